From an optimization exercise on the open Yosys and OpenROAD flow, aimed at small area and a short achievable clock period; shortcuts taken in it are not production practice. Where RTL was checked, it was by simulation tests only, not by an equivalence proof against the original. The runs stand in the order in which they began. Some may have run side by side, so a run need not build on the results above it, and the first need not be the original design. Not every run is shown, and edits may drop behaviour that the tests do not exercise. For runs 1 to 7, 12 to 15 and 17, only the layout was checked, not whether the RTL still works. No activity file was given, so power comes from the tool's default toggle rates.

$ cat design/flow/config.mk
export PLATFORM = sky130hd
export DESIGN_NAME = robbus_engine
export DESIGN_NICKNAME = robbus_engine
export VERILOG_FILES = /design/flow/design.v
export SDC_FILE = /design/flow/constraint.sdc
export NUM_CORES = 4
export LEC_CHECK = 0
export CAP_MARGIN = 20
export CORE_MARGIN = 2
export CORE_UTILIZATION = 40
export SLEW_MARGIN = 20
$ cat design/flow/constraint.sdc
create_clock -name core_clock -period 6.0 [get_ports {clk}]
set_input_delay 1.2000 -clock core_clock [delete_from_list [all_inputs] [get_ports {clk}]]
set_output_delay 1.2000 -clock core_clock [all_outputs]
set_load 0.01 [all_outputs]
$ cat design/flow/design.v
module robbus_engine (
    input  wire         clk,
    input  wire         ev_valid,
    input  wire [9:0]   ev,
    input  wire [7:0]   store_rdata,
    input  wire [127:0] h_reply,
    output reg          tx_valid,
    output reg  [7:0]   tx_data,
    output wire         store_we,
    output wire [7:0]   store_wdata,
    output wire         h_call,
    output wire [127:0] h_arg
);
    localparam BUF_CAP = 64;
    localparam IN_CAP  = 16;
    localparam OUT_CAP = 16;
    localparam [7:0] ESC     = 8'h00;
    localparam [7:0] MK_SVC  = 8'h01;
    localparam [7:0] MK_REG  = 8'h02;
    localparam [7:0] MK_GRP  = 8'h03;
    localparam [7:0] SHIFT   = 8'h04;
    localparam [7:0] REPLY_BIT = 8'h80;
    localparam [7:0] SVC_ECHO        = 8'h10;
    localparam [7:0] SVC_DESCRIBE    = 8'h11;
    localparam [7:0] SVC_CHANGE_ADDR = 8'h12;
    localparam [2:0] RX_IDLE      = 3'd0;
    localparam [2:0] RX_WADDR     = 3'd1;
    localparam [2:0] RX_WGMASK    = 3'd2;
    localparam [2:0] RX_WLEN      = 3'd3;
    localparam [2:0] RX_WDATA     = 3'd4;
    localparam [2:0] RX_WCSUM     = 3'd5;
    localparam [2:0] TX_IDLE      = 3'd0;
    localparam [2:0] TX_START     = 3'd1;
    localparam [2:0] TX_ADDR      = 3'd2;
    localparam [2:0] TX_LEN       = 3'd3;
    localparam [2:0] TX_DATA      = 3'd4;
    reg [7:0] addr;
    reg [2:0] rx_state;
    reg       rx_esc;
    reg       is_svc;
    reg       is_grp;
    reg [7:0] rx_sum;
    reg [7:0] grp_addr;
    reg [7:0] rx_len;
    reg [7:0] rx_idx;
    reg [7:0] buf_mem [0:BUF_CAP-1];
    reg [2:0] tx_state;
    reg       tx_esc;
    reg [7:0] tx_sum;
    reg [7:0] tx_len;
    reg [7:0] tx_idx;
    reg [7:0] tx_mark;
    wire       ev_rx    = ev_valid && (ev[9:8] == 2'b00);
    wire       ev_tick  = ev_valid && (ev[9:8] == 2'b01);
    wire       ev_reset = ev_valid && (ev[9:8] == 2'b10);
    wire [7:0] b        = ev[7:0];
    wire       cls_esc  = ev_rx && !rx_esc && (b == ESC);
    wire       cls_mark = ev_rx && !rx_esc && (b == MK_SVC || b == MK_REG || b == MK_GRP);
    wire       cls_data = ev_rx && (rx_esc || b > MK_GRP);
    wire [7:0] v        = rx_esc ? (b - SHIFT) : b;
    wire [7:0] rx_sum_next = rx_sum + v;
    wire csum_ok   = cls_data && (rx_state == RX_WCSUM) && (rx_sum_next == 8'h00);
    wire do_cmd    = csum_ok && !is_svc;             
    wire do_prime_cmd = do_cmd && !is_grp;           
    wire [7:0] svc_cmd = buf_mem[0];
    wire do_echo     = csum_ok && is_svc && (svc_cmd == SVC_ECHO);
    wire do_describe = csum_ok && is_svc && (svc_cmd == SVC_DESCRIBE);
    wire ca_valid    = (buf_mem[2] == addr) && (buf_mem[3] == (addr ^ buf_mem[1]));
    wire do_chaddr   = csum_ok && is_svc && (svc_cmd == SVC_CHANGE_ADDR) && ca_valid;
    assign h_call      = do_cmd;
    assign store_we    = do_chaddr;
    assign store_wdata = buf_mem[1];
    genvar gi;
    generate
        for (gi = 0; gi < IN_CAP; gi = gi + 1) begin : g_harg
            assign h_arg[8*gi +: 8] = buf_mem[gi];
        end
    endgenerate
    wire [7:0] tx_rd = (tx_idx < BUF_CAP) ? buf_mem[tx_idx[5:0]] : 8'h00;
    reg [7:0] tx_v;          
    reg       tx_add_sum;    
    always @(*) begin
        tx_v       = 8'h00;
        tx_add_sum = 1'b0;
        case (tx_state)
            TX_ADDR: begin tx_v = addr | REPLY_BIT; tx_add_sum = 1'b1; end
            TX_LEN:  begin tx_v = tx_len;           tx_add_sum = 1'b1; end
            TX_DATA: begin
                if (tx_idx < tx_len) begin
                    tx_v = tx_rd;
                    tx_add_sum = 1'b1;
                end else begin
                    tx_v = 8'h00 - tx_sum;
                end
            end
            default: ;
        endcase
    end
    reg       tx_done;
    always @(*) begin
        tx_valid = 1'b0;
        tx_data  = 8'h00;
        tx_done  = 1'b0;
        if (ev_tick) begin
            if (tx_state == TX_START) begin
                tx_valid = 1'b1;
                tx_data  = tx_mark;
            end else if (tx_state != TX_IDLE) begin
                tx_valid = 1'b1;
                if (tx_esc) begin
                    tx_data = tx_v + SHIFT;
                    tx_done = 1'b1;
                end else if (tx_v <= MK_GRP) begin
                    tx_data = ESC;
                end else begin
                    tx_data = tx_v;
                    tx_done = 1'b1;
                end
            end
        end
    end
    integer i;
    always @(posedge clk) begin
        if (ev_reset) begin
            addr     <= store_rdata;
            rx_state <= RX_IDLE;
            rx_esc   <= 1'b0;
            is_svc   <= 1'b0;
            is_grp   <= 1'b0;
            rx_sum   <= 8'h00;
            tx_state <= TX_IDLE;
            tx_esc   <= 1'b0;
            tx_sum   <= 8'h00;
            for (i = 0; i < BUF_CAP; i = i + 1)
                buf_mem[i] <= 8'h00;
        end else if (ev_rx) begin
            rx_esc <= cls_esc;
            if (cls_mark) begin
                rx_sum   <= 8'h00;
                is_svc   <= (b == MK_SVC);
                is_grp   <= (b == MK_GRP);
                rx_state <= RX_WADDR;
            end else if (cls_data) begin
                case (rx_state)
                    RX_WADDR: begin
                        if (v[7]) begin
                            rx_state <= RX_IDLE;             
                        end else if (!is_grp) begin
                            if (v == addr) begin
                                rx_sum   <= rx_sum_next;
                                rx_state <= RX_WLEN;
                            end else begin
                                rx_state <= RX_IDLE;         
                            end
                        end else begin
                            grp_addr <= v;
                            rx_sum   <= rx_sum_next;
                            rx_state <= RX_WGMASK;
                        end
                    end
                    RX_WGMASK: begin
                        rx_sum <= rx_sum_next;
                        if ((v & grp_addr) == (v & addr))
                            rx_state <= RX_WLEN;
                        else
                            rx_state <= RX_IDLE;
                    end
                    RX_WLEN: begin
                        rx_sum <= rx_sum_next;
                        rx_len <= v;
                        rx_idx <= 8'h00;
                        rx_state <= (v == 8'h00) ? RX_WCSUM : RX_WDATA;
                    end
                    RX_WDATA: begin
                        rx_sum <= rx_sum_next;
                        if (rx_idx < BUF_CAP)
                            buf_mem[rx_idx[5:0]] <= v;
                        rx_idx <= rx_idx + 8'd1;
                        if (rx_idx + 8'd1 == rx_len)
                            rx_state <= RX_WCSUM;
                    end
                    RX_WCSUM: begin
                        rx_sum   <= rx_sum_next;
                        rx_state <= RX_IDLE;
                        if (csum_ok) begin
                            if (is_svc) begin
                                if (do_echo) begin
                                    tx_mark  <= MK_SVC;
                                    tx_len   <= rx_len;
                                    tx_idx   <= 8'h00;
                                    tx_sum   <= 8'h00;
                                    tx_esc   <= 1'b0;
                                    tx_state <= TX_START;
                                end else if (do_describe || do_chaddr) begin
                                    if (do_chaddr)
                                        addr <= buf_mem[1];
                                    buf_mem[0] <= IN_CAP;
                                    buf_mem[1] <= OUT_CAP;
                                    tx_mark  <= MK_SVC;
                                    tx_len   <= 8'd2;
                                    tx_idx   <= 8'h00;
                                    tx_sum   <= 8'h00;
                                    tx_esc   <= 1'b0;
                                    tx_state <= TX_START;
                                end
                            end else begin
                                for (i = 0; i < OUT_CAP; i = i + 1)
                                    buf_mem[i] <= h_reply[8*i +: 8];
                                if (!is_grp) begin
                                    tx_mark  <= MK_REG;
                                    tx_len   <= OUT_CAP;
                                    tx_idx   <= 8'h00;
                                    tx_sum   <= 8'h00;
                                    tx_esc   <= 1'b0;
                                    tx_state <= TX_START;
                                end
                            end
                        end
                    end
                    default: ;   
                endcase
            end
        end else if (ev_tick) begin
            case (tx_state)
                TX_START: tx_state <= TX_ADDR;
                TX_ADDR, TX_LEN, TX_DATA: begin
                    tx_esc <= !tx_done;
                    if (tx_done && tx_add_sum)
                        tx_sum <= tx_sum + tx_v;
                    if (tx_done) begin
                        case (tx_state)
                            TX_ADDR: tx_state <= TX_LEN;
                            TX_LEN:  tx_state <= TX_DATA;
                            default: begin
                                if (tx_idx < tx_len)
                                    tx_idx <= tx_idx + 8'd1;
                                else
                                    tx_state <= TX_IDLE;
                            end
                        endcase
                    end
                end
                default: ;
            endcase
        end
    end
endmodule
$ cat design/flow/run.sh
#!/bin/bash
# synth_recipe.tcl (not shown) runs the flow's synth.tcl, then flattens the netlist and writes it again
# the make line also repeats each setting of config.mk as NAME=value (left out here)
make -C /OpenROAD-flow-scripts/flow DESIGN_CONFIG=/design/flow/config.mk WORK_HOME=/design/flow/orfs CLKGATE_MAP_FILE= SYNTH_SCRIPT=/design/flow/synth_recipe.tcl finish
==> results of run 1 <==
[synthesized netlist by cell type (33+ instances only)]
cell,instances,area [um2]
and3_1,60,375
xor2_1,39,342
edfxtp_1,561,16800
a22o_1,51,447
inv_1,35,131
mux4_2,120,2700
nand2_1,285,1070
o21ai_0,80,400
ha_1,36,450
nand3_1,41,205
mux2i_1,77,771
a21oi_1,33,165
clkbuf_1,105,394
nor2_1,413,1550
[flip-flops by register name (all words and copies together), names as in the netlist, 7 cells and up, named ones only]
signal and cells:
rx_len 8, rx_idx 8, rx_sum 8, buf_mem 512
tx_idx 8, grp_addr 7, tx_sum 8, addr 8
tx_len 8
[per-layer routing]
layer | vias up | global-route usage [%] | routed length [um]
li1 | 9350 | - | -
met1 | 11100 | 38.0 | 41600
met2 | 1345 | 41.1 | 46600
met3 | 195 | 8.32 | 13100
met4 | 6 | 9.24 | 3820
met5 | - | 0 | 42
[worst register-to-register path, delay by kind of cell (launching register included)]
kind,cells,cell delay (ps)
XOR/XNOR,1,230
multiplexers,4,1570
adder cells (fa/ha/maj),1,310
flip-flops,1,550
AND/OR/NAND/NOR,2,290
AO/OA/AOI/OAI,6,1050
buffers and inverters,3,810
[path summary, 6_finish.rpt]
kind                            startpoint         end  slack, ps  cells after the start
worst min register to register      is_grp      is_grp        470                      2
worst min-delay path                is_grp      is_grp        470                      2
worst max-delay path              register  tx_data[0]        150                     13
worst max register to register    register   tx_sum[7]       1090                     17
[cell families after synthesis]
logic type               Yosys count
XOR/XNOR                          72
buffers and inverters            208
AND/OR/NAND/NOR                  934
AO/OA/AOI/OAI                    284
multiplexers                     201
flip-flops                       593
adder cells (fa/ha/maj)           38
[per-stage QoR]
| step | std cells | util [%] |
|---|---|---|
| floorplan | 2330 | - |
| global placement | 3568 | 46.7 |
| detailed placement | 3568 | 46.7 |
| CTS | 3684 | 49.4 |
| global route | 3688 | 49.5 |
| finish | 3690 | 49.5 |
[final cells by class]
class | count | area [um2]
fill | 6325 | 36700
multi-input combinational | 1529 | 10800
clock buffer | 70 | 1560
tap | 959 | 1200
timing repair buffer | 453 | 4380
clock inverter | 41 | 290
sequential | 593 | 17500
antenna | 4 | 10.0
inverter | 41 | 154
[power groups by stage]
stage	Combinational, mW	Clock (mW)	Sequential, mW
after floorplan	0.469	0	4.71
after global placement	0.847	0	4.76
after detailed placement	0.857	0	4.76
after CTS	0.874	3.66	4.67
after global routing	0.937	3.82	4.68
final	0.889	3.64	4.67
[what timing repair did]
action / 4_1_cts / 5_1_grt
setup buffers: 5 / 2
pin swaps: 0 / 2
setup endpoints to repair: 7 / 8
gates resized for setup: 3 / 11
==> flow_summary.ini, run 1 <==
[layout]
drive_above_1_share_pct = 15.0
layout_commonest_cell = edfxtp_1
final_cell_mix = edfxtp_1, nor2_1, clkdlybuf4s50_1, nand2_1, buf_4
postLayoutCellArea_um2 = 35900
area_growth_pct = 23.0
final_nets = 2865

[global_route]
antenna_found_initial = 8
grt.overflow.total = 0
grt_pass1_vias = 21300
grt_max_degree = 70
track_usage_pct = 27.4
grt_pass1_wl_um = 148000

[status]
status = no timing/DRC/antenna violations

[setup_path]
crit_top_cell = mux4_2
critPathArrivalTime_ps = 4650
path_cells = buf_12, mux4_2, mux4_2, mux2i_1, o21ai_0, a21oi_2, ha_1, inv_1, nor4b_2, nand3_1, a32oi_1, nor2_1, clkdlybuf4s50_1
startpoint_type = register
critPathTopFamily = multiplexers
cp_slowest_stage_delay_ps = 580
cp_slowest_cell = mux4_2
crit_buf_inv = 3
worst-path-max-fanout = 14
worstPathRequired_ps = 4800
endpoint_kind = output pin
critical_path_class = register to output pin

[synth]
yosys-mux-area-fraction_pct = 12.0
yosys.area_share.simple_pct = 14.0
synth_cell_types = 75
ys_ff_latch = 593
synth_comb_area_leader = simple AND/OR/NAND/NOR gates
synth_xor_area_share_pct = 2.21
syn_area_um2 = 29200
synth_compound_area_share_pct = 6.79
synth_cells = 2330
syn_area_per_cell_um2 = 12.5
ys_warn_count = 1
synth_nets = 2516
synth-adder-area-share_pct = 1.68
async_flop_share_pct = 0
ys.flop_type = edfxtp_1
synth-edff-count = 561
ys_seq_area_share_pct = 59.9

[sta]
fmax_mhz = 171
fin_crit_sh_pct = 97.5
final_max_slew_viol_count = 0
hold_ws_ps = 474
tns_ps = 0
fin_crit_ps = 5850
layout_setup_ws_ps = 149
worst_pin_slew_ps = 1030
rsz0062_at_grt = false
hold_violations = 0
slew_headroom_pct = 31.3
setup_viol = 0
finalClockSkew_ps = 20.7

[placement]
place_ws_ps = -147
hpwl_um = 74700
placed_area_um2 = 33900
io_buffers = 294
place_congestion = 0.956

[clock_tree]
tritoncts = done
cts_inserted_buffers = 61
clk_pin_slew_worst_paths_ps = 60
cts_root_buffer = clkbuf_16
clkLatencyLatePin_ps = 640
numClockSinks = 593
postCtsHoldBufs = 0
h-tree-depth = 2
clk_path_buf_depth = 3

[power_and_ir_drop]
pwr-share-seq_pct = 50.8
power_mw = 9.20
clkPwrFrac_pct = 39.6
power_density_nw_per_um2 = 256
sw_frac_of_total_pct = 24.4
p_leak_nw = 13.3
internal_power_mw = 6.95
p_comb_share_pct = 9.7
power.switching_mw = 2.25
vdd_drop_max_mv = 0.242

[drt]
wl_um = 105000
dr.first_iter.drc_count = 3159
detail_route.first_pass.iterations = 6
wl_per_cell_um = 28.5
viasPerCell = 5.96
ant_nets = 0
drc = 0
route.vias.total = 22000

[floorplanning]
dieArea_um2 = 75200
dieHeight_um = 274
rows = 99
start_util_pct = 40.2
dieWidth_um = 274
coreArea_um2 = 72600
ios = 295

[hold_path]
hp-class = register to register

[job]
max-cap-violations = 0
==> run 2: changes to the inputs <==
==> design/flow/design.v (replaced) <==
module robbus_engine (
    input  wire         clk,
    input  wire         ev_valid,
    input  wire [9:0]   ev,
    input  wire [7:0]   store_rdata,
    input  wire [127:0] h_reply,
    output wire         tx_valid,
    output wire [7:0]   tx_data,
    output wire         store_we,
    output wire [7:0]   store_wdata,
    output wire         h_call,
    output wire [127:0] h_arg
);
    localparam [2:0] RX_IDLE   = 3'd0;
    localparam [2:0] RX_WADDR  = 3'd1;
    localparam [2:0] RX_WGMASK = 3'd2;
    localparam [2:0] RX_WLEN   = 3'd3;
    localparam [2:0] RX_WDATA  = 3'd4;
    localparam [2:0] RX_WCSUM  = 3'd5;
    localparam [2:0] TX_IDLE  = 3'd0;
    localparam [2:0] TX_START = 3'd1;
    localparam [2:0] TX_ADDR  = 3'd2;
    localparam [2:0] TX_LEN   = 3'd3;
    localparam [2:0] TX_DATA  = 3'd4;
    reg [7:0]   addr;
    reg [2:0]   rx_state;
    reg         rx_esc;
    reg         is_svc;
    reg         is_grp;
    reg [7:0]   rx_nsum;     
    reg [7:0]   grp_x;       
    reg [7:0]   rx_len;
    reg [7:0]   rx_idx;
    reg [511:0] bm;          
    reg [2:0]   tx_state;
    reg         tx_esc;
    reg [7:0]   tx_nsum;     
    reg [7:0]   tx_rem;      
    reg [6:0]   tx_idx;      
    reg         tx_svc;      
    wire [7:0] buf0 = bm[7:0];
    wire [7:0] buf1 = bm[15:8];
    wire [7:0] buf2 = bm[23:16];
    wire [7:0] buf3 = bm[31:24];
    wire       ev_rx    = ev_valid & ~ev[9] & ~ev[8];
    wire       ev_tick  = ev_valid & ~ev[9] &  ev[8];
    wire       ev_reset = ev_valid &  ev[9] & ~ev[8];
    wire [7:0] b        = ev[7:0];
    wire       b_small  = (b[7:2] == 6'd0);
    wire       cls_esc  = ev_rx & ~rx_esc & b_small & (b[1:0] == 2'd0);
    wire       cls_mark = ev_rx & ~rx_esc & b_small & (b[1:0] != 2'd0);
    wire       cls_data = ev_rx & (rx_esc | ~b_small);
    wire [7:0] v        = rx_esc ? {b[7:2] - 6'd1, b[1:0]} : b;
    wire st_idle  = (rx_state == RX_IDLE);
    wire st_waddr = (rx_state == RX_WADDR);
    wire st_wgm   = (rx_state == RX_WGMASK);
    wire st_wlen  = (rx_state == RX_WLEN);
    wire st_wdata = (rx_state == RX_WDATA);
    wire st_wcsum = (rx_state == RX_WCSUM);
    wire [7:0] csum_tgt = rx_esc ? {rx_nsum[7:2] + 6'd1, rx_nsum[1:0]} : rx_nsum;
    wire       tgt_ok   = rx_esc | (csum_tgt[7:2] != 6'd0);
    wire       csum_ok  = ev_rx & st_wcsum & tgt_ok & (b == csum_tgt);
    wire ca_valid  = (buf2 == addr) & (buf3 == (addr ^ buf1));
    wire svc_echo  = (buf0 == 8'h10);
    wire svc_desc  = (buf0 == 8'h11);
    wire svc_ca    = (buf0 == 8'h12) & ca_valid;
    wire h_wr      = csum_ok & ~is_svc;                  
    wire svc_wr    = csum_ok & is_svc & (svc_desc | svc_ca);
    wire do_echo   = csum_ok & is_svc & svc_echo;
    wire do_prime  = (h_wr & ~is_grp) | svc_wr | do_echo;
    assign h_call      = h_wr;
    assign store_we    = csum_ok & is_svc & svc_ca;
    assign store_wdata = buf1;
    assign h_arg       = bm[127:0];
    wire       rx_wr = cls_data & st_wdata & ~rx_idx[7] & ~rx_idx[6];
    wire [7:0] wbus  = {8{~ev[9]}} & (st_wdata ? v : 8'h10);
    genvar gk;
    generate
        for (gk = 0; gk < 64; gk = gk + 1) begin : g_buf
            wire en = ev_reset | (rx_wr & (rx_idx[5:0] == gk))
                    | ((gk < 16) ? h_wr : 1'b0)
                    | ((gk < 2) ? svc_wr : 1'b0);
            wire [7:0] d;
            if (gk < 16) begin : g_h
                assign d = h_wr ? h_reply[8*gk +: 8] : wbus;
            end else begin : g_n
                assign d = wbus;
            end
            always @(posedge clk)
                if (en) bm[8*gk +: 8] <= d;
        end
    endgenerate
    wire [7:0] tx_rd  = tx_idx[6] ? 8'h00 : bm[8*tx_idx[5:0] +: 8];
    wire       tx_more = (tx_rem != 8'd0);
    reg [7:0] tx_v;
    reg       tx_add;
    always @(*) begin
        tx_v   = 8'h00;
        tx_add = 1'b0;
        case (tx_state)
            TX_ADDR: begin tx_v = addr | 8'h80; tx_add = 1'b1; end
            TX_LEN:  begin tx_v = tx_rem;       tx_add = 1'b1; end
            TX_DATA: begin
                if (tx_more) begin tx_v = tx_rd; tx_add = 1'b1; end
                else           tx_v = tx_nsum;
            end
            default: ;
        endcase
    end
    wire tx_small = (tx_v[7:2] == 6'd0);
    wire tx_done  = tx_esc | ~tx_small;
    wire tx_act   = (tx_state != TX_IDLE);
    assign tx_valid = ev_tick & tx_act;
    assign tx_data  = (tx_state == TX_START) ? {6'd0, ~tx_svc, tx_svc} :
                      tx_esc ? {tx_v[7:2] + 6'd1, tx_v[1:0]} :
                      tx_small ? 8'h00 : tx_v;
    always @(posedge clk) begin
        if (ev_reset) begin
            addr     <= store_rdata;
            rx_state <= RX_IDLE;
            rx_esc   <= 1'b0;
            tx_state <= TX_IDLE;
            tx_esc   <= 1'b0;
        end else if (ev_rx) begin
            rx_esc <= cls_esc;
            if (cls_mark) begin
                rx_nsum  <= 8'h00;
                is_svc   <= (b[1:0] == 2'd1);
                is_grp   <= (b[1:0] == 2'd3);
                rx_state <= RX_WADDR;
            end else if (cls_data) begin
                rx_nsum <= rx_nsum - v;
                case (rx_state)
                    RX_WADDR: begin
                        grp_x <= v ^ addr;
                        if (v[7])
                            rx_state <= RX_IDLE;
                        else if (is_grp)
                            rx_state <= RX_WGMASK;
                        else if (v == addr)
                            rx_state <= RX_WLEN;
                        else
                            rx_state <= RX_IDLE;
                    end
                    RX_WGMASK: begin
                        if ((v & grp_x) == 8'h00)
                            rx_state <= RX_WLEN;
                        else
                            rx_state <= RX_IDLE;
                    end
                    RX_WLEN: begin
                        rx_len   <= v;
                        rx_idx   <= 8'h00;
                        rx_state <= (v == 8'h00) ? RX_WCSUM : RX_WDATA;
                    end
                    RX_WDATA: begin
                        rx_idx <= rx_idx + 8'd1;
                        if (rx_idx + 8'd1 == rx_len)
                            rx_state <= RX_WCSUM;
                    end
                    RX_WCSUM: begin
                        rx_state <= RX_IDLE;
                        if (svc_ca)
                            if (csum_ok & is_svc) addr <= buf1;
                        if (do_prime) begin
                            tx_svc   <= is_svc;
                            tx_rem   <= ~is_svc ? 8'd16 : svc_echo ? rx_len : 8'd2;
                            tx_idx   <= 7'd0;
                            tx_nsum  <= 8'h00;
                            tx_esc   <= 1'b0;
                            tx_state <= TX_START;
                        end
                    end
                    default: ;
                endcase
            end
        end else if (ev_tick) begin
            case (tx_state)
                TX_START: tx_state <= TX_ADDR;
                TX_ADDR, TX_LEN, TX_DATA: begin
                    tx_esc <= ~tx_done;
                    if (tx_done) begin
                        if (tx_add)
                            tx_nsum <= tx_nsum - tx_v;
                        case (tx_state)
                            TX_ADDR: tx_state <= TX_LEN;
                            TX_LEN:  tx_state <= TX_DATA;
                            default: begin
                                if (tx_more) begin
                                    tx_rem <= tx_rem - 8'd1;
                                    if (~tx_idx[6])
                                        tx_idx <= tx_idx + 7'd1;
                                end else
                                    tx_state <= TX_IDLE;
                            end
                        endcase
                    end
                end
                default: ;
            endcase
        end
    end
endmodule
==> run 2 against run 1 <==
Global-route usage shrank 5.2 points. Sequential power is essentially flat. First-iteration DRC count down 38%. Non-clock buffer count fell by 30. Synthesized cell count shrank 20%. Largest cell class unchanged.
==> flow_summary.ini, run 2 <==
[status]
status = no timing/DRC/antenna violations

[setup_path]
crit_buf_inv = 3
r2r_setup_slack_ps = 1060
critical_path_class = register to output pin
endpoint_kind = output pin
cp_slowest_cell = nor2b_1
startpoint_type = register
crit_top_cell = nand3_1
critPathArrivalTime_ps = 4670
worstPathRequired_ps = 4800
worst-path-max-fanout = 13
critPathTopFamily = simple AND/OR/NAND/NOR gates
path_cells = nor2b_1, buf_4, a21oi_1, o21ai_0, nand3_1, nand3_1, inv_1, nor4_1, xor2_1, clkdlybuf4s50_1
cp_slowest_stage_delay_ps = 790

[power_and_ir_drop]
p_leak_nw = 12.3
vdd_drop_max_mv = 0.233
power_mw = 9.01
power_density_nw_per_um2 = 272

[drt]
ant_nets = 0
dr.first_iter.drc_count = 1966
wl_um = 80100
viasPerCell = 5.62
detail_route.first_pass.iterations = 5
wl_per_cell_um = 26.4
drc = 0
route.vias.total = 17100

[synth]
synth_area_leaders = edfxtp_1, mux4_2, buf_4, mux2i_1, a21o_1
synth_top_cell_area_share_pct = 63.2
async_flop_share_pct = 0
syn_area_um2 = 27500
ys_warn_count = 1
ys_seq_area_share_pct = 63.8
syn_area_per_cell_um2 = 14.8
synth_cell_types = 71
ys.flop_type = edfxtp_1
synth_common_cells = edfxtp_1, nand2_1, buf_4
yosys.area.top_type = edfxtp_1
synth.most_common_cell = edfxtp_1
synth_cells = 1858
synth-edff-count = 578
synth_nets = 2033
ys_ff_latch = 586

[global_route]
met3_usage_pct = 3.50
grt_pass1_vias = 16800
grt_max_degree = 131
grt_use_met1_pct = 31.0
busiest_layer = met2
grt_pass1_wl_um = 115000
met2_usage_pct = 36.6
antenna_found_initial = 1
track_usage_pct = 22.2
grt.overflow.total = 0

[clock_tree]
clkLatencyLatePin_ps = 660
clk_path_buf_depth = 3
numClockSinks = 586
cts_inserted_buffers = 61
postCtsHoldBufs = 0
tritoncts = done
clk_pin_slew_worst_paths_ps = 60
h-tree-depth = 2
cts_root_buffer = clkbuf_16

[placement]
placed_cells = 2922
hpwl_um = 56600
place_congestion = 0.905
place_ws_ps = 486
placed_area_um2 = 31100
io_buffers = 294

[layout]
largest_reg_flops = 512
regMostFlops = bm
final_core_util_pct = 48.5
fill_cells = 5793
regArea_um2 = 17500
postLayoutCellArea_um2 = 33100
multi_input_area_um2 = 8390
finalNonFillerCells = 3039
area_growth_pct = 20.5
final_nets = 2284
final_cell_mix = edfxtp_1, clkdlybuf4s50_1, nand2_1, buf_4, mux4_2
drive_above_1_share_pct = 16.0
layout_commonest_cell = edfxtp_1

[sta]
layout_setup_ws_ps = 127
hold_violations = 0
hold_ws_ps = 571
setup_viol = 0
final_max_slew_viol_count = 0
fin_crit_sh_pct = 97.9
slew_headroom_pct = 30.2
worst_pin_slew_ps = 1040
tns_ps = 0
fin_crit_ps = 5870
rsz0062_at_grt = false
finalClockSkew_ps = 54.9
fmax_mhz = 170

[floorplanning]
ios = 295
dieHeight_um = 266
start_util_pct = 40.2
dieWidth_um = 266
coreArea_um2 = 68200
rows = 96
dieArea_um2 = 70800

[job]
max-cap-violations = 0

[hold_path]
hp-class = register to register
## run 2: cell count changes after synthesis, sizes merged, moves of 13 or more
| cell | change |
|---|---|
| a21o | +99 |
| xnor2 | +16 |
| buf | +108 |
| clkbuf | -41 |
| nor2 | -335 |
| nand3 | -16 |
| and3 | -57 |
| mux4 | -13 |
| mux2i | +13 |
| nand2 | -122 |
| a32o | -15 |
| edfxtp | +17 |
| a22o | -48 |
| dfxtp | -24 |
## run 2: layout make-up
type	instances	area share [%]
repair buffers	423	12.3
clock inverters	34	0.911
diodes	1	0.00756
inverters	36	0.408
multi-input cells	1001	25.4
flip-flops and latches	586	52.9
well taps	882	3.33
clock buffers	76	4.78
## run 2: final timing paths
check / from / endpoint / cells after the start
max: tx_idx[3] / tx_data[7] / 10
min: tx_state[1] / tx_state[1] / 2
max reg2reg: tx_idx[0] / tx_nsum[7] / 18
min reg2reg: tx_state[1] / tx_state[1] / 2
## run 2: metal layers
| layer | routed length (um) | share of wire (%) |
|---|---|---|
| met2 | 38600 | 48 |
| met5 | 0 | 0 |
| met4 | 1830 | 2.3 |
| met1 | 34000 | 42 |
| met3 | 5730 | 7.1 |
## run 2: worst register-to-register path: stages (launching register included)
cell and delay [ps]:
edfxtp_1 340, buf_4 180, buf_4 300, buf_6 250, mux4_2 560, mux4_2 510
mux2i_1 400, o221ai_1 240, a21oi_1 220, ha_1 260, nor2b_1 120, o21ai_0 180
nand2b_1 120, a21o_1 200, a21o_1 200, a31oi_1 200, xor2_1 200, xnor2_1 140
nor2_1 50
## run 2: timing repair
item | 4_1_cts | 5_1_grt
endpoints found under the setup margin | 4 | 5
endpoints found under the hold margin | 0 | 0
cloned | 1 | 1
pin swaps | 0 | 2
resized for setup | 4 | 10
setup buffers | 2 | 2
## run 2: cell families (layout without fill, tap and decap cells)
group	Yosys count	in the layout	share of synthesized area (%)
DFF	586	586	63.8
and+or+nand+nor	371	371	6.27
AOI/OAI and AO/OA	323	323	7.89
buffers and inverters	271	569	6.05
muxes	199	199	12.1
xor gates and xnor gates	81	81	2.58
adders and majority gates	27	27	1.28
other	0	1	0
## run 2: report_power, final
part / total [mW] / switching (mW) / internal, mW
clock: 3.59 / 1.59 / 2.00
sequential: 4.65 / 0.0666 / 4.58
combinational: 0.771 / 0.408 / 0.363
==> run 3: changes to the inputs <==
--- a/design/flow/config.mk
+++ b/design/flow/config.mk
@@ -8,4 +8,5 @@
 export CAP_MARGIN = 20
 export CORE_MARGIN = 2
 export CORE_UTILIZATION = 40
+export SETUP_SLACK_MARGIN = 2.0
 export SLEW_MARGIN = 20
==> run 3 against run 2 <==
Total power grew 3.6%. Clock power grew 7.0%. Clock skew grew 3.4 ps. Count of clock-buffer cells in the layout shrank 3. Non-clock buffer count grew 66. Via count grew 3.0%. Combinational power grew 9.6%. Worst setup slack gained 640 ps. Critical path depth is the same. Register-to-register slack gained 190 ps.
==> flow_summary.ini, run 3 <==
[status]
status = no timing/DRC/antenna violations

[layout]
largest_reg_flops = 512
final_cell_mix = edfxtp_1, clkdlybuf4s50_1, nand2_1, buf_4, mux4_2
drive_above_1_share_pct = 22.7
postLayoutCellArea_um2 = 34400
regMostFlops = bm
final_nets = 2349
area_growth_pct = 25.2
layout_commonest_cell = edfxtp_1

[drt]
wl_per_cell_um = 26.7
detail_route.first_pass.iterations = 6
wl_um = 82900
route.vias.total = 17600
dr.first_iter.drc_count = 2000
viasPerCell = 5.66
drc = 0
ant_nets = 0

[synth]
syn_area_um2 = 27500
yosys.area.top_type = edfxtp_1
ys.flop_type = edfxtp_1
ys_warn_count = 1
synth_top_cell_area_share_pct = 63.2
synth_cells = 1858
synth_area_leaders = edfxtp_1, mux4_2, buf_4, mux2i_1, a21o_1
synth.most_common_cell = edfxtp_1
ys_ff_latch = 586
synth-edff-count = 578
syn_area_per_cell_um2 = 14.8
synth_cell_types = 71
ys_seq_area_share_pct = 63.8
synth_common_cells = edfxtp_1, nand2_1, buf_4
async_flop_share_pct = 0
synth_nets = 2033

[sta]
fin_crit_ps = 5230
slew_headroom_pct = 24.7
fmax_mhz = 191
finalClockSkew_ps = 58.3
setup_viol = 0
fin_crit_sh_pct = 87.2
tns_ps = 0
worst_pin_slew_ps = 1130
layout_setup_ws_ps = 765
hold_violations = 0
rsz0062_at_grt = true
final_max_slew_viol_count = 0

[setup_path]
worst-path-max-fanout = 14
critPathArrivalTime_ps = 4030
critical_path_class = register to output pin
startpoint_type = register
worstPathRequired_ps = 4800
endpoint_kind = output pin

[placement]
io_buffers = 294
place_ws_ps = 669
hpwl_um = 56400
placed_area_um2 = 31000
place_congestion = 0.923

[clock_tree]
clkLatencyLatePin_ps = 670
tritoncts = done
clk_path_buf_depth = 3
clk_pin_slew_worst_paths_ps = 60
cts_root_buffer = clkbuf_16
numClockSinks = 586
h-tree-depth = 2
cts_inserted_buffers = 60

[power_and_ir_drop]
power_density_nw_per_um2 = 272
power_mw = 9.34
p_leak_nw = 13.0
vdd_drop_max_mv = 0.252

[hold_path]
hp-class = register to register

[floorplanning]
rows = 96
dieHeight_um = 266
start_util_pct = 40.2
dieWidth_um = 266
ios = 295
dieArea_um2 = 70800
coreArea_um2 = 68200

[global_route]
grt_pass1_vias = 17500
grt_pass1_wl_um = 119000
grt.overflow.total = 0
track_usage_pct = 23.1
grt_max_degree = 82
antenna_found_initial = 0

[job]
max-cap-violations = 0
[run 3: changes by cell type in the layout (fill, tap and decap cells not counted), sizes merged]
cell / delta
inv: +3
bufbuf: +1
dlygate4sd2: +3
buf: +80
bufinv: +5
dlymetal6s2s: +1
clkbuf: -1
clkdlybuf4s15: +1
clkdlybuf4s50: -22
clkinv: -3
[run 3: power breakdown]
part	internal (mW)	leakage, nW	switching [mW]	total, mW
registers	4.58	5.51	0.0691	4.65
logic	0.398	6.48	0.447	0.845
clock network	2.19	0.968	1.65	3.84
total	7.17	13.0	2.16	9.34
[run 3: layer usage]
layer / global-route usage (%) / routed length [um]
met4: 6.47 / 2130
met2: 37.9 / 40100
met5: 0 / 0
met1: 31.9 / 34100
met3: 4.01 / 6480
[run 3: final timing paths]
| check | slack (ps) | start | to | cells past startpoint |
|---|---|---|---|---|
| worst max register to register | 1250 | tx_idx[0] | tx_nsum[7] | 22 |
| worst min register to register | 560 | tx_state[1] | tx_state[1] | 2 |
| worst max-delay path | 770 | tx_idx[0] | tx_data[0] | 10 |
| worst min-delay path | 560 | tx_state[1] | tx_state[1] | 2 |
[run 3: repair_timing]
action	CTS	global route
pin swaps	20	42
setup endpoints to repair	135	99
gates cloned	7	1
setup buffers	51	21
resized for setup	142	92
endpoints found under the hold margin	0	0
hold buffers	0	0
[run 3: cells by family (layout without fill, tap and decap cells)]
group	Yosys count	count (layout)	synth area share (%)
DFF	586	586	63.8
and+or+nand+nor	371	371	6.27
AOI/OAI and AO/OA	323	323	7.89
buffers and inverters	271	637	6.05
muxes	199	199	12.1
xor gates and xnor gates	81	81	2.58
adders and majority gates	27	27	1.28
other	0	1	0
[run 3: final cells by class]
type | instances | area (um2)
Inverter | 36 | 138
Fill cell | 5686 | 33800
Multi-Input combinational cell | 1001 | 8830
Clock inverter | 39 | 455
Timing Repair Buffer | 489 | 4780
Clock buffer | 73 | 1550
Tap cell | 882 | 1100
Sequential cell | 586 | 17500
Antenna cell | 1 | 2.50
[run 3: per-stage QoR]
step	cells	hold slack, ps	util [%]
5_1_grt	3106	616	50.4
6_report	3107	559	50.4
4_1_cts	3083	552	49.6
3_5_place_dp	2913	544	45.4
3_3_place_gp	2912	530	45.4
2_1_floorplan	1858	513	-
[run 3: critical path: stages, from the launching register on]
cell and delay, ps:
edfxtp_1 410, buf_6 130, buf_12 120, buf_16 170, mux4_2 550, mux4_2 570
a21oi_4 250, o211ai_1 220, or4_4 590, a22o_4 250, buf_6 110
==> run 4: changes to the inputs <==
--- a/design/flow/design.v
+++ b/design/flow/design.v
@@ -27,7 +27,7 @@
     reg         rx_esc;
     reg         is_svc;
     reg         is_grp;
-    reg [7:0]   rx_nsum;     
+    reg [7:0]   rx_tgt;      
     reg [7:0]   grp_x;       
     reg [7:0]   rx_len;
     reg [7:0]   rx_idx;
@@ -38,6 +38,7 @@
     reg [7:0]   tx_rem;      
     reg [6:0]   tx_idx;      
     reg         tx_svc;      
+    reg [7:0]   tx_cur;      
     wire [7:0] buf0 = bm[7:0];
     wire [7:0] buf1 = bm[15:8];
     wire [7:0] buf2 = bm[23:16];
@@ -57,9 +58,8 @@
     wire st_wlen  = (rx_state == RX_WLEN);
     wire st_wdata = (rx_state == RX_WDATA);
     wire st_wcsum = (rx_state == RX_WCSUM);
-    wire [7:0] csum_tgt = rx_esc ? {rx_nsum[7:2] + 6'd1, rx_nsum[1:0]} : rx_nsum;
-    wire       tgt_ok   = rx_esc | (csum_tgt[7:2] != 6'd0);
-    wire       csum_ok  = ev_rx & st_wcsum & tgt_ok & (b == csum_tgt);
+    wire       tgt_ok   = rx_esc | (rx_tgt[7:2] != 6'd0);
+    wire       csum_ok  = ev_rx & st_wcsum & tgt_ok & (b == rx_tgt);
     wire ca_valid  = (buf2 == addr) & (buf3 == (addr ^ buf1));
     wire svc_echo  = (buf0 == 8'h10);
     wire svc_desc  = (buf0 == 8'h11);
@@ -90,8 +90,9 @@
                 if (en) bm[8*gk +: 8] <= d;
         end
     endgenerate
-    wire [7:0] tx_rd  = tx_idx[6] ? 8'h00 : bm[8*tx_idx[5:0] +: 8];
     wire       tx_more = (tx_rem != 8'd0);
+    wire [6:0] tx_idx1 = tx_idx + 7'd1;
+    wire [7:0] tx_rd1  = tx_idx1[6] ? 8'h00 : bm[8*tx_idx1[5:0] +: 8];
     reg [7:0] tx_v;
     reg       tx_add;
     always @(*) begin
@@ -101,7 +102,7 @@
             TX_ADDR: begin tx_v = addr | 8'h80; tx_add = 1'b1; end
             TX_LEN:  begin tx_v = tx_rem;       tx_add = 1'b1; end
             TX_DATA: begin
-                if (tx_more) begin tx_v = tx_rd; tx_add = 1'b1; end
+                if (tx_more) begin tx_v = tx_cur; tx_add = 1'b1; end
                 else           tx_v = tx_nsum;
             end
             default: ;
@@ -123,13 +124,15 @@
             tx_esc   <= 1'b0;
         end else if (ev_rx) begin
             rx_esc <= cls_esc;
+            if (cls_esc)
+                rx_tgt <= rx_tgt + 8'd4;
             if (cls_mark) begin
-                rx_nsum  <= 8'h00;
+                rx_tgt   <= 8'h00;
                 is_svc   <= (b[1:0] == 2'd1);
                 is_grp   <= (b[1:0] == 2'd3);
                 rx_state <= RX_WADDR;
             end else if (cls_data) begin
-                rx_nsum <= rx_nsum - v;
+                rx_tgt <= rx_tgt - b;
                 case (rx_state)
                     RX_WADDR: begin
                         grp_x <= v ^ addr;
@@ -189,7 +192,7 @@
                                 if (tx_more) begin
                                     tx_rem <= tx_rem - 8'd1;
                                     if (~tx_idx[6])
-                                        tx_idx <= tx_idx + 7'd1;
+                                        tx_idx <= tx_idx1;
                                 end else
                                     tx_state <= TX_IDLE;
                             end
@@ -200,4 +203,15 @@
             endcase
         end
     end
+    wire [7:0] h_at_tx = h_reply[8*tx_idx[3:0] +: 8];
+    always @(posedge clk) begin
+        if (ev_tick & (tx_state == TX_DATA) & tx_done & tx_more)
+            tx_cur <= tx_rd1;
+        else if (do_prime)
+            tx_cur <= h_wr ? h_reply[7:0] : svc_wr ? 8'h10 : buf0;
+        else if (h_wr & (tx_idx[6:4] == 3'd0))
+            tx_cur <= h_at_tx;
+        else if (rx_wr & (rx_idx[5:0] == tx_idx[5:0]) & ~tx_idx[6])
+            tx_cur <= wbus;
+    end
 endmodule
==> run 4 against run 3 <==
Largest cell class unchanged. First-iteration DRC count down 7.0%. Synthesized cell count up 1.6%. Final cell count up 0.71%. Worst hold slack better by 18 ps. Count of clock-buffer cells in the layout down 7. Area after synthesis up 5.6%. Sequential share of layout area down 0.22 points. Critical path depth up 4. Critical path type unchanged. Highest routed layer unchanged. Clock power up 2%. Core utilization down 1.5 points. Total power up 6.4%. Worst setup slack better by 820 ps.
==> flow_summary.ini, run 4 <==
[clock_tree]
cts_root_buffer = clkbuf_16
tritoncts = done
clkLatencyLatePin_ps = 650
h-tree-depth = 2
clk_pin_slew_worst_paths_ps = 70
clk_path_buf_depth = 3
numClockSinks = 594
postCtsHoldBufs = 0
cts_inserted_buffers = 59

[placement]
place_ws_ps = 880
hpwl_um = 66000
place_congestion = 0.993
io_buffers = 294

[synth]
ys_seq_area_share_pct = 61.3
synth_common_cells = edfxtp_1, mux4_2, nand2_1
synth.most_common_cell = edfxtp_1
ys_warn_count = 1
synth_cell_types = 64
ys.flop_type = edfxtp_1
yosys.area.top_type = edfxtp_1
async_flop_share_pct = 0
synth_cells = 1887
synth_area_leaders = edfxtp_1, mux4_2, buf_4, a21o_1, nand2_1
synth_top_cell_area_share_pct = 60.7
syn_area_per_cell_um2 = 15.4
synth_nets = 2063
syn_area_um2 = 29000
synth-edff-count = 586
ys_ff_latch = 594

[layout]
layout_commonest_cell = edfxtp_1
drive_above_1_share_pct = 24.0
area_growth_pct = 20.8
regMostFlops = bm
final_core_util_pct = 48.9
largest_reg_flops = 512
final_nets = 2303
fill_cells = 6084
final_cell_mix = edfxtp_1, clkdlybuf4s50_1, mux4_2, nand2_1, buf_4

[floorplanning]
coreArea_um2 = 71600
dieHeight_um = 273
dieArea_um2 = 74600
ios = 295
rows = 98
start_util_pct = 40.5
dieWidth_um = 273

[power_and_ir_drop]
p_comb_share_pct = 12.8
vdd_drop_max_mv = 0.248
p_leak_nw = 12.7
power_mw = 9.93
clkPwrFrac_pct = 39.2
power.switching_mw = 2.40
sw_frac_of_total_pct = 24.2
pwr-share-seq_pct = 48.0
internal_power_mw = 7.53
power_density_nw_per_um2 = 284

[setup_path]
worst-path-max-fanout = 5
critical_path_class = register to output pin
startpoint_type = register
worstPathRequired_ps = 4800
critPathArrivalTime_ps = 3220
endpoint_kind = output pin

[drt]
drc = 0
viasPerCell = 5.82
ant_nets = 0
dr.first_iter.drc_count = 1859
wl_um = 92500
detail_route.first_pass.iterations = 5
route.vias.total = 18200
wl_per_cell_um = 29.6

[sta]
final_max_slew_viol_count = 0
tns_ps = 0
fin_crit_sh_pct = 73.6
worst_pin_slew_ps = 1120
rsz0062_at_grt = true
setup_viol = 0
finalClockSkew_ps = 29.5
layout_setup_ws_ps = 1580
hold_violations = 0
fin_crit_ps = 4420
fmax_mhz = 226
slew_headroom_pct = 24.7

[hold_path]
hp-class = register to register

[global_route]
track_usage_pct = 24.6
grt_pass1_vias = 18200
grt_pass1_wl_um = 132000
antenna_found_initial = 4
grt.overflow.total = 0
grt_max_degree = 130

[status]
status = no timing/DRC/antenna violations

[job]
max-cap-violations = 0
==> run 4: power by group through the flow <==
stage | clock [mW] | combinational [mW] | sequential [mW]
global placement | 0 | 1.17 | 4.84
detailed placement | 0 | 1.18 | 4.85
floorplan | 0 | 0.759 | 4.79
global route | 4.13 | 1.36 | 4.77
finish | 3.90 | 1.27 | 4.76
CTS | 3.96 | 1.23 | 4.76
==> run 4: kinds of logic (layout without fill, tap and decap cells) <==
group           count (synthesis)  after routing  synth area share [%]
mux                           237            237                  16.6
xor+xnor                       83             83                  2.56
flops                         594            594                  61.3
buf+inv                       288            578                  5.72
other cells                     0              2                     0
compound gates                291            291                  6.58
fa+ha+maj                      28             28                  1.26
simple gates                  366            366                  6.02
==> run 4: repair_timing <==
item	in CTS	in global routing
endpoints found under the setup margin	411	250
pin swaps	12	14
setup buffers	26	10
endpoints found under the hold margin	0	0
resized for setup	102	23
gates cloned	1	0
==> run 4: layer usage <==
layer	track usage [%]	vias to the layer above	share of wire, %
met5	0	-	0
met4	6.86	0	2.6
met3	5.54	124	9.3
met2	39.8	902	48
met1	33.5	9499	40
li1	-	7678	-
==> run 4: path summary, 6_finish.rpt <==
| kind | cells after the start | from | to | slack, ps |
|---|---|---|---|---|
| setup / recovery | 14 | tx_rem[0] | tx_data[2] | 1580 |
| hold / removal | 2 | rx_state[1] | rx_state[1] | 580 |
| setup reg to reg | 9 | tx_idx[1] | tx_cur[1] | 2060 |
| hold reg to reg | 2 | rx_state[1] | rx_state[1] | 580 |
==> run 4: area by class of cell <==
cell class              instances  area [um2]  area share [%]
clock buffers                  66        1500            4.29
repair buffers                428        4010            11.5
flip-flops and latches        594       17800            50.7
clock inverters                45         547            1.56
inverters                      39         149           0.425
well taps                     950        1190            3.40
diodes                          2        5.00          0.0143
multi-input cells            1005        9840            28.1
==> run 4: critical path: stages (launching register included) <==
cell	delay, ps
edfxtp_1	420
inv_2	100
ha_4	140
nor3b_4	190
and2_4	200
mux2i_1	180
o22a_1	200
ha_2	180
nor2b_4	120
o21ai_1	60
and3b_1	210
and4b_2	280
nand2b_4	150
nor2_1	40
buf_2	130
==> run 4: through the flow <==
| step | area, um2 | cells | hold WS [ps] |
|---|---|---|---|
| floorplan | 29000 | 1887 | 523 |
| global placement | 32400 | 2979 | 547 |
| detailed placement | 32400 | 2979 | 555 |
| CTS | 34900 | 3117 | 565 |
| global route | 35000 | 3128 | 630 |
| finish | 35000 | 3129 | 578 |
==> run 5: changes to the inputs <==
==> design/flow/flow/run.sh (new file) <==
#!/bin/bash
# The standard layout, with the port buffers made of the smallest buffer cell.
set -euo pipefail
export BUFFER_PORTS_ARGS="-buffer_cell sky130_fd_sc_hd__buf_1"
bash standard.sh > standard_flow.log 2>&1
==> design/flow/standard.sh (new file) <==
#!/bin/bash
# synth_recipe.tcl (not shown) runs the flow's synth.tcl, then flattens the netlist and writes it again
# the make line also repeats each setting of config.mk as NAME=value (left out here)
make -C /OpenROAD-flow-scripts/flow DESIGN_CONFIG=/design/flow/config.mk WORK_HOME=/design/flow/orfs CLKGATE_MAP_FILE= SYNTH_SCRIPT=/design/flow/synth_recipe.tcl "${@:-finish}"
removed: design/flow/run.sh
==> run 5 against run 4 <==
Final area is 5.3% lower. Area after synthesis stayed put. First-iteration DRC count is 26% higher. Sequential cell count stayed put. Still clean on timing, DRC and antenna. Sequential share of layout area is 2.9 points higher. Register-to-register slack better by 130 ps. Fmax is 0.94% higher. Routed wire length is 4.5% lower. Sequential power hardly changed. Via count is 0.84% higher. Combinational power is 13% lower. Count of clock-buffer cells in the layout is 19 higher.
==> flow_summary.ini, run 5 <==
[status]
status = no timing/DRC/antenna violations

[synth]
synth_area_leaders = edfxtp_1, mux4_2, buf_4, a21o_1, nand2_1
synth.most_common_cell = edfxtp_1
syn_area_per_cell_um2 = 15.4
synth_common_cells = edfxtp_1, mux4_2, nand2_1
synth_nets = 2063
ys_ff_latch = 594
async_flop_share_pct = 0
ys_seq_area_share_pct = 61.3
synth_cells = 1887
yosys.area.top_type = edfxtp_1
ys.flop_type = edfxtp_1
ys_warn_count = 1
synth-edff-count = 586
syn_area_um2 = 29000
synth_top_cell_area_share_pct = 60.7
synth_cell_types = 64

[clock_tree]
clkLatencyLatePin_ps = 620
clk_pin_slew_worst_paths_ps = 60
cts_root_buffer = clkbuf_16
tritoncts = done
h-tree-depth = 3
cts_inserted_buffers = 67
clk_path_buf_depth = 3
numClockSinks = 594

[sta]
hold_violations = 0
fin_crit_sh_pct = 72.9
fmax_mhz = 229
worst_pin_slew_ps = 1140
rsz0062_at_grt = true
hold_ws_ps = 597
finalClockSkew_ps = 28.8
setup_viol = 0
final_max_slew_viol_count = 0
slew_headroom_pct = 22.0
fin_crit_ps = 4370
layout_setup_ws_ps = 1630
tns_ps = 0

[global_route]
grt_pass1_wl_um = 128000
grt.overflow.total = 0
antenna_found_initial = 9
grt_pass1_vias = 18300
grt_max_degree = 92
track_usage_pct = 23.7

[setup_path]
crit_buf_inv = 2
cp_slowest_cell = edfxtp_1
critical_path_class = register to output pin
startpoint_type = register
critPathArrivalTime_ps = 3170
worstPathRequired_ps = 4800
cp_slowest_stage_delay_ps = 420
worstReg2RegStart = tx_idx[0]
cp-startpoint = tx_rem[0]
endpoint_kind = output pin
critPathTopFamily = simple AND/OR/NAND/NOR gates
path_cells = inv_2, ha_4, nor3b_4, and2_4, mux2i_1, o22a_2, ha_1, nor2b_2, o21ai_1, and3b_1, and4b_2, nand2b_4, nor2_1, buf_2
worst-path-max-fanout = 4

[layout]
final_cell_mix = edfxtp_1, buf_1, mux4_2, nand2_1, buf_4
regArea_um2 = 17800
final_nets = 2301
drive_above_1_share_pct = 22.8
fill_cells = 6314
final_core_util_pct = 46.3
regMostFlops = bm
area_growth_pct = 14.3
multi_input_area_um2 = 9810
largest_reg_flops = 512
layout_commonest_cell = edfxtp_1

[drt]
wl_met3_um = 9380
routed.top_layer = met4
met1_length_um = 34300
wl_per_cell_um = 28.2
route.vias.total = 18400
ant_nets = 0
wl_met2_um = 41200
viasPerCell = 5.86
wl_um = 88300
detail_route.first_pass.iterations = 5
dr.first_iter.drc_count = 2345
drc = 0

[floorplanning]
dieWidth_um = 273
dieHeight_um = 273
dieArea_um2 = 74600
coreArea_um2 = 71600
rows = 98
ios = 295
start_util_pct = 40.5

[placement]
hpwl_um = 62300
place_ws_ps = 1280
place_congestion = 0.989
io_buffers = 294

[hold_path]
min_from = rx_state[1]
hp-class = register to register

[power_and_ir_drop]
power_density_nw_per_um2 = 297
p_leak_nw = 11.9
vdd_drop_max_mv = 0.167

[job]
max-cap-violations = 0
run 5: cell counts after synthesis:
No cell type changed its count.
run 5: report_power, final:
part	internal (mW)	switching (mW)	leakage [nW]
Combinational	0.498	0.617	5.32
Clock	2.30	1.68	1.03
Sequential	4.66	0.0964	5.60
run 5: worst paths after layout:
path	endpoint	slack, ps	cells past startpoint
min	rx_state[1]	600	2
min reg2reg	rx_state[1]	600	2
max	tx_data[3]	1630	14
max reg2reg	tx_cur[1]	2190	7
run 5: stage by stage:
stage          total power [mW]  instances  instance area [um2]
3_5_place_dp               5.89       2981                30600
2_1_floorplan              5.55       1887                29000
4_1_cts                    9.90       3117                33000
3_3_place_gp               5.87       2981                30600
6_report                   9.85       3133                33100
5_1_grt                    10.2       3129                33100
run 5: area by class of cell:
cell class	count	share of cell area [%]
diodes	8	0.0604
flip-flops and latches	594	53.6
clock inverters	34	0.936
clock buffers	85	5.39
repair buffers	416	6.41
multi-input cells	1007	29.6
inverters	39	0.442
well taps	950	3.59
run 5: repair_timing:
item | CTS | global route
hold buffers | 0 | 0
pin swaps | 9 | 8
setup buffers | 15 | 8
endpoints found under the setup margin | 162 | 418
resized for setup | 35 | 22
gates cloned | 2 | 0
run 5: logic make-up (layout without fill, tap and decap cells):
family / Yosys count / after routing / share of synthesized area, %
and+or+nand+nor: 366 / 368 / 6.02
xor gates and xnor gates: 83 / 83 / 2.56
muxes: 237 / 237 / 16.6
buffers and inverters: 288 / 574 / 5.72
adders and majority gates: 28 / 28 / 1.26
DFF: 594 / 594 / 61.3
AOI/OAI and AO/OA: 291 / 291 / 6.58
other: 0 / 8 / 0
run 5: worst reg2reg max path, cell delays in order, from the launching register on:
cell and delay, ps:
edfxtp_1 400, buf_4 550, buf_16 540, mux4_2 710
mux4_2 530, mux2i_1 310, o21ai_0 200, a32o_1 300
run 5: routing by layer:
metal  track usage [%]  vias to the layer above
met5                 0                        -
met4              9.16                        0
met3              6.68                      203
met2              36.8                     1048
met1              31.6                     9418
li1                  -                     7687
==> run 6: changes to the inputs <==
--- a/design/flow/design.v
+++ b/design/flow/design.v
@@ -28,17 +28,17 @@
     reg         is_svc;
     reg         is_grp;
     reg [7:0]   rx_tgt;      
-    reg [7:0]   grp_x;       
-    reg [7:0]   rx_len;
+    reg [7:0]   rx_len;      
     reg [7:0]   rx_idx;
     reg [511:0] bm;          
     reg [2:0]   tx_state;
     reg         tx_esc;
     reg [7:0]   tx_nsum;     
     reg [7:0]   tx_rem;      
-    reg [6:0]   tx_idx;      
+    reg [6:0]   tx_nx;       
     reg         tx_svc;      
     reg [7:0]   tx_cur;      
+    reg [7:0]   tx_out;      
     wire [7:0] buf0 = bm[7:0];
     wire [7:0] buf1 = bm[15:8];
     wire [7:0] buf2 = bm[23:16];
@@ -52,10 +52,6 @@
     wire       cls_mark = ev_rx & ~rx_esc & b_small & (b[1:0] != 2'd0);
     wire       cls_data = ev_rx & (rx_esc | ~b_small);
     wire [7:0] v        = rx_esc ? {b[7:2] - 6'd1, b[1:0]} : b;
-    wire st_idle  = (rx_state == RX_IDLE);
-    wire st_waddr = (rx_state == RX_WADDR);
-    wire st_wgm   = (rx_state == RX_WGMASK);
-    wire st_wlen  = (rx_state == RX_WLEN);
     wire st_wdata = (rx_state == RX_WDATA);
     wire st_wcsum = (rx_state == RX_WCSUM);
     wire       tgt_ok   = rx_esc | (rx_tgt[7:2] != 6'd0);
@@ -90,31 +86,31 @@
                 if (en) bm[8*gk +: 8] <= d;
         end
     endgenerate
+    wire s_start = (tx_state == TX_START);
+    wire s_addr  = (tx_state == TX_ADDR);
+    wire s_len   = (tx_state == TX_LEN);
+    wire s_data  = (tx_state == TX_DATA);
     wire       tx_more = (tx_rem != 8'd0);
-    wire [6:0] tx_idx1 = tx_idx + 7'd1;
-    wire [7:0] tx_rd1  = tx_idx1[6] ? 8'h00 : bm[8*tx_idx1[5:0] +: 8];
-    reg [7:0] tx_v;
-    reg       tx_add;
-    always @(*) begin
-        tx_v   = 8'h00;
-        tx_add = 1'b0;
-        case (tx_state)
-            TX_ADDR: begin tx_v = addr | 8'h80; tx_add = 1'b1; end
-            TX_LEN:  begin tx_v = tx_rem;       tx_add = 1'b1; end
-            TX_DATA: begin
-                if (tx_more) begin tx_v = tx_cur; tx_add = 1'b1; end
-                else           tx_v = tx_nsum;
-            end
-            default: ;
-        endcase
-    end
-    wire tx_small = (tx_v[7:2] == 6'd0);
-    wire tx_done  = tx_esc | ~tx_small;
-    wire tx_act   = (tx_state != TX_IDLE);
-    assign tx_valid = ev_tick & tx_act;
-    assign tx_data  = (tx_state == TX_START) ? {6'd0, ~tx_svc, tx_svc} :
-                      tx_esc ? {tx_v[7:2] + 6'd1, tx_v[1:0]} :
-                      tx_small ? 8'h00 : tx_v;
+    wire [7:0] x       = s_len ? tx_rem : (tx_more ? tx_cur : tx_nsum);
+    wire       x_small = (x[7:2] == 6'd0);
+    wire [7:0] x_p4    = {x[7:2] + 6'd1, x[1:0]};
+    wire       x_done  = tx_esc | ~x_small;
+    wire [7:0] rd_nx   = tx_nx[6] ? 8'h00 : bm[8*tx_nx[5:0] +: 8];
+    wire       adv_len  = ev_tick & s_len & x_done;
+    wire       adv_data = ev_tick & s_data & x_done & tx_more;
+    wire [7:0] nsum_n   = tx_nsum - x;
+    wire       more_n   = s_len ? tx_more : (tx_rem != 8'd1);
+    wire [7:0] x_n      = more_n ? (s_len ? tx_cur : rd_nx) : nsum_n;
+    wire [7:0] x_n_out  = (x_n[7:2] == 6'd0) ? 8'h00 : x_n;
+    wire [3:0] h_sel    = tx_nx[3:0] - 4'd1;
+    wire [7:0] h_at_tx  = h_reply[8*h_sel +: 8];
+    wire       h_hit    = h_wr & ((tx_nx[6:4] == 3'd0) | (tx_nx == 7'd16));
+    wire       rx_hit   = rx_wr & ({1'b0, rx_idx[5:0]} + 7'd1 == tx_nx);
+    wire [7:0] cur_w    = h_hit ? h_at_tx : wbus;
+    wire [7:0] cur_w_out = tx_esc ? {cur_w[7:2] + 6'd1, cur_w[1:0]}
+                         : (cur_w[7:2] == 6'd0) ? 8'h00 : cur_w;
+    assign tx_valid = ev_tick & (tx_state != TX_IDLE);
+    assign tx_data  = tx_out;
     always @(posedge clk) begin
         if (ev_reset) begin
             addr     <= store_rdata;
@@ -135,7 +131,7 @@
                 rx_tgt <= rx_tgt - b;
                 case (rx_state)
                     RX_WADDR: begin
-                        grp_x <= v ^ addr;
+                        rx_len <= v ^ addr;
                         if (v[7])
                             rx_state <= RX_IDLE;
                         else if (is_grp)
@@ -146,7 +142,7 @@
                             rx_state <= RX_IDLE;
                     end
                     RX_WGMASK: begin
-                        if ((v & grp_x) == 8'h00)
+                        if ((v & rx_len) == 8'h00)
                             rx_state <= RX_WLEN;
                         else
                             rx_state <= RX_IDLE;
@@ -163,12 +159,12 @@
                     end
                     RX_WCSUM: begin
                         rx_state <= RX_IDLE;
-                        if (svc_ca)
-                            if (csum_ok & is_svc) addr <= buf1;
+                        if (csum_ok & is_svc & svc_ca)
+                            addr <= buf1;
                         if (do_prime) begin
                             tx_svc   <= is_svc;
                             tx_rem   <= ~is_svc ? 8'd16 : svc_echo ? rx_len : 8'd2;
-                            tx_idx   <= 7'd0;
+                            tx_nx    <= 7'd1;
                             tx_nsum  <= 8'h00;
                             tx_esc   <= 1'b0;
                             tx_state <= TX_START;
@@ -180,38 +176,50 @@
         end else if (ev_tick) begin
             case (tx_state)
                 TX_START: tx_state <= TX_ADDR;
-                TX_ADDR, TX_LEN, TX_DATA: begin
-                    tx_esc <= ~tx_done;
-                    if (tx_done) begin
-                        if (tx_add)
-                            tx_nsum <= tx_nsum - tx_v;
-                        case (tx_state)
-                            TX_ADDR: tx_state <= TX_LEN;
-                            TX_LEN:  tx_state <= TX_DATA;
-                            default: begin
-                                if (tx_more) begin
-                                    tx_rem <= tx_rem - 8'd1;
-                                    if (~tx_idx[6])
-                                        tx_idx <= tx_idx1;
-                                end else
-                                    tx_state <= TX_IDLE;
-                            end
-                        endcase
+                TX_ADDR: begin
+                    tx_nsum  <= tx_nsum - (addr | 8'h80);
+                    tx_state <= TX_LEN;
+                end
+                TX_LEN, TX_DATA: begin
+                    tx_esc <= ~x_done;
+                    if (x_done) begin
+                        if (s_len | tx_more)
+                            tx_nsum <= nsum_n;
+                        if (s_len)
+                            tx_state <= TX_DATA;
+                        else if (tx_more) begin
+                            tx_rem <= tx_rem - 8'd1;
+                            if (~(tx_nx[6] & tx_nx[0]))
+                                tx_nx <= tx_nx + 7'd1;
+                        end else
+                            tx_state <= TX_IDLE;
                     end
                 end
                 default: ;
             endcase
         end
     end
-    wire [7:0] h_at_tx = h_reply[8*tx_idx[3:0] +: 8];
     always @(posedge clk) begin
-        if (ev_tick & (tx_state == TX_DATA) & tx_done & tx_more)
-            tx_cur <= tx_rd1;
+        if (adv_data)
+            tx_cur <= rd_nx;
         else if (do_prime)
             tx_cur <= h_wr ? h_reply[7:0] : svc_wr ? 8'h10 : buf0;
-        else if (h_wr & (tx_idx[6:4] == 3'd0))
-            tx_cur <= h_at_tx;
-        else if (rx_wr & (rx_idx[5:0] == tx_idx[5:0]) & ~tx_idx[6])
-            tx_cur <= wbus;
+        else if (h_hit | rx_hit)
+            tx_cur <= cur_w;
+    end
+    always @(posedge clk) begin
+        if (ev_tick) begin
+            if (s_start)
+                tx_out <= addr | 8'h80;
+            else if (s_addr)
+                tx_out <= (tx_rem[7:2] == 6'd0) ? 8'h00 : tx_rem;
+            else if (~x_done)
+                tx_out <= x_p4;
+            else if (adv_len | adv_data)
+                tx_out <= x_n_out;
+        end else if (do_prime)
+            tx_out <= {6'd0, ~is_svc, is_svc};
+        else if ((h_hit | rx_hit) & s_data & tx_more)
+            tx_out <= cur_w_out;
     end
 endmodule
==> design/flow/run.sh (new file) <==
#!/bin/bash
# synth_recipe.tcl (not shown) runs the flow's synth.tcl, then flattens the netlist and writes it again
# the make line also repeats each setting of config.mk as NAME=value (left out here)
make -C /OpenROAD-flow-scripts/flow DESIGN_CONFIG=/design/flow/config.mk WORK_HOME=/design/flow/orfs CLKGATE_MAP_FILE= SYNTH_SCRIPT=/design/flow/synth_recipe.tcl finish
--- a/design/flow/config.mk
+++ b/design/flow/config.mk
@@ -8,5 +8,5 @@
 export CAP_MARGIN = 20
 export CORE_MARGIN = 2
 export CORE_UTILIZATION = 40
-export SETUP_SLACK_MARGIN = 2.0
+export SETUP_SLACK_MARGIN = 2.6
 export SLEW_MARGIN = 20
removed: design/flow/flow/run.sh
removed: design/flow/standard.sh
==> run 6 against run 5 <==
Combinational power up 11%. Register-to-register slack better by 30 ps. Core utilization up 3.8 points. Final area up 14%. Largest cell class unchanged. Clock skew down 4.3 ps. Sequential cell count down 1.
==> flow_summary.ini, run 6 <==
[synth]
synth_cells = 2185
ys.flop_type = edfxtp_1
synth_top_cell_area_share_pct = 57.6
synth-edff-count = 585
ys_warn_count = 1
synth_common_cells = edfxtp_1, buf_4, mux4_2
synth_nets = 2367
syn_area_per_cell_um2 = 14.0
synth_cell_types = 95
synth_area_leaders = edfxtp_1, mux4_2, buf_4, a21o_1, mux2i_1
async_flop_share_pct = 0
ys_seq_area_share_pct = 58.1
syn_area_um2 = 30500
synth.most_common_cell = edfxtp_1
yosys.area.top_type = edfxtp_1
ys_ff_latch = 593

[drt]
route.vias.total = 21400
dr.first_iter.drc_count = 2723
drc = 0
wl_um = 107000
viasPerCell = 6.18
ant_nets = 0
wl_per_cell_um = 30.9
detail_route.first_pass.iterations = 5

[setup_path]
cp_slowest_stage_delay_ps = 310
critical_path_class = primary input to output pin
r2r-end = tx_out[1]
critPathArrivalTime_ps = 2750
r2r_cells = 15
endpoint_kind = output pin
worstPathRequired_ps = 4800
startpoint_type = primary input
r2r_setup_slack_ps = 2220
worst-path-max-fanout = 8
path_cells = buf_12, inv_6, ha_4, nand3_4, a211o_1, nand2b_4, nor2_4, nor4b_4, buf_2
worstReg2RegStart = tx_rem[1]
cp_slowest_cell = a211o_1

[global_route]
grt.overflow.total = 0
grt_max_degree = 66
met2_usage_pct = 43.5
met3_usage_pct = 5.50
grt_use_met1_pct = 36.3
grt_pass1_vias = 21000
track_usage_pct = 26.9
antenna_found_initial = 5
grt_pass1_wl_um = 152000
busiest_layer = met2

[power_and_ir_drop]
p_leak_nw = 14.0
power_density_nw_per_um2 = 259
power_mw = 9.81
vdd_drop_max_mv = 0.183

[clock_tree]
h-tree-depth = 3
clk_path_buf_depth = 3
clk_pin_slew_worst_paths_ps = 60
postCtsHoldBufs = 0
cts_root_buffer = clkbuf_16
clkLatencyLatePin_ps = 620
tritoncts = done
cts_inserted_buffers = 66
numClockSinks = 593

[layout]
drive_above_1_share_pct = 25.5
final_core_util_pct = 50.1
regMostFlops = bm
final_nets = 2625
layout_commonest_cell = edfxtp_1
fill_cells = 6264
area_growth_pct = 24.4
largest_reg_flops = 512
final_cell_mix = edfxtp_1, clkdlybuf4s50_1, buf_4, mux4_2, a21o_1

[hold_path]
hp-class = register to register
min_from = tx_state[1]
holdPathStages = 2
min_to = tx_state[1]

[placement]
io_buffers = 294
place_congestion = 0.971
hpwl_um = 72500
place_ws_ps = 866

[job]
max-cap-violations = 0

[floorplanning]
coreArea_um2 = 75700
start_util_pct = 40.3
dieHeight_um = 280
dieArea_um2 = 78500
rows = 101
ios = 295
dieWidth_um = 280

[sta]
setup_viol = 0
layout_setup_ws_ps = 2050
final_max_slew_viol_count = 0
worst_pin_slew_ps = 1060
fin_crit_sh_pct = 65.9
hold_violations = 0
fmax_mhz = 253
slew_headroom_pct = 28.8
rsz0062_at_grt = true
finalClockSkew_ps = 24.5
fin_crit_ps = 3950
tns_ps = 0

[status]
status = no timing/DRC/antenna violations
==> run 6: changes by cell type in the layout (fill, tap and decap cells not counted), sizes merged, moves of 34 or more <==
cell           before  now
clkdlybuf4s50       0  281
nor2               73  110
mux4              194  153
a21oi              34   68
buf               410  182
==> run 6: through the flow <==
step           instance area, um2  hold slack, ps  std cells
2_1_floorplan               31000             555       2185
3_3_place_gp                33900             527       3231
3_5_place_dp                33900             531       3231
4_1_cts                     37500             585       3448
5_1_grt                     37900             634       3468
6_report                    37900             625       3469
==> run 6: cell type report <==
| cell class | count | area [um2] | area share, % |
|---|---|---|---|
| clock buffer | 82 | 1730 | 4.57 |
| sequential | 593 | 17700 | 46.7 |
| inverter | 41 | 185 | 0.488 |
| clock inverter | 32 | 268 | 0.706 |
| antenna | 2 | 5.00 | 0.0132 |
| multi-input combinational | 1269 | 12100 | 32.0 |
| tap | 978 | 1220 | 3.23 |
| timing repair buffer | 472 | 4640 | 12.2 |
==> run 6: timing repair <==
action,4_1_cts,5_1_grt
endpoints found under the setup margin,742,396
setup buffers,95,18
resized for setup,189,50
cloned,8,0
pin swaps,40,30
==> run 6: worst max path at each step <==
stage,start,to,cells after the start
2_1_floorplan,ev[1],h_call,9
3_3_place_gp,ev[1],store_we,9
3_5_place_dp,ev[1],store_we,9
4_1_cts,ev[3],store_we,9
5_1_grt,rx_tgt[2],h_call,9
6_report,ev[1],store_we,9
==> run 6: critical path, delay by kind of cell <==
kind | cells | cell delay (ps)
AND/OR/NAND/NOR | 4 | 610
buffers and inverters | 3 | 340
adder cells (fa/ha/maj) | 1 | 270
AO/OA/AOI/OAI | 1 | 310
==> run 6: cells by family (layout without fill, tap and decap cells) <==
family,count (synthesis),count (layout),synth area share [%]
adders and majority gates,35,35,1.48
and+or+nand+nor,448,449,7.40
other,0,2,0
xor gates and xnor gates,95,95,2.93
AOI/OAI and AO/OA,466,466,10.3
DFF,593,593,58.1
muxes,224,224,13.7
buffers and inverters,324,627,6.05
==> run 6: power breakdown <==
part	total, mW	internal [mW]	leakage [nW]	switching (mW)
registers	4.74	4.65	5.60	0.0907
logic	1.23	0.552	7.40	0.678
clock network	3.84	2.15	0.961	1.69
==> run 6: routing by layer <==
layer	routed length (um)	part of all wire, %
met1	41900	39
met2	50900	47
met3	10200	9.5
met5	41	0.038
met4	4140	3.9
==> run 7: changes to the inputs <==
==> design/flow/flow/run.sh (new file) <==
#!/bin/bash
# The standard layout, with the port buffers made of the smallest buffer cell.
set -euo pipefail
export BUFFER_PORTS_ARGS="-buffer_cell sky130_fd_sc_hd__buf_1"
bash standard.sh > standard_flow.log 2>&1
==> design/flow/standard.sh (new file) <==
#!/bin/bash
# synth_recipe.tcl (not shown) runs the flow's synth.tcl, then flattens the netlist and writes it again
# the make line also repeats each setting of config.mk as NAME=value (left out here)
make -C /OpenROAD-flow-scripts/flow DESIGN_CONFIG=/design/flow/config.mk WORK_HOME=/design/flow/orfs CLKGATE_MAP_FILE= SYNTH_SCRIPT=/design/flow/synth_recipe.tcl "${@:-finish}"
--- a/design/flow/config.mk
+++ b/design/flow/config.mk
@@ -8,5 +8,6 @@
 export CAP_MARGIN = 20
 export CORE_MARGIN = 2
 export CORE_UTILIZATION = 40
+export CTS_BUF_LIST = sky130_fd_sc_hd__clkbuf_4 sky130_fd_sc_hd__clkbuf_8
 export SETUP_SLACK_MARGIN = 2.6
 export SLEW_MARGIN = 20
removed: design/flow/run.sh
==> run 7 against run 6 <==
Global-route usage fell by 0.30 points. Final area shrank 4.5%. Largest cell class unchanged. Critical path type unchanged. Largest power group unchanged. Non-clock buffer count down 9.
==> flow_summary.ini, run 7 <==
[status]
status = no timing/DRC/antenna violations

[synth]
ys.flop_type = edfxtp_1
synth_nets = 2367
synth_cells = 2185
ys_ff_latch = 593
synth_common_cells = edfxtp_1, buf_4, mux4_2
syn_area_um2 = 30500
yosys.area.top_type = edfxtp_1
synth_top_cell_area_share_pct = 57.6
synth.most_common_cell = edfxtp_1
synth-edff-count = 585
syn_area_per_cell_um2 = 14.0
synth_area_leaders = edfxtp_1, mux4_2, buf_4, a21o_1, mux2i_1
async_flop_share_pct = 0
ys_warn_count = 1
synth_cell_types = 95
ys_seq_area_share_pct = 58.1

[sta]
layout_setup_ws_ps = 2100
final_max_slew_viol_count = 0
tns_ps = 0
hold_violations = 0
rsz0062_at_grt = true
fin_crit_sh_pct = 65.0
worst_pin_slew_ps = 977
fmax_mhz = 257
slew_headroom_pct = 34.4
setup_viol = 0
finalClockSkew_ps = 40.9
fin_crit_ps = 3900

[setup_path]
startpoint_type = primary input
path_cells = buf_6, inv_4, ha_4, nand3_4, a211o_1, nand2b_4, nor2_4, nor4b_4, buf_2
r2r_setup_slack_ps = 2190
crit_buf_inv = 3
r2r_cells = 13
worst-path-max-fanout = 3
critical_path_class = primary input to output pin
critPathTopFamily = simple AND/OR/NAND/NOR gates
worstPathRequired_ps = 4800
critPathArrivalTime_ps = 2700
worstReg2RegStart = tx_rem[4]
cp_slowest_cell = ha_4
cp_slowest_stage_delay_ps = 280
r2r-end = tx_out[1]
endpoint_kind = output pin

[clock_tree]
tritoncts = done
cts_root_buffer = clkbuf_8
cts_inserted_buffers = 100
clkLatencyLatePin_ps = 720
postCtsHoldBufs = 0
numClockSinks = 593
h-tree-depth = 3
clk_pin_slew_worst_paths_ps = 60
clk_path_buf_depth = 3

[global_route]
busiest_layer = met2
grt_use_met1_pct = 36.0
grt_pass1_wl_um = 151000
grt.overflow.total = 0
track_usage_pct = 26.6
grt_max_degree = 122
grt_pass1_vias = 21100
met3_usage_pct = 6.27
antenna_found_initial = 4
met2_usage_pct = 41.3

[layout]
final_core_util_pct = 47.9
final_cell_mix = edfxtp_1, buf_1, mux4_2, buf_4, a21o_1
postLayoutCellArea_um2 = 36200
fill_cells = 6582
area_growth_pct = 18.8
layout_commonest_cell = edfxtp_1
drive_above_1_share_pct = 28.5
regMostFlops = bm
final_nets = 2649
largest_reg_flops = 512

[power_and_ir_drop]
p_leak_nw = 13.3
power_density_nw_per_um2 = 267
vdd_drop_max_mv = 0.156

[drt]
wl_per_cell_um = 30.1
ant_nets = 0
dr.first_iter.drc_count = 2632
route.vias.total = 21500
wl_um = 106000
drc = 0
detail_route.first_pass.iterations = 8
viasPerCell = 6.08

[hold_path]
holdPathStages = 2
min_to = tx_state[1]
hp-class = register to register
min_from = tx_state[1]

[placement]
placed_area_um2 = 32000
hpwl_um = 71400
io_buffers = 294
place_congestion = 0.965
place_ws_ps = 1210

[job]
max-cap-violations = 0

[floorplanning]
dieWidth_um = 280
dieHeight_um = 280
dieArea_um2 = 78500
ios = 295
rows = 101
start_util_pct = 40.3
coreArea_um2 = 75700
run 7: worst max path at each step:
| stage | start | endpoint | slack (ps) | cells past startpoint |
|---|---|---|---|---|
| 2_1_floorplan | ev[1] | h_call | 2220 | 9 |
| 3_3_place_gp | ev[9] | bm[207] | 1360 | 8 |
| 3_5_place_dp | ev[9] | bm[207] | 1210 | 8 |
| 4_1_cts | ev[6] | store_we | 2100 | 9 |
| 5_1_grt | ev[1] | store_we | 2020 | 9 |
| 6_report | ev[2] | store_we | 2100 | 9 |
run 7: worst register-to-register path, stage by stage, from the launching register on:
cell and delay, ps:
edfxtp_1 430, or4_4 630, nor2_8 190, nand2_4 70, a31oi_4 220, ha_4 190, inv_4 40, maj3_2 330
and4b_1 210, or4_4 460, a22oi_2 220, o2111ai_2 160, nor4_2 300, o21ai_1 90
run 7: cell type report:
type                            count  area, um2  area share (%)
Timing Repair Buffer              463       2800            7.73
Sequential cell                   593      17700            48.9
Antenna cell                        5       12.5          0.0345
Tap cell                          978       1220            3.38
Clock buffer                      124       1570            4.33
Multi-Input combinational cell   1268      12200            33.7
Clock inverter                     61        492            1.36
Inverter                           41        190           0.525
run 7: power breakdown:
group | internal (mW) | leakage, nW | switching (mW)
Sequential | 4.65 | 5.60 | 0.0845
Combinational | 0.476 | 6.62 | 0.688
Clock | 2.04 | 1.08 | 1.73
run 7: repair_timing:
action / 4_1_cts / 5_1_grt
pin swaps: 46 / 35
gates cloned: 6 / 1
setup buffers: 90 / 24
endpoints found under the setup margin: 694 / 338
gates resized for setup: 177 / 55
hold endpoints to repair: 0 / 0
run 7: cells by family (layout without fill, tap and decap cells):
kind of cell / after synthesis / in the layout / synth area share, %
buffers and inverters: 324 / 689 / 6.05
muxes: 224 / 224 / 13.7
and+or+nand+nor: 448 / 448 / 7.40
xor gates and xnor gates: 95 / 95 / 2.93
other: 0 / 5 / 0
DFF: 593 / 593 / 58.1
AOI/OAI and AO/OA: 466 / 466 / 10.3
adders and majority gates: 35 / 35 / 1.48
run 7: routing by layer:
layer,part of all wire [%],up-vias
met5,0,-
met4,4.4,0
met2,46,1325
li1,-,8927
met1,40,11000
met3,10,248
run 7: through the flow:
stage	power (mW)	cells	hold slack [ps]
2_1_floorplan	5.42	2185	555
3_3_place_gp	5.72	3222	527
3_5_place_dp	5.73	3222	552
4_1_cts	9.64	3503	562
5_1_grt	9.98	3532	613
6_report	9.67	3533	597
==> run 8: changes to the inputs <==
--- a/design/flow/design.v
+++ b/design/flow/design.v
@@ -17,11 +17,11 @@
     localparam [2:0] RX_WLEN   = 3'd3;
     localparam [2:0] RX_WDATA  = 3'd4;
     localparam [2:0] RX_WCSUM  = 3'd5;
-    localparam [2:0] TX_IDLE  = 3'd0;
-    localparam [2:0] TX_START = 3'd1;
-    localparam [2:0] TX_ADDR  = 3'd2;
-    localparam [2:0] TX_LEN   = 3'd3;
-    localparam [2:0] TX_DATA  = 3'd4;
+    localparam [2:0] TX_IDLE  = 3'b000;
+    localparam [2:0] TX_START = 3'b100;
+    localparam [2:0] TX_ADDR  = 3'b101;
+    localparam [2:0] TX_LEN   = 3'b110;
+    localparam [2:0] TX_DATA  = 3'b111;
     reg [7:0]   addr;
     reg [2:0]   rx_state;
     reg         rx_esc;
@@ -30,6 +30,10 @@
     reg [7:0]   rx_tgt;      
     reg [7:0]   rx_len;      
     reg [7:0]   rx_idx;
+    reg         f_h;         
+    reg         f_ca;        
+    reg         f_sw;        
+    reg         f_pr;        
     reg [511:0] bm;          
     reg [2:0]   tx_state;
     reg         tx_esc;
@@ -52,20 +56,16 @@
     wire       cls_mark = ev_rx & ~rx_esc & b_small & (b[1:0] != 2'd0);
     wire       cls_data = ev_rx & (rx_esc | ~b_small);
     wire [7:0] v        = rx_esc ? {b[7:2] - 6'd1, b[1:0]} : b;
+    wire st_wlen  = (rx_state == RX_WLEN);
     wire st_wdata = (rx_state == RX_WDATA);
     wire st_wcsum = (rx_state == RX_WCSUM);
-    wire       tgt_ok   = rx_esc | (rx_tgt[7:2] != 6'd0);
-    wire       csum_ok  = ev_rx & st_wcsum & tgt_ok & (b == rx_tgt);
-    wire ca_valid  = (buf2 == addr) & (buf3 == (addr ^ buf1));
-    wire svc_echo  = (buf0 == 8'h10);
-    wire svc_desc  = (buf0 == 8'h11);
-    wire svc_ca    = (buf0 == 8'h12) & ca_valid;
-    wire h_wr      = csum_ok & ~is_svc;                  
-    wire svc_wr    = csum_ok & is_svc & (svc_desc | svc_ca);
-    wire do_echo   = csum_ok & is_svc & svc_echo;
-    wire do_prime  = (h_wr & ~is_grp) | svc_wr | do_echo;
+    wire       csum_eq  = ev_rx & (b == rx_tgt);
+    wire h_wr      = csum_eq & f_h;                      
+    wire svc_wr    = csum_eq & f_sw;
+    wire do_prime  = csum_eq & f_pr;
+    wire do_ca     = csum_eq & f_ca;
     assign h_call      = h_wr;
-    assign store_we    = csum_ok & is_svc & svc_ca;
+    assign store_we    = do_ca;
     assign store_wdata = buf1;
     assign h_arg       = bm[127:0];
     wire       rx_wr = cls_data & st_wdata & ~rx_idx[7] & ~rx_idx[6];
@@ -86,6 +86,26 @@
                 if (en) bm[8*gk +: 8] <= d;
         end
     endgenerate
+    wire [7:0] tgt_sub  = rx_tgt - b;
+    wire       ent_cs   = cls_data & ((st_wlen & (v == 8'h00))
+                                    | (st_wdata & (rx_idx + 8'd1 == rx_len)));
+    wire       stay_cs  = st_wcsum & ~ev_reset & ~cls_mark & ~cls_data;
+    wire       n_ok     = ent_cs ? (tgt_sub[7:2] != 6'd0)
+                                 : (cls_esc | rx_esc | (rx_tgt[7:2] != 6'd0));
+    wire       n_cs     = (ent_cs | stay_cs) & n_ok;
+    wire [7:0] nb0 = (rx_wr & (rx_idx[5:0] == 6'd0)) ? wbus : buf0;
+    wire [7:0] nb1 = (rx_wr & (rx_idx[5:0] == 6'd1)) ? wbus : buf1;
+    wire [7:0] nb2 = (rx_wr & (rx_idx[5:0] == 6'd2)) ? wbus : buf2;
+    wire [7:0] nb3 = (rx_wr & (rx_idx[5:0] == 6'd3)) ? wbus : buf3;
+    wire       n_echo = (nb0 == 8'h10);
+    wire       n_desc = (nb0 == 8'h11);
+    wire       n_ca   = (nb0 == 8'h12) & (nb2 == addr) & (nb3 == (addr ^ nb1));
+    always @(posedge clk) begin
+        f_h  <= n_cs & ~is_svc;
+        f_ca <= n_cs & is_svc & n_ca;
+        f_sw <= n_cs & is_svc & (n_desc | n_ca);
+        f_pr <= n_cs & (is_svc ? (n_echo | n_desc | n_ca) : ~is_grp);
+    end
     wire s_start = (tx_state == TX_START);
     wire s_addr  = (tx_state == TX_ADDR);
     wire s_len   = (tx_state == TX_LEN);
@@ -109,7 +129,7 @@
     wire [7:0] cur_w    = h_hit ? h_at_tx : wbus;
     wire [7:0] cur_w_out = tx_esc ? {cur_w[7:2] + 6'd1, cur_w[1:0]}
                          : (cur_w[7:2] == 6'd0) ? 8'h00 : cur_w;
-    assign tx_valid = ev_tick & (tx_state != TX_IDLE);
+    assign tx_valid = ev_tick & tx_state[2];
     assign tx_data  = tx_out;
     always @(posedge clk) begin
         if (ev_reset) begin
@@ -159,11 +179,11 @@
                     end
                     RX_WCSUM: begin
                         rx_state <= RX_IDLE;
-                        if (csum_ok & is_svc & svc_ca)
+                        if (do_ca)
                             addr <= buf1;
                         if (do_prime) begin
                             tx_svc   <= is_svc;
-                            tx_rem   <= ~is_svc ? 8'd16 : svc_echo ? rx_len : 8'd2;
+                            tx_rem   <= ~is_svc ? 8'd16 : f_sw ? 8'd2 : rx_len;
                             tx_nx    <= 7'd1;
                             tx_nsum  <= 8'h00;
                             tx_esc   <= 1'b0;
--- a/design/flow/config.mk
+++ b/design/flow/config.mk
@@ -8,6 +8,7 @@
 export CAP_MARGIN = 20
 export CORE_MARGIN = 2
 export CORE_UTILIZATION = 40
-export CTS_BUF_LIST = sky130_fd_sc_hd__clkbuf_4 sky130_fd_sc_hd__clkbuf_8
+export CTS_CLUSTER_DIAMETER = 60
+export CTS_CLUSTER_SIZE = 24
 export SETUP_SLACK_MARGIN = 2.6
 export SLEW_MARGIN = 20
==> run 8 against run 7 <==
Still clean. Final area rose by 4.3%. Via count rose by 7.1%. Sequential share of layout area fell by 1.8 points. Register-to-register slack improved by 170 ps. Clock skew rose by 15 ps. First-iteration DRC count rose by 11%.
==> flow_summary.ini, run 8 <==
[setup_path]
crit_buf_inv = 3
worstPathRequired_ps = 6340
r2r-end = tx_out[0]
crit_top_cell = buf_12
endpoint_kind = register
critPathTopFamily = compound AO/OA/AOI/OAI gates
critical_path_class = register to register
path_cells = buf_12, buf_12, bufbuf_16, mux4_2, a22oi_1, a21oi_1, o21ai_0, nand2_1, mux2i_2, nand2b_1, a211oi_2, o21ai_1
r2r_setup_slack_ps = 2360
cp_slowest_cell = mux4_2
worstReg2RegStart = tx_nx[0]
r2r_cells = 12
startpoint_type = register
critPathArrivalTime_ps = 3980
cp_slowest_stage_delay_ps = 490
worst-path-max-fanout = 5

[clock_tree]
clk_pin_slew_worst_paths_ps = 90
cts_root_buffer = clkbuf_16
cts_inserted_buffers = 46
clk_path_buf_depth = 3
h-tree-depth = 2
tritoncts = done
numClockSinks = 597
clkLatencyLatePin_ps = 650

[global_route]
track_usage_pct = 27.1
grt_pass1_wl_um = 160000
antenna_found_initial = 13
grt.overflow.total = 0
grt_pass1_vias = 22300
grt_max_degree = 79

[synth]
synth_xor_area_share_pct = 3.13
synth_cells = 2429
synth-edff-count = 585
synth_cell_types = 108
ys.flop_type = edfxtp_1
ys_warn_count = 1
yosys-mux-area-fraction_pct = 14.5
syn_area_per_cell_um2 = 13.1
ys_seq_area_share_pct = 55.9
synth.most_common_cell = edfxtp_1
synth_common_cells = edfxtp_1, nand2_1, mux4_2
synth-adder-area-share_pct = 1.38
synth_comb_area_leader = multiplexers
syn_area_um2 = 31800
yosys.area.top_type = edfxtp_1
synth_area_leaders = edfxtp_1, mux4_2, nand2_1, buf_4, xnor2_1
yosys.area_share.simple_pct = 10.6
synth_compound_area_share_pct = 7.92
ys_ff_latch = 597
async_flop_share_pct = 0
synth_top_cell_area_share_pct = 55.2
synth_nets = 2611

[layout]
final_nets = 2855
largest_reg_flops = 512
fill_cells = 6966
regMostFlops = bm
layout_commonest_cell = edfxtp_1
final_cell_mix = edfxtp_1, nand2_1, buf_1, mux4_2, buf_4
final_core_util_pct = 47.9
area_growth_pct = 18.7
drive_above_1_share_pct = 25.8

[placement]
place_ws_ps = 1070
io_buffers = 294
hpwl_um = 78600
place_congestion = 0.972

[sta]
slew_headroom_pct = 23.9
layout_setup_ws_ps = 2360
fin_crit_sh_pct = 60.7
fmax_mhz = 274
setup_viol = 0
worst_pin_slew_ps = 1140
finalClockSkew_ps = 56.3
rsz0062_at_grt = true
fin_crit_ps = 3640
hold_ws_ps = 653
tns_ps = 0
final_max_slew_viol_count = 0
hold_violations = 0

[hold_path]
holdPathStages = 2
min_to = tx_state[2]
hp-class = register to register
min_from = tx_state[2]

[floorplanning]
ios = 295
dieArea_um2 = 81900
dieHeight_um = 286
coreArea_um2 = 78900
start_util_pct = 40.4
dieWidth_um = 286
rows = 103

[drt]
route.vias.total = 23000
detail_route.first_pass.iterations = 6
drc = 0
wl_um = 114000
wl_per_cell_um = 30.4
viasPerCell = 6.11
dr.first_iter.drc_count = 2914
ant_nets = 0

[power_and_ir_drop]
power_density_nw_per_um2 = 235
vdd_drop_max_mv = 0.203
power_mw = 8.87
p_leak_nw = 13.3

[job]
max-cap-violations = 0

[status]
status = no timing/DRC/antenna violations
run 8: changes by cell type in the layout (fill, tap and decap cells not counted), sizes merged, moves of 13 or more:
cell	change
clkbuf	-77
inv	+16
nand2	+256
clkinv	-34
buf	+26
nor2	-13
nand3	+14
mux4	+16
a21o	-111
o21ai	+18
run 8: repair_timing:
action	in CTS	in global routing
gates cloned	10	1
pin swaps	39	63
setup endpoints to repair	710	371
resized for setup	152	105
setup buffers	83	55
hold buffers	0	0
run 8: power by group:
part | leakage [nW] | total (mW) | switching (mW) | internal (mW)
Combinational | 6.88 | 0.686 | 0.403 | 0.283
Sequential | 5.62 | 4.71 | 0.0690 | 4.64
Clock | 0.818 | 3.47 | 1.75 | 1.72
run 8: stage by stage:
stage               instance area, um2  cells
floorplan                        32400   2429
global placement                 33300   3526
detailed placement               33300   3526
CTS                              36600   3703
global route                     37800   3767
finish                           37800   3769
run 8: worst max-delay path by stage:
stage | from | end | slack (ps) | depth (start not counted)
after global routing | tx_nx[0] | tx_out[1] | 2200 | 12
final | tx_nx[0] | tx_out[0] | 2360 | 12
after floorplan | ev[4] | tx_out[1] | 2180 | 8
after detailed placement | ev[1] | tx_nx[5] | 1070 | 11
after CTS | ev[9] | bm[380] | 2380 | 7
after global placement | ev[2] | tx_out[7] | 1120 | 13
run 8: area by class of cell:
type,count,area (um2),share of cell area [%]
inverter,49,215,0.569
sequential,597,17800,47.1
multi-input combinational,1490,13300,35.2
tap,1050,1310,3.48
clock inverter,35,524,1.39
clock buffer,49,1180,3.13
timing repair buffer,489,3420,9.05
antenna,10,25.0,0.0662
run 8: routing by layer:
layer,up-vias,global-route usage (%),part of all wire (%)
met4,12,10.1,3.9
met2,1372,43.3,47
met1,11800,36.6,39
li1,9590,-,-
met5,-,0,0.093
met3,247,5.84,10
run 8: logic make-up after synthesis:
group / after synthesis
flops: 597
mux: 244
fa+ha+maj: 34
simple gates: 717
xor+xnor: 104
compound gates: 388
buf+inv: 345
run 8: worst reg2reg max path: stages, from the launching register on:
cell       delay [ps]
edfxtp_1          400
buf_12            160
buf_12            160
bufbuf_16         290
mux4_2            490
a22oi_1           330
a21oi_1           180
o21ai_0           280
nand2_1           250
mux2i_2           290
nand2b_1          100
a211oi_2          310
o21ai_1           130
==> run 9: changes to the inputs <==
--- a/design/flow/config.mk
+++ b/design/flow/config.mk
@@ -8,7 +8,6 @@
 export CAP_MARGIN = 20
 export CORE_MARGIN = 2
 export CORE_UTILIZATION = 40
-export CTS_CLUSTER_DIAMETER = 60
-export CTS_CLUSTER_SIZE = 24
+export CTS_BUF_LIST = sky130_fd_sc_hd__clkbuf_4 sky130_fd_sc_hd__clkbuf_8
 export SETUP_SLACK_MARGIN = 2.6
 export SLEW_MARGIN = 20
==> run 9 against run 8 <==
Still clean. Worst setup slack improved by 49 ps. Register-to-register slack improved by 120 ps. Worst hold slack worse by 77 ps.
==> flow_summary.ini, run 9 <==
[setup_path]
crit_buf_inv = 2
cp_slowest_stage_delay_ps = 380
cp-startpoint = ev[7]
r2r_cells = 13
worstReg2RegStart = tx_nx[0]
startpoint_type = primary input
endpoint_kind = output pin
critPathArrivalTime_ps = 2400
path_cells = buf_1, xnor2_4, and4_4, and2_4, buf_6
worst-path-max-fanout = 5
critical_path_class = primary input to output pin
r2r_setup_slack_ps = 2480
r2r-end = tx_out[0]
cp_slowest_cell = xnor2_4
critPathTopFamily = simple AND/OR/NAND/NOR gates
worstPathRequired_ps = 4800

[placement]
place_ws_ps = 1070
hpwl_um = 78600
io_buffers = 294
place_congestion = 0.972

[power_and_ir_drop]
clkPwrFrac_pct = 40.7
internal_power_mw = 6.88
vdd_drop_max_mv = 0.151
p_comb_share_pct = 7.2
pwr-share-seq_pct = 52.0
sw_frac_of_total_pct = 24.2
power.switching_mw = 2.19
power_density_nw_per_um2 = 242
p_leak_nw = 13.3

[sta]
fin_crit_sh_pct = 59.9
fin_crit_ps = 3600
tns_ps = 0
layout_setup_ws_ps = 2400
setup_viol = 0
finalClockSkew_ps = 21.8
fmax_mhz = 278
final_max_slew_viol_count = 0
rsz0062_at_grt = true
slew_headroom_pct = 22.8
worst_pin_slew_ps = 1160
hold_violations = 0

[synth]
async_flop_share_pct = 0
ys_seq_area_share_pct = 55.9
synth-edff-count = 585
ys_warn_count = 1
synth_top_cell_area_share_pct = 55.2
synth_cells = 2429
ys.flop_type = edfxtp_1
syn_area_um2 = 31800
synth_cell_types = 108
yosys.area.top_type = edfxtp_1
synth_nets = 2611
syn_area_per_cell_um2 = 13.1
synth_area_leaders = edfxtp_1, mux4_2, nand2_1, buf_4, xnor2_1
synth.most_common_cell = edfxtp_1
ys_ff_latch = 597
synth_common_cells = edfxtp_1, nand2_1, mux4_2

[layout]
final_cell_mix = edfxtp_1, nand2_1, buf_1, mux4_2, buf_4
largest_reg_flops = 512
area_growth_pct = 17.5
final_nets = 2877
layout_commonest_cell = edfxtp_1
regMostFlops = bm
drive_above_1_share_pct = 26.2
fill_cells = 7095

[clock_tree]
clk_pin_slew_worst_paths_ps = 60
numClockSinks = 597
cts_root_buffer = clkbuf_8
cts_inserted_buffers = 99
clk_path_buf_depth = 3
clkLatencyLatePin_ps = 730
postCtsHoldBufs = 0
tritoncts = done
h-tree-depth = 3

[hold_path]
min_to = tx_state[2]
min_from = tx_state[2]
holdPathStages = 2
hp-class = register to register

[drt]
wl_um = 114000
dr.first_iter.drc_count = 2843
viasPerCell = 5.99
route.vias.total = 23000
ant_nets = 0
drc = 0
detail_route.first_pass.iterations = 6
wl_per_cell_um = 29.8

[global_route]
antenna_found_initial = 14
grt_max_degree = 79
busiest_layer = met2
grt_pass1_vias = 22400
track_usage_pct = 27.1
met3_usage_pct = 6.45
grt_use_met1_pct = 36.3
met2_usage_pct = 43.1
grt_pass1_wl_um = 160000
grt.overflow.total = 0

[job]
max-cap-violations = 0

[floorplanning]
dieHeight_um = 286
dieWidth_um = 286
coreArea_um2 = 78900
rows = 103
start_util_pct = 40.4
dieArea_um2 = 81900
ios = 295

[status]
status = no timing/DRC/antenna violations
-- run 9: cell counts after synthesis --
No cell type changed its count.
-- run 9: how the worst max path moves through the flow --
stage,end,cells past startpoint
floorplan,tx_out[1],8
global placement,tx_out[7],13
detailed placement,tx_nx[5],11
CTS,h_call,5
global route,tx_out[1],17
finish,h_call,5
-- run 9: worst reg2reg max path, delay by kind of cell, from the launching register on --
kind                   cells  cell delay, ps
buffers and inverters      4             650
and+or+nand+nor            3             560
AOI/OAI and AO/OA          5            1330
muxes                      1             330
DFF                        1             420
-- run 9: repair_timing --
item / 4_1_cts / 5_1_grt
setup buffers: 67 / 43
pin swaps: 31 / 41
setup endpoints to repair: 557 / 404
resized for setup: 127 / 91
cloned: 7 / 1
-- run 9: kinds of logic after synthesis --
logic type,Yosys count,share of synthesized area (%)
DFF,597,55.9
AOI/OAI and AO/OA,388,7.92
buffers and inverters,345,6.54
muxes,244,14.5
and+or+nand+nor,717,10.6
adders and majority gates,34,1.38
xor gates and xnor gates,104,3.13
-- run 9: final cells by class --
class,count,area (um2),share of cell area (%)
Tap cell,1050,1310,3.51
Timing Repair Buffer,459,2960,7.91
Clock buffer,128,1590,4.24
Inverter,49,211,0.565
Multi-Input combinational cell,1489,13100,35.0
Antenna cell,13,32.5,0.0869
Sequential cell,597,17800,47.6
Clock inverter,52,410,1.10
-- run 9: power groups by stage --
stage | clock (mW) | combinational [mW] | sequential, mW
detailed placement | 0 | 0.564 | 4.81
global route | 3.93 | 0.688 | 4.73
global placement | 0 | 0.560 | 4.80
floorplan | 0 | 0.379 | 4.76
finish | 3.69 | 0.658 | 4.72
CTS | 3.75 | 0.610 | 4.72
-- run 9: metrics by stage --
| stage | power, mW | cell area (um2) | utilization, % | hold slack [ps] | cells |
|---|---|---|---|---|---|
| final | 9.07 | 37400 | 47.5 | 576 | 3837 |
| after global routing | 9.35 | 37400 | 47.4 | 593 | 3833 |
| after CTS | 9.08 | 36500 | 46.3 | 632 | 3780 |
| after detailed placement | 5.37 | 33300 | 42.2 | 630 | 3526 |
| after global placement | 5.36 | 33300 | 42.2 | 602 | 3526 |
| after floorplan | 5.14 | 32400 | - | 589 | 2429 |
-- run 9: routing by layer --
layer | vias up | wire length, um
met5 | - | 24
met4 | 4 | 4580
met3 | 261 | 12100
met2 | 1352 | 53000
met1 | 11700 | 44500
li1 | 9635 | -
==> run 10: changes to the inputs <==
==> design/flow/config.mk (replaced) <==
export PLATFORM = sky130hd
export DESIGN_NAME = robbus_engine
export DESIGN_NICKNAME = robbus_engine
export VERILOG_FILES = /design/flow/design.v
export SDC_FILE = /design/flow/constraint.sdc
export NUM_CORES = 4
export LEC_CHECK = 0
export CAP_MARGIN = 5
export CORE_MARGIN = 2
export CORE_UTILIZATION = 40
export CTS_BUF_LIST = sky130_fd_sc_hd__clkbuf_4 sky130_fd_sc_hd__clkbuf_8
export SETUP_SLACK_MARGIN = 3.0
export SLEW_MARGIN = 5
==> run 10 against run 9 <==
Register-to-register slack better by 60 ps. Critical path depth up 2. Critical endpoint is now store_we. Critical path type unchanged. First-iteration DRC count up 15%. Die area unchanged. Total power down 0.68%. Area after synthesis unchanged.
==> flow_summary.ini, run 10 <==
[status]
status = no timing/DRC/antenna violations

[placement]
place_ws_ps = 1350
place_congestion = 0.995
hpwl_um = 76400
io_buffers = 294

[floorplanning]
coreArea_um2 = 78900
rows = 103
dieHeight_um = 286
ios = 295
dieArea_um2 = 81900
dieWidth_um = 286
start_util_pct = 40.4

[clock_tree]
numClockSinks = 597
tritoncts = done
postCtsHoldBufs = 0
clk_path_buf_depth = 3
clk_pin_slew_worst_paths_ps = 60
cts_inserted_buffers = 97
clkLatencyLatePin_ps = 730
h-tree-depth = 3
cts_root_buffer = clkbuf_8

[drt]
wl_met2_um = 54400
wl_met3_um = 12300
wl_um = 116000
dr.first_iter.drc_count = 3265
route.vias.total = 23700
drc = 0
viasPerCell = 6.06
wl_per_cell_um = 29.6
routed.top_layer = met4
ant_nets = 0
met1_length_um = 44700
detail_route.first_pass.iterations = 6

[layout]
layout_commonest_cell = edfxtp_1
final_core_util_pct = 50.0
area_growth_pct = 23.9
fill_cells = 6782
regMostFlops = bm
drive_above_1_share_pct = 31.6
final_cell_mix = edfxtp_1, nand2_1, buf_1, mux4_2, buf_4
final_nets = 2975
largest_reg_flops = 512

[sta]
layout_setup_ws_ps = 2370
final_max_slew_viol_count = 0
setup_viol = 0
hold_violations = 0
slew_headroom_pct = 34.4
fin_crit_sh_pct = 60.5
finalClockSkew_ps = 39.8
worst_pin_slew_ps = 984
fmax_mhz = 276
tns_ps = 0
rsz0062_at_grt = true
fin_crit_ps = 3630

[global_route]
track_usage_pct = 27.1
antenna_found_initial = 2
grt.overflow.total = 0
grt_pass1_wl_um = 161000
grt_pass1_vias = 22400
grt_max_degree = 91

[job]
max-cap-violations = 0

[synth]
syn_area_um2 = 31800
ys_warn_count = 1
syn_area_per_cell_um2 = 13.1
ys_seq_area_share_pct = 55.9
synth.most_common_cell = edfxtp_1
async_flop_share_pct = 0
synth_common_cells = edfxtp_1, nand2_1, mux4_2
synth_nets = 2611
synth_cell_types = 108
yosys.area.top_type = edfxtp_1
synth_cells = 2429
ys_ff_latch = 597
synth-edff-count = 585
ys.flop_type = edfxtp_1
synth_area_leaders = edfxtp_1, mux4_2, nand2_1, buf_4, xnor2_1
synth_top_cell_area_share_pct = 55.2

[power_and_ir_drop]
p_comb_share_pct = 8.0
power.switching_mw = 2.15
p_leak_nw = 14.2
power_density_nw_per_um2 = 228
internal_power_mw = 6.86
pwr-share-seq_pct = 52.3
sw_frac_of_total_pct = 23.9
vdd_drop_max_mv = 0.169
clkPwrFrac_pct = 39.7

[setup_path]
worst-path-max-fanout = 3
endpoint_kind = output pin
critPathArrivalTime_ps = 2430
critical_path_class = primary input to output pin
worstPathRequired_ps = 4800
startpoint_type = primary input

[hold_path]
hp-class = register to register
[run 10: cell count changes in the layout (fill, tap and decap cells not counted), sizes merged, moves of 2 or more]
cell | before | now
clkbuf | 128 | 134
clkinv | 40 | 32
clkinvlp | 5 | 8
diode | 13 | 1
inv | 51 | 47
buf | 454 | 550
bufbuf | 5 | 3
[run 10: power groups by stage]
| stage | Combinational, mW | Sequential [mW] | Clock [mW] |
|---|---|---|---|
| global placement | 0.574 | 4.79 | 0 |
| finish | 0.719 | 4.71 | 3.58 |
| floorplan | 0.394 | 4.76 | 0 |
| CTS | 0.650 | 4.71 | 3.62 |
| global route | 0.751 | 4.72 | 3.79 |
| detailed placement | 0.577 | 4.80 | 0 |
[run 10: cells by family after synthesis]
kind of cell,share of synthesized area (%)
compound gates,7.92
xor+xnor,3.13
fa+ha+maj,1.38
buf+inv,6.54
flops,55.9
mux,14.5
simple gates,10.6
[run 10: cell type report]
| class | count | area (um2) | area share, % |
|---|---|---|---|
| inverters | 49 | 223 | 0.564 |
| well taps | 1050 | 1310 | 3.33 |
| clock inverters | 42 | 340 | 0.862 |
| repair buffers | 557 | 4340 | 11.0 |
| multi-input cells | 1491 | 13800 | 35.1 |
| clock buffers | 130 | 1590 | 4.03 |
| flip-flops and latches | 597 | 17800 | 45.1 |
| diodes | 1 | 2.50 | 0.00634 |
[run 10: worst max-delay path, cell delays in order]
cell and delay (ps):
buf_1 80, buf_6 120, or3b_4 420, inv_2 70, and4_4 250, and2_4 180
buf_6 100
[run 10: layer usage]
layer  GRT usage, %  vias to the layer above
met5              0                        -
met4           9.65                        0
met3           5.42                      280
met2           42.9                     1588
met1           37.4                    12000
li1               -                     9835
[run 10: final timing paths]
check               from          end  slack (ps)  cells after the start
min reg2reg  tx_state[2]  tx_state[2]         570                      2
min          tx_state[2]  tx_state[2]         570                      2
max                ev[9]     store_we        2370                      7
max reg2reg     tx_nx[0]    tx_out[0]        2540                     13
[run 10: repair_timing]
item	in CTS	in global routing
pin swaps	51	74
setup buffers	110	93
cloned	18	4
resized for setup	159	123
setup endpoints to repair	736	445
[run 10: per-stage QoR]
step	std cells	hold slack, ps	total power [mW]	area [um2]
after floorplan	2429	589	5.16	33000
after global placement	3519	633	5.37	33800
after detailed placement	3519	632	5.38	33800
after CTS	3819	566	8.98	37900
after global routing	3916	590	9.26	39500
final	3917	573	9.01	39500
==> run 11: changes to the inputs <==
==> design/flow/config.mk (replaced) <==
export PLATFORM = sky130hd
export DESIGN_NAME = robbus_engine
export DESIGN_NICKNAME = robbus_engine
export VERILOG_FILES = /design/flow/design.v
export SDC_FILE = /design/flow/constraint.sdc
export NUM_CORES = 4
export LEC_CHECK = 0
export CAP_MARGIN = 20
export CORE_MARGIN = 2
export CORE_UTILIZATION = 40
export CTS_BUF_LIST = sky130_fd_sc_hd__clkbuf_4 sky130_fd_sc_hd__clkbuf_8
export SETUP_SLACK_MARGIN = 2.3
export SLEW_MARGIN = 20
==> run 11 against run 10 <==
Sequential cell count did not move. Critical path depth fell by 1. Synthesized cell count unchanged. Total power up 0.13%. Final cell count decreased by 3.4%. Die area stayed put. Final area fell by 8.4%. Worst setup slack got worse by 120 ps. Non-clock buffer count is 148 lower. Sequential share of layout area increased by 4.1 points. Worst hold slack improved by 79 ps.
==> flow_summary.ini, run 11 <==
[global_route]
grt_max_degree = 106
grt_pass1_vias = 21900
antenna_found_initial = 5
grt.overflow.total = 0
track_usage_pct = 26.5
grt_pass1_wl_um = 157000

[placement]
hpwl_um = 77700
place_congestion = 0.972
placed_area_um2 = 33000
io_buffers = 294
placed_cells = 3531

[setup_path]
startpoint_type = register
endpoint_kind = register
worstReg2RegStart = rx_state[2]
critical_path_class = register to register
worstPathRequired_ps = 6330
cp_slowest_stage_delay_ps = 910
r2r-end = bm[38]
cp_slowest_cell = nor3b_1
worst-path-max-fanout = 11
r2r_cells = 6
path_cells = nor3b_1, buf_4, nand3_1, nor3b_1, nand2_1, o21ai_1
crit_top_cell = nor3b_1
r2r_setup_slack_ps = 2260
critPathArrivalTime_ps = 4070

[layout]
fill_cells = 7166
drive_above_1_share_pct = 22.2
regMostFlops = bm
final_core_util_pct = 45.8
layout_commonest_cell = edfxtp_1
final_nets = 2826
largest_reg_flops = 512
finalNonFillerCells = 3782
postLayoutCellArea_um2 = 36100
area_growth_pct = 13.5
final_cell_mix = edfxtp_1, nand2_1, buf_1, mux4_2, clkbuf_8

[sta]
finalClockSkew_ps = 58.4
setup_viol = 0
slew_headroom_pct = 25.7
final_max_slew_viol_count = 0
hold_violations = 0
rsz0062_at_grt = true
tns_ps = 0
worst_pin_slew_ps = 1110
fin_crit_sh_pct = 62.4
fmax_mhz = 267
fin_crit_ps = 3740

[synth]
yosys.area.top_type = edfxtp_1
synth_cell_types = 108
synth-edff-count = 585
syn_area_um2 = 31800
async_flop_share_pct = 0
synth_common_cells = edfxtp_1, nand2_1, mux4_2
ys_warn_count = 1
ys.flop_type = edfxtp_1
ys_ff_latch = 597
syn_area_per_cell_um2 = 13.1
synth.most_common_cell = edfxtp_1
synth_nets = 2611
synth_area_leaders = edfxtp_1, mux4_2, nand2_1, buf_4, xnor2_1
synth_cells = 2429
synth_top_cell_area_share_pct = 55.2
ys_seq_area_share_pct = 55.9

[floorplanning]
ios = 295
dieArea_um2 = 81900
dieHeight_um = 286
dieWidth_um = 286
start_util_pct = 40.4
rows = 103
coreArea_um2 = 78900

[clock_tree]
tritoncts = done
clkLatencyLatePin_ps = 720
numClockSinks = 597
cts_inserted_buffers = 98
h-tree-depth = 3
clk_pin_slew_worst_paths_ps = 60
cts_root_buffer = clkbuf_8
clk_path_buf_depth = 3

[drt]
drc = 0
ant_nets = 0
wl_per_cell_um = 29.5
viasPerCell = 6.05
dr.first_iter.drc_count = 3086
wl_um = 112000
detail_route.first_pass.iterations = 7
route.vias.total = 22900

[hold_path]
min_from = tx_state[2]
min_to = tx_state[2]
holdPathStages = 2
hp-class = register to register

[power_and_ir_drop]
power_mw = 9.02
power_density_nw_per_um2 = 250
p_leak_nw = 12.9
vdd_drop_max_mv = 0.157

[job]
max-cap-violations = 0

[status]
status = no timing/DRC/antenna violations
run 11: cell counts after synthesis:
No cell type changed its count.
run 11: metrics by stage:
step,hold WS [ps],setup WS [ps]
final,651,2260
after CTS,645,2280
after detailed placement,640,1130
after global placement,596,1220
after global routing,694,2120
after floorplan,581,2180
run 11: report_power, final:
| part | switching, mW | internal (mW) |
|---|---|---|
| combinational | 0.375 | 0.235 |
| clock | 1.73 | 1.96 |
| sequential | 0.0660 | 4.65 |
| total | 2.18 | 6.85 |
run 11: logic make-up (layout without fill, tap and decap cells):
| group | Yosys count | after routing | synth area share (%) |
|---|---|---|---|
| other | 0 | 4 | 0 |
| flip-flops | 597 | 597 | 55.9 |
| XOR/XNOR | 104 | 104 | 3.13 |
| buffers and inverters | 345 | 642 | 6.54 |
| AND/OR/NAND/NOR | 717 | 719 | 10.6 |
| AO/OA/AOI/OAI | 388 | 388 | 7.92 |
| multiplexers | 244 | 244 | 14.5 |
| adder cells (fa/ha/maj) | 34 | 34 | 1.38 |
run 11: layout make-up:
type                    instances  area (um2)  area share [%]
inverters                      49         200           0.554
well taps                    1050        1310            3.63
multi-input cells            1489       12400            34.3
diodes                          4        10.0          0.0277
clock buffers                 132        1630            4.51
flip-flops and latches        597       17800            49.3
clock inverters                52         389            1.08
repair buffers                409        2380            6.59
run 11: worst max path at each step:
stage	start	endpoint	slack, ps	cells past startpoint
floorplan	ev[4]	tx_out[1]	2180	8
global placement	ev[9]	tx_nx[4]	1220	11
detailed placement	ev[9]	tx_nx[4]	1130	11
CTS	ev[9]	h_call	2280	7
global route	tx_nx[0]	tx_out[1]	2120	11
finish	rx_state[2]	bm[38]	2260	6
run 11: timing repair:
action	in CTS	in global routing
setup endpoints to repair	104	108
resized for setup	49	66
pin swaps	10	18
setup buffers	20	33
cloned	7	3
hold buffers	0	0
run 11: layer usage:
layer / track usage, % / up-vias / share of wire (%)
met5: 0 / - / 0.066
met4: 9.57 / 4 / 4.2
met3: 5.56 / 250 / 11
met2: 41.3 / 1387 / 45
met1: 36.9 / 11700 / 40
li1: - / 9546 / -
run 11: worst max-delay path: cells and delay by family, from the launching register on:
kind / cells / cell delay, ps
and+or+nand+nor: 4 / 1720
DFF: 1 / 520
buffers and inverters: 1 / 260
AOI/OAI and AO/OA: 1 / 850
==> run 12: changes to the inputs <==
--- a/design/flow/design.v
+++ b/design/flow/design.v
@@ -41,7 +41,7 @@
     reg [7:0]   tx_rem;      
     reg [6:0]   tx_nx;       
     reg         tx_svc;      
-    reg [7:0]   tx_cur;      
+    reg [1:0]   tx_xlo;      
     reg [7:0]   tx_out;      
     wire [7:0] buf0 = bm[7:0];
     wire [7:0] buf1 = bm[15:8];
@@ -70,6 +70,7 @@
     assign h_arg       = bm[127:0];
     wire       rx_wr = cls_data & st_wdata & ~rx_idx[7] & ~rx_idx[6];
     wire [7:0] wbus  = {8{~ev[9]}} & (st_wdata ? v : 8'h10);
+    wire       h_sel_w = f_h & ~ev[9];
     genvar gk;
     generate
         for (gk = 0; gk < 64; gk = gk + 1) begin : g_buf
@@ -78,7 +79,7 @@
                     | ((gk < 2) ? svc_wr : 1'b0);
             wire [7:0] d;
             if (gk < 16) begin : g_h
-                assign d = h_wr ? h_reply[8*gk +: 8] : wbus;
+                assign d = h_sel_w ? h_reply[8*gk +: 8] : wbus;
             end else begin : g_n
                 assign d = wbus;
             end
@@ -111,22 +112,24 @@
     wire s_len   = (tx_state == TX_LEN);
     wire s_data  = (tx_state == TX_DATA);
     wire       tx_more = (tx_rem != 8'd0);
-    wire [7:0] x       = s_len ? tx_rem : (tx_more ? tx_cur : tx_nsum);
-    wire       x_small = (x[7:2] == 6'd0);
-    wire [7:0] x_p4    = {x[7:2] + 6'd1, x[1:0]};
+    wire       s_dbuf  = s_data & tx_more;       
+    wire [7:0] xd      = tx_esc ? {tx_out[7:2] - 6'd1, tx_out[1:0]} : tx_out;
+    wire [7:0] x       = s_len ? tx_rem : (tx_more ? xd : tx_nsum);
+    wire       x_small = s_dbuf ? (tx_out == 8'h00) : (x[7:2] == 6'd0);
+    wire [1:0] x_lo    = s_dbuf ? tx_xlo : x[1:0];
     wire       x_done  = tx_esc | ~x_small;
     wire [7:0] rd_nx   = tx_nx[6] ? 8'h00 : bm[8*tx_nx[5:0] +: 8];
     wire       adv_len  = ev_tick & s_len & x_done;
     wire       adv_data = ev_tick & s_data & x_done & tx_more;
     wire [7:0] nsum_n   = tx_nsum - x;
     wire       more_n   = s_len ? tx_more : (tx_rem != 8'd1);
-    wire [7:0] x_n      = more_n ? (s_len ? tx_cur : rd_nx) : nsum_n;
+    wire [7:0] x_n      = more_n ? (s_len ? buf0 : rd_nx) : nsum_n;
     wire [7:0] x_n_out  = (x_n[7:2] == 6'd0) ? 8'h00 : x_n;
     wire [3:0] h_sel    = tx_nx[3:0] - 4'd1;
     wire [7:0] h_at_tx  = h_reply[8*h_sel +: 8];
     wire       h_hit    = h_wr & ((tx_nx[6:4] == 3'd0) | (tx_nx == 7'd16));
     wire       rx_hit   = rx_wr & ({1'b0, rx_idx[5:0]} + 7'd1 == tx_nx);
-    wire [7:0] cur_w    = h_hit ? h_at_tx : wbus;
+    wire [7:0] cur_w    = f_h ? h_at_tx : wbus;
     wire [7:0] cur_w_out = tx_esc ? {cur_w[7:2] + 6'd1, cur_w[1:0]}
                          : (cur_w[7:2] == 6'd0) ? 8'h00 : cur_w;
     assign tx_valid = ev_tick & tx_state[2];
@@ -220,26 +223,22 @@
         end
     end
     always @(posedge clk) begin
-        if (adv_data)
-            tx_cur <= rd_nx;
-        else if (do_prime)
-            tx_cur <= h_wr ? h_reply[7:0] : svc_wr ? 8'h10 : buf0;
-        else if (h_hit | rx_hit)
-            tx_cur <= cur_w;
-    end
-    always @(posedge clk) begin
         if (ev_tick) begin
             if (s_start)
                 tx_out <= addr | 8'h80;
             else if (s_addr)
                 tx_out <= (tx_rem[7:2] == 6'd0) ? 8'h00 : tx_rem;
             else if (~x_done)
-                tx_out <= x_p4;
-            else if (adv_len | adv_data)
+                tx_out <= {6'd1, x_lo};
+            else if (adv_len | adv_data) begin
                 tx_out <= x_n_out;
+                tx_xlo <= x_n[1:0];
+            end
         end else if (do_prime)
             tx_out <= {6'd0, ~is_svc, is_svc};
-        else if ((h_hit | rx_hit) & s_data & tx_more)
+        else if ((h_hit | rx_hit) & s_dbuf) begin
             tx_out <= cur_w_out;
+            tx_xlo <= cur_w[1:0];
+        end
     end
 endmodule
--- a/design/flow/config.mk
+++ b/design/flow/config.mk
@@ -9,5 +9,5 @@
 export CORE_MARGIN = 2
 export CORE_UTILIZATION = 40
 export CTS_BUF_LIST = sky130_fd_sc_hd__clkbuf_4 sky130_fd_sc_hd__clkbuf_8
-export SETUP_SLACK_MARGIN = 2.3
+export SETUP_SLACK_MARGIN = 2.6
 export SLEW_MARGIN = 20
==> run 12 against run 11 <==
Critical path depth grew 10. Routed wire length is 2.5% higher. Largest cell class unchanged. Via count shrank 0.15%. Critical path type unchanged. Core utilization is 2.7 points higher.
==> flow_summary.ini, run 12 <==
[layout]
multi_input_area_um2 = 12800
largest_reg_flops = 512
final_cell_mix = edfxtp_1, buf_1, nand2_1, buf_4, a21o_1
area_growth_pct = 20.2
regArea_um2 = 17600
drive_above_1_share_pct = 26.3
finalNonFillerCells = 3752
fill_cells = 6817
regMostFlops = bm
layout_commonest_cell = edfxtp_1
final_nets = 2833

[clock_tree]
cts_root_buffer = clkbuf_8
clk_path_buf_depth = 3
clkLatencyLatePin_ps = 740
tritoncts = done
numClockSinks = 591
cts_inserted_buffers = 102
h-tree-depth = 3
postCtsHoldBufs = 0
clk_pin_slew_worst_paths_ps = 70

[setup_path]
startpoint_type = register
endpoint_kind = register
critPathArrivalTime_ps = 4690
worstReg2RegStart = tx_rem[6]
worst-path-max-fanout = 3
cp-startpoint = tx_rem[6]
worstPathRequired_ps = 6480
critical_path_class = register to register

[global_route]
met2_usage_pct = 45.5
grt_pass1_vias = 22400
antenna_found_initial = 6
met3_usage_pct = 5.87
grt_pass1_wl_um = 161000
grt_max_degree = 129
grt.overflow.total = 0
busiest_layer = met2
grt_use_met1_pct = 37.8
track_usage_pct = 28.4

[job]
max-cap-violations = 0

[sta]
fin_crit_sh_pct = 70.2
layout_setup_ws_ps = 1790
finalClockSkew_ps = 38.6
rsz0062_at_grt = true
fin_crit_ps = 4210
fmax_mhz = 238
final_max_slew_viol_count = 0
setup_viol = 0
worst_pin_slew_ps = 932
slew_headroom_pct = 37.2
tns_ps = 0
hold_ws_ps = 596
hold_violations = 0

[synth]
ys.flop_type = edfxtp_1
async_flop_share_pct = 0
yosys.area.top_type = edfxtp_1
synth_cell_types = 83
syn_area_um2 = 30700
synth_top_cell_area_share_pct = 56.6
synth_common_cells = edfxtp_1, nand2_1, buf_4
ys_warn_count = 1
synth.most_common_cell = edfxtp_1
synth_area_leaders = edfxtp_1, mux4_2, buf_4, mux2i_1, a21o_1
synth_nets = 2526
synth_cells = 2339
synth-edff-count = 579
syn_area_per_cell_um2 = 13.1
ys_ff_latch = 591
ys_seq_area_share_pct = 57.3

[drt]
wl_per_cell_um = 30.5
viasPerCell = 6.09
ant_nets = 0
route.vias.total = 22800
detail_route.first_pass.iterations = 5
wl_um = 114000
drc = 0
dr.first_iter.drc_count = 2696

[floorplanning]
coreArea_um2 = 76100
dieWidth_um = 281
dieHeight_um = 281
dieArea_um2 = 79100
rows = 101
ios = 295
start_util_pct = 40.4

[power_and_ir_drop]
power_mw = 9.17
p_leak_nw = 13.7
vdd_drop_max_mv = 0.234
power_density_nw_per_um2 = 248

[hold_path]
hp-class = register to register
min_from = tx_state[1]

[status]
status = no timing/DRC/antenna violations

[placement]
place_ws_ps = 1220
hpwl_um = 79800
placed_cells = 3451
io_buffers = 294
place_congestion = 0.991
run 12: changes by cell type after synthesis, sizes merged, moves of 11 or more:
cell	previous run	this run
a21o	22	138
nor3	23	37
nor4	7	18
buf	212	190
mux2	20	7
nand3	46	80
a22oi	17	48
a21oi	70	57
nand2	395	166
mux4	169	117
mux2i	55	105
run 12: power breakdown:
part | switching [mW] | leakage, nW | internal, mW | total, mW
sequential | 0.0701 | 5.55 | 4.61 | 4.68
clock | 1.70 | 1.07 | 2.07 | 3.78
combinational | 0.441 | 7.03 | 0.269 | 0.710
run 12: cell type report:
class,count,share of cell area (%)
Clock inverter,46,1.11
Antenna cell,2,0.0135
Sequential cell,591,47.7
Tap cell,1030,3.49
Inverter,53,0.623
Multi-Input combinational cell,1417,34.5
Timing Repair Buffer,481,8.13
Clock buffer,132,4.41
run 12: timing repair:
action | 4_1_cts | 5_1_grt
endpoints found under the setup margin | 285 | 76
pin swaps | 56 | 35
gates resized for setup | 155 | 82
cloned | 3 | 0
setup buffers | 87 | 31
run 12: per-stage QoR:
stage	area [um2]	utilization (%)
2_1_floorplan	31500	-
3_3_place_gp	32700	43.0
3_5_place_dp	32700	43.0
4_1_cts	36400	47.8
5_1_grt	37000	48.6
6_report	37000	48.6
run 12: cells by family after synthesis:
group                    count (synthesis)  synth area share [%]
flip-flops                             591                  57.3
AO/OA/AOI/OAI                          525                  11.6
AND/OR/NAND/NOR                        523                  8.37
buffers and inverters                  333                  6.01
multiplexers                           229                  12.2
XOR/XNOR                                99                  2.82
adder cells (fa/ha/maj)                 39                  1.66
run 12: layer usage:
metal | up-vias | share of wire, %
li1 | 9531 | -
met1 | 11700 | 39
met2 | 1322 | 47
met3 | 299 | 9.1
met4 | 4 | 4.4
met5 | - | 0.024
run 12: path summary, 6_finish.rpt:
kind	to	slack [ps]	cells past startpoint
setup / recovery	tx_out[1]	1790	16
hold reg to reg	tx_state[1]	600	2
hold / removal	tx_state[1]	600	2
setup reg to reg	tx_out[1]	1790	16
run 12: worst max-delay path: stages, from the launching register on:
cell,delay [ps]
edfxtp_1,400
buf_4,150
or4_4,560
nor2_4,110
nand2_1,90
a21oi_4,170
a21oi_4,70
fa_2,410
a21o_1,190
a21oi_4,160
nand3b_1,140
nand3_2,130
nand2_2,100
o21ai_2,60
or4_1,540
or3b_4,420
a211o_1,260
==> run 13: changes to the inputs <==
--- a/design/flow/design.v
+++ b/design/flow/design.v
@@ -31,9 +31,8 @@
     reg [7:0]   rx_len;      
     reg [7:0]   rx_idx;
     reg         f_h;         
-    reg         f_ca;        
-    reg         f_sw;        
-    reg         f_pr;        
+    reg         f_s;         
+    reg         f_hp;        
     reg [511:0] bm;          
     reg [2:0]   tx_state;
     reg         tx_esc;
@@ -60,10 +59,13 @@
     wire st_wdata = (rx_state == RX_WDATA);
     wire st_wcsum = (rx_state == RX_WCSUM);
     wire       csum_eq  = ev_rx & (b == rx_tgt);
+    wire svc_echo  = (buf0 == 8'h10);
+    wire svc_desc  = (buf0 == 8'h11);
+    wire svc_ca    = (buf0 == 8'h12) & (buf2 == addr) & (buf3 == (addr ^ buf1));
     wire h_wr      = csum_eq & f_h;                      
-    wire svc_wr    = csum_eq & f_sw;
-    wire do_prime  = csum_eq & f_pr;
-    wire do_ca     = csum_eq & f_ca;
+    wire svc_wr    = csum_eq & f_s & (svc_desc | svc_ca);
+    wire do_prime  = csum_eq & (f_hp | (f_s & (svc_echo | svc_desc | svc_ca)));
+    wire do_ca     = csum_eq & f_s & svc_ca;
     assign h_call      = h_wr;
     assign store_we    = do_ca;
     assign store_wdata = buf1;
@@ -94,18 +96,10 @@
     wire       n_ok     = ent_cs ? (tgt_sub[7:2] != 6'd0)
                                  : (cls_esc | rx_esc | (rx_tgt[7:2] != 6'd0));
     wire       n_cs     = (ent_cs | stay_cs) & n_ok;
-    wire [7:0] nb0 = (rx_wr & (rx_idx[5:0] == 6'd0)) ? wbus : buf0;
-    wire [7:0] nb1 = (rx_wr & (rx_idx[5:0] == 6'd1)) ? wbus : buf1;
-    wire [7:0] nb2 = (rx_wr & (rx_idx[5:0] == 6'd2)) ? wbus : buf2;
-    wire [7:0] nb3 = (rx_wr & (rx_idx[5:0] == 6'd3)) ? wbus : buf3;
-    wire       n_echo = (nb0 == 8'h10);
-    wire       n_desc = (nb0 == 8'h11);
-    wire       n_ca   = (nb0 == 8'h12) & (nb2 == addr) & (nb3 == (addr ^ nb1));
     always @(posedge clk) begin
         f_h  <= n_cs & ~is_svc;
-        f_ca <= n_cs & is_svc & n_ca;
-        f_sw <= n_cs & is_svc & (n_desc | n_ca);
-        f_pr <= n_cs & (is_svc ? (n_echo | n_desc | n_ca) : ~is_grp);
+        f_s  <= n_cs & is_svc;
+        f_hp <= n_cs & ~is_svc & ~is_grp;
     end
     wire s_start = (tx_state == TX_START);
     wire s_addr  = (tx_state == TX_ADDR);
@@ -186,7 +180,7 @@
                             addr <= buf1;
                         if (do_prime) begin
                             tx_svc   <= is_svc;
-                            tx_rem   <= ~is_svc ? 8'd16 : f_sw ? 8'd2 : rx_len;
+                            tx_rem   <= ~is_svc ? 8'd16 : svc_echo ? rx_len : 8'd2;
                             tx_nx    <= 7'd1;
                             tx_nsum  <= 8'h00;
                             tx_esc   <= 1'b0;
--- a/design/flow/config.mk
+++ b/design/flow/config.mk
@@ -7,7 +7,8 @@
 export LEC_CHECK = 0
 export CAP_MARGIN = 20
 export CORE_MARGIN = 2
-export CORE_UTILIZATION = 40
+export CORE_UTILIZATION = 60
 export CTS_BUF_LIST = sky130_fd_sc_hd__clkbuf_4 sky130_fd_sc_hd__clkbuf_8
+export PLACE_DENSITY = 0.72
 export SETUP_SLACK_MARGIN = 2.6
 export SLEW_MARGIN = 20
==> run 13 against run 12 <==
Still clean on timing, DRC and antenna. Worst hold slack lost 81 ps. Synthesized cell count shrank 7.9%. Final area decreased by 5.4%. Routed wire length is 12% lower. Via count is 6.4% lower. Count of clock-buffer cells in the layout unchanged. Sequential cell count decreased by 1. Fmax up 4.6%. Die area fell by 35%. Combinational power is 6.5% lower. Critical path depth down 10.
==> flow_summary.ini, run 13 <==
[setup_path]
worstPathRequired_ps = 4800
cp_slowest_cell = or4_4
cp_slowest_stage_delay_ps = 570
startpoint_type = register
worst-path-max-fanout = 3
endpoint_kind = output pin
path_cells = xor2_1, or3_1, a211o_1, or4_4, nor2_4, buf_6
critical_path_class = register to output pin
critPathArrivalTime_ps = 2820

[sta]
tns_ps = 0
hold_violations = 0
fin_crit_ps = 4020
worst_pin_slew_ps = 968
fin_crit_sh_pct = 67.1
slew_headroom_pct = 34.9
final_max_slew_viol_count = 0
finalClockSkew_ps = 39.5
fmax_mhz = 249
setup_viol = 0
rsz0062_at_grt = true

[power_and_ir_drop]
p_comb_share_pct = 7.5
clkPwrFrac_pct = 39.5
power_density_nw_per_um2 = 252
power.switching_mw = 2.14
pwr-share-seq_pct = 53.0
internal_power_mw = 6.68
p_leak_nw = 13.1
sw_frac_of_total_pct = 24.2
power_mw = 8.81
vdd_drop_max_mv = 0.259

[layout]
fill_cells = 3323
final_nets = 2644
final_cell_mix = edfxtp_1, buf_1, nand2_1, mux4_2, buf_4
area_growth_pct = 17.0
layout_commonest_cell = edfxtp_1
drive_above_1_share_pct = 25.9
regMostFlops = bm
regArea_um2 = 17600
multi_input_area_um2 = 11500
largest_reg_flops = 512

[drt]
wl_per_cell_um = 31.4
ant_nets = 0
wl_met3_um = 13100
wl_um = 101000
routed.top_layer = met5
viasPerCell = 6.68
detail_route.first_pass.iterations = 7
dr.first_iter.drc_count = 3275
met1_length_um = 36700
drc = 0
route.vias.total = 21400
wl_met2_um = 45700

[synth]
ys_ff_latch = 590
synth_common_cells = edfxtp_1, nand2_1, buf_4
synth_area_leaders = edfxtp_1, mux4_2, buf_4, a21o_1, mux2i_1
yosys.area.top_type = edfxtp_1
async_flop_share_pct = 0
ys_warn_count = 1
synth.most_common_cell = edfxtp_1
syn_area_per_cell_um2 = 13.9
synth_cell_types = 83
synth_top_cell_area_share_pct = 58.1
ys_seq_area_share_pct = 58.9
synth-edff-count = 579
ys.flop_type = edfxtp_1
syn_area_um2 = 29900
synth_cells = 2154
synth_nets = 2341

[hold_path]
hp-class = register to register

[floorplanning]
rows = 81
dieHeight_um = 227
start_util_pct = 61.0
dieWidth_um = 227
dieArea_um2 = 51600
ios = 295
coreArea_um2 = 49100

[placement]
io_buffers = 294
hpwl_um = 69000
place_congestion = 1.01

[global_route]
grt_max_degree = 129
track_usage_pct = 38.5
grt_pass1_wl_um = 141000
antenna_found_initial = 1
grt_pass1_vias = 20600
grt.overflow.total = 0

[clock_tree]
numClockSinks = 590
clk_path_buf_depth = 3
cts_inserted_buffers = 94
h-tree-depth = 3
clkLatencyLatePin_ps = 740
clk_pin_slew_worst_paths_ps = 70
cts_root_buffer = clkbuf_8
tritoncts = done
postCtsHoldBufs = 0

[job]
max-cap-violations = 0

[status]
status = no timing/DRC/antenna violations
==> run 13: cell count changes after synthesis, moves of 8 or more <==
| cell | previous run | this run |
|---|---|---|
| o21ai_0 | 123 | 109 |
| mux2i_1 | 105 | 93 |
| nor3_1 | 37 | 24 |
| buf_1 | 18 | 7 |
| nand2b_1 | 16 | 8 |
| a211oi_1 | 23 | 13 |
| a22oi_1 | 48 | 24 |
| and3_1 | 17 | 9 |
| clkbuf_1 | 89 | 71 |
| nor2_1 | 88 | 101 |
| a21oi_1 | 56 | 48 |
| nand3_1 | 80 | 51 |
| mux4_2 | 117 | 139 |
==> run 13: cell type report <==
class                      instances  area share (%)
clock buffer                     132            4.59
multi-input combinational       1252            32.9
antenna                            2          0.0143
tap                              664            2.38
sequential                       590            50.3
clock inverter                    41           0.783
inverter                          50           0.587
timing repair buffer             469            8.43
==> run 13: worst paths after layout <==
kind / depth (start not counted) / start / slack (ps) / end
worst min-delay path: 1 / is_grp / 510 / f_hp
worst max register to register: 20 / tx_rem[3] / 2200 / tx_out[6]
worst max-delay path: 6 / bm[31] / 1980 / store_we
worst min register to register: 1 / is_grp / 510 / f_hp
==> run 13: power groups by stage <==
stage,Combinational [mW],Sequential (mW),Clock (mW)
6_report,0.664,4.67,3.48
5_1_grt,0.698,4.68,3.68
4_1_cts,0.610,4.67,3.48
3_5_place_dp,0.558,4.76,0
3_3_place_gp,0.551,4.75,0
2_1_floorplan,0.364,4.73,0
==> run 13: cells by family (layout without fill, tap and decap cells) <==
family / after synthesis / after routing / synth area share, %
compound gates: 426 / 426 / 9.56
xor+xnor: 100 / 100 / 2.93
fa+ha+maj: 39 / 39 / 1.71
simple gates: 453 / 453 / 7.21
other cells: 0 / 2 / 0
mux: 234 / 234 / 13.7
buf+inv: 312 / 692 / 6.05
flops: 590 / 590 / 58.9
==> run 13: repair_timing <==
item | CTS | global route
setup endpoints to repair | 566 | 414
setup buffers | 64 | 42
cloned | 2 | 3
pin swaps | 38 | 28
resized for setup | 97 | 91
==> run 13: critical path: cells and delay by family (launching register included) <==
family | cells | cell delay, ps
buffers and inverters | 1 | 110
AOI/OAI and AO/OA | 1 | 290
DFF | 1 | 470
and+or+nand+nor | 3 | 1050
xor gates and xnor gates | 1 | 190
==> run 13: metrics by stage <==
stage	worst slack, ps	cells	hold WS, ps	area (um2)	utilization [%]
floorplan	2240	2154	444	30300	-
global placement	1240	2914	496	31000	63.3
detailed placement	1130	2914	486	31000	63.3
CTS	1960	3153	521	34100	69.5
global route	1920	3198	536	35000	71.3
finish	1980	3200	515	35000	71.3
==> run 13: metal layers <==
layer  vias to the layer above  GRT usage [%]
met5                         -              0
met3                       313           11.0
met2                      1659           57.2
met4                         2           17.3
li1                       8777              -
met1                     10600           53.4
==> run 14: changes to the inputs <==
--- a/design/flow/design.v
+++ b/design/flow/design.v
@@ -40,7 +40,7 @@
     reg [7:0]   tx_rem;      
     reg [6:0]   tx_nx;       
     reg         tx_svc;      
-    reg [1:0]   tx_xlo;      
+    reg [7:0]   tx_cur;      
     reg [7:0]   tx_out;      
     wire [7:0] buf0 = bm[7:0];
     wire [7:0] buf1 = bm[15:8];
@@ -106,18 +106,16 @@
     wire s_len   = (tx_state == TX_LEN);
     wire s_data  = (tx_state == TX_DATA);
     wire       tx_more = (tx_rem != 8'd0);
-    wire       s_dbuf  = s_data & tx_more;       
-    wire [7:0] xd      = tx_esc ? {tx_out[7:2] - 6'd1, tx_out[1:0]} : tx_out;
-    wire [7:0] x       = s_len ? tx_rem : (tx_more ? xd : tx_nsum);
-    wire       x_small = s_dbuf ? (tx_out == 8'h00) : (x[7:2] == 6'd0);
-    wire [1:0] x_lo    = s_dbuf ? tx_xlo : x[1:0];
+    wire [7:0] x       = s_len ? tx_rem : (tx_more ? tx_cur : tx_nsum);
+    wire       x_small = (x[7:2] == 6'd0);
+    wire [7:0] x_p4    = {x[7:2] + 6'd1, x[1:0]};
     wire       x_done  = tx_esc | ~x_small;
     wire [7:0] rd_nx   = tx_nx[6] ? 8'h00 : bm[8*tx_nx[5:0] +: 8];
     wire       adv_len  = ev_tick & s_len & x_done;
     wire       adv_data = ev_tick & s_data & x_done & tx_more;
     wire [7:0] nsum_n   = tx_nsum - x;
     wire       more_n   = s_len ? tx_more : (tx_rem != 8'd1);
-    wire [7:0] x_n      = more_n ? (s_len ? buf0 : rd_nx) : nsum_n;
+    wire [7:0] x_n      = more_n ? (s_len ? tx_cur : rd_nx) : nsum_n;
     wire [7:0] x_n_out  = (x_n[7:2] == 6'd0) ? 8'h00 : x_n;
     wire [3:0] h_sel    = tx_nx[3:0] - 4'd1;
     wire [7:0] h_at_tx  = h_reply[8*h_sel +: 8];
@@ -217,22 +215,26 @@
         end
     end
     always @(posedge clk) begin
+        if (adv_data)
+            tx_cur <= rd_nx;
+        else if (do_prime)
+            tx_cur <= f_h ? h_reply[7:0] : svc_wr ? 8'h10 : buf0;
+        else if (h_hit | rx_hit)
+            tx_cur <= cur_w;
+    end
+    always @(posedge clk) begin
         if (ev_tick) begin
             if (s_start)
                 tx_out <= addr | 8'h80;
             else if (s_addr)
                 tx_out <= (tx_rem[7:2] == 6'd0) ? 8'h00 : tx_rem;
             else if (~x_done)
-                tx_out <= {6'd1, x_lo};
-            else if (adv_len | adv_data) begin
+                tx_out <= x_p4;
+            else if (adv_len | adv_data)
                 tx_out <= x_n_out;
-                tx_xlo <= x_n[1:0];
-            end
         end else if (do_prime)
             tx_out <= {6'd0, ~is_svc, is_svc};
-        else if ((h_hit | rx_hit) & s_dbuf) begin
+        else if ((h_hit | rx_hit) & s_data & tx_more)
             tx_out <= cur_w_out;
-            tx_xlo <= cur_w[1:0];
-        end
     end
 endmodule
==> run 14 against run 13 <==
Register-to-register slack worse by 40 ps. Critical path type unchanged. Clock skew is 5.2 ps higher. Still clean. Via count is 5.1% higher.
==> flow_summary.ini, run 14 <==
[status]
status = no timing/DRC/antenna violations

[power_and_ir_drop]
vdd_drop_max_mv = 0.200
p_comb_share_pct = 6.1
pwr-share-seq_pct = 54.3
power.switching_mw = 2.04
internal_power_mw = 6.60
power_mw = 8.65
p_leak_nw = 13.5
clkPwrFrac_pct = 39.5
power_density_nw_per_um2 = 240
sw_frac_of_total_pct = 23.6

[setup_path]
critPathTopFamily = simple AND/OR/NAND/NOR gates
r2r_cells = 16
critical_path_class = register to output pin
path_cells = xnor3_1, nand4_1, nor4b_4, nand3_1, or3_4, inv_4, buf_6
cp-startpoint = bm[25]
cp_slowest_stage_delay_ps = 440
worstSetupPathDepth = 7
r2r_setup_slack_ps = 2160
cp_slowest_cell = edfxtp_1
startpoint_type = register
worstReg2RegStart = bm[31]
critPathArrivalTime_ps = 2670
worst-path-max-fanout = 2
crit_buf_inv = 2
r2r-end = tx_out[1]
crit_end = store_we
worstPathRequired_ps = 4800
endpoint_kind = output pin

[layout]
area_growth_pct = 17.4
largest_reg_flops = 512
fill_cells = 3421
regMostFlops = bm
layout_commonest_cell = edfxtp_1
final_cell_mix = edfxtp_1, buf_1, nand2_1, buf_4, a21o_1
final_nets = 2742
postLayoutCellArea_um2 = 36100
drive_above_1_share_pct = 26.0
final_core_util_pct = 71.7

[floorplanning]
ios = 295
rows = 82
coreArea_um2 = 50400
dieArea_um2 = 53100
dieHeight_um = 230
start_util_pct = 61.0
dieWidth_um = 230

[sta]
tns_ps = 0
hold_violations = 0
slew_headroom_pct = 33.8
finalClockSkew_ps = 44.7
worst_pin_slew_ps = 990
fmax_mhz = 258
fin_crit_ps = 3870
fin_crit_sh_pct = 64.6
rsz0062_at_grt = true
final_max_slew_viol_count = 0
setup_viol = 0

[synth]
synth_nets = 2450
yosys.area.top_type = edfxtp_1
synth_common_cells = edfxtp_1, nand2_1, buf_4
synth-edff-count = 585
ys.flop_type = edfxtp_1
syn_area_per_cell_um2 = 13.6
synth_top_cell_area_share_pct = 57.1
synth_area_leaders = edfxtp_1, mux4_2, buf_4, a21o_1, mux2i_1
ys_ff_latch = 596
ys_seq_area_share_pct = 57.8
synth_cells = 2268
async_flop_share_pct = 0
synth.most_common_cell = edfxtp_1
ys_warn_count = 1
synth_cell_types = 93
syn_area_um2 = 30700

[placement]
io_buffers = 294
hpwl_um = 70500
place_congestion = 0.985
placed_area_um2 = 32200

[clock_tree]
clk_path_buf_depth = 3
clk_pin_slew_worst_paths_ps = 60
h-tree-depth = 3
clkLatencyLatePin_ps = 720
numClockSinks = 596
postCtsHoldBufs = 0
cts_inserted_buffers = 93
cts_root_buffer = clkbuf_8
tritoncts = done

[global_route]
track_usage_pct = 38.2
antenna_found_initial = 3
grt_pass1_vias = 21500
grt_pass1_wl_um = 146000
grt_max_degree = 76
grt.overflow.total = 0

[job]
max-cap-violations = 0

[drt]
wl_um = 103000
drc = 0
wl_per_cell_um = 31.0
viasPerCell = 6.79
route.vias.total = 22500
ant_nets = 0
dr.first_iter.drc_count = 3217
detail_route.first_pass.iterations = 6

[hold_path]
hp-class = register to register
==> run 14: cell count changes in the layout (fill, tap and decap cells not counted), moves of 10 or more <==
cell      change
o21ai_4      +32
clkinv_1     +15
mux2_2       +11
nor2b_1      +10
o21ai_0      -13
nor2_1       +15
buf_4        +17
mux4_1       +11
nand2_1      +19
buf_12       -12
a21oi_1      +17
mux4_2       -15
o21ai_1      -19
==> run 14: layout make-up <==
class,count,area (um2),share of cell area [%]
flip-flops and latches,596,17800,49.3
multi-input cells,1344,12600,34.8
repair buffers,473,2820,7.81
clock buffers,125,1530,4.24
well taps,672,841,2.33
clock inverters,48,303,0.839
inverters,52,243,0.672
diodes,1,2.50,0.00693
==> run 14: how the worst min path moves through the flow <==
stage | startpoint | end | slack (ps) | cells past startpoint
2_1_floorplan | is_grp | f_hp | 450 | 1
3_3_place_gp | is_grp | f_hp | 490 | 1
3_5_place_dp | is_grp | f_hp | 490 | 1
4_1_cts | is_grp | f_hp | 490 | 1
5_1_grt | is_grp | f_hp | 530 | 1
6_report | is_grp | f_hp | 510 | 1
==> run 14: power by group through the flow <==
stage	Sequential, mW	Combinational [mW]	Clock (mW)
after global placement	4.78	0.453	0
after global routing	4.70	0.555	3.62
after detailed placement	4.79	0.457	0
final	4.70	0.532	3.42
after floorplan	4.75	0.310	0
after CTS	4.70	0.496	3.44
==> run 14: kinds of logic after synthesis <==
family | Yosys count | share of synthesized area (%)
buffers and inverters | 328 | 6.09
XOR/XNOR | 99 | 3.00
flip-flops | 596 | 57.8
AND/OR/NAND/NOR | 513 | 8.05
multiplexers | 234 | 13.3
adder cells (fa/ha/maj) | 34 | 1.43
AO/OA/AOI/OAI | 464 | 10.3
==> run 14: metrics by stage <==
stage | cells | hold slack (ps) | worst slack (ps)
2_1_floorplan | 2268 | 447 | 2090
3_3_place_gp | 3010 | 490 | 1430
3_5_place_dp | 3012 | 487 | 1390
4_1_cts | 3269 | 494 | 2110
5_1_grt | 3310 | 529 | 2030
6_report | 3311 | 505 | 2130
==> run 14: what timing repair did <==
item | in CTS | in global routing
gates resized for setup | 107 | 107
cloned | 2 | 2
setup buffers | 82 | 38
pin swaps | 31 | 42
endpoints found under the setup margin | 369 | 234
==> run 14: layer usage <==
metal	GRT usage (%)	up-vias	wire, um	part of all wire (%)
met3	8.31	378	12900	13
met4	16.6	0	5700	5.5
met1	52.2	11100	36700	36
li1	-	9178	-	-
met5	0	-	0	0
met2	59.7	1780	47500	46
==> run 15: changes to the inputs <==
--- a/design/flow/design.v
+++ b/design/flow/design.v
@@ -33,6 +33,7 @@
     reg         f_h;         
     reg         f_s;         
     reg         f_hp;        
+    reg         f_ca;        
     reg [511:0] bm;          
     reg [2:0]   tx_state;
     reg         tx_esc;
@@ -61,11 +62,10 @@
     wire       csum_eq  = ev_rx & (b == rx_tgt);
     wire svc_echo  = (buf0 == 8'h10);
     wire svc_desc  = (buf0 == 8'h11);
-    wire svc_ca    = (buf0 == 8'h12) & (buf2 == addr) & (buf3 == (addr ^ buf1));
     wire h_wr      = csum_eq & f_h;                      
-    wire svc_wr    = csum_eq & f_s & (svc_desc | svc_ca);
-    wire do_prime  = csum_eq & (f_hp | (f_s & (svc_echo | svc_desc | svc_ca)));
-    wire do_ca     = csum_eq & f_s & svc_ca;
+    wire svc_wr    = csum_eq & (f_ca | (f_s & svc_desc));
+    wire do_prime  = csum_eq & (f_hp | f_ca | (f_s & (svc_echo | svc_desc)));
+    wire do_ca     = csum_eq & f_ca;
     assign h_call      = h_wr;
     assign store_we    = do_ca;
     assign store_wdata = buf1;
@@ -96,7 +96,17 @@
     wire       n_ok     = ent_cs ? (tgt_sub[7:2] != 6'd0)
                                  : (cls_esc | rx_esc | (rx_tgt[7:2] != 6'd0));
     wire       n_cs     = (ent_cs | stay_cs) & n_ok;
-    always @(posedge clk) begin
+    wire       w0   = rx_wr & (rx_idx[5:0] == 6'd0);
+    wire       w1   = rx_wr & (rx_idx[5:0] == 6'd1);
+    wire       w2   = rx_wr & (rx_idx[5:0] == 6'd2);
+    wire       w3   = rx_wr & (rx_idx[5:0] == 6'd3);
+    wire       n_c0 = w0 ? (wbus == 8'h12) : (buf0 == 8'h12);
+    wire       n_c2 = w2 ? (wbus == addr) : (buf2 == addr);
+    wire       n_c3 = w3 ? (wbus == (addr ^ buf1))
+                    : w1 ? (wbus == (addr ^ buf3))
+                    : (buf3 == (addr ^ buf1));
+    always @(posedge clk) begin
+        f_ca <= n_cs & is_svc & n_c0 & n_c2 & n_c3;
         f_h  <= n_cs & ~is_svc;
         f_s  <= n_cs & is_svc;
         f_hp <= n_cs & ~is_svc & ~is_grp;
==> run 15 against run 14 <==
Routed wire length is 0.37% higher. Final area down 1.1%. Highest routed layer unchanged. Critical path depth increased by 11.
==> flow_summary.ini, run 15 <==
[status]
status = no timing/DRC/antenna violations

[synth]
syn_area_per_cell_um2 = 13.6
syn_area_um2 = 31300
synth_cells = 2298
synth_area_leaders = edfxtp_1, mux4_2, buf_4, a21o_1, xnor2_1
ys_seq_area_share_pct = 56.9
async_flop_share_pct = 0
yosys.area.top_type = edfxtp_1
synth.most_common_cell = edfxtp_1
ys_ff_latch = 597
synth-edff-count = 585
ys.flop_type = edfxtp_1
synth_cell_types = 102
synth_common_cells = edfxtp_1, nand2_1, mux4_2
ys_warn_count = 1
synth_top_cell_area_share_pct = 56.1
synth_nets = 2480

[layout]
area_growth_pct = 14.1
final_cell_mix = edfxtp_1, buf_1, nand2_1, mux4_2, a21o_1
drive_above_1_share_pct = 25.9
final_core_util_pct = 69.5
regMostFlops = bm
regArea_um2 = 17800
multi_input_area_um2 = 12300
fill_cells = 3621
largest_reg_flops = 512
layout_commonest_cell = edfxtp_1
final_nets = 2734

[setup_path]
cp-startpoint = tx_rem[1]
worstPathRequired_ps = 6440
r2r-end = tx_out[1]
worstReg2RegStart = tx_rem[1]
crit_end = tx_out[1]
worstSetupPathDepth = 18
path_cells = inv_2, ha_4, or3b_4, nor2_4, nand2_2, a31oi_4, ha_2, inv_2, ha_4, a221oi_4, buf_6, o31ai_4, buf_4, o211ai_1, and3_1, a211oi_2, o41ai_2, o41ai_2
critPathTopFamily = compound AO/OA/AOI/OAI gates
cp_slowest_stage_delay_ps = 430
critPathArrivalTime_ps = 4260
r2r_setup_slack_ps = 2170
startpoint_type = register
worst-path-max-fanout = 3
r2r_cells = 18
crit_buf_inv = 4
endpoint_kind = register
critical_path_class = register to register
cp_slowest_cell = edfxtp_1

[clock_tree]
clkLatencyLatePin_ps = 710
clk_path_buf_depth = 3
clk_pin_slew_worst_paths_ps = 60
numClockSinks = 597
tritoncts = done
postCtsHoldBufs = 0
cts_inserted_buffers = 100
h-tree-depth = 3
cts_root_buffer = clkbuf_8

[sta]
rsz0062_at_grt = true
finalClockSkew_ps = 44.9
fin_crit_sh_pct = 63.8
hold_ws_ps = 501
setup_viol = 0
fmax_mhz = 261
worst_pin_slew_ps = 1040
fin_crit_ps = 3830
slew_headroom_pct = 29.7
final_max_slew_viol_count = 0
hold_violations = 0
tns_ps = 0

[floorplanning]
ios = 295
start_util_pct = 60.9
rows = 83
dieWidth_um = 232
dieArea_um2 = 54000
coreArea_um2 = 51400
dieHeight_um = 232

[global_route]
grt.overflow.total = 0
grt_pass1_vias = 22000
grt_max_degree = 93
antenna_found_initial = 3
grt_pass1_wl_um = 149000
track_usage_pct = 38.3

[power_and_ir_drop]
vdd_drop_max_mv = 0.224
p_leak_nw = 13.3
power_density_nw_per_um2 = 254

[job]
max-cap-violations = 0

[drt]
ant_nets = 0
detail_route.first_pass.iterations = 6
dr.first_iter.drc_count = 3136
viasPerCell = 6.81
route.vias.total = 22600
wl_um = 103000
wl_per_cell_um = 31.1
drc = 0

[placement]
io_buffers = 294
place_congestion = 1.03
hpwl_um = 70900

[hold_path]
hp-class = register to register
==> run 15: worst min path at each step <==
stage,depth (start not counted),slack (ps),endpoint,startpoint
4_1_cts,1,490,f_hp,is_grp
2_1_floorplan,1,450,f_hp,is_grp
3_5_place_dp,1,490,f_hp,is_grp
5_1_grt,1,520,f_hp,is_grp
6_report,1,500,f_hp,is_grp
3_3_place_gp,1,480,f_hp,is_grp
==> run 15: timing repair <==
| action | in CTS | in global routing |
|---|---|---|
| endpoints found under the setup margin | 448 | 58 |
| gates cloned | 4 | 0 |
| resized for setup | 109 | 51 |
| pin swaps | 30 | 26 |
| setup buffers | 63 | 28 |
==> run 15: cell type report <==
cell class	count	share of cell area, %
flip-flops and latches	597	49.9
multi-input cells	1364	34.5
repair buffers	438	7.25
clock buffers	126	4.45
well taps	680	2.38
clock inverters	56	0.981
inverters	51	0.564
diodes	5	0.0350
==> run 15: logic make-up after synthesis <==
logic type / after synthesis / share of synthesized area (%)
buffers and inverters: 337 / 6.45
muxes: 203 / 12.9
DFF: 597 / 56.9
xor gates and xnor gates: 133 / 3.72
and+or+nand+nor: 534 / 8.38
adders and majority gates: 35 / 1.44
AOI/OAI and AO/OA: 459 / 10.2
==> run 15: report_power, final <==
group | internal [mW] | switching (mW) | total (mW)
combinational | 0.294 | 0.458 | 0.752
sequential | 4.68 | 0.0854 | 4.77
clock | 1.88 | 1.69 | 3.56
total | 6.85 | 2.23 | 9.08
==> run 15: stage by stage <==
stage                     std cells  worst slack, ps  power (mW)  instance area [um2]
after floorplan                2298             2200        5.27                31700
after global placement         3035             1440        5.50                32200
after detailed placement       3035             1370        5.51                32200
after CTS                      3284             2200        9.06                35300
after global routing           3313             2020        9.34                35700
final                          3317             2170        9.08                35700
==> run 15: layer usage <==
metal | GRT usage, % | wire length [um] | up-vias
met5 | 0 | 0 | -
met4 | 18.6 | 5690 | 0
met3 | 9.36 | 13400 | 342
met2 | 57.6 | 46700 | 1804
met1 | 52.9 | 37400 | 11200
li1 | - | - | 9236
==> run 16: changes to the inputs <==
==> design/flow/design.v: back to that of run 8 <==
--- a/design/flow/config.mk
+++ b/design/flow/config.mk
@@ -7,8 +7,8 @@
 export LEC_CHECK = 0
 export CAP_MARGIN = 20
 export CORE_MARGIN = 2
-export CORE_UTILIZATION = 60
+export CORE_UTILIZATION = 70
 export CTS_BUF_LIST = sky130_fd_sc_hd__clkbuf_4 sky130_fd_sc_hd__clkbuf_8
-export PLACE_DENSITY = 0.72
+export PLACE_DENSITY = 0.8
 export SETUP_SLACK_MARGIN = 2.6
 export SLEW_MARGIN = 20
==> run 16 against run 15 <==
Die area fell by 13%. First-iteration DRC count increased by 53%. Core utilization increased by 11 points. Largest cell class unchanged. Still clean on timing, DRC and antenna. Sequential share of layout area decreased by 0.69 points. Final area up 1.4%. Sequential cell count unchanged. Final cell count is 0.36% higher. Global-route usage is 9.3 points higher. Fmax grew 6.4%. Non-clock buffer count fell by 21. Combinational power is 15% lower.
==> flow_summary.ini, run 16 <==
[status]
status = no timing/DRC/antenna violations

[sta]
final_max_slew_viol_count = 0
rsz0062_at_grt = true
worst_pin_slew_ps = 961
finalClockSkew_ps = 38.9
fin_crit_ps = 3590
setup_viol = 0
tns_ps = 0
slew_headroom_pct = 35.9
fin_crit_sh_pct = 59.9
hold_violations = 0
fmax_mhz = 278

[layout]
largest_reg_flops = 512
final_cell_mix = edfxtp_1, nand2_1, buf_1, mux4_2, clkbuf_8
final_nets = 2831
drive_above_1_share_pct = 24.2
layout_commonest_cell = edfxtp_1
regMostFlops = bm
area_growth_pct = 13.7
postLayoutCellArea_um2 = 36200

[power_and_ir_drop]
p_leak_nw = 13.0
power_mw = 8.99
power_density_nw_per_um2 = 248
vdd_drop_max_mv = 0.428

[floorplanning]
dieHeight_um = 217
start_util_pct = 70.5
ios = 295
dieArea_um2 = 47200
rows = 78
dieWidth_um = 217
coreArea_um2 = 45200

[setup_path]
r2r-end = tx_out[0]
worstPathRequired_ps = 6480
startpoint_type = register
critical_path_class = register to register
worstReg2RegStart = tx_nx[0]
worst-path-max-fanout = 16
endpoint_kind = register
critPathArrivalTime_ps = 4070
cp_slowest_cell = mux4_2
path_cells = buf_12, buf_16, mux4_2, mux2i_1, mux2i_1, a2111oi_1, nor3_2, a21oi_2, nor3_2, a211oi_2, o21ai_1
r2r_cells = 11
cp-startpoint = tx_nx[0]
cp_slowest_stage_delay_ps = 530
r2r_setup_slack_ps = 2410

[global_route]
grt_pass1_vias = 23700
grt_max_degree = 94
grt.overflow.total = 0
antenna_found_initial = 7
track_usage_pct = 47.6
grt_pass1_wl_um = 160000

[synth]
synth_cell_types = 108
synth_cells = 2429
ys.flop_type = edfxtp_1
synth_nets = 2611
syn_area_um2 = 31800
yosys.area.top_type = edfxtp_1
async_flop_share_pct = 0
synth-edff-count = 585
ys_ff_latch = 597
synth_top_cell_area_share_pct = 55.2
synth_common_cells = edfxtp_1, nand2_1, mux4_2
synth_area_leaders = edfxtp_1, mux4_2, nand2_1, buf_4, xnor2_1
syn_area_per_cell_um2 = 13.1
ys_warn_count = 1
ys_seq_area_share_pct = 55.9
synth.most_common_cell = edfxtp_1

[clock_tree]
clk_pin_slew_worst_paths_ps = 60
h-tree-depth = 3
clkLatencyLatePin_ps = 740
numClockSinks = 597
tritoncts = done
postCtsHoldBufs = 0
cts_root_buffer = clkbuf_8
cts_inserted_buffers = 94
clk_path_buf_depth = 3

[drt]
viasPerCell = 7.37
wl_per_cell_um = 34.5
ant_nets = 0
route.vias.total = 24500
wl_um = 115000
dr.first_iter.drc_count = 4810
detail_route.first_pass.iterations = 8
drc = 0

[placement]
placed_area_um2 = 32600
io_buffers = 294
hpwl_um = 69700
place_congestion = 1.03

[job]
max-cap-violations = 0

[hold_path]
min_to = rx_esc
min_from = rx_esc
holdPathStages = 2
hp-class = register to register
run 16: changes by cell type after synthesis, sizes merged, moves of 10 or more:
cell and change:
nor4 -10, buf +11, a211oi -11, nor3 -18
nand2 +201, o21ai +15, a21oi +16, mux4 +11
xor2 -11, a22oi +10, a21o -115, xnor2 -24
nor2 -10, mux2i +25
run 16: where the power goes:
part | internal, mW | switching (mW) | total, mW
Combinational | 0.249 | 0.392 | 0.642
Sequential | 4.65 | 0.0793 | 4.73
Clock | 1.84 | 1.77 | 3.61
Total | 6.74 | 2.25 | 8.99
run 16: worst max-delay path by stage:
stage | end | slack [ps]
2_1_floorplan | tx_out[1] | 2180
3_5_place_dp | bm[378] | 1400
6_report | tx_out[0] | 2410
5_1_grt | tx_out[0] | 2340
3_3_place_gp | bm[371] | 1530
4_1_cts | store_we | 2460
run 16: metrics by stage:
step                      hold WS (ps)  utilization [%]  std cells  setup slack, ps
after floorplan                    589                -       2429             2180
after global placement             593             72.1       3060             1530
after detailed placement           603             72.1       3060             1400
after CTS                          624             79.0       3299             2460
after global routing               635             80.2       3328             2340
final                              597             80.2       3329             2410
run 16: cell type report:
class | count | area (um2)
clock inverters | 53 | 374
clock buffers | 120 | 1510
diodes | 3 | 7.51
flip-flops and latches | 597 | 17800
fillers | 2417 | 8960
repair buffers | 417 | 2570
multi-input cells | 1490 | 13000
well taps | 600 | 751
inverters | 49 | 204
run 16: layer usage:
metal	wire length (um)	GRT usage, %	vias up
met5	38	0	-
met4	10300	30.8	6
met3	16700	14.7	706
met2	52400	73.0	2567
met1	35600	59.3	11700
li1	-	-	9548
run 16: timing repair:
action | CTS | global route
setup buffers | 55 | 26
gates resized for setup | 115 | 65
cloned | 11 | 1
setup endpoints to repair | 604 | 443
pin swaps | 27 | 22
run 16: cell families after synthesis:
kind of cell / count (synthesis) / share of synthesized area (%)
adder cells (fa/ha/maj): 34 / 1.38
buffers and inverters: 345 / 6.54
flip-flops: 597 / 55.9
multiplexers: 244 / 14.5
AO/OA/AOI/OAI: 388 / 7.92
XOR/XNOR: 104 / 3.13
AND/OR/NAND/NOR: 717 / 10.6
run 16: critical path, delay by kind of cell, from the launching register on:
| kind | cells | cell delay, ps |
|---|---|---|
| AOI/OAI and AO/OA | 4 | 1050 |
| and+or+nand+nor | 2 | 260 |
| DFF | 1 | 380 |
| muxes | 3 | 1210 |
| buffers and inverters | 2 | 420 |
==> run 17: changes to the inputs <==
--- a/design/flow/design.v
+++ b/design/flow/design.v
@@ -31,9 +31,10 @@
     reg [7:0]   rx_len;      
     reg [7:0]   rx_idx;
     reg         f_h;         
+    reg         f_hp;        
     reg         f_ca;        
     reg         f_sw;        
-    reg         f_pr;        
+    reg         f_sp;        
     reg [511:0] bm;          
     reg [2:0]   tx_state;
     reg         tx_esc;
@@ -62,7 +63,7 @@
     wire       csum_eq  = ev_rx & (b == rx_tgt);
     wire h_wr      = csum_eq & f_h;                      
     wire svc_wr    = csum_eq & f_sw;
-    wire do_prime  = csum_eq & f_pr;
+    wire do_prime  = csum_eq & (f_hp | f_sp);
     wire do_ca     = csum_eq & f_ca;
     assign h_call      = h_wr;
     assign store_we    = do_ca;
@@ -70,6 +71,7 @@
     assign h_arg       = bm[127:0];
     wire       rx_wr = cls_data & st_wdata & ~rx_idx[7] & ~rx_idx[6];
     wire [7:0] wbus  = {8{~ev[9]}} & (st_wdata ? v : 8'h10);
+    wire       h_sel_w = f_h & ~ev[9];
     genvar gk;
     generate
         for (gk = 0; gk < 64; gk = gk + 1) begin : g_buf
@@ -78,7 +80,7 @@
                     | ((gk < 2) ? svc_wr : 1'b0);
             wire [7:0] d;
             if (gk < 16) begin : g_h
-                assign d = h_wr ? h_reply[8*gk +: 8] : wbus;
+                assign d = h_sel_w ? h_reply[8*gk +: 8] : wbus;
             end else begin : g_n
                 assign d = wbus;
             end
@@ -93,18 +95,23 @@
     wire       n_ok     = ent_cs ? (tgt_sub[7:2] != 6'd0)
                                  : (cls_esc | rx_esc | (rx_tgt[7:2] != 6'd0));
     wire       n_cs     = (ent_cs | stay_cs) & n_ok;
-    wire [7:0] nb0 = (rx_wr & (rx_idx[5:0] == 6'd0)) ? wbus : buf0;
-    wire [7:0] nb1 = (rx_wr & (rx_idx[5:0] == 6'd1)) ? wbus : buf1;
-    wire [7:0] nb2 = (rx_wr & (rx_idx[5:0] == 6'd2)) ? wbus : buf2;
-    wire [7:0] nb3 = (rx_wr & (rx_idx[5:0] == 6'd3)) ? wbus : buf3;
-    wire       n_echo = (nb0 == 8'h10);
-    wire       n_desc = (nb0 == 8'h11);
-    wire       n_ca   = (nb0 == 8'h12) & (nb2 == addr) & (nb3 == (addr ^ nb1));
-    always @(posedge clk) begin
+    wire       w0   = rx_wr & (rx_idx[5:0] == 6'd0);
+    wire       w1   = rx_wr & (rx_idx[5:0] == 6'd1);
+    wire       w2   = rx_wr & (rx_idx[5:0] == 6'd2);
+    wire       w3   = rx_wr & (rx_idx[5:0] == 6'd3);
+    wire       n_c0 = w0 ? (wbus == 8'h12) : (buf0 == 8'h12);
+    wire       n_d  = w0 ? (wbus == 8'h11) : (buf0 == 8'h11);
+    wire       n_e  = w0 ? (wbus == 8'h10) : (buf0 == 8'h10);
+    wire       n_c2 = w2 ? (wbus == addr) : (buf2 == addr);
+    wire       n_c3 = w3 ? (wbus == (addr ^ buf1))
+                    : w1 ? (wbus == (addr ^ buf3))
+                    : (buf3 == (addr ^ buf1));
+    always @(posedge clk) begin
+        f_ca <= n_cs & is_svc & n_c0 & n_c2 & n_c3;
+        f_sw <= n_cs & is_svc & (n_d | (n_c0 & n_c2 & n_c3));
+        f_sp <= n_cs & is_svc & (n_e | n_d | (n_c0 & n_c2 & n_c3));
         f_h  <= n_cs & ~is_svc;
-        f_ca <= n_cs & is_svc & n_ca;
-        f_sw <= n_cs & is_svc & (n_desc | n_ca);
-        f_pr <= n_cs & (is_svc ? (n_echo | n_desc | n_ca) : ~is_grp);
+        f_hp <= n_cs & ~is_svc & ~is_grp;
     end
     wire s_start = (tx_state == TX_START);
     wire s_addr  = (tx_state == TX_ADDR);
@@ -126,7 +133,7 @@
     wire [7:0] h_at_tx  = h_reply[8*h_sel +: 8];
     wire       h_hit    = h_wr & ((tx_nx[6:4] == 3'd0) | (tx_nx == 7'd16));
     wire       rx_hit   = rx_wr & ({1'b0, rx_idx[5:0]} + 7'd1 == tx_nx);
-    wire [7:0] cur_w    = h_hit ? h_at_tx : wbus;
+    wire [7:0] cur_w    = f_h ? h_at_tx : wbus;
     wire [7:0] cur_w_out = tx_esc ? {cur_w[7:2] + 6'd1, cur_w[1:0]}
                          : (cur_w[7:2] == 6'd0) ? 8'h00 : cur_w;
     assign tx_valid = ev_tick & tx_state[2];
@@ -223,7 +230,7 @@
         if (adv_data)
             tx_cur <= rd_nx;
         else if (do_prime)
-            tx_cur <= h_wr ? h_reply[7:0] : svc_wr ? 8'h10 : buf0;
+            tx_cur <= f_h ? h_reply[7:0] : svc_wr ? 8'h10 : buf0;
         else if (h_hit | rx_hit)
             tx_cur <= cur_w;
     end
--- a/design/flow/config.mk
+++ b/design/flow/config.mk
@@ -7,8 +7,8 @@
 export LEC_CHECK = 0
 export CAP_MARGIN = 20
 export CORE_MARGIN = 2
-export CORE_UTILIZATION = 70
+export CORE_UTILIZATION = 60
 export CTS_BUF_LIST = sky130_fd_sc_hd__clkbuf_4 sky130_fd_sc_hd__clkbuf_8
-export PLACE_DENSITY = 0.8
+export PLACE_DENSITY = 0.72
 export SETUP_SLACK_MARGIN = 2.6
 export SLEW_MARGIN = 20
==> run 17 against run 16 <==
Area after synthesis shrank 1.5%. Core utilization shrank 10 points. Combinational power shrank 31%. Count of clock-buffer cells in the layout grew 4. Critical path depth grew 3. Register-to-register slack lost 220 ps. First-iteration DRC count shrank 26%. Total power shrank 3.9%. Worst hold slack lost 70 ps. Synthesized cell count shrank 6.8%. Final area shrank 0.27%. Final cell count shrank 0.12%. Critical endpoint is now tx_out[1]. Largest cell class unchanged. Highest routed layer is now met4.
==> flow_summary.ini, run 17 <==
[status]
status = no timing/DRC/antenna violations

[setup_path]
endpoint_kind = register
cp-startpoint = tx_rem[4]
path_cells = or4_4, nor2_4, nand2_2, a31oi_4, ha_4, inv_2, ha_4, or3_4, a221o_1, a311o_1, a21oi_2, buf_4, nor4b_4, o21ai_1
cp_slowest_cell = or4_4
r2r_setup_slack_ps = 2190
cp_slowest_stage_delay_ps = 620
r2r-end = tx_out[1]
startpoint_type = register
worst-path-max-fanout = 6
r2r_cells = 14
crit_top_cell = ha_4
critical_path_class = register to register
worstReg2RegStart = tx_rem[4]
worstPathRequired_ps = 6470
critPathArrivalTime_ps = 4280

[floorplanning]
rows = 83
dieHeight_um = 233
dieWidth_um = 233
ios = 295
coreArea_um2 = 51500
start_util_pct = 60.9
dieArea_um2 = 54200

[global_route]
antenna_found_initial = 8
grt_max_degree = 104
grt_pass1_vias = 21700
grt_pass1_wl_um = 148000
track_usage_pct = 38.3
grt.overflow.total = 0

[synth]
yosys.area.top_type = edfxtp_1
synth_area_leaders = edfxtp_1, mux4_2, buf_4, a21o_1, xnor2_1
ys_warn_count = 1
synth_cell_types = 103
async_flop_share_pct = 0
synth_cells = 2264
ys_seq_area_share_pct = 56.8
ys_ff_latch = 598
syn_area_per_cell_um2 = 13.9
synth_nets = 2446
synth_top_cell_area_share_pct = 56.0
syn_area_um2 = 31400
synth_common_cells = edfxtp_1, mux4_2, nand2_1
synth-edff-count = 585
ys.flop_type = edfxtp_1
synth.most_common_cell = edfxtp_1

[layout]
regMostFlops = bm
largest_reg_flops = 512
area_growth_pct = 15.1
drive_above_1_share_pct = 26.0
final_cell_mix = edfxtp_1, buf_1, mux4_2, buf_4, nand2_1
fill_cells = 3525
postLayoutCellArea_um2 = 36100
layout_commonest_cell = edfxtp_1
final_nets = 2741

[drt]
dr.first_iter.drc_count = 3541
wl_um = 105000
viasPerCell = 6.92
route.vias.total = 23000
ant_nets = 0
drc = 0
wl_per_cell_um = 31.5
detail_route.first_pass.iterations = 8

[sta]
finalClockSkew_ps = 43.4
hold_violations = 0
rsz0062_at_grt = true
fmax_mhz = 262
tns_ps = 0
slew_headroom_pct = 25.5
setup_viol = 0
worst_pin_slew_ps = 1120
fin_crit_sh_pct = 63.6
final_max_slew_viol_count = 0
fin_crit_ps = 3810

[clock_tree]
h-tree-depth = 3
tritoncts = done
numClockSinks = 598
clkLatencyLatePin_ps = 730
cts_inserted_buffers = 97
clk_pin_slew_worst_paths_ps = 60
clk_path_buf_depth = 3
cts_root_buffer = clkbuf_8
postCtsHoldBufs = 0

[placement]
io_buffers = 294
placed_area_um2 = 32300
place_congestion = 1.01
hpwl_um = 70600

[power_and_ir_drop]
power_density_nw_per_um2 = 239
p_leak_nw = 13.2
vdd_drop_max_mv = 0.246

[hold_path]
holdPathStages = 1
hp-class = register to register
min_to = f_hp
min_from = is_grp

[job]
max-cap-violations = 0
## run 17: cell count changes in the layout (fill, tap and decap cells not counted), sizes merged, moves of 11 or more
cell    before  now
nand2      395  159
nor3        23   40
a21o        22  135
buf        412  469
a211oi      21   32
mux2i       55   36
a21oi       70   55
o21ai      129  108
xnor2       70   84
## run 17: metrics by stage
stage	utilization (%)	power, mW	hold slack (ps)	setup WS, ps	std cells
global route	70.1	8.85	525	2080	3320
finish	70.1	8.64	527	2190	3325
CTS	68.4	8.63	506	2130	3269
floorplan	-	5.03	438	2100	2264
detailed placement	62.6	5.20	488	1310	3031
global placement	62.6	5.19	490	1460	3031
## run 17: area by class of cell
class,instances,area (um2),share of cell area (%)
Clock inverter,54,324,0.897
Multi-Input combinational cell,1331,12400,34.4
Antenna cell,7,17.5,0.0485
Sequential cell,598,17800,49.4
Timing Repair Buffer,477,2880,7.96
Clock buffer,124,1550,4.29
Tap cell,680,851,2.36
Inverter,54,233,0.644
## run 17: how the worst max path moves through the flow
| stage | to | slack, ps | cells after the start |
|---|---|---|---|
| detailed placement | bm[41] | 1310 | 7 |
| finish | tx_out[1] | 2190 | 14 |
| global placement | bm[56] | 1460 | 7 |
| CTS | tx_out[1] | 2130 | 16 |
| floorplan | tx_out[1] | 2100 | 22 |
| global route | tx_out[1] | 2080 | 16 |
## run 17: repair_timing
action | 4_1_cts | 5_1_grt
gates resized for setup | 107 | 81
endpoints found under the setup margin | 458 | 275
setup buffers | 57 | 46
gates cloned | 3 | 3
pin swaps | 27 | 35
## run 17: kinds of logic (layout without fill, tap and decap cells)
logic type | count (synthesis) | count (layout) | share of synthesized area (%)
AND/OR/NAND/NOR | 496 | 497 | 7.95
adder cells (fa/ha/maj) | 34 | 34 | 1.40
multiplexers | 213 | 213 | 13.6
XOR/XNOR | 126 | 126 | 3.76
other | 0 | 7 | 0
AO/OA/AOI/OAI | 461 | 461 | 10.0
flip-flops | 598 | 598 | 56.8
buffers and inverters | 336 | 709 | 6.53
## run 17: layer usage
layer  track usage [%]  routed length [um]
met1              51.1               36400
met4              19.6                6460
met3              9.42               13700
met2              58.9               48300
met5                 0                   0
## run 17: where the power goes
part | total [mW] | internal, mW | switching, mW | leakage (nW)
combinational | 0.445 | 0.167 | 0.277 | 6.57
sequential | 4.71 | 4.66 | 0.0572 | 5.63
clock | 3.48 | 1.79 | 1.68 | 0.996
total | 8.64 | 6.62 | 2.02 | 13.2
## run 17: critical path, delay by kind of cell, from the launching register on
kind                       cells  cell delay [ps]
buffers and inverters          2              190
and+or+nand+nor                5             1400
DFF                            1              430
adders and majority gates      2              310
AOI/OAI and AO/OA              5             1230
==> run 18: changes to the inputs <==
--- a/design/flow/design.v
+++ b/design/flow/design.v
@@ -40,6 +40,8 @@
     reg         tx_esc;
     reg [7:0]   tx_nsum;     
     reg [7:0]   tx_rem;      
+    reg         tx_more;     
+    reg         tx_last;     
     reg [6:0]   tx_nx;       
     reg         tx_svc;      
     reg [7:0]   tx_cur;      
@@ -117,7 +119,6 @@
     wire s_addr  = (tx_state == TX_ADDR);
     wire s_len   = (tx_state == TX_LEN);
     wire s_data  = (tx_state == TX_DATA);
-    wire       tx_more = (tx_rem != 8'd0);
     wire [7:0] x       = s_len ? tx_rem : (tx_more ? tx_cur : tx_nsum);
     wire       x_small = (x[7:2] == 6'd0);
     wire [7:0] x_p4    = {x[7:2] + 6'd1, x[1:0]};
@@ -125,8 +126,8 @@
     wire [7:0] rd_nx   = tx_nx[6] ? 8'h00 : bm[8*tx_nx[5:0] +: 8];
     wire       adv_len  = ev_tick & s_len & x_done;
     wire       adv_data = ev_tick & s_data & x_done & tx_more;
-    wire [7:0] nsum_n   = tx_nsum - x;
-    wire       more_n   = s_len ? tx_more : (tx_rem != 8'd1);
+    wire [7:0] nsum_n   = tx_nsum - (s_len ? tx_rem : tx_cur);
+    wire       more_n   = s_len ? tx_more : ~tx_last;
     wire [7:0] x_n      = more_n ? (s_len ? tx_cur : rd_nx) : nsum_n;
     wire [7:0] x_n_out  = (x_n[7:2] == 6'd0) ? 8'h00 : x_n;
     wire [3:0] h_sel    = tx_nx[3:0] - 4'd1;
@@ -191,6 +192,8 @@
                         if (do_prime) begin
                             tx_svc   <= is_svc;
                             tx_rem   <= ~is_svc ? 8'd16 : f_sw ? 8'd2 : rx_len;
+                            tx_more  <= ~is_svc | f_sw | (rx_len != 8'd0);
+                            tx_last  <= is_svc & ~f_sw & (rx_len == 8'd1);
                             tx_nx    <= 7'd1;
                             tx_nsum  <= 8'h00;
                             tx_esc   <= 1'b0;
@@ -215,7 +218,9 @@
                         if (s_len)
                             tx_state <= TX_DATA;
                         else if (tx_more) begin
-                            tx_rem <= tx_rem - 8'd1;
+                            tx_rem  <= tx_rem - 8'd1;
+                            tx_more <= ~tx_last;
+                            tx_last <= (tx_rem == 8'd2);
                             if (~(tx_nx[6] & tx_nx[0]))
                                 tx_nx <= tx_nx + 7'd1;
                         end else
--- a/design/flow/config.mk
+++ b/design/flow/config.mk
@@ -7,8 +7,8 @@
 export LEC_CHECK = 0
 export CAP_MARGIN = 20
 export CORE_MARGIN = 2
-export CORE_UTILIZATION = 60
+export CORE_UTILIZATION = 70
 export CTS_BUF_LIST = sky130_fd_sc_hd__clkbuf_4 sky130_fd_sc_hd__clkbuf_8
-export PLACE_DENSITY = 0.72
+export PLACE_DENSITY = 0.8
 export SETUP_SLACK_MARGIN = 2.6
 export SLEW_MARGIN = 20
==> run 18 against run 17 <==
Routed wire length rose by 14%. Synthesized cell count grew 2.2%. Count of clock-buffer cells in the layout decreased by 7. Via count is 7.5% higher. Critical path depth fell by 2. Critical path type unchanged. Highest routed layer is now met5.
==> flow_summary.ini, run 18 <==
[power_and_ir_drop]
power_density_nw_per_um2 = 251
p_comb_share_pct = 7.4
sw_frac_of_total_pct = 24.7
clkPwrFrac_pct = 40.1
power.switching_mw = 2.25
pwr-share-seq_pct = 52.5
internal_power_mw = 6.86
p_leak_nw = 13.5
vdd_drop_max_mv = 0.303

[drt]
route.vias.total = 24700
drc = 0
detail_route.first_pass.iterations = 13
ant_nets = 0
dr.first_iter.drc_count = 4906
viasPerCell = 7.60
wl_per_cell_um = 36.7
wl_um = 119000

[global_route]
grt_pass1_vias = 23300
grt.overflow.total = 0
track_usage_pct = 49.8
grt_pass1_wl_um = 164000
grt_max_degree = 109
antenna_found_initial = 8

[synth]
synth_common_cells = edfxtp_1, nand2_1, mux4_2
yosys.area.top_type = edfxtp_1
synth_nets = 2502
async_flop_share_pct = 0
ys_warn_count = 1
synth_cells = 2314
ys.flop_type = edfxtp_1
ys_seq_area_share_pct = 57.3
synth_cell_types = 84
synth-edff-count = 587
synth_area_leaders = edfxtp_1, mux4_2, buf_4, a21o_1, mux2i_1
synth.most_common_cell = edfxtp_1
synth_top_cell_area_share_pct = 56.4
ys_ff_latch = 600
syn_area_um2 = 31200
syn_area_per_cell_um2 = 13.5

[clock_tree]
tritoncts = done
cts_inserted_buffers = 93
clk_pin_slew_worst_paths_ps = 70
numClockSinks = 600
cts_root_buffer = clkbuf_8
h-tree-depth = 3
clk_path_buf_depth = 3
clkLatencyLatePin_ps = 730
postCtsHoldBufs = 0

[setup_path]
worstReg2RegStart = tx_nx[0]
cp_slowest_stage_delay_ps = 770
critical_path_class = register to register
worst-path-max-fanout = 7
endpoint_kind = register
r2r_setup_slack_ps = 2150
crit_end = tx_out[0]
worstPathRequired_ps = 6440
r2r_cells = 12
path_cells = buf_12, buf_12, mux4_2, mux2i_1, a21oi_1, o211ai_1, buf_4, nor2_1, o22a_1, nand3b_1, o41ai_2, a21oi_1
cp_slowest_cell = mux2i_1
critPathArrivalTime_ps = 4290
r2r-end = tx_out[0]
cp-startpoint = tx_nx[0]
startpoint_type = register

[placement]
hpwl_um = 74700
place_congestion = 1.05
io_buffers = 294
placed_cells = 2962

[layout]
largest_reg_flops = 512
regMostFlops = bm
final_cell_mix = edfxtp_1, buf_1, mux4_2, nand2_1, a21o_1
area_growth_pct = 16.2
layout_commonest_cell = edfxtp_1
finalNonFillerCells = 3255
final_nets = 2776
drive_above_1_share_pct = 24.6

[job]
max-cap-violations = 0

[floorplanning]
rows = 77
dieHeight_um = 215
start_util_pct = 70.8
coreArea_um2 = 44100
dieArea_um2 = 46300
dieWidth_um = 215
ios = 295

[status]
status = no timing/DRC/antenna violations

[hold_path]
hp-class = register to register

[sta]
fin_crit_ps = 3850
slew_headroom_pct = 24.9
finalClockSkew_ps = 44.7
setup_viol = 0
fin_crit_sh_pct = 64.2
tns_ps = 0
worst_pin_slew_ps = 1120
hold_violations = 0
rsz0062_at_grt = true
final_max_slew_viol_count = 0
fmax_mhz = 260
-- run 18: per-layer routing --
metal	global-route usage, %	wire length, um
met1	64.6	36300
met2	73.4	51700
met3	17.7	21200
met4	29.0	9990
met5	0	204
-- run 18: cell families (layout without fill, tap and decap cells) --
family                     Yosys count  after routing  share of synthesized area, %
buffers and inverters              345            687                          5.95
adders and majority gates           40             40                          1.67
AOI/OAI and AO/OA                  489            489                          10.6
other                                0              1                             0
muxes                              230            230                          13.5
and+or+nand+nor                    494            500                          7.76
DFF                                600            600                          57.3
xor gates and xnor gates           116            116                          3.30
-- run 18: through the flow --
step                area, um2  hold slack [ps]  power, mW  utilization [%]  setup slack (ps)
finish                  36300              545       9.11             82.2              2150
global route            36300              557       9.25             82.2              2190
CTS                     35600              533       8.98             80.7              2470
detailed placement      32200              527       5.41             73.0              1140
global placement        32200              521       5.39             73.0              1200
floorplan               31700              447       5.18                -              2130
-- run 18: final cells by class --
cell class | instances | area, um2
diodes | 1 | 2.50
clock buffers | 117 | 1460
clock inverters | 52 | 455
fillers | 2377 | 7850
inverters | 60 | 278
multi-input cells | 1375 | 12500
flip-flops and latches | 600 | 17900
well taps | 592 | 741
repair buffers | 456 | 2890
repair inverters | 2 | 17.5
-- run 18: timing repair --
item                                    CTS  global route
setup buffers                            64            40
endpoints found under the setup margin  468           157
gates cloned                             14             5
gates resized for setup                 156            67
pin swaps                                35            28
-- run 18: how the worst min path moves through the flow --
| stage | to | from | cells after the start | slack (ps) |
|---|---|---|---|---|
| final | f_hp | is_grp | 1 | 540 |
| after detailed placement | f_hp | is_grp | 1 | 530 |
| after CTS | f_hp | is_grp | 1 | 530 |
| after global placement | f_hp | is_grp | 1 | 520 |
| after global routing | f_hp | is_grp | 1 | 560 |
| after floorplan | f_hp | is_grp | 1 | 450 |
-- run 18: worst max-delay path, delay by kind of cell, from the launching register on --
family                 cells  cell delay, ps
flip-flops                 1             420
multiplexers               2            1250
buffers and inverters      3             520
AND/OR/NAND/NOR            2             260
AO/OA/AOI/OAI              5            1110
-- run 18: power groups by stage --
stage / Clock (mW) / Sequential, mW / Combinational (mW)
after floorplan: 0 / 4.80 / 0.388
after global placement: 0 / 4.84 / 0.544
after detailed placement: 0 / 4.85 / 0.558
after CTS: 3.59 / 4.77 / 0.620
after global routing: 3.77 / 4.78 / 0.696
final: 3.65 / 4.78 / 0.678
==> run 19: changes to the inputs <==
==> design/flow/design.v: back to that of run 8 <==
--- a/design/flow/config.mk
+++ b/design/flow/config.mk
@@ -7,8 +7,8 @@
 export LEC_CHECK = 0
 export CAP_MARGIN = 20
 export CORE_MARGIN = 2
-export CORE_UTILIZATION = 70
+export CORE_UTILIZATION = 60
 export CTS_BUF_LIST = sky130_fd_sc_hd__clkbuf_4 sky130_fd_sc_hd__clkbuf_8
-export PLACE_DENSITY = 0.8
+export PLACE_DENSITY = 0.72
 export SETUP_SLACK_MARGIN = 2.6
 export SLEW_MARGIN = 20
==> run 19 against run 18 <==
Fmax grew 8.2%. Combinational power is 5.2% lower. Final area up 1.4%. Sequential share of layout area is 0.92 points lower. Register-to-register slack gained 340 ps. Clock skew grew 16 ps. Area after synthesis grew 2.0%. Die area rose by 19%. Largest cell class unchanged. Largest power group unchanged.
==> flow_summary.ini, run 19 <==
[status]
status = no timing/DRC/antenna violations

[global_route]
grt_pass1_vias = 22500
grt_pass1_wl_um = 151000
grt.overflow.total = 0
track_usage_pct = 38.8
grt_max_degree = 125
antenna_found_initial = 7

[sta]
setup_viol = 0
hold_violations = 0
finalClockSkew_ps = 61.1
fin_crit_sh_pct = 59.3
tns_ps = 0
slew_headroom_pct = 19.8
final_max_slew_viol_count = 0
worst_pin_slew_ps = 1200
fin_crit_ps = 3560
rsz0062_at_grt = true
hold_ws_ps = 563
layout_setup_ws_ps = 2440
fmax_mhz = 281

[floorplanning]
start_util_pct = 60.6
rows = 84
ios = 295
dieHeight_um = 234
dieArea_um2 = 54900
coreArea_um2 = 52600
dieWidth_um = 234

[layout]
fill_cells = 3664
regMostFlops = bm
final_core_util_pct = 70.0
layout_commonest_cell = edfxtp_1
final_nets = 2868
largest_reg_flops = 512
area_growth_pct = 15.5
final_cell_mix = edfxtp_1, nand2_1, buf_1, mux4_2, buf_4
drive_above_1_share_pct = 25.6

[synth]
syn_area_per_cell_um2 = 13.1
synth_area_leaders = edfxtp_1, mux4_2, nand2_1, buf_4, xnor2_1
ys.flop_type = edfxtp_1
synth_cells = 2429
synth.most_common_cell = edfxtp_1
ys_seq_area_share_pct = 55.9
synth_common_cells = edfxtp_1, nand2_1, mux4_2
syn_area_um2 = 31800
async_flop_share_pct = 0
ys_warn_count = 1
ys_ff_latch = 597
yosys.area.top_type = edfxtp_1
synth_cell_types = 108
synth_nets = 2611
synth_top_cell_area_share_pct = 55.2
synth-edff-count = 585

[power_and_ir_drop]
internal_power_mw = 6.87
p_leak_nw = 13.2
power_density_nw_per_um2 = 245
power.switching_mw = 2.15
clkPwrFrac_pct = 40.5
sw_frac_of_total_pct = 23.9
p_comb_share_pct = 7.1
power_mw = 9.02
pwr-share-seq_pct = 52.3
vdd_drop_max_mv = 0.244

[setup_path]
critical_path_class = primary input to output pin
critPathArrivalTime_ps = 2360
startpoint_type = primary input
worstReg2RegStart = tx_nx[0]
worstPathRequired_ps = 4800
cp-startpoint = ev[0]
crit_end = store_we
path_cells = buf_1, buf_6, ha_4, and3_4, and4_4, and2_4, buf_6
critPathTopFamily = simple AND/OR/NAND/NOR gates
endpoint_kind = output pin
r2r-end = tx_out[1]
cp_slowest_stage_delay_ps = 270
worstSetupPathDepth = 7
worst-path-max-fanout = 3
r2r_setup_slack_ps = 2490
cp_slowest_cell = ha_4
crit_buf_inv = 3
crit_top_cell = buf_6
r2r_cells = 12

[drt]
met1_length_um = 39100
route.vias.total = 23500
ant_nets = 0
wl_met2_um = 49200
dr.first_iter.drc_count = 3207
viasPerCell = 6.80
detail_route.first_pass.iterations = 7
wl_um = 107000
wl_per_cell_um = 31.1
wl_met3_um = 13100
routed.top_layer = met5
drc = 0

[clock_tree]
clk_pin_slew_worst_paths_ps = 60
h-tree-depth = 3
cts_inserted_buffers = 99
postCtsHoldBufs = 0
numClockSinks = 597
cts_root_buffer = clkbuf_8
clkLatencyLatePin_ps = 740
tritoncts = done
clk_path_buf_depth = 3

[placement]
place_ws_ps = 1410
place_congestion = 1.04
hpwl_um = 71400
io_buffers = 294

[hold_path]
hp-class = register to register

[job]
max-cap-violations = 0
run 19: repair_timing:
item                       4_1_cts  5_1_grt
setup buffers                   74       31
cloned                          10        3
gates resized for setup        128       71
pin swaps                       26       17
setup endpoints to repair      382      261
run 19: kinds of logic after synthesis:
kind of cell | share of synthesized area (%)
AND/OR/NAND/NOR | 10.6
flip-flops | 55.9
AO/OA/AOI/OAI | 7.92
buffers and inverters | 6.54
multiplexers | 14.5
XOR/XNOR | 3.13
adder cells (fa/ha/maj) | 1.38
run 19: layout make-up:
class	count	area (um2)	share of cell area, %
Clock buffer	125	1580	4.30
Timing Repair Buffer	449	2830	7.68
Sequential cell	597	17800	48.4
Antenna cell	4	10.0	0.0272
Tap cell	688	861	2.34
Clock inverter	51	404	1.10
Inverter	49	201	0.548
Multi-Input combinational cell	1490	13100	35.6
run 19: routing by layer:
layer | GRT usage [%] | vias up
li1 | - | 9643
met1 | 52.4 | 11600
met2 | 59.4 | 1819
met3 | 9.48 | 363
met4 | 19.1 | 4
met5 | 0 | -
run 19: worst reg2reg max path, delay by kind of cell, from the launching register on:
kind,cells,cell delay (ps)
and+or+nand+nor,2,240
DFF,1,390
buffers and inverters,3,520
AOI/OAI and AO/OA,4,1080
muxes,3,1020
run 19: how the worst min path moves through the flow:
stage,start,cells past startpoint,slack (ps),endpoint
after floorplan,rx_len[2],2,590,tx_rem[2]
after CTS,tx_state[2],2,630,tx_state[2]
after detailed placement,tx_state[2],2,620,tx_state[2]
after global placement,tx_state[2],2,600,tx_state[2]
after global routing,rx_esc,2,590,rx_esc
final,tx_state[2],2,560,tx_state[2]
run 19: metrics by stage:
step                area [um2]  instances
finish                   36800       3453
global route             36800       3453
CTS                      36200       3415
detailed placement       32800       3155
global placement         32800       3155
floorplan                32400       2429
run 19: power by group through the flow:
stage               Clock [mW]  Sequential [mW]  Combinational, mW
floorplan                    0             4.76              0.379
global placement             0             4.80              0.541
detailed placement           0             4.80              0.548
CTS                       3.68             4.72              0.598
global route              3.85             4.73              0.666
finish                    3.66             4.72              0.643
==> run 20: changes to the inputs <==
--- a/design/flow/config.mk
+++ b/design/flow/config.mk
@@ -10,5 +10,5 @@
 export CORE_UTILIZATION = 60
 export CTS_BUF_LIST = sky130_fd_sc_hd__clkbuf_4 sky130_fd_sc_hd__clkbuf_8
 export PLACE_DENSITY = 0.72
-export SETUP_SLACK_MARGIN = 2.6
+export SETUP_SLACK_MARGIN = 2.75
 export SLEW_MARGIN = 20
==> run 20 against run 19 <==
Final area increased by 0.73%. Synthesized cell count did not move. Total power fell by 1.4%. Routed wire length grew 0.77%. Clock skew decreased by 3.4 ps. Clock power is 4% lower. Final cell count up 0.35%. Die area unchanged. Largest cell class unchanged. Core utilization grew 0.51 points. Combinational power is 1% higher. Count of clock-buffer cells in the layout down 8.
==> flow_summary.ini, run 20 <==
[sta]
slew_headroom_pct = 35.1
finalClockSkew_ps = 57.7
tns_ps = 0
fmax_mhz = 281
rsz0062_at_grt = true
hold_violations = 0
final_max_slew_viol_count = 0
fin_crit_ps = 3560
worst_pin_slew_ps = 974
hold_ws_ps = 621
fin_crit_sh_pct = 59.3
setup_viol = 0

[global_route]
grt_pass1_vias = 22700
antenna_found_initial = 10
grt.overflow.total = 0
grt_pass1_wl_um = 154000
track_usage_pct = 39.7
grt_max_degree = 105

[setup_path]
worstPathRequired_ps = 4800
critPathArrivalTime_ps = 2360
startpoint_type = primary input
endpoint_kind = output pin
worst-path-max-fanout = 3
critical_path_class = primary input to output pin

[drt]
drc = 0
wl_per_cell_um = 31.2
dr.first_iter.drc_count = 3229
ant_nets = 0
route.vias.total = 23500
wl_um = 108000
detail_route.first_pass.iterations = 6
viasPerCell = 6.79

[power_and_ir_drop]
p_leak_nw = 13.3
power_density_nw_per_um2 = 240
power_mw = 8.90
vdd_drop_max_mv = 0.234

[synth]
ys_seq_area_share_pct = 55.9
syn_area_per_cell_um2 = 13.1
synth_area_leaders = edfxtp_1, mux4_2, nand2_1, buf_4, xnor2_1
synth.most_common_cell = edfxtp_1
syn_area_um2 = 31800
synth_nets = 2611
synth-edff-count = 585
ys_warn_count = 1
ys.flop_type = edfxtp_1
ys_ff_latch = 597
synth_cells = 2429
async_flop_share_pct = 0
yosys.area.top_type = edfxtp_1
synth_top_cell_area_share_pct = 55.2
synth_common_cells = edfxtp_1, nand2_1, mux4_2
synth_cell_types = 108

[layout]
area_growth_pct = 16.4
multi_input_area_um2 = 13300
fill_cells = 3616
final_nets = 2871
layout_commonest_cell = edfxtp_1
drive_above_1_share_pct = 26.3
regMostFlops = bm
regArea_um2 = 17800
largest_reg_flops = 512
final_cell_mix = edfxtp_1, nand2_1, buf_1, mux4_2, buf_4

[status]
status = no timing/DRC/antenna violations

[floorplanning]
rows = 84
coreArea_um2 = 52600
dieArea_um2 = 54900
dieHeight_um = 234
dieWidth_um = 234
ios = 295
start_util_pct = 60.6

[placement]
place_congestion = 1.04
io_buffers = 294
hpwl_um = 72100

[clock_tree]
clk_path_buf_depth = 3
tritoncts = done
h-tree-depth = 3
clk_pin_slew_worst_paths_ps = 60
numClockSinks = 597
cts_inserted_buffers = 97
postCtsHoldBufs = 0
cts_root_buffer = clkbuf_8
clkLatencyLatePin_ps = 730

[hold_path]
hp-class = register to register

[job]
max-cap-violations = 0
[run 20: cell counts after synthesis]
No cell type changed its count.
[run 20: per-stage QoR]
step / setup slack (ps) / instance area [um2] / utilization (%) / cells
2_1_floorplan: 2180 / 32600 / - / 2429
3_3_place_gp: 1510 / 33000 / 62.7 / 3156
3_5_place_dp: 1390 / 33000 / 62.7 / 3156
4_1_cts: 2410 / 36200 / 68.8 / 3413
5_1_grt: 2390 / 37000 / 70.5 / 3459
6_report: 2440 / 37100 / 70.5 / 3465
[run 20: routing by layer]
| metal | vias to the layer above | part of all wire (%) | GRT usage [%] |
|---|---|---|---|
| li1 | 9636 | - | - |
| met1 | 11700 | 36 | 53.5 |
| met2 | 1819 | 46 | 61.1 |
| met3 | 342 | 12 | 9.61 |
| met4 | 4 | 5.6 | 19.0 |
| met5 | - | 0.024 | 0 |
[run 20: cell families after synthesis]
kind of cell | Yosys count | synth area share (%)
flip-flops | 597 | 55.9
adder cells (fa/ha/maj) | 34 | 1.38
AND/OR/NAND/NOR | 717 | 10.6
XOR/XNOR | 104 | 3.13
multiplexers | 244 | 14.5
buffers and inverters | 345 | 6.54
AO/OA/AOI/OAI | 388 | 7.92
[run 20: final timing paths]
check                 start   endpoint  slack, ps  cells past startpoint
hold / removal       rx_esc     rx_esc        620                      2
setup reg to reg  tx_rem[4]  tx_out[1]       2500                     17
setup / recovery      ev[1]   store_we       2440                      8
hold reg to reg      rx_esc     rx_esc        620                      2
[run 20: layout make-up]
cell class                      instances  area share [%]
Clock inverter                         58            1.10
Multi-Input combinational cell       1490            35.9
Timing Repair Buffer                  454            7.98
Antenna cell                           12          0.0810
Inverter                               49           0.581
Clock buffer                          117            4.01
Tap cell                              688            2.32
Sequential cell                       597            48.1
[run 20: timing repair]
item                                    4_1_cts  5_1_grt
cloned                                        9        4
setup buffers                                73       36
resized for setup                           121       93
pin swaps                                    26       47
endpoints found under the setup margin      638      492
endpoints found under the hold margin         0        0
[run 20: critical path: stages]
cell and delay (ps):
buf_6 70, buf_6 100, inv_4 30, ha_4 250, and4_4 210, and4_4 230, and2_4 170, buf_6 100
[run 20: report_power, final]
group	switching [mW]	internal (mW)
Clock	1.67	1.86
Sequential	0.0662	4.65
Combinational	0.388	0.264
==> run 21: changes to the inputs <==
--- a/design/flow/config.mk
+++ b/design/flow/config.mk
@@ -10,5 +10,5 @@
 export CORE_UTILIZATION = 60
 export CTS_BUF_LIST = sky130_fd_sc_hd__clkbuf_4 sky130_fd_sc_hd__clkbuf_8
 export PLACE_DENSITY = 0.72
-export SETUP_SLACK_MARGIN = 2.75
+export SETUP_SLACK_MARGIN = 2.5
 export SLEW_MARGIN = 20
==> run 21 against run 20 <==
Die area did not move. Non-clock buffer count fell by 33. Area after synthesis did not move. Clock skew fell by 27 ps. Total power fell by 0.82%.
==> flow_summary.ini, run 21 <==
[layout]
final_cell_mix = edfxtp_1, nand2_1, buf_1, mux4_2, buf_4
drive_above_1_share_pct = 24.0
final_nets = 2838
regArea_um2 = 17800
finalNonFillerCells = 3417
postLayoutCellArea_um2 = 36000
antenna_cells = 0
multi_input_area_um2 = 12800
area_growth_pct = 13.1
largest_reg_flops = 512
final_core_util_pct = 68.6
fill_cells = 3725
regMostFlops = bm
layout_commonest_cell = edfxtp_1

[synth]
ys_warn_count = 1
yosys.area.top_type = edfxtp_1
ys_ff_latch = 597
synth-edff-count = 585
synth_nets = 2611
synth_xor_area_share_pct = 3.13
ys.flop_type = edfxtp_1
synth_comb_area_leader = multiplexers
async_flop_share_pct = 0
synth_top_cell_area_share_pct = 55.2
synth_common_cells = edfxtp_1, nand2_1, mux4_2
synth_cells = 2429
syn_area_per_cell_um2 = 13.1
ys_seq_area_share_pct = 55.9
synth-adder-area-share_pct = 1.38
synth_cell_types = 108
synth_compound_area_share_pct = 7.92
synth.most_common_cell = edfxtp_1
yosys-mux-area-fraction_pct = 14.5
synth_area_leaders = edfxtp_1, mux4_2, nand2_1, buf_4, xnor2_1
syn_area_um2 = 31800
yosys.area_share.simple_pct = 10.6

[job]
max-cap-violations = 0

[sta]
slew_headroom_pct = 39.4
layout_setup_ws_ps = 2370
tns_ps = 0
fin_crit_ps = 3630
hold_ws_ps = 575
hold_violations = 0
worst_pin_slew_ps = 908
final_max_slew_viol_count = 0
fmax_mhz = 275
fin_crit_sh_pct = 60.6
finalClockSkew_ps = 30.6
rsz0062_at_grt = true
setup_viol = 0

[setup_path]
r2r_setup_slack_ps = 2400
endpoint_kind = output pin
startpoint_type = primary input
critPathArrivalTime_ps = 2430
worst-path-max-fanout = 3
critical_path_class = primary input to output pin
worstPathRequired_ps = 4800

[floorplanning]
coreArea_um2 = 52600
start_util_pct = 60.6
dieWidth_um = 234
ios = 295
dieArea_um2 = 54900
dieHeight_um = 234
rows = 84

[placement]
place_congestion = 1.01
hpwl_um = 72100
placed_cells = 3156
place_ws_ps = 1330
io_buffers = 294
placed_area_um2 = 32700

[clock_tree]
clkLatencyLatePin_ps = 730
cts_root_buffer = clkbuf_8
numClockSinks = 597
cts_inserted_buffers = 96
postCtsHoldBufs = 0
tritoncts = done
clk_path_buf_depth = 3
clk_pin_slew_worst_paths_ps = 60
h-tree-depth = 3

[drt]
wl_per_cell_um = 30.2
drc = 0
route.vias.total = 23100
dr.first_iter.drc_count = 3216
viasPerCell = 6.76
detail_route.first_pass.iterations = 7
wl_um = 103000
ant_nets = 0

[power_and_ir_drop]
p_leak_nw = 12.9
vdd_drop_max_mv = 0.317
power_density_nw_per_um2 = 245
power_mw = 8.83

[global_route]
track_usage_pct = 37.1
grt_pass1_vias = 21800
antenna_found_initial = 5
grt.overflow.total = 0
grt_pass1_wl_um = 146000
grt_max_degree = 69

[hold_path]
hp-class = register to register

[status]
status = no timing/DRC/antenna violations
run 21: layer usage:
metal  up-vias  global-route usage (%)  share of wire, %
met5         -                   0.268             0.074
met4        12                    18.5               5.6
met3       394                    8.68                11
met2      1668                    57.0                46
met1     11500                    50.0                37
li1       9538                       -                 -
run 21: worst paths after layout:
path                     from          end  cells after the start
setup / recovery        ev[0]     store_we                      7
hold / removal    tx_state[2]  tx_state[2]                      2
setup reg to reg     tx_nx[0]    tx_out[0]                     12
hold reg to reg   tx_state[2]  tx_state[2]                      2
run 21: final cells by class:
class                   count  area share (%)
repair inverters            1          0.0139
flip-flops and latches    597            49.4
clock buffers             130            4.39
multi-input cells        1490            35.7
well taps                 688            2.39
clock inverters            41           0.854
repair buffers            421            6.67
inverters                  49           0.584
run 21: cells by family after synthesis:
kind of cell,count (synthesis)
simple gates,717
flops,597
compound gates,388
buf+inv,345
mux,244
xor+xnor,104
fa+ha+maj,34
run 21: critical path: stages:
cell and delay, ps:
buf_6 90, buf_6 120, ha_4 270, and3_4 190, and4_4 260, and2_4 190, buf_6 110
run 21: repair_timing:
action | CTS | global route
setup buffers | 49 | 34
gates cloned | 5 | 2
resized for setup | 90 | 69
pin swaps | 23 | 25
endpoints found under the setup margin | 328 | 191
run 21: power by group:
group	internal, mW	total, mW	switching (mW)	leakage, nW
clock	1.82	3.48	1.66	1.00
sequential	4.65	4.73	0.0713	5.62
combinational	0.244	0.617	0.373	6.28
total	6.72	8.83	2.11	12.9
==> run 22: changes to the inputs <==
--- a/design/flow/config.mk
+++ b/design/flow/config.mk
@@ -7,8 +7,8 @@
 export LEC_CHECK = 0
 export CAP_MARGIN = 20
 export CORE_MARGIN = 2
-export CORE_UTILIZATION = 60
+export CORE_UTILIZATION = 65
 export CTS_BUF_LIST = sky130_fd_sc_hd__clkbuf_4 sky130_fd_sc_hd__clkbuf_8
-export PLACE_DENSITY = 0.72
-export SETUP_SLACK_MARGIN = 2.5
+export PLACE_DENSITY = 0.76
+export SETUP_SLACK_MARGIN = 2.6
 export SLEW_MARGIN = 20
==> run 22 against run 21 <==
Still clean on timing, DRC and antenna. Sequential share of layout area fell by 0.53 points. Fmax rose by 1.6%. Highest routed layer unchanged. First-iteration DRC count rose by 18%.
==> flow_summary.ini, run 22 <==
[synth]
synth_nets = 2611
synth.most_common_cell = edfxtp_1
ys_seq_area_share_pct = 55.9
ys_ff_latch = 597
synth-edff-count = 585
synth_top_cell_area_share_pct = 55.2
ys_warn_count = 1
synth_common_cells = edfxtp_1, nand2_1, mux4_2
syn_area_um2 = 31800
synth_cell_types = 108
async_flop_share_pct = 0
ys.flop_type = edfxtp_1
syn_area_per_cell_um2 = 13.1
synth_area_leaders = edfxtp_1, mux4_2, nand2_1, buf_4, xnor2_1
synth_cells = 2429
yosys.area.top_type = edfxtp_1

[power_and_ir_drop]
power.switching_mw = 2.18
clkPwrFrac_pct = 40.1
pwr-share-seq_pct = 52.8
sw_frac_of_total_pct = 24.4
internal_power_mw = 6.78
vdd_drop_max_mv = 0.344
p_leak_nw = 13.2
p_comb_share_pct = 7.1
power_density_nw_per_um2 = 246

[clock_tree]
cts_inserted_buffers = 95
numClockSinks = 597
cts_root_buffer = clkbuf_8
tritoncts = done
clk_pin_slew_worst_paths_ps = 60
clk_path_buf_depth = 3
clkLatencyLatePin_ps = 720
h-tree-depth = 3

[setup_path]
worstReg2RegStart = tx_nx[1]
r2r_cells = 11
endpoint_kind = register
critPathArrivalTime_ps = 4010
worstPathRequired_ps = 6440
critical_path_class = register to register
r2r_setup_slack_ps = 2420
worst-path-max-fanout = 63
r2r-end = tx_out[0]
startpoint_type = register

[global_route]
grt_pass1_wl_um = 160000
antenna_found_initial = 11
grt_pass1_vias = 23100
track_usage_pct = 44.8
grt_max_degree = 108
grt.overflow.total = 0

[drt]
ant_nets = 0
viasPerCell = 7.08
route.vias.total = 23900
wl_um = 114000
drc = 0
wl_per_cell_um = 33.9
detail_route.first_pass.iterations = 6
dr.first_iter.drc_count = 3804

[floorplanning]
start_util_pct = 65.5
dieWidth_um = 225
coreArea_um2 = 48600
dieHeight_um = 225
dieArea_um2 = 50800
ios = 295
rows = 81

[sta]
final_max_slew_viol_count = 0
finalClockSkew_ps = 41.5
rsz0062_at_grt = true
fmax_mhz = 279
fin_crit_sh_pct = 59.6
fin_crit_ps = 3580
slew_headroom_pct = 23.5
layout_setup_ws_ps = 2420
setup_viol = 0
worst_pin_slew_ps = 1150
tns_ps = 0
hold_violations = 0

[placement]
place_congestion = 1.03
place_ws_ps = 1370
io_buffers = 294
hpwl_um = 73100

[layout]
regMostFlops = bm
final_nets = 2847
final_core_util_pct = 74.9
layout_commonest_cell = edfxtp_1
largest_reg_flops = 512
final_cell_mix = edfxtp_1, nand2_1, buf_1, mux4_2, buf_4
area_growth_pct = 14.4
drive_above_1_share_pct = 25.5

[job]
max-cap-violations = 0

[status]
status = no timing/DRC/antenna violations

[hold_path]
hp-class = register to register
min_to = tx_state[2]
min_from = tx_state[2]
holdPathStages = 2
-- run 22: final cells by class --
cell class / count / area, um2
fill: 2989 / 12200
inverter: 49 / 198
timing repair buffer: 432 / 2690
tap: 622 / 778
clock buffer: 138 / 1660
sequential: 597 / 17800
clock inverter: 39 / 262
antenna: 7 / 17.5
multi-input combinational: 1490 / 13000
-- run 22: worst max path at each step --
stage,start,end,slack [ps],cells past startpoint
final,tx_nx[1],tx_out[0],2420,11
after CTS,ev[4],store_we,2470,7
after global routing,tx_rem[0],tx_out[1],2260,17
after detailed placement,ev[9],tx_out[1],1370,12
after floorplan,ev[4],tx_out[1],2180,8
after global placement,ev[2],f_pr,1430,12
-- run 22: layer usage --
metal	GRT usage, %	part of all wire [%]
met1	59.2	34
met2	69.7	46
met3	11.0	14
met4	23.1	6.6
met5	0	0.068
-- run 22: kinds of logic after synthesis --
kind of cell,synth area share [%]
AO/OA/AOI/OAI,7.92
multiplexers,14.5
flip-flops,55.9
buffers and inverters,6.54
AND/OR/NAND/NOR,10.6
XOR/XNOR,3.13
adder cells (fa/ha/maj),1.38
-- run 22: per-stage QoR --
| step | total power [mW] | area (um2) | hold WS [ps] | instances |
|---|---|---|---|---|
| after floorplan | 5.14 | 32400 | 589 | 2429 |
| after global routing | 9.14 | 36400 | 602 | 3373 |
| after CTS | 8.87 | 35800 | 635 | 3339 |
| final | 8.96 | 36400 | 566 | 3374 |
| after detailed placement | 5.36 | 32600 | 627 | 3085 |
| after global placement | 5.34 | 32600 | 602 | 3085 |
-- run 22: repair_timing --
item	CTS	global route
setup endpoints to repair	400	319
pin swaps	29	22
resized for setup	110	81
gates cloned	12	1
setup buffers	65	27
hold buffers	0	0
-- run 22: power groups by stage --
stage	clock network [mW]	logic, mW	registers (mW)
after floorplan	0	0.379	4.76
after global placement	0	0.546	4.80
after detailed placement	0	0.550	4.81
after CTS	3.55	0.598	4.72
after global routing	3.75	0.662	4.73
final	3.59	0.639	4.73
-- run 22: critical path, stage by stage (launching register included) --
cell,delay [ps]
edfxtp_1,400
buf_4,180
bufbuf_16,390
and3_1,370
a221oi_2,410
o211ai_1,270
o211ai_4,190
a211oi_1,160
o22ai_1,280
nand4_1,140
a211oi_2,340
o21ai_1,130
==> run 23: changes to the inputs <==
==> design/flow/config.mk (replaced) <==
export PLATFORM = sky130hd
export DESIGN_NAME = robbus_engine
export DESIGN_NICKNAME = robbus_engine
export VERILOG_FILES = /design/flow/design.v
export SDC_FILE = /design/flow/constraint.sdc
export NUM_CORES = 4
export LEC_CHECK = 0
export CAP_MARGIN = 10
export CORE_MARGIN = 2
export CORE_UTILIZATION = 60
export CTS_BUF_LIST = sky130_fd_sc_hd__clkbuf_4 sky130_fd_sc_hd__clkbuf_8
export PLACE_DENSITY = 0.72
export SETUP_SLACK_MARGIN = 2.6
export SLEW_MARGIN = 10
==> run 23 against run 22 <==
Still clean. Fmax up 0.56%. Sequential power about the same. Sequential cell count unchanged. Count of clock-buffer cells in the layout down 14. Combinational power down 1%. Synthesized cell count unchanged. Critical path type unchanged. Largest cell class unchanged. Highest routed layer unchanged.
==> flow_summary.ini, run 23 <==
[sta]
tns_ps = 0
hold_violations = 0
finalClockSkew_ps = 39.9
rsz0062_at_grt = true
setup_viol = 0
final_max_slew_viol_count = 0
fin_crit_ps = 3560
fin_crit_sh_pct = 59.3
worst_pin_slew_ps = 1160
fmax_mhz = 281
slew_headroom_pct = 22.3

[synth]
ys.flop_type = edfxtp_1
synth-edff-count = 585
ys_ff_latch = 597
yosys.area.top_type = edfxtp_1
async_flop_share_pct = 0
syn_area_per_cell_um2 = 13.1
synth.most_common_cell = edfxtp_1
synth_top_cell_area_share_pct = 55.2
syn_area_um2 = 31800
synth_cell_types = 108
ys_seq_area_share_pct = 55.9
synth_area_leaders = edfxtp_1, mux4_2, nand2_1, buf_4, xnor2_1
ys_warn_count = 1
synth_nets = 2611
synth_common_cells = edfxtp_1, nand2_1, mux4_2
synth_cells = 2429

[drt]
viasPerCell = 6.79
route.vias.total = 23400
ant_nets = 0
dr.first_iter.drc_count = 3104
detail_route.first_pass.iterations = 6
wl_per_cell_um = 31.0
wl_um = 107000
drc = 0

[layout]
final_core_util_pct = 69.8
area_growth_pct = 15.2
regMostFlops = bm
largest_reg_flops = 512
drive_above_1_share_pct = 25.4
finalNonFillerCells = 3444
layout_commonest_cell = edfxtp_1
final_cell_mix = edfxtp_1, nand2_1, buf_1, mux4_2, buf_4
final_nets = 2855

[setup_path]
startpoint_type = register
worstReg2RegStart = tx_nx[0]
critPathTopFamily = compound AO/OA/AOI/OAI gates
crit_buf_inv = 3
cp_slowest_cell = mux4_2
cp_slowest_stage_delay_ps = 550
critPathArrivalTime_ps = 4020
r2r_setup_slack_ps = 2440
worstSetupPathDepth = 12
r2r-end = tx_out[1]
endpoint_kind = register
r2r_cells = 12
path_cells = buf_12, buf_16, buf_4, mux4_2, a22oi_2, a21oi_1, o21ai_2, nand2_1, mux2i_1, nand2b_1, a211oi_2, o21ai_1
worst-path-max-fanout = 10
critical_path_class = register to register
worstPathRequired_ps = 6460

[power_and_ir_drop]
p_leak_nw = 13.2
power_density_nw_per_um2 = 248
power_mw = 9.12
vdd_drop_max_mv = 0.233

[placement]
io_buffers = 294
placed_cells = 3156
place_congestion = 1.04
hpwl_um = 71300

[clock_tree]
tritoncts = done
cts_inserted_buffers = 98
numClockSinks = 597
clkLatencyLatePin_ps = 740
cts_root_buffer = clkbuf_8
clk_path_buf_depth = 3
h-tree-depth = 3
postCtsHoldBufs = 0
clk_pin_slew_worst_paths_ps = 70

[floorplanning]
dieArea_um2 = 54900
dieWidth_um = 234
ios = 295
dieHeight_um = 234
start_util_pct = 60.6
rows = 84
coreArea_um2 = 52600

[global_route]
grt_pass1_vias = 22600
track_usage_pct = 38.7
grt_max_degree = 125
met3_usage_pct = 8.88
busiest_layer = met2
antenna_found_initial = 7
grt_pass1_wl_um = 151000
met2_usage_pct = 58.6
grt_use_met1_pct = 52.6
grt.overflow.total = 0

[status]
status = no timing/DRC/antenna violations

[job]
max-cap-violations = 0

[hold_path]
min_from = tx_state[2]
min_to = tx_state[2]
holdPathStages = 2
hp-class = register to register
## run 23: per-stage QoR
stage | instance area, um2 | setup slack [ps] | hold WS [ps]
floorplan | 32400 | 2180 | 589
global placement | 32800 | 1580 | 605
detailed placement | 32800 | 1440 | 606
CTS | 36000 | 2470 | 620
global route | 36700 | 2250 | 669
finish | 36700 | 2440 | 640
## run 23: how the worst max path moves through the flow
| stage | slack [ps] | to | startpoint |
|---|---|---|---|
| floorplan | 2180 | tx_out[1] | ev[4] |
| global placement | 1580 | tx_cur[3] | ev[9] |
| detailed placement | 1440 | tx_out[7] | ev[2] |
| CTS | 2470 | store_we | ev[0] |
| global route | 2250 | tx_out[0] | tx_rem[1] |
| finish | 2440 | tx_out[1] | tx_nx[0] |
## run 23: report_power, final
group	internal, mW	total [mW]	switching [mW]
Sequential	4.65	4.72	0.0677
Combinational	0.248	0.630	0.382
Clock	2.03	3.77	1.74
Total	6.93	9.12	2.19
## run 23: worst reg2reg max path, stage by stage (launching register included)
cell and delay, ps:
edfxtp_1 390, buf_12 170, buf_16 180, buf_4 260, mux4_2 550, a22oi_2 290, a21oi_1 130, o21ai_2 230
nand2_1 190, mux2i_1 350, nand2b_1 120, a211oi_2 310, o21ai_1 130
## run 23: cells by family after synthesis
family / count (synthesis) / synth area share, %
and+or+nand+nor: 717 / 10.6
DFF: 597 / 55.9
AOI/OAI and AO/OA: 388 / 7.92
buffers and inverters: 345 / 6.54
muxes: 244 / 14.5
xor gates and xnor gates: 104 / 3.13
adders and majority gates: 34 / 1.38
## run 23: timing repair
action                     CTS  global route
setup endpoints to repair  388           341
hold endpoints to repair     0             0
pin swaps                   21            26
setup buffers               54            39
cloned                       9             3
resized for setup          110            86
## run 23: cell type report
| type | count | area, um2 |
|---|---|---|
| flip-flops and latches | 597 | 17800 |
| fillers | 3685 | 15800 |
| multi-input cells | 1490 | 13100 |
| repair buffers | 437 | 2700 |
| clock buffers | 124 | 1560 |
| well taps | 688 | 861 |
| clock inverters | 54 | 474 |
| inverters | 49 | 200 |
| diodes | 5 | 12.5 |
## run 23: layer usage
metal	wire length, um	share of wire (%)
met5	33	0.031
met4	6460	6.0
met3	13100	12
met2	48300	45
met1	38900	36
==> run 24: changes to the inputs <==
==> design/flow/config.mk (replaced) <==
export PLATFORM = sky130hd
export DESIGN_NAME = robbus_engine
export DESIGN_NICKNAME = robbus_engine
export VERILOG_FILES = /design/flow/design.v
export SDC_FILE = /design/flow/constraint.sdc
export NUM_CORES = 4
export LEC_CHECK = 0
export CAP_MARGIN = 20
export CORE_MARGIN = 2
export CORE_UTILIZATION = 60
export PLACE_DENSITY = 0.72
export SETUP_SLACK_MARGIN = 2.6
export SLEW_MARGIN = 20
==> run 24 against run 23 <==
Count of clock-buffer cells in the layout shrank 56. Highest routed layer unchanged. Largest power group unchanged. Clock skew is 14 ps lower. Worst hold slack worse by 63 ps. Total power is 1.4% higher. Sequential cell count stayed put. First-iteration DRC count is 13% higher. Core utilization up 1.5 points. Fmax grew 0.33%. Final cell count decreased by 0.75%. Critical path type unchanged.
==> flow_summary.ini, run 24 <==
[setup_path]
critPathArrivalTime_ps = 3940
worstPathRequired_ps = 6390
startpoint_type = register
path_cells = buf_8, buf_8, inv_2, ha_4, buf_12, buf_16, buf_12, mux4_2, mux4_2, mux2i_4, buf_4, nor4_4, xnor2_1, a21oi_1, a31oi_1
endpoint_kind = register
cp_slowest_cell = mux4_2
critical_path_class = register to register
cp_slowest_stage_delay_ps = 620
worst-path-max-fanout = 7
crit_buf_inv = 7
critPathTopFamily = multiplexers

[floorplanning]
dieHeight_um = 234
coreArea_um2 = 52600
start_util_pct = 60.6
dieArea_um2 = 54900
rows = 84
ios = 295
dieWidth_um = 234

[synth]
synth.most_common_cell = edfxtp_1
ys_warn_count = 1
ys.flop_type = edfxtp_1
synth_nets = 2611
async_flop_share_pct = 0
synth-edff-count = 585
synth_cell_types = 108
ys_seq_area_share_pct = 55.9
syn_area_um2 = 31800
synth_cells = 2429
yosys.area.top_type = edfxtp_1
syn_area_per_cell_um2 = 13.1
synth_common_cells = edfxtp_1, nand2_1, mux4_2
ys_ff_latch = 597
synth_top_cell_area_share_pct = 55.2
synth_area_leaders = edfxtp_1, mux4_2, nand2_1, buf_4, xnor2_1

[clock_tree]
clk_path_buf_depth = 3
cts_root_buffer = clkbuf_16
tritoncts = done
h-tree-depth = 2
clkLatencyLatePin_ps = 660
numClockSinks = 597
clk_pin_slew_worst_paths_ps = 60
cts_inserted_buffers = 61

[layout]
area_growth_pct = 17.7
final_cell_mix = edfxtp_1, nand2_1, buf_1, mux4_2, buf_4
regMostFlops = bm
fill_cells = 3510
final_core_util_pct = 71.4
layout_commonest_cell = edfxtp_1
largest_reg_flops = 512
final_nets = 2862
drive_above_1_share_pct = 25.7
multi_input_area_um2 = 13300
regArea_um2 = 17800
postLayoutCellArea_um2 = 37500

[sta]
rsz0062_at_grt = true
fin_crit_sh_pct = 59.1
fmax_mhz = 282
finalClockSkew_ps = 26.4
tns_ps = 0
worst_pin_slew_ps = 1140
slew_headroom_pct = 23.5
hold_ws_ps = 577
final_max_slew_viol_count = 0
hold_violations = 0
setup_viol = 0
fin_crit_ps = 3550

[placement]
placed_area_um2 = 32800
place_congestion = 1.04
hpwl_um = 71400
io_buffers = 294

[global_route]
grt_pass1_wl_um = 152000
grt.overflow.total = 0
track_usage_pct = 39.0
grt_max_degree = 125
antenna_found_initial = 7
grt_pass1_vias = 22500

[power_and_ir_drop]
p_leak_nw = 13.5
vdd_drop_max_mv = 0.273
power_density_nw_per_um2 = 247

[status]
status = no timing/DRC/antenna violations

[drt]
route.vias.total = 23700
drc = 0
wl_um = 111000
wl_per_cell_um = 32.3
dr.first_iter.drc_count = 3514
ant_nets = 0
detail_route.first_pass.iterations = 6
viasPerCell = 6.93

[hold_path]
hp-class = register to register

[job]
max-cap-violations = 0
-- run 24: cell families after synthesis --
| group | synth area share (%) |
|---|---|
| xor gates and xnor gates | 3.13 |
| AOI/OAI and AO/OA | 7.92 |
| adders and majority gates | 1.38 |
| DFF | 55.9 |
| buffers and inverters | 6.54 |
| muxes | 14.5 |
| and+or+nand+nor | 10.6 |
-- run 24: final timing paths --
check | depth (start not counted) | from | to | slack [ps]
max reg2reg | 15 | tx_nx[0] | tx_out[7] | 2450
min | 2 | tx_state[2] | tx_state[2] | 580
min reg2reg | 2 | tx_state[2] | tx_state[2] | 580
max | 15 | tx_nx[0] | tx_out[7] | 2450
-- run 24: stage by stage --
stage,setup slack (ps),cells,power [mW]
2_1_floorplan,2180,2429,5.14
3_3_place_gp,1580,3155,5.34
3_5_place_dp,1410,3155,5.35
4_1_cts,2470,3352,9.17
5_1_grt,2370,3417,9.43
6_report,2450,3418,9.25
-- run 24: worst register-to-register path: cells and delay by family (launching register included) --
family | cells | cell delay (ps)
XOR/XNOR | 1 | 130
AND/OR/NAND/NOR | 1 | 40
AO/OA/AOI/OAI | 2 | 190
buffers and inverters | 7 | 1070
multiplexers | 3 | 1210
adder cells (fa/ha/maj) | 1 | 290
flip-flops | 1 | 360
-- run 24: timing repair --
| action | in CTS | in global routing |
|---|---|---|
| pin swaps | 31 | 44 |
| hold buffers | 0 | 0 |
| setup buffers | 78 | 59 |
| setup endpoints to repair | 572 | 327 |
| gates cloned | 11 | 2 |
| gates resized for setup | 137 | 115 |
-- run 24: power by group --
part	switching, mW	internal, mW	leakage [nW]
Sequential	0.0702	4.65	5.62
Combinational	0.398	0.271	6.88
Clock	1.69	2.17	0.964
-- run 24: layout make-up --
class | instances | share of cell area (%)
sequential | 597 | 47.5
timing repair buffer | 482 | 8.84
antenna | 5 | 0.0334
tap | 688 | 2.30
clock buffer | 68 | 4.14
inverter | 49 | 0.534
multi-input combinational | 1489 | 35.5
clock inverter | 40 | 1.19
-- run 24: per-layer routing --
layer	up-vias	wire length [um]	track usage, %	part of all wire (%)
met5	-	36	0	0.033
met4	6	7280	20.6	6.6
met3	397	14400	9.36	13
met2	1945	50100	59.6	45
met1	11700	38800	52.3	35
li1	9602	-	-	-

## port drivers added, routing unchanged
The results above use ideal ports. As a check the final layouts listed here were re-extracted and re-timed, cells and wires unchanged. Step 1 assumes that a clkbuf_16 drives the clock port and a buf_2 every other input. Step 2 moves the port delays by t, midway between the first and last clock arrival at a register: inputs arrive t later, outputs are due t later. That takes back most of the time a late clock gives input paths. Three values: no drivers, after step 1, after step 2; two values: the first two.
| run | t, ns | setup slack, ns | worst hold slack (ns) |
|---|---|---|---|
| run 1 | 0.693 | 0.149 / 0.085 / 0.263 | 0.474 / 0.474 / 0.474 |
| run 2 | 0.694 | 0.127 / 0.064 / 0.519 | 0.571 / 0.571 / 0.571 |
| run 3 | 0.700 | 0.765 / 0.702 / 1.120 | 0.559 / 0.559 / 0.559 |
| run 4 | 0.693 | 1.585 / 1.522 / 1.635 | 0.578 / 0.578 / 0.578 |
| run 5 | 0.667 | 1.626 / 1.563 / 1.588 | 0.597 / 0.597 / 0.597 |
| run 6 | 0.671 | 2.047 / 1.954 / 1.689 | 0.625 / 0.625 / 0.625 |
| run 7 | 0.766 | 2.102 / 2.026 / 1.827 | 0.597 / 0.597 / 0.597 |
| run 8 | 0.684 | 2.355 / 2.354 / 1.881 | 0.653 / 0.653 / 0.653 |
| run 9 | 0.776 | 2.404 / 2.358 / 1.765 | 0.576 / 0.576 / 0.576 |
| run 10 | 0.774 | 2.373 / 2.330 / 1.835 | 0.573 / 0.573 / 0.573 |
| run 11 | 0.755 | 2.257 / 2.257 / 1.574 | 0.651 / 0.651 / 0.651 |
| run 12 | 0.779 | 1.790 / 1.790 / 1.720 | 0.596 / 0.596 / 0.596 |
| run 13 | 0.780 | 1.976 / 1.918 / 1.766 | 0.515 / 0.515 / 0.515 |
| run 14 | 0.762 | 2.126 / 2.067 / 1.741 | 0.505 / 0.505 / 0.505 |
| run 15 | 0.742 | 2.175 / 2.175 / 1.850 | 0.501 / 0.501 / 0.501 |
| run 16 | 0.780 | 2.406 / 2.366 / 1.799 | 0.597 / 0.597 / 0.597 |
| run 17 | 0.766 | 2.187 / 2.187 / 1.578 | 0.527 / 0.527 / 0.527 |
| run 18 | 0.764 | 2.148 / 2.148 / 1.778 | 0.545 / 0.545 / 0.545 |
| run 19 | 0.764 | 2.441 / 2.344 / 1.848 | 0.563 / 0.563 / 0.563 |
| run 20 | 0.756 | 2.443 / 2.341 / 1.796 | 0.621 / 0.621 / 0.621 |
| run 21 | 0.772 | 2.366 / 2.317 / 1.687 | 0.575 / 0.575 / 0.575 |
| run 22 | 0.762 | 2.422 / 2.358 / 1.719 | 0.566 / 0.566 / 0.566 |
| run 23 | 0.774 | 2.442 / 2.345 / 1.815 | 0.640 / 0.640 / 0.640 |
| run 24 | 0.712 | 2.454 / 2.383 / 1.862 | 0.577 / 0.577 / 0.577 |
After both steps every run listed still meets setup and hold. For run 22, which loses most, drivers alone change the setup slack by -0.064 ns; drivers and shift together by -0.703 ns.
